Background: an optimization exercise with open tools, aiming at small area. Do not read the settings as production practice.
Where RTL was checked, it was by simulation tests only, not by an equivalence proof against the original.
The runs stand in the order in which they began. Some may have run side by side, so a run need not build on the results above it, and the first need not be the original design.
Some runs may be left out. An edit can pass the tests and still lose a function that they never use.
No functional check of the RTL was part of runs 3 to 5, 7 and 13.
No activity file was given, so power comes from the tool's default toggle rates.

==> design/flow/design.v <==
module zacwire_rx (
    input  wire        clk,
    input  wire        rst,
    input  wire [1:0]  cfg_profile,    
    input  wire [15:0] cfg_rate,       
    input  wire        ev_valid,
    input  wire [32:0] ev_word,
    input  wire        cmd_valid,
    input  wire [66:0] cmd_word,
    output wire        cmd_ready,
    output reg         rsp_valid,
    output reg  [34:0] rsp_word
);
    localparam [2:0] PH_IDLE     = 3'd0,
                     PH_START    = 3'd1,
                     PH_RECV     = 3'd2,
                     PH_PARITY   = 3'd3,
                     PH_COMPLETE = 3'd4,
                     PH_ERROR    = 3'd5;
    localparam [2:0] OP_BEGIN = 3'd0, OP_END = 3'd1, OP_TAKE = 3'd2,
                     OP_ISCONN = 3'd3, OP_READ = 3'd4;
    localparam [2:0] ST_OK = 3'd0, ST_NOTCONN = 3'd1, ST_MISREAD = 3'd2,
                     ST_BEGINFAIL = 3'd3, ST_BADOP = 3'd4;
    localparam [31:0] GAP_US = 32'd1000;
    localparam [3:0]  G1 = 4'd9;
    localparam integer FRAC = 40;
    localparam integer QW   = 22 + FRAC;    
    wire        prof14  = cfg_profile[0];
    wire        narrow  = cfg_profile[1];
    wire [3:0]  d_bits  = prof14 ? 4'd14 : 4'd13;
    wire [13:0] m_div   = prof14 ? 14'd16383 : 14'd2047;         
    wire [7:0]  r_span  = narrow ? 8'd70 : 8'd200;               
    wire [5:0]  low_mag = narrow ? 6'd10 : 6'd50;                
    wire [13:0] p_mask  = prof14 ? 14'h3FFF : 14'h07FF;
    reg [2:0]  phase;
    reg [3:0]  bit_pos;
    reg        par_acc;
    reg [13:0] acc;
    reg        last_edge_valid;
    reg [31:0] last_edge_ts;
    reg [10:0] threshold;
    reg [13:0] buf_bits [0:1];
    reg        buf_valid [0:1];
    reg        vis_idx;
    reg        hb_valid;
    reg [31:0] hb_ts;
    reg        rep_valid;
    reg [13:0] rep_payload;
    reg [31:0] rep_ts;
    reg        armed;
    wire [2:0]  cmd_op   = cmd_word[66:64];
    wire [31:0] cmd_now  = cmd_word[63:32];
    wire [31:0] cmd_tmo  = cmd_word[31:0];
    wire        cmd_fire = cmd_valid && cmd_ready;
    wire begin_ok = cmd_fire && (cmd_op == OP_BEGIN) && cmd_word[0];
    wire end_cmd  = cmd_fire && (cmd_op == OP_END);
    wire [31:0] hb_elapsed = cmd_now - hb_ts;
    wire [41:0] tmo_us     = cmd_tmo * 42'd1000;
    wire        connected  = hb_valid && ({10'd0, hb_elapsed} <= tmo_us);
    wire [13:0] vis_bits  = buf_bits[vis_idx];
    wire        vis_valid = buf_valid[vis_idx];
    wire        armed_c = begin_ok ? 1'b1 : (end_cmd ? 1'b0 : armed);
    wire [2:0]  phase_c = begin_ok ? PH_IDLE : phase;
    wire        lev_c   = begin_ok ? 1'b0 : last_edge_valid;
    wire        ev_rise  = ev_word[32];
    wire [31:0] ev_ts    = ev_word[31:0];
    wire [31:0] interval = ev_ts - last_edge_ts;
    wire        is_gap   = interval > GAP_US;
    wire        bit_val  = ({21'd0, threshold} > interval);
    wire [3:0]  bit_pos_inc = bit_pos + 4'd1;
    always @(posedge clk) begin
        if (rst) begin
            phase           <= PH_IDLE;
            bit_pos         <= 4'd0;
            par_acc         <= 1'b0;
            acc             <= 14'd0;
            last_edge_valid <= 1'b0;
            last_edge_ts    <= 32'd0;
            threshold       <= 11'd0;
            buf_bits[0]     <= 14'd0;
            buf_bits[1]     <= 14'd0;
            buf_valid[0]    <= 1'b0;
            buf_valid[1]    <= 1'b0;
            vis_idx         <= 1'b0;
            hb_valid        <= 1'b0;
            hb_ts           <= 32'd0;
            armed           <= 1'b0;
        end else begin
            armed           <= armed_c;
            phase           <= phase_c;
            last_edge_valid <= lev_c;
            if (ev_valid && armed_c) begin
                if (!lev_c) begin
                    last_edge_ts    <= ev_ts;
                    last_edge_valid <= 1'b1;
                end else begin
                    last_edge_ts <= ev_ts;
                    if (is_gap) begin
                        phase   <= PH_START;
                        acc     <= 14'd0;
                        par_acc <= 1'b0;
                        bit_pos <= 4'd0;
                    end else if (ev_rise) begin
                        case (phase_c)
                            PH_START: begin
                                threshold <= interval[10:0] + {2'b00, threshold[10:2]};
                                phase     <= PH_RECV;
                            end
                            PH_RECV: begin
                                acc     <= {acc[12:0], bit_val} & (prof14 ? 14'h3FFF : 14'h1FFF);
                                par_acc <= par_acc ^ bit_val;
                                bit_pos <= bit_pos_inc;
                                if (bit_pos_inc == G1 || bit_pos_inc == d_bits)
                                    phase <= PH_PARITY;
                            end
                            PH_PARITY: begin
                                if (bit_val != par_acc) begin
                                    phase               <= PH_ERROR;
                                    buf_bits[~vis_idx]  <= acc;
                                    buf_valid[~vis_idx] <= 1'b0;
                                    vis_idx             <= ~vis_idx;
                                end else begin
                                    par_acc <= 1'b0;
                                    if (bit_pos == d_bits) begin
                                        buf_bits[~vis_idx]  <= acc;
                                        buf_valid[~vis_idx] <= 1'b1;
                                        vis_idx             <= ~vis_idx;
                                        hb_valid            <= 1'b1;
                                        hb_ts               <= ev_ts;
                                        phase               <= PH_COMPLETE;
                                    end else begin
                                        phase <= PH_RECV;
                                    end
                                end
                            end
                            default: ;
                        endcase
                    end
                end
            end
        end
    end
    localparam [2:0] C_IDLE = 3'd0, C_MUL = 3'd1, C_CMP = 3'd2,
                     C_DIV  = 3'd3, C_FIN = 3'd4;
    reg [2:0]    cstate;
    reg [13:0]   rd_payload;
    reg [31:0]   rd_now;
    reg          rd_neg;
    reg [QW-1:0] div_q;
    reg [14:0]   div_rem;
    reg [6:0]    div_cnt;
    reg [31:0]   rd_dt;
    reg [13:0]   rd_dp;
    reg [47:0]   rate_dt;
    reg          implausible;
    assign cmd_ready = (cstate == C_IDLE);
    wire [13:0] cmd_payload = vis_bits & p_mask;
    wire [21:0] num_pos     = cmd_payload * r_span;
    wire [19:0] num_low     = low_mag * m_div;
    wire        num_neg     = num_pos < {2'b00, num_low};
    wire [21:0] num_abs     = num_neg ? ({2'b00, num_low} - num_pos)
                                      : (num_pos - {2'b00, num_low});
    wire [14:0] rem_sh  = {div_rem[13:0], div_q[QW-1]};
    wire        rem_ge  = rem_sh >= {1'b0, m_div};
    wire [14:0] rem_nxt = rem_ge ? (rem_sh - {1'b0, m_div}) : rem_sh;
    wire [63:0] lhs = rd_dp * r_span * 64'd1000000000;
    wire [63:0] rhs = rate_dt * m_div;
    reg [6:0] lead;
    integer i;
    always @(*) begin
        lead = 7'd0;
        for (i = 0; i < QW; i = i + 1)
            if (div_q[i]) lead = i[6:0];
    end
    wire [QW-1:0] q_norm  = div_q << (QW - 1 - lead);
    wire [23:0]   mant    = q_norm[QW-1:QW-24];
    wire          rnd     = q_norm[QW-25];
    wire          sticky  = (|q_norm[QW-26:0]) || (div_rem != 15'd0);
    wire          rnd_up  = rnd && (sticky || mant[0]);
    wire [24:0]   mant_r  = {1'b0, mant} + {24'd0, rnd_up};
    wire [7:0]    exp_b   = lead + 8'd127 - FRAC;
    wire [7:0]    exp_f   = mant_r[24] ? exp_b + 8'd1 : exp_b;
    wire [22:0]   frac_f  = mant_r[24] ? mant_r[23:1] : mant_r[22:0];
    wire [31:0]   fp_val  = {rd_neg, exp_f, frac_f};
    always @(posedge clk) begin
        if (rst) begin
            cstate      <= C_IDLE;
            rsp_valid   <= 1'b0;
            rsp_word    <= 35'd0;
            rep_valid   <= 1'b0;
            rep_payload <= 14'd0;
            rep_ts      <= 32'd0;
            rd_payload  <= 14'd0;
            rd_now      <= 32'd0;
            rd_neg      <= 1'b0;
            div_q       <= {QW{1'b0}};
            div_rem     <= 15'd0;
            div_cnt     <= 7'd0;
            rd_dt       <= 32'd0;
            rd_dp       <= 14'd0;
            rate_dt     <= 48'd0;
            implausible <= 1'b0;
        end else begin
            rsp_valid <= 1'b0;
            case (cstate)
                C_IDLE: begin
                    if (cmd_fire) begin
                        case (cmd_op)
                            OP_BEGIN: begin
                                rsp_valid <= 1'b1;
                                rsp_word  <= cmd_word[0] ? {ST_OK, 32'd0} : {ST_BEGINFAIL, 32'd0};
                            end
                            OP_END: begin
                                rsp_valid <= 1'b1;
                                rsp_word  <= {ST_OK, 32'd0};
                            end
                            OP_TAKE: begin
                                rsp_valid <= 1'b1;
                                rsp_word  <= {ST_OK, vis_valid, 17'd0, vis_bits};
                            end
                            OP_ISCONN: begin
                                rsp_valid <= 1'b1;
                                rsp_word  <= {ST_OK, 31'd0, connected};
                            end
                            OP_READ: begin
                                if (!connected) begin
                                    rsp_valid <= 1'b1;
                                    rsp_word  <= {ST_NOTCONN, 32'd0};
                                end else if (!vis_valid) begin
                                    rsp_valid <= 1'b1;
                                    rsp_word  <= {ST_MISREAD, 32'd0};
                                end else begin
                                    rd_payload <= cmd_payload;
                                    rd_now     <= cmd_now;
                                    rd_neg     <= num_neg;
                                    div_q      <= {num_abs, {FRAC{1'b0}}};
                                    div_rem    <= 15'd0;
                                    div_cnt    <= 7'd0;
                                    rd_dt      <= cmd_now - rep_ts;
                                    rd_dp      <= (cmd_payload > rep_payload) ? cmd_payload - rep_payload
                                                                              : rep_payload - cmd_payload;
                                    cstate     <= C_MUL;
                                end
                            end
                            default: begin
                                rsp_valid <= 1'b1;
                                rsp_word  <= {ST_BADOP, 32'd0};
                            end
                        endcase
                    end
                end
                C_MUL: begin
                    rate_dt <= cfg_rate * rd_dt;
                    cstate  <= C_CMP;
                end
                C_CMP: begin
                    implausible <= rep_valid && (lhs > rhs);
                    cstate      <= C_DIV;
                end
                C_DIV: begin
                    div_q   <= {div_q[QW-2:0], rem_ge};
                    div_rem <= rem_nxt;
                    div_cnt <= div_cnt + 7'd1;
                    if (div_cnt == QW - 1)
                        cstate <= C_FIN;
                end
                C_FIN: begin
                    rsp_valid <= 1'b1;
                    if (implausible) begin
                        rsp_word <= {ST_MISREAD, 32'd0};
                    end else begin
                        rsp_word    <= {ST_OK, fp_val};
                        rep_valid   <= 1'b1;
                        rep_payload <= rd_payload;
                        rep_ts      <= rd_now;
                    end
                    cstate <= C_IDLE;
                end
                default: cstate <= C_IDLE;
            endcase
        end
    end
endmodule
==> design/flow/run.sh <==
#!/bin/bash
# synth_recipe.tcl (not shown) runs the flow's synth.tcl, then flattens the netlist and writes it again
# the make line also repeats each setting of config.mk as NAME=value (left out here)
make -C /OpenROAD-flow-scripts/flow DESIGN_CONFIG=/design/flow/config.mk WORK_HOME=/design/flow/orfs CLKGATE_MAP_FILE= SYNTH_SCRIPT=/design/flow/synth_recipe.tcl finish
==> design/flow/config.mk <==
export PLATFORM = sky130hd
export DESIGN_NAME = zacwire_rx
export DESIGN_NICKNAME = zacwire_rx
export VERILOG_FILES = /design/flow/design.v
export SDC_FILE = /design/flow/constraint.sdc
export NUM_CORES = 4
export LEC_CHECK = 0
export CAP_MARGIN = 20
export CORE_MARGIN = 2
export CORE_UTILIZATION = 40
export PLACE_DENSITY = 0.6
export SLEW_MARGIN = 20
==> design/flow/constraint.sdc <==
create_clock -name core_clock -period 20.0 [get_ports {clk}]
set_input_delay 4.0000 -clock core_clock [delete_from_list [all_inputs] [get_ports {clk}]]
set_output_delay 4.0000 -clock core_clock [all_outputs]
set_load 0.01 [all_outputs]
==> impl_results.md, run 1 <==
- Clk pin slew, worst setup/hold paths: around 60 ps
- DRT met1 WL: 101300 um
- Post-layout util: between 40% and 50%
- WL met2: roughly 100000 um
- Starting DRC count in detailed routing: between 4000 and 5000
- DP Wirelength: between 150000 and 200000 um
- Detail Route Antenna Nets: 0
- Max FO, Critical Path: 60
- Pre-CTS worst setup slack: around 2300 ps
- Seq pwr share: 15.0%
- Sequential element share of the synthesized area: 11.40%
- CP Capture Type: flip-flop
- Final nets: 11422
- Gr ovfl total: 0
- Combinational Power Share: 67.1%
- Clk root buf: clkbuf_16
- Core Footprint: between 200000 and 250000 um2
- FP Rows: around 160
- Final wirelength: 223100 um
- Synth-to-Final Area Change: 7.530%
- H-tree depth: 2
- Crit path launch: cfg_profile[1]
- RSZ-0062 raised after global routing: no
- Top post-synthesis cells by area: fa_1 31%, ha_1 14%, dfxtp_1 10%
- CTS Buf Count: 55
- Status: timing/DRC/antenna clean
- Hold buffers post-CTS: 0
- Post_cts resized: 0
- Worst path slowest cell: xor2_1
- Wire length on met3: roughly 12000 um
- Worst hold margin: about 420 ps
- Worst reg2reg path depth: 56
- Mapped Avg Cell Area: just under 9 um2
- CP startpoint kind: primary input
- Fin. max-slew vios: 0
- Worst VDD drop: between 0.15 and 0.2 mV
- First-pass GRT wire length: around 360000 um
- TritonCTS clock tree: done
- Non-filler cells in the finished layout: ~12000
- Clock skew: about 88 ps
- # port buffers: between 150 and 200
- Placer Congestion: between 0.9 and 1
- Slew HR: between 10% and 20%
- Initial antenna violation count: 11
- Largest area contributor in the netlist: fa_1
- Power Total: about 6 mW
- Post-CTS Setup Bufs: 0
- Hold Fails Final Rpt: 0
- First-pass detailed-route iteration total: 6
- Worst path max stage delay: 590 ps
- DP Area: between 80000 and 90000 um2
- # clock sinks: 444
- Crit Path Category: in -> reg
- WP buf/inv: 8
- Placed insts: 11758
- Fin area: 86700 um2
- Vias in the first global route: about 66000
- CTS Buffer Depth: 3
- Power share of the clock group: about 18%
- Hold Startpoint: rd_payload[3]$_SDFFE_PP0P_
- Max cap viols: 0
- DIE WIDTH: roughly 450 um
- Levels on crit path: 55
- Wirelength per Cell: around 19 um
- Period utilization: between 80% and 90%
- Mapped cell area: 80630 um2
- CP top delay family: adder cells
- Asr flop ratio synth: 0%
- Commonest non-fill, non-tap cell in the layout: inv_1
- Num ports: around 160
- Vias per cell: 5.436
- Critical Path RT: roughly 21000 ps
- Worst hold-check path type: reg -> reg
- Die area: about 210000 um2
- Worst EP arrival: approximately 18000 ps
- DIE HEIGHT: about 450 um
- Crit path time final: approximately 17000 ps
- EDFF count, synth: 30
- Final setup violation count: 0
- Total GRT Usage: between 20% and 30%
- Layout cell share with drive strength beyond 1: 3.911%
- P_int: around 3.4 mW
- Yosys top cell area share: a little under a third
- PD cells: about 70 nW/um2
- Synth Instances: 9216
- Main synth FF type: dfxtp_1
- Initial Utilization: between 40% and 50%
- Leak Pwr: approximately 40 nW
- Worst slew pin tran: approximately 1200 ps
- FF+latch count, synth: between 400 and 500
- Hold Crit Depth: 2
- # DRC: 0
- YS warnings: 1
- Sum of negative setup slack: 0 ps
- F_max: ~58 MHz
- Switching Power: 2.729 mW
- Top Layer Used: met5
- Reg-to-Reg Start: rd_dp[0]$_SDFFE_PP0P_
- Synth cell types: 123
- Setup ws final: approximately 2900 ps
- Commonest non-fill, non-tap cells in the layout: 1321 x inv_1, 1252 x fa_1, 1112 x nand2_1, 888 x ha_1, 606 x a21oi_1
- Sw Ratio: approximately 45%
- Largest net degree at the start of global routing: 79
- Clock latency on the worst-skew pair: just over 700 ps
- DR vias: about 65000
[routing by layer]
metal  global-route usage (%)  up-vias
li1                         -    30351
met1                    30.81    32325
met2                    35.89     1564
met3                    2.833      255
met4                    5.036        6
met5                        0        -
[worst reg2reg max path, delay by kind of cell (launching register included)]
| family | cells | cell delay [ps] |
|---|---|---|
| adders and majority gates | 13 | 5250 |
| AOI/OAI and AO/OA | 26 | 5230 |
| and+or+nand+nor | 7 | 1300 |
| xor gates and xnor gates | 2 | 680 |
| DFF | 1 | 510 |
| buffers and inverters | 8 | 510 |
[cell usage after synthesis, types with 51 or more instances]
cell,n
a211oi_1,87
a21o_1,124
a21oi_1,606
a31oi_1,52
and2_1,282
clkbuf_1,305
dfxtp_1,414
fa_1,1252
ha_1,889
inv_1,1322
mux2i_1,155
nand2_1,1112
nand2b_1,76
nand3_1,187
nand4_1,59
nor2_1,540
nor2b_1,82
nor3_1,160
nor4_1,51
o21a_1,80
o21ai_0,241
xnor2_1,200
xor2_1,107
[state kept, by name, indices dropped and copies added, names as in the netlist, 2 cells and up, named ones only]
| register | flops |
|---|---|
| rd_payload | 14 |
| buf_valid | 2 |
| last_edge_ts | 32 |
| threshold | 11 |
| rd_now | 32 |
| rep_ts | 32 |
| bit_pos | 4 |
| rd_dp | 14 |
| cstate | 3 |
| hb_ts | 32 |
| buf_bits | 28 |
| rate_dt | 48 |
| rd_dt | 32 |
| rsp_word | 35 |
| div_q | 62 |
| acc | 14 |
| div_rem | 15 |
| rep_payload | 14 |
| phase | 3 |
| div_cnt | 7 |
[area by class of cell]
| class | instances | area [um2] |
|---|---|---|
| antenna | 5 | 12.51 |
| clock buffer | 76 | 1545 |
| clock inverter | 27 | 425.4 |
| fill | 19686 | 113400 |
| inverter | 1326 | 4984 |
| multi-input combinational | 7087 | 65010 |
| sequential | 444 | 9189 |
| tap | 2656 | 3323 |
| timing repair buffer | 245 | 2213 |
[logic make-up (layout without fill, tap and decap cells)]
group                    Yosys count  count (layout)  share of synthesized area (%)
AND/OR/NAND/NOR                 2757            2757                          16.04
adder cells (fa/ha/maj)         2141            2141                          44.88
buffers and inverters           1709            1674                          8.201
AO/OA/AOI/OAI                   1653            1653                          13.26
flip-flops                       444             444                          11.40
XOR/XNOR                         307             307                          3.335
multiplexers                     203             203                          2.869
other                              2              31                       0.009314
[power groups by stage]
stage               Clock [mW]  Combinational, mW  Sequential [mW]
global placement             0               4.00            0.932
CTS                       1.12               4.12            0.913
floorplan                    0               3.17            0.929
finish                    1.09               4.08            0.913
detailed placement           0               4.08            0.933
global route              1.15               4.72            0.914
[final timing paths]
| path | endpoint | slack (ps) |
|---|---|---|
| worst max register to register | implausible$_SDFFE_PP0N_ | 6450 |
| worst min-delay path | rep_payload[3]$_SDFFE_PP0P_ | 420 |
| worst min register to register | rep_payload[3]$_SDFFE_PP0P_ | 420 |
| worst max-delay path | implausible$_SDFFE_PP0N_ | 2870 |
==> run 2: changes to the inputs <==
==> design/flow/design.v (replaced) <==
module zacwire_rx (
    input  wire        clk,
    input  wire        rst,
    input  wire [1:0]  cfg_profile,    
    input  wire [15:0] cfg_rate,       
    input  wire        ev_valid,
    input  wire [32:0] ev_word,
    input  wire        cmd_valid,
    input  wire [66:0] cmd_word,
    output wire        cmd_ready,
    output reg         rsp_valid,
    output wire [34:0] rsp_word
);
    localparam [2:0] PH_IDLE     = 3'd0,
                     PH_START    = 3'd1,
                     PH_RECV     = 3'd2,
                     PH_PARITY   = 3'd3,
                     PH_COMPLETE = 3'd4,
                     PH_ERROR    = 3'd5;
    localparam [2:0] ST_OK = 3'd0, ST_NOTCONN = 3'd1, ST_MISREAD = 3'd2,
                     ST_BEGINFAIL = 3'd3, ST_BADOP = 3'd4;
    localparam [37:0] C_FULL   = 38'd200000000000;    
    localparam [37:0] C_NARROW = 38'd70000000000;     
    wire        prof14 = cfg_profile[0];
    wire        narrow = cfg_profile[1];
    wire [3:0]  d_bits = prof14 ? 4'd14 : 4'd13;
    wire [13:0] p_mask = prof14 ? 14'h3FFF : 14'h07FF;
    reg [2:0]  phase;
    reg [3:0]  bit_pos;
    reg        par_acc;
    reg [13:0] acc;
    reg        lev;
    reg [31:0] let_ts;
    reg [10:0] thr;
    reg [13:0] vbits;           
    reg        vvalid;
    reg        hbv;
    reg [31:0] hbts;
    reg        repv;
    reg [13:0] repp;
    reg [31:0] rept;            
    reg        armed;
    localparam [2:0] E_IDLE = 3'd0, E_NW = 3'd1, E_WIN = 3'd2, E_R1 = 3'd3,
                     E_PL = 3'd4, E_PE = 3'd5, E_DIV = 3'd6;
    reg [2:0]  est;
    reg [4:0]  ofs;             
    reg [31:0] nreg;            
    reg [3:0]  dc;              
    reg        bel;             
    reg [1:0]  cz;              
    reg [3:0]  th1, th2;        
    reg [1:0]  th3;
    reg        conn;
    reg [13:0] preg;            
    reg        pv;
    reg [1:0]  kind;            
    reg [2:0]  rstat;
    reg [5:0]  cnt;
    reg        b1, b2;
    reg [17:0] acca;
    reg [13:0] rr;
    reg [7:0]  expo;
    reg        lead;
    reg [4:0]  sc;
    reg [22:0] frac;
    wire [2:0]  cmd_op  = cmd_word[66:64];
    wire [31:0] cmd_now = cmd_word[63:32];
    wire [31:0] cmd_tmo = cmd_word[31:0];
    wire        op_slow = (cmd_op == 3'd3) || (cmd_op == 3'd4);
    assign cmd_ready = ((est == E_IDLE) && !op_slow) || ((est == E_WIN) && (dc == 4'd10));
    wire   cmd_fire  = cmd_valid && cmd_ready;
    wire begin_ok = cmd_fire && (cmd_op == 3'd0) && cmd_word[0];
    wire end_cmd  = cmd_fire && (cmd_op == 3'd1);
    wire        armed_c = begin_ok ? 1'b1 : (end_cmd ? 1'b0 : armed);
    wire [2:0]  phase_c = begin_ok ? PH_IDLE : phase;
    wire        lev_c   = begin_ok ? 1'b0 : lev;
    wire        ev_rise  = ev_word[32];
    wire [31:0] ev_ts    = ev_word[31:0];
    wire [31:0] interval = ev_ts - let_ts;
    wire        is_gap   = (|interval[31:10]) || (interval[9:0] > 10'd1000);
    wire        bit_val  = {1'b0, interval[9:0]} < thr;
    wire [3:0]  bit_pos_inc = bit_pos + 4'd1;
    wire ev_act   = ev_valid && armed_c && lev_c && !is_gap && ev_rise;
    wire pub      = ev_act && (phase_c == PH_PARITY) &&
                    ((bit_val != par_acc) || (bit_pos == d_bits));
    wire hb_we    = ev_act && (phase_c == PH_PARITY) &&
                    (bit_val == par_acc) && (bit_pos == d_bits);
    always @(posedge clk) begin
        if (rst) begin
            phase  <= PH_IDLE;
            lev    <= 1'b0;
            thr    <= 11'd0;
            vbits  <= 14'd0;
            vvalid <= 1'b0;
            hbv    <= 1'b0;
            armed  <= 1'b0;
        end else begin
            armed <= armed_c;
            phase <= phase_c;
            lev   <= lev_c;
            if (ev_valid && armed_c) begin
                let_ts <= ev_ts;
                if (!lev_c) begin
                    lev <= 1'b1;
                end else if (is_gap) begin
                    phase   <= PH_START;
                    acc     <= 14'd0;
                    par_acc <= 1'b0;
                    bit_pos <= 4'd0;
                end else if (ev_rise) begin
                    case (phase_c)
                        PH_START: begin
                            thr   <= {1'b0, interval[9:0]} + {2'b00, thr[10:2]};
                            phase <= PH_RECV;
                        end
                        PH_RECV: begin
                            acc     <= {acc[12:0], bit_val} & (prof14 ? 14'h3FFF : 14'h1FFF);
                            par_acc <= par_acc ^ bit_val;
                            bit_pos <= bit_pos_inc;
                            if (bit_pos_inc == 4'd9 || bit_pos_inc == d_bits)
                                phase <= PH_PARITY;
                        end
                        PH_PARITY: begin
                            if (bit_val != par_acc) begin
                                phase <= PH_ERROR;
                            end else begin
                                par_acc <= 1'b0;
                                if (bit_pos == d_bits) phase <= PH_COMPLETE;
                                else                   phase <= PH_RECV;
                            end
                        end
                        default: ;
                    endcase
                end
            end
            if (pub) begin
                vbits  <= acc;
                vvalid <= (bit_val == par_acc);
            end
            if (hb_we) hbv <= 1'b1;
        end
    end
    always @(posedge clk)
        if (hb_we) hbts <= ev_ts;
    reg [3:0] now_d, hb_d, tmo_d;
    always @(*) begin
        case (dc[2:0])
            3'd0: begin now_d = cmd_now[3:0];   hb_d = hbts[3:0];   tmo_d = cmd_tmo[3:0];   end
            3'd1: begin now_d = cmd_now[7:4];   hb_d = hbts[7:4];   tmo_d = cmd_tmo[7:4];   end
            3'd2: begin now_d = cmd_now[11:8];  hb_d = hbts[11:8];  tmo_d = cmd_tmo[11:8];  end
            3'd3: begin now_d = cmd_now[15:12]; hb_d = hbts[15:12]; tmo_d = cmd_tmo[15:12]; end
            3'd4: begin now_d = cmd_now[19:16]; hb_d = hbts[19:16]; tmo_d = cmd_tmo[19:16]; end
            3'd5: begin now_d = cmd_now[23:20]; hb_d = hbts[23:20]; tmo_d = cmd_tmo[23:20]; end
            3'd6: begin now_d = cmd_now[27:24]; hb_d = hbts[27:24]; tmo_d = cmd_tmo[27:24]; end
            default: begin now_d = cmd_now[31:28]; hb_d = hbts[31:28]; tmo_d = cmd_tmo[31:28]; end
        endcase
    end
    wire        dhi    = dc[3];                        
    wire        dfirst = (dc == 4'd0);
    wire [4:0]  el_s   = {1'b0, now_d} - {1'b0, hb_d} - {4'd0, bel & !dfirst};
    wire [3:0]  el_d   = dhi ? 4'd0 : el_s[3:0];
    wire [13:0] tw     = {dhi ? 4'd0 : tmo_d,
                          dfirst ? 4'd0 : th1,
                          (dc < 4'd2) ? 4'd0 : th2,
                          (dc < 4'd3) ? 2'd0 : th3};    
    reg [1:0] zc [0:4];
    reg [3:0] zb;
    integer j;
    always @(*) begin
        zc[0] = dfirst ? 2'd2 : cz;
        for (j = 0; j < 4; j = j + 1) begin
            {zc[j+1], zb[j]} = {2'b00, tw[j]} + {2'b00, tw[j+7]} + {2'b00, ~tw[j+5]}
                             + {2'b00, ~el_d[j]} + {1'b0, zc[j]};
        end
    end
    wire conn_now = hbv && !zb[3];
    wire [13:0] pm   = preg & p_mask;
    wire [13:0] dp   = (pm > repp) ? (pm - repp) : (repp - pm);
    wire        klo  = !cnt[5];                                   
    wire        n0   = nreg[0];
    wire        r0   = rept[0];
    wire        nt   = prof14 ? nreg[18] : nreg[21];
    wire        rt   = prof14 ? rept[18] : rept[21];
    wire        tval = prof14 ? (cnt >= 6'd14 && cnt < 6'd46) : (cnt >= 6'd11 && cnt < 6'd43);
    wire        dt0  = klo & (n0 ^ r0 ^ b1);
    wire        b1n  = (~n0 & r0) | (~(n0 ^ r0) & b1);
    wire        dtn  = tval & (nt ^ rt ^ b2);
    wire        b2n  = tval & ((~nt & rt) | (~(nt ^ rt) & b2));
    wire        upos = dtn & ~dt0;
    wire        uneg = ~dtn & dt0;
    wire        ck   = (cnt < 6'd38) && (narrow ? C_NARROW[cnt] : C_FULL[cnt]);
    wire [18:0] opx  = upos ? {3'b000, cfg_rate} : (uneg ? ~{3'b000, cfg_rate} : 19'd0);
    wire [18:0] opd  = ck ? ~{5'd0, dp} : 19'd0;
    wire [18:0] asum = {acca[17], acca} + opx + opd + {18'd0, uneg} + {18'd0, ck};
    wire [21:0] xs     = narrow ? ({pm, 6'd0} + {6'd0, pm, 2'd0} + {7'd0, pm, 1'd0})
                                : ({pm, 7'd0} + {1'd0, pm, 6'd0} + {4'd0, pm, 3'd0});
    wire [19:0] lowm   = narrow ? (prof14 ? 20'd163830 : 20'd20470)
                                : (prof14 ? 20'd819150 : 20'd102350);
    wire [22:0] ndiff  = {1'b0, xs} - {3'd0, lowm};
    wire        nneg   = ndiff[22];
    wire [21:0] nabs   = nneg ? (~ndiff[21:0] + 22'd1) : ndiff[21:0];
    wire        nbit   = (cnt < 6'd22) ? nabs[5'd21 - cnt[4:0]] : 1'b0;
    wire [4:0]  rnd_s  = prof14 ? 5'd10 : 5'd13;                 
    wire        dbit   = nbit | (lead && (sc >= rnd_s));
    wire [14:0] rp     = {rr, dbit};
    wire [14:0] rinc   = rp + 15'd1;
    wire        qb     = prof14 ? rinc[14] : rinc[11];
    wire [13:0] rnext  = qb ? (rinc[13:0] & p_mask) : rp[13:0];
    assign rsp_word[34:32] = rstat;
    assign rsp_word[31:0]  = (kind == 2'd1) ? {pv, 17'd0, preg} :
                             (kind == 2'd2) ? {31'd0, conn} :
                             (kind == 2'd3) ? {nneg, expo, frac} : 32'd0;
    always @(posedge clk) begin
        nreg <= (est == E_NW && ofs == 5'd31) ? cmd_now : {nreg[0], nreg[31:1]};
        rept <= {rept[0], rept[31:1]};
        ofs  <= ofs + 5'd1;
        rsp_valid <= 1'b0;
        case (est)
            E_IDLE: begin
                if (cmd_valid) begin
                    if (cmd_op == 3'd3) begin
                        est <= E_WIN;
                        dc  <= 4'd0;
                    end else if (cmd_op == 3'd4) begin
                        est <= E_NW;
                    end else begin
                        rsp_valid <= 1'b1;
                        kind      <= 2'd0;
                        case (cmd_op)
                            3'd0: rstat <= cmd_word[0] ? ST_OK : ST_BEGINFAIL;
                            3'd1: rstat <= ST_OK;
                            3'd2: begin
                                rstat <= ST_OK;
                                kind  <= 2'd1;
                                preg  <= vbits;
                                pv    <= vvalid;
                            end
                            default: rstat <= ST_BADOP;
                        endcase
                    end
                end
            end
            E_NW: begin
                if (ofs == 5'd31) begin
                    est <= E_WIN;
                    dc  <= 4'd0;
                end
            end
            E_WIN: begin
                th1 <= tw[13:10];
                th2 <= th1;
                th3 <= th2[3:2];
                bel <= el_s[4];
                cz  <= zc[4];
                dc  <= dc + 4'd1;
                if (dc == 4'd10) begin
                    conn <= conn_now;
                    if (cmd_op == 3'd3) begin
                        rsp_valid <= 1'b1;
                        rstat     <= ST_OK;
                        kind      <= 2'd2;
                        est       <= E_IDLE;
                    end else begin
                        preg <= vbits;
                        pv   <= vvalid;
                        est  <= E_R1;
                    end
                end else if (hb_we) begin
                    dc <= 4'd0;
                end
            end
            E_R1: begin
                kind <= 2'd0;
                cnt  <= 6'd0;
                rr   <= 14'd0;
                expo <= 8'd148;
                lead <= 1'b0;
                sc   <= 5'd0;
                if (!conn) begin
                    rsp_valid <= 1'b1;
                    rstat     <= ST_NOTCONN;
                    est       <= E_IDLE;
                end else if (!pv) begin
                    rsp_valid <= 1'b1;
                    rstat     <= ST_MISREAD;
                    est       <= E_IDLE;
                end else if (!repv) begin
                    est <= E_DIV;
                end else if (ofs == 5'd31) begin
                    est  <= E_PL;
                    acca <= 18'd0;
                    b1   <= 1'b0;
                    b2   <= 1'b0;
                end
            end
            E_PL: begin
                acca <= asum[18:1];
                b1   <= b1n;
                b2   <= b2n;
                cnt  <= cnt + 6'd1;
                if (cnt == 6'd45) est <= E_PE;
            end
            E_PE: begin
                cnt <= 6'd0;
                if (acca[17]) begin
                    rsp_valid <= 1'b1;
                    rstat     <= ST_MISREAD;
                    est       <= E_IDLE;
                end else begin
                    est <= E_DIV;
                end
            end
            E_DIV: begin
                rr  <= rnext;
                cnt <= cnt + 6'd1;
                if (!lead) begin
                    if (qb) lead <= 1'b1;
                    else    expo <= expo - 8'd1;
                end else begin
                    frac <= {frac[21:0], qb};
                    sc   <= sc + 5'd1;
                    if (sc == 5'd22) begin
                        rsp_valid <= 1'b1;
                        rstat     <= ST_OK;
                        kind      <= 2'd3;
                        est       <= E_IDLE;
                        rept      <= {nreg[0], nreg[31:1]};
                        repp      <= pm;
                    end
                end
            end
            default: est <= E_IDLE;
        endcase
        if (rst) begin
            est       <= E_IDLE;
            rsp_valid <= 1'b0;
            ofs       <= 5'd0;
        end
    end
    always @(posedge clk) begin
        if (rst)
            repv <= 1'b0;
        else if (est == E_DIV && lead && sc == 5'd22)
            repv <= 1'b1;
    end
endmodule
==> impl_results.md, run 2 <==
- Yosys top cell area share: 27.79% (was 31.09%)
- Final wirelength: 59060 um (was 223100 um)
- Critical Path RT: 16000 ps (was 20540 ps)
- Gr ovfl total: 0 (unchanged)
- Hold Fails Final Rpt: 0 (unchanged)
- Crit Path Category: in -> out (was in -> reg)
- Post_cts resized: 0 (unchanged)
- H-tree depth: 2 (unchanged)
- FF+latch count, synth: 318 (was 444)
- Asr flop ratio synth: 0% (unchanged)
- Final setup violation count: 0 (unchanged)
- Synth Instances: 2343 (was 9216)
- Final nets: 2821 (was 11422)
- EDFF count, synth: 212 (was 30)
- DP Wirelength: 44390 um (was 186600 um)
- Largest net degree at the start of global routing: 54 (was 79)
- First-pass GRT wire length: 95000 um (was 363700 um)
- Starting DRC count in detailed routing: 1015 (was 4350)
- Top post-synthesis cells by area: edfxtp_1 28%, ha_1 9.4%, dfxtp_1 9.3% (was fa_1 31%, ha_1 14%, dfxtp_1 10%)
- DIE WIDTH: 243.3 um (was 453.0 um)
- Worst path max stage delay: 560 ps (was 590 ps)
- Worst path slowest cell: clkdlybuf4s50_1 (was xor2_1)
- DR vias: 17743 (was 64501)
- Ant diodes: 0 (was 5)
- PD cells: 82.09 nW/um2 (was 70.16 nW/um2)
- # clock sinks: 318 (was 444)
- Status: timing/DRC/antenna clean (unchanged)
- Clk pin slew, worst setup/hold paths: 60 ps (about the same)
- Most frequent cell after synthesis: inv_1 (unchanged)
- YS warnings: 2 (was 1)
- Pre-CTS worst setup slack: 6069 ps (was 2333 ps)
- FP Rows: 87 (was 164)
- Core Footprint: 56500 um2 (was 200100 um2)
- CP startpoint kind: primary input (unchanged)
- Worst slew pin tran: 993.8 ps (was 1203 ps)
- Sequential element share of the synthesized area: 37.05% (was 11.40%)
- Mapped Avg Cell Area: 9.778 um2 (was 8.749 um2)
- Post-CTS Setup Bufs: 0 (unchanged)
- Hold buffers post-CTS: 0 (unchanged)
- CTS Buf Count: 39 (was 55)
- CTS Buffer Depth: 3 (unchanged)
- Wirelength per Cell: 18.14 um (was 18.80 um)
- Clock latency on the worst-skew pair: 550 ps (was 710 ps)
- Vias per cell: 5.449 (was 5.436)
- Fill count: 5362 (was 19686)
- Layout cell share with drive strength beyond 1: 9.040% (was 3.911%)
- CP Capture Type: output port (was flip-flop)
- Commonest non-fill, non-tap cell in the layout: inv_1 (unchanged)
- Period utilization: 69.49% (was 85.66%)
- Worst hold margin: 429.6 ps (was 421.2 ps)
- Sum of negative setup slack: 0 ps (unchanged)
- Max cap viols: 0 (unchanged)
- Vias in the first global route: 17949 (was 66252)
- Synth-to-Final Area Change: 15.52% (was 7.530%)
- Fin. max-slew vios: 0 (unchanged)
- First-pass detailed-route iteration total: 4 (was 6)
- Setup ws final: 6102 ps (was 2869 ps)
- Total GRT Usage: 19.72% (was 21.95%)
- DIE HEIGHT: 243.3 um (was 453.0 um)
- Largest area contributor in the netlist: edfxtp_1 (was fa_1)
- Slew HR: 33.46% (was 18.94%)
- Worst EP arrival: 9900 ps (was 17680 ps)
- # port buffers: 158 (unchanged)
- RSZ-0062 raised after global routing: no (unchanged)
- # DRC: 0 (unchanged)
- F_max: 71.95 MHz (was 58.37 MHz)
- Clk root buf: clkbuf_16 (unchanged)
- Commonest non-fill, non-tap cells in the layout: 215 x inv_1, 212 x edfxtp_1, 196 x nor2_1, 172 x ha_1, 157 x clkdlybuf4s50_1 (was 1321 x inv_1, 1252 x fa_1, 1112 x nand2_1, 888 x ha_1, 606 x a21oi_1)
- Leak Pwr: 10.71 nW (was 39.78 nW)
- Main synth FF type: edfxtp_1 (was dfxtp_1)
- Detail Route Antenna Nets: 0 (unchanged)
- Power Total: 2.173 mW (was 6.082 mW)
- Num ports: 159 (unchanged)
- Crit path time final: 13900 ps (was 17130 ps)
- Die area: 59210 um2 (was 205200 um2)
- Top cells by count, synth: 215 x inv_1, 212 x edfxtp_1, 197 x nor2_1 (was 1322 x inv_1, 1252 x fa_1, 1112 x nand2_1)
- TritonCTS clock tree: done (unchanged)
- Max FO, Critical Path: 23 (was 60)
- Mapped cell area: 22910 um2 (was 80630 um2)
- Worst VDD drop: 0.06587 mV (was 0.1559 mV)
- Clock skew: 18.32 ps (was 87.60 ps)
- Initial antenna violation count: 1 (was 11)
- Worst hold-check path type: reg -> reg (unchanged)
- Synth cell types: 115 (was 123)
- Initial Utilization: 40.55% (was 40.30%)
- Placer Congestion: 0.8600 (was 0.9745)
## run 2: changes by cell type in the layout (fill, tap and decap cells not counted), sizes merged, moves of 182 or more
cell,delta
a21oi,-463
and2,-251
dfxtp,-308
edfxtp,+182
fa,-1196
ha,-717
inv,-1109
nand2,-982
nor2,-345
## run 2: worst paths after layout
| check | startpoint | endpoint | slack, ps | depth (start not counted) |
|---|---|---|---|---|
| max | cfg_profile[0] | rsp_word[31] | 6100 | 25 |
| max reg2reg | preg[1]$_DFFE_PP_ | expo[6]$_SDFFCE_PN0P_ | 10740 | 38 |
| min reg2reg | vbits[0]$_SDFFE_PP0P_ | preg[0]$_DFFE_PP_ | 430 | 0 |
| min | vbits[0]$_SDFFE_PP0P_ | preg[0]$_DFFE_PP_ | 430 | 0 |
## run 2: final cells by class
class	count	area [um2]	area share [%]
multi-input combinational	1709	13210	49.90
sequential	318	8488	32.07
timing repair buffer	183	1772	6.694
clock buffer	54	1084	4.094
tap	756	945.9	3.574
inverter	220	825.8	3.120
clock inverter	16	145.1	0.5484
## run 2: cell families after synthesis
kind of cell | share of synthesized area, %
and+or+nand+nor | 14.67
AOI/OAI and AO/OA | 16.56
DFF | 37.05
buffers and inverters | 5.385
adders and majority gates | 14.50
muxes | 7.050
xor gates and xnor gates | 4.773
## run 2: worst max-delay path, delay by kind of cell
family,cells,cell delay [ps]
buffers and inverters,5,1700
adders and majority gates,3,1180
AOI/OAI and AO/OA,7,1260
and+or+nand+nor,8,1430
xor gates and xnor gates,1,140
muxes,1,150
## run 2: metrics by stage
stage / cell area (um2) / utilization [%] / std cells
floorplan: 22910 / - / 2343
detailed placement: 25240 / 44.67 / 3186
CTS: 26470 / 46.85 / 3256
finish: 26470 / 46.85 / 3256
global placement: 25220 / 44.65 / 3185
global route: 26470 / 46.85 / 3256
## run 2: report_power, final
group          total (mW)  switching [mW]  leakage [nW]  internal [mW]
clock network       0.687           0.282         0.595          0.405
logic               0.740           0.425          7.32          0.315
registers           0.745          0.0252          2.80          0.720
total                2.17           0.732          10.7           1.44
## run 2: routing by layer
layer / up-vias / GRT usage, % / share of wire, %
met4: 2 / 5.305 / 2.1
li1: 8693 / - / -
met1: 8659 / 25.39 / 44
met2: 313 / 34.70 / 50
met3: 76 / 2.578 / 4.1
met5: - / 0 / 0.024
==> run 3: changes to the inputs <==
--- a/design/flow/design.v
+++ b/design/flow/design.v
@@ -40,9 +40,9 @@
     reg [13:0] repp;
     reg [31:0] rept;            
     reg        armed;
-    localparam [2:0] E_IDLE = 3'd0, E_NW = 3'd1, E_WIN = 3'd2, E_R1 = 3'd3,
-                     E_PL = 3'd4, E_PE = 3'd5, E_DIV = 3'd6;
-    reg [2:0]  est;
+    localparam [3:0] E_IDLE = 4'd0, E_NW = 4'd1, E_WIN = 4'd2, E_R1 = 4'd3,
+                     E_PL = 4'd4, E_PE = 4'd5, E_F1 = 4'd6, E_F2 = 4'd7, E_F3 = 4'd8;
+    reg [3:0]  est;
     reg [4:0]  ofs;             
     reg [31:0] nreg;            
     reg [3:0]  dc;              
@@ -59,10 +59,10 @@
     reg        b1, b2;
     reg [17:0] acca;
     reg [13:0] rr;
-    reg [7:0]  expo;
+    reg [7:0]  ireg;
+    reg        sgn;
     reg        lead;
     reg [4:0]  sc;
-    reg [22:0] frac;
     wire [2:0]  cmd_op  = cmd_word[66:64];
     wire [31:0] cmd_now = cmd_word[63:32];
     wire [31:0] cmd_tmo = cmd_word[31:0];
@@ -175,7 +175,8 @@
     end
     wire conn_now = hbv && !zb[3];
     wire [13:0] pm   = preg & p_mask;
-    wire [13:0] dp   = (pm > repp) ? (pm - repp) : (repp - pm);
+    wire [14:0] pdif = {1'b0, pm} - {1'b0, repp};
+    wire        pds  = pdif[14];                                  
     wire        klo  = !cnt[5];                                   
     wire        n0   = nreg[0];
     wire        r0   = rept[0];
@@ -189,30 +190,53 @@
     wire        upos = dtn & ~dt0;
     wire        uneg = ~dtn & dt0;
     wire        ck   = (cnt < 6'd38) && (narrow ? C_NARROW[cnt] : C_FULL[cnt]);
-    wire [18:0] opx  = upos ? {3'b000, cfg_rate} : (uneg ? ~{3'b000, cfg_rate} : 19'd0);
-    wire [18:0] opd  = ck ? ~{5'd0, dp} : 19'd0;
-    wire [18:0] asum = {acca[17], acca} + opx + opd + {18'd0, uneg} + {18'd0, ck};
-    wire [21:0] xs     = narrow ? ({pm, 6'd0} + {6'd0, pm, 2'd0} + {7'd0, pm, 1'd0})
-                                : ({pm, 7'd0} + {1'd0, pm, 6'd0} + {4'd0, pm, 3'd0});
-    wire [19:0] lowm   = narrow ? (prof14 ? 20'd163830 : 20'd20470)
-                                : (prof14 ? 20'd819150 : 20'd102350);
-    wire [22:0] ndiff  = {1'b0, xs} - {3'd0, lowm};
-    wire        nneg   = ndiff[22];
-    wire [21:0] nabs   = nneg ? (~ndiff[21:0] + 22'd1) : ndiff[21:0];
-    wire        nbit   = (cnt < 6'd22) ? nabs[5'd21 - cnt[4:0]] : 1'b0;
+    wire [18:0] opx  = (upos | uneg) ? ({3'b000, cfg_rate} ^ {19{uneg}}) : 19'd0;
+    wire [18:0] opd  = ck ? ({{4{pdif[14]}}, pdif} ^ {19{~pds}}) : 19'd0;
+    wire [18:0] asum = {acca[17], acca} + opx + opd + {18'd0, uneg} + {18'd0, ck & ~pds};
+    wire [3:0]  nm1    = prof14 ? 4'd13 : 4'd10;                  
+    wire        pbit   = pm[nm1 - cnt[3:0]];
     wire [4:0]  rnd_s  = prof14 ? 5'd10 : 5'd13;                 
-    wire        dbit   = nbit | (lead && (sc >= rnd_s));
-    wire [14:0] rp     = {rr, dbit};
-    wire [14:0] rinc   = rp + 15'd1;
-    wire        qb     = prof14 ? rinc[14] : rinc[11];
-    wire [13:0] rnext  = qb ? (rinc[13:0] & p_mask) : rp[13:0];
+    wire        rbit   = lead && (sc >= rnd_s);
+    wire        f1     = (est == E_F1);
+    wire [7:0]  span   = narrow ? 8'd70 : 8'd200;
+    wire [7:0]  radd   = f1 ? (pbit ? span : 8'd0) : {7'd0, rbit};
+    wire [15:0] rp     = {1'b0, rr, 1'b0} + {8'd0, radd};
+    wire [15:0] mval   = prof14 ? 16'd16383 : 16'd2047;
+    wire        qge1   = rp >= mval;
+    wire        qge2   = rp >= {mval[14:0], 1'b0};
+    wire [1:0]  qd     = qge2 ? 2'd2 : (qge1 ? 2'd1 : 2'd0);
+    wire [15:0] rsub   = rp + {14'd0, qd};
+    wire [13:0] rnext  = rsub[13:0] & p_mask;
+    wire [7:0]  inext  = {ireg[6:0], 1'b0} + (f1 ? {6'd0, qd} : 8'd0);
+    wire [7:0]  lowc   = narrow ? 8'd10 : 8'd50;
+    wire [8:0]  idif   = {1'b0, ireg} - {1'b0, lowc};
+    wire        ineg   = idif[8];
+    wire        rzero  = (rr == 14'd0);
+    wire [7:0]  ifix   = ineg ? (~idif[7:0] + {7'd0, rzero}) : idif[7:0];
+    wire [13:0] rfix   = (ineg && !rzero) ? (~rr & p_mask) : rr;
+    wire        sbit   = cnt[5:3] == 3'd0 ? ireg[7] : qge1;      
+    wire [7:0]  expo   = 8'd158 - {2'd0, cnt};
+    wire [22:0] frac;
+    genvar g;
+    generate
+        for (g = 0; g < 23; g = g + 1) begin : g_frac
+            assign frac[g] = nreg[31 - g];
+        end
+    endgenerate
     assign rsp_word[34:32] = rstat;
     assign rsp_word[31:0]  = (kind == 2'd1) ? {pv, 17'd0, preg} :
                              (kind == 2'd2) ? {31'd0, conn} :
-                             (kind == 2'd3) ? {nneg, expo, frac} : 32'd0;
+                             (kind == 2'd3) ? {sgn, expo, frac} : 32'd0;
+    wire commit = ((est == E_R1) && conn && pv && !repv) ||
+                  ((est == E_PE) && !acca[17]);
+    wire f3push = (est == E_F3) && lead;
     always @(posedge clk) begin
-        nreg <= (est == E_NW && ofs == 5'd31) ? cmd_now : {nreg[0], nreg[31:1]};
-        rept <= {rept[0], rept[31:1]};
+        if (est == E_NW && ofs == 5'd31)
+            nreg <= cmd_now;
+        else
+            nreg <= {f3push ? sbit : nreg[0], nreg[31:1]};
+        rept <= commit ? {nreg[0], nreg[31:1]} : {rept[0], rept[31:1]};
+        if (commit) repp <= pm;
         ofs  <= ofs + 5'd1;
         rsp_valid <= 1'b0;
         case (est)
@@ -273,9 +297,7 @@
                 kind <= 2'd0;
                 cnt  <= 6'd0;
                 rr   <= 14'd0;
-                expo <= 8'd148;
-                lead <= 1'b0;
-                sc   <= 5'd0;
+                ireg <= 8'd0;
                 if (!conn) begin
                     rsp_valid <= 1'b1;
                     rstat     <= ST_NOTCONN;
@@ -285,7 +307,7 @@
                     rstat     <= ST_MISREAD;
                     est       <= E_IDLE;
                 end else if (!repv) begin
-                    est <= E_DIV;
+                    est <= E_F1;
                 end else if (ofs == 5'd31) begin
                     est  <= E_PL;
                     acca <= 18'd0;
@@ -307,25 +329,37 @@
                     rstat     <= ST_MISREAD;
                     est       <= E_IDLE;
                 end else begin
-                    est <= E_DIV;
+                    est <= E_F1;
                 end
             end
-            E_DIV: begin
-                rr  <= rnext;
+            E_F1: begin
+                rr   <= rnext;
+                ireg <= inext;
+                cnt  <= cnt + 6'd1;
+                if (cnt[3:0] == nm1) est <= E_F2;
+            end
+            E_F2: begin
+                sgn  <= ineg;
+                ireg <= ifix;
+                rr   <= rfix;
+                cnt  <= 6'd0;
+                sc   <= 5'd0;
+                lead <= 1'b0;
+                est  <= E_F3;
+            end
+            E_F3: begin
+                ireg <= {ireg[6:0], 1'b0};
+                if (cnt[5:3] != 3'd0) rr <= rnext;
                 cnt <= cnt + 6'd1;
                 if (!lead) begin
-                    if (qb) lead <= 1'b1;
-                    else    expo <= expo - 8'd1;
+                    if (sbit) lead <= 1'b1;
                 end else begin
-                    frac <= {frac[21:0], qb};
-                    sc   <= sc + 5'd1;
+                    sc <= sc + 5'd1;
                     if (sc == 5'd22) begin
                         rsp_valid <= 1'b1;
                         rstat     <= ST_OK;
                         kind      <= 2'd3;
                         est       <= E_IDLE;
-                        rept      <= {nreg[0], nreg[31:1]};
-                        repp      <= pm;
                     end
                 end
             end
@@ -340,7 +374,7 @@
     always @(posedge clk) begin
         if (rst)
             repv <= 1'b0;
-        else if (est == E_DIV && lead && sc == 5'd22)
+        else if (commit)
             repv <= 1'b1;
     end
 endmodule
==> impl_results.md, run 3 <==
- TritonCTS clock tree: done (unchanged)
- Setup ws final: 8691 ps (was 6102 ps)
- Final setup violation count: 0 (unchanged)
- Mapped Avg Cell Area: 9.823 um2 (was 9.778 um2)
- DIE WIDTH: 226.0 um (was 243.3 um)
- PD cells: 72.15 nW/um2 (was 82.09 nW/um2)
- Period utilization: 56.55% (was 69.49%)
- Initial antenna violation count: 7 (was 1)
- Synth Instances: 2007 (was 2343)
- Max cap viols: 0 (unchanged)
- Sum of negative setup slack: 0 ps (unchanged)
- Leak Pwr: 9.002 nW (was 10.71 nW)
- DP Wirelength: 44160 um (was 44390 um)
- CTS Buf Count: 35 (was 39)
- Largest area contributor in the netlist: edfxtp_1 (unchanged)
- Clk pin slew, worst setup/hold paths: 60 ps (about the same)
- Starting DRC count in detailed routing: 1190 (was 1015)
- EDFF count, synth: 190 (was 212)
- Die area: 51080 um2 (was 59210 um2)
- # port buffers: 158 (unchanged)
- # clock sinks: 297 (was 318)
- DIE HEIGHT: 226.0 um (was 243.3 um)
- Detail Route Antenna Nets: 0 (unchanged)
- Top post-synthesis cells by area: edfxtp_1 29%, dfxtp_1 11%, ha_1 8.4% (was edfxtp_1 28%, ha_1 9.4%, dfxtp_1 9.3%)
- Gr ovfl total: 0 (unchanged)
- CP Capture Type: flip-flop (was output port)
- Worst EP arrival: 11560 ps (was 9900 ps)
- Top cells by count, synth: 190 x edfxtp_1, 161 x nor2_1, 153 x nand2_1 (was 215 x inv_1, 212 x edfxtp_1, 197 x nor2_1)
- Synth cell types: 87 (was 115)
- First-pass GRT wire length: 88200 um (was 95000 um)
- Post_cts resized: 0 (unchanged)
- FF+latch count, synth: 297 (was 318)
- H-tree depth: 2 (unchanged)
- Mapped cell area: 19720 um2 (was 22910 um2)
- First-pass detailed-route iteration total: 6 (was 4)
- Wirelength per Cell: 20.32 um (was 18.14 um)
- Commonest non-fill, non-tap cell in the layout: edfxtp_1 (was inv_1)
- Clock latency on the worst-skew pair: 560 ps (was 550 ps)
- Asr flop ratio synth: 0% (unchanged)
- Vias in the first global route: 15420 (was 17949)
- Main synth FF type: edfxtp_1 (unchanged)
- Status: timing/DRC/antenna clean (unchanged)
- Post-layout util: 47.49% (was 46.85%)
- Sequential element share of the synthesized area: 39.80% (was 37.05%)
- Gr busiest metal: met2 (unchanged)
- Initial Utilization: 40.44% (was 40.55%)
- Met3 usage: 4.007% (was 2.578%)
- Fin. max-slew vios: 0 (unchanged)
- Num ports: 159 (unchanged)
- Worst path max stage delay: 580 ps (was 560 ps)
- Synth-to-Final Area Change: 17.43% (was 15.52%)
- Most frequent cell after synthesis: edfxtp_1 (was inv_1)
- Final nets: 2429 (was 2821)
- # DRC: 0 (unchanged)
- Worst VDD drop: 0.06565 mV (was 0.06587 mV)
- CTS Buffer Depth: 3 (unchanged)
- Hold Fails Final Rpt: 0 (unchanged)
- Core Footprint: 48750 um2 (was 56500 um2)
- YS warnings: 2 (unchanged)
- Hold buffers post-CTS: 0 (unchanged)
- Met1 GRT Util: 29.67% (was 25.39%)
- Worst slew pin tran: 944.6 ps (was 993.8 ps)
- Post-CTS Setup Bufs: 0 (unchanged)
- Pre-CTS worst setup slack: 8318 ps (was 6069 ps)
- Critical Path RT: 20250 ps (was 16000 ps)
- Crit Path Category: in -> reg (was in -> out)
- Largest net degree at the start of global routing: 46 (was 54)
- Fill count: 4536 (was 5362)
- Cell mode on critical path: ha_1
- Layout cell share with drive strength beyond 1: 8.881% (was 9.040%)
- Max FO, Critical Path: 19 (was 23)
- Global routing met2 resource utilization: 37.62% (was 34.70%)
- Vias per cell: 5.582 (was 5.449)
- Commonest non-fill, non-tap cells in the layout: 190 x edfxtp_1, 161 x nor2_1, 158 x clkdlybuf4s50_1, 153 x nand2_1, 133 x ha_1 (was 215 x inv_1, 212 x edfxtp_1, 196 x nor2_1, 172 x ha_1, 157 x clkdlybuf4s50_1)
- Worst path slowest cell: fa_1 (was clkdlybuf4s50_1)
- Yosys top cell area share: 28.94% (was 27.79%)
- Slew HR: 37.03% (was 33.46%)
- DR vias: 15798 (was 17743)
- RSZ-0062 raised after global routing: no (unchanged)
- Final wirelength: 57510 um (was 59060 um)
- F_max: 88.42 MHz (was 71.95 MHz)
- Clock skew: 18.48 ps (was 18.32 ps)
- Clk root buf: clkbuf_16 (unchanged)
- Total GRT Usage: 22.44% (was 19.72%)
- Placer Congestion: 0.9399 (was 0.8600)
- CP startpoint kind: primary input (unchanged)
- Crit path time final: 11310 ps (was 13900 ps)
- Worst hold-check path type: reg -> reg (unchanged)
- FP Rows: 81 (was 87)
[run 3: kinds of logic after synthesis]
kind of cell | Yosys count | share of synthesized area, %
AND/OR/NAND/NOR | 640 | 16.51
multiplexers | 122 | 6.841
adder cells (fa/ha/maj) | 170 | 12.20
AO/OA/AOI/OAI | 425 | 14.53
buffers and inverters | 225 | 4.436
flip-flops | 297 | 39.80
XOR/XNOR | 128 | 5.686
[run 3: power by group]
part,switching [mW],internal [mW]
logic,0.187,0.153
clock network,0.270,0.378
registers,0.0150,0.667
total,0.472,1.20
[run 3: stage by stage]
stage / total power, mW / area, um2 / hold slack [ps] / cells
after global routing: 1.746 / 23140 / 438.3 / 2826
after detailed placement: 1.033 / 21970 / 407.0 / 2763
final: 1.670 / 23150 / 429.4 / 2830
after floorplan: 0.9090 / 19720 / 400.3 / 2007
after global placement: 1.027 / 21970 / 405.4 / 2763
after CTS: 1.687 / 23130 / 429.6 / 2825
[run 3: worst paths after layout]
| path | startpoint | end | slack [ps] | depth (start not counted) |
|---|---|---|---|---|
| min | vbits[13]$_SDFFE_PP0P_ | preg[13]$_DFFE_PP_ | 430 | 0 |
| max reg2reg | cnt[0]$_SDFFCE_PN0P_ | rr[6]$_SDFFCE_PN0P_ | 12650 | 28 |
| max | cfg_profile[0] | rr[6]$_SDFFCE_PN0P_ | 8690 | 31 |
| min reg2reg | vbits[13]$_SDFFE_PP0P_ | preg[13]$_DFFE_PP_ | 430 | 0 |
[run 3: per-layer routing]
metal | share of wire [%] | vias up
li1 | - | 7574
met1 | 44 | 7625
met3 | 6.8 | 81
met2 | 47 | 512
met4 | 2.4 | 6
met5 | 0.063 | -
[run 3: area by class of cell]
class / count / area [um2] / share of cell area, %
inverter: 131 / 491.7 / 2.124
antenna: 4 / 10.01 / 0.04324
multi-input combinational: 1485 / 11010 / 47.55
tap: 664 / 830.8 / 3.589
clock buffer: 45 / 1028 / 4.443
sequential: 297 / 7848 / 33.90
timing repair buffer: 187 / 1805 / 7.799
clock inverter: 17 / 127.6 / 0.5513
[run 3: critical path: cells and delay by family]
kind                     cells  cell delay [ps]
AO/OA/AOI/OAI                8             1770
XOR/XNOR                     2              450
adder cells (fa/ha/maj)      6             2060
buffers and inverters        5             1170
multiplexers                 2              620
AND/OR/NAND/NOR              8             1450
==> run 4: changes to the inputs <==
--- a/design/flow/config.mk
+++ b/design/flow/config.mk
@@ -5,8 +5,9 @@
 export SDC_FILE = /design/flow/constraint.sdc
 export NUM_CORES = 4
 export LEC_CHECK = 0
+export ABC_AREA = 1
 export CAP_MARGIN = 20
 export CORE_MARGIN = 2
-export CORE_UTILIZATION = 40
-export PLACE_DENSITY = 0.6
+export CORE_UTILIZATION = 70
+export PLACE_DENSITY = 0.8
 export SLEW_MARGIN = 20
==> impl_results.md, run 4 <==
- EDFF count, synth: 190 (unchanged)
- Critical Path RT: 20450 ps (was 20250 ps)
- YS warnings: 2 (unchanged)
- Top cells by count, synth: 544 x nand2_1, 404 x inv_1, 231 x nor2_1 (was 190 x edfxtp_1, 161 x nor2_1, 153 x nand2_1)
- Power Total: 1.691 mW (was 1.670 mW)
- Commonest non-fill, non-tap cells in the layout: 543 x nand2_1, 404 x inv_1, 229 x nor2_1, 190 x edfxtp_1, 183 x o21ai_0 (was 190 x edfxtp_1, 161 x nor2_1, 158 x clkdlybuf4s50_1, 153 x nand2_1, 133 x ha_1)
- Final nets: 2960 (was 2429)
- Gr busiest metal: met2 (unchanged)
- DIE HEIGHT: 172.4 um (was 226.0 um)
- Total GRT Usage: 39.66% (was 22.44%)
- FF+latch count, synth: 297 (unchanged)
- Crit Path Category: in -> reg (unchanged)
- Wirelength per Cell: 19.07 um (was 20.32 um)
- Fin area: 22740 um2 (was 23150 um2)
- Global routing met2 resource utilization: 70.49% (was 37.62%)
- Synth cell types: 61 (was 87)
- Final wirelength: 58530 um (was 57510 um)
- CP Capture Type: flip-flop (unchanged)
- # port buffers: 158 (unchanged)
- Clk pin slew, worst setup/hold paths: 60 ps (about the same)
- Sum of negative setup slack: 0 ps (unchanged)
- Detail Route Antenna Nets: 0 (unchanged)
- Num ports: 159 (unchanged)
- Main synth FF type: edfxtp_1 (unchanged)
- TritonCTS clock tree: done (unchanged)
- CTS Buffer Depth: 3 (unchanged)
- Sequential element share of the synthesized area: 39.55% (was 39.80%)
- DIE WIDTH: 172.4 um (was 226.0 um)
- F_max: 92.97 MHz (was 88.42 MHz)
- Starting DRC count in detailed routing: 2271 (was 1190)
- Worst EP arrival: 11210 ps (was 11560 ps)
- CP startpoint kind: primary input (unchanged)
- Mapped Avg Cell Area: 7.883 um2 (was 9.823 um2)
- Post-layout util: 81.63% (was 47.49%)
- Core Footprint: 27860 um2 (was 48750 um2)
- Worst path max stage delay: 920 ps (was 580 ps)
- Hold buffers post-CTS: 0 (unchanged)
- Die area: 29710 um2 (was 51080 um2)
- H-tree depth: 1 (was 2)
- Max cap viols: 0 (unchanged)
- Synth Instances: 2517 (was 2007)
- Worst slew pin tran: 1033 ps (was 944.6 ps)
- First-pass detailed-route iteration total: 8 (was 6)
- Setup ws final: 9244 ps (was 8691 ps)
- Initial Utilization: 71.22% (was 40.44%)
- Period utilization: 53.78% (was 56.55%)
- Worst path slowest cell: clkdlybuf4s50_1 (was fa_1)
- Most frequent cell after synthesis: nand2_1 (was edfxtp_1)
- Vias in the first global route: 18293 (was 15420)
- Synth-to-Final Area Change: 14.60% (was 17.43%)
- Placed insts: 3013 (was 2763)
- Ant diodes: 0 (was 4)
- DP Wirelength: 43860 um (was 44160 um)
- Slew HR: 30.73% (was 37.03%)
- Vias per cell: 6.015 (was 5.582)
- Met3 usage: 6.706% (was 4.007%)
- CTS Buf Count: 31 (was 35)
- Gr ovfl total: 0 (unchanged)
- Cell mode on critical path: nand2_1 (was ha_1)
- Post-CTS Setup Bufs: 0 (unchanged)
- Placer Congestion: 0.9674 (was 0.9399)
- Clk root buf: clkbuf_16 (unchanged)
- Largest area contributor in the netlist: edfxtp_1 (unchanged)
- RSZ-0062 raised after global routing: no (unchanged)
- Layout cell share with drive strength beyond 1: 4.941% (was 8.881%)
- Met1 GRT Util: 44.72% (was 29.67%)
- Commonest non-fill, non-tap cell in the layout: nand2_1 (was edfxtp_1)
- Worst hold margin: 432.7 ps (was 429.4 ps)
- Yosys top cell area share: 28.76% (was 28.94%)
- Clock skew: 10.20 ps (was 18.48 ps)
- # DRC: 0 (unchanged)
- Asr flop ratio synth: 0% (unchanged)
- Pre-CTS worst setup slack: 8884 ps (was 8318 ps)
- Top post-synthesis cells by area: edfxtp_1 29%, dfxtp_1 11%, nand2_1 10% (was edfxtp_1 29%, dfxtp_1 11%, ha_1 8.4%)
- Fin. max-slew vios: 0 (unchanged)
- First-pass GRT wire length: 91490 um (was 88200 um)
- DR vias: 18465 (was 15798)
- Max FO, Critical Path: 17 (was 19)
- Worst hold-check path type: reg -> reg (unchanged)
- Status: timing/DRC/antenna clean (unchanged)
- Non-filler cells in the finished layout: 3070 (was 2830)
- Largest net degree at the start of global routing: 56 (was 46)
- Clock latency on the worst-skew pair: 580 ps (was 560 ps)
- Post_cts resized: 0 (unchanged)
- # clock sinks: 297 (unchanged)
- Worst VDD drop: 0.08150 mV (was 0.06565 mV)
- PD cells: 74.38 nW/um2 (was 72.15 nW/um2)
- Hold Fails Final Rpt: 0 (unchanged)
- Mapped cell area: 19840 um2 (was 19720 um2)
- Leak Pwr: 10.32 nW (was 9.002 nW)
- DP Area: 21780 um2 (was 21970 um2)
- Crit path time final: 10760 ps (was 11310 ps)
- Reg2Reg Setup Slack: 13310 ps (was 12650 ps)
- Final setup violation count: 0 (unchanged)
- Initial antenna violation count: 0 (was 7)
- FP Rows: 61 (was 81)
run 4: cell type report:
cell class              count  area, um2
clock inverters            10      62.56
multi-input cells        1755      10240
repair buffers            169       1664
inverters                 414       1558
clock buffers              47      897.1
well taps                 378      473.0
fillers                  1815       5119
flip-flops and latches    297       7848
run 4: kinds of logic (layout without fill, tap and decap cells):
logic type | count (synthesis) | after routing | share of synthesized area [%]
buffers and inverters | 465 | 640 | 9.005
flip-flops | 297 | 297 | 39.55
AO/OA/AOI/OAI | 482 | 482 | 13.66
adder cells (fa/ha/maj) | 170 | 170 | 12.12
XOR/XNOR | 77 | 77 | 3.475
AND/OR/NAND/NOR | 1026 | 1026 | 22.19
run 4: path summary, 6_finish.rpt:
| check | from | endpoint | cells past startpoint |
|---|---|---|---|
| max | cfg_profile[0] | rr[12]$_SDFFCE_PN0P_ | 40 |
| min | rept[1]$_DFF_P_ | rept[0]$_DFF_P_ | 2 |
| max reg2reg | dc[1]$_SDFFCE_PN0P_ | cz[0]$_DFFE_PP_ | 17 |
| min reg2reg | rept[1]$_DFF_P_ | rept[0]$_DFF_P_ | 2 |
run 4: worst max-delay path: cells and delay by family:
family	cells	cell delay [ps]
simple gates	19	2440
fa+ha+maj	6	1940
buf+inv	9	1760
compound gates	4	620
xor+xnor	2	410
run 4: power breakdown:
| part | internal, mW | switching [mW] | total [mW] |
|---|---|---|---|
| clock | 0.309 | 0.246 | 0.555 |
| sequential | 0.680 | 0.0169 | 0.697 |
| combinational | 0.172 | 0.267 | 0.439 |
| total | 1.16 | 0.530 | 1.69 |
run 4: metal layers:
layer | part of all wire, % | up-vias
met1 | 36 | 8518
met4 | 6.8 | 0
met5 | 0 | -
li1 | - | 8625
met3 | 8.5 | 275
met2 | 49 | 1047
==> run 5: changes to the inputs <==
==> design/flow/flow/run.sh (new file) <==
#!/bin/bash
# Standard ORFS layout (standard.sh, standard synthesis unchanged), with
# the port buffers made of the smallest buffer cell instead of the default.
set -euo pipefail
echo 'export BUFFER_PORTS_ARGS = -buffer_cell sky130_fd_sc_hd__buf_1' >> config.mk
bash standard.sh finish > standard_flow.log 2>&1
==> design/flow/standard.sh (new file) <==
#!/bin/bash
# synth_recipe.tcl (not shown) runs the flow's synth.tcl, then flattens the netlist and writes it again
# the make line also repeats each setting of config.mk as NAME=value (left out here)
make -C /OpenROAD-flow-scripts/flow DESIGN_CONFIG=/design/flow/config.mk WORK_HOME=/design/flow/orfs CLKGATE_MAP_FILE= SYNTH_SCRIPT=/design/flow/synth_recipe.tcl "${@:-finish}"
==> design/flow/config.mk (replaced) <==
export PLATFORM = sky130hd
export DESIGN_NAME = zacwire_rx
export DESIGN_NICKNAME = zacwire_rx
export VERILOG_FILES = /design/flow/design.v
export SDC_FILE = /design/flow/constraint.sdc
export NUM_CORES = 4
export LEC_CHECK = 0
export CAP_MARGIN = 20
export CORE_MARGIN = 2
export CORE_UTILIZATION = 40
export PLACE_DENSITY = 0.6
export SLEW_MARGIN = 20
export BUFFER_PORTS_ARGS = -buffer_cell sky130_fd_sc_hd__buf_1
removed: design/flow/run.sh
==> impl_results.md, run 5 <==
- Worst hold-check path type: reg -> reg (unchanged)
- Hold buffers post-CTS: 0 (unchanged)
- Crit path time final: 10900 ps (was 10760 ps)
- Detail Route Antenna Nets: 0 (unchanged)
- Mapped cell area: 19720 um2 (was 19840 um2)
- Mapped Avg Cell Area: 9.823 um2 (was 7.883 um2)
- Hold Crit Depth: 0 (was 2)
- Hold Fails Final Rpt: 0 (unchanged)
- Gr ovfl total: 0 (unchanged)
- Num ports: 159 (unchanged)
- Top cells by count, synth: 190 x edfxtp_1, 161 x nor2_1, 153 x nand2_1 (was 544 x nand2_1, 404 x inv_1, 231 x nor2_1)
- Crit Path Category: in -> reg (unchanged)
- Initial Utilization: 40.44% (was 71.22%)
- YS warnings: 2 (unchanged)
- # DRC: 0 (unchanged)
- Slew HR: 30.00% (was 30.73%)
- DIE WIDTH: 226.0 um (was 172.4 um)
- Critical Path RT: 20250 ps (was 20450 ps)
- PD cells: 76.09 nW/um2 (was 74.38 nW/um2)
- RSZ-0062 raised after global routing: no (unchanged)
- Worst hold margin: 422.2 ps (was 432.7 ps)
- Worst reg2reg path depth: 28 (was 17)
- TritonCTS clock tree: done (unchanged)
- CTS Buf Count: 36 (was 31)
- Layout cell share with drive strength beyond 1: 9.015% (was 4.941%)
- Clk pin slew, worst setup/hold paths: 60 ps (about the same)
- Worst EP arrival: 11150 ps (was 11210 ps)
- Commonest non-fill, non-tap cell in the layout: edfxtp_1 (was nand2_1)
- Cell mode on critical path: ha_1 (was nand2_1)
- Fin. max-slew vios: 0 (unchanged)
- Worst path max stage delay: 570 ps (was 920 ps)
- CP startpoint kind: primary input (unchanged)
- Yosys top cell area share: 28.94% (was 28.76%)
- FF+latch count, synth: 297 (unchanged)
- Synth Instances: 2007 (was 2517)
- Main synth FF type: edfxtp_1 (unchanged)
- Most frequent cell after synthesis: edfxtp_1 (was nand2_1)
- Leak Pwr: 8.619 nW (was 10.32 nW)
- Fin area: 22230 um2 (was 22740 um2)
- Largest area contributor in the netlist: edfxtp_1 (unchanged)
- Worst path slowest cell: fa_1 (was clkdlybuf4s50_1)
- Largest net degree at the start of global routing: 46 (was 56)
- CP Capture Type: flip-flop (unchanged)
- Setup ws final: 9104 ps (was 9244 ps)
- Status: timing/DRC/antenna clean (unchanged)
- Post_cts resized: 0 (unchanged)
- First-pass GRT wire length: 87400 um (was 91490 um)
- Total GRT Usage: 22.26% (was 39.66%)
- # port buffers: 158 (unchanged)
- Sum of negative setup slack: 0 ps (unchanged)
- Fill count: 4647 (was 1815)
- Synth cell types: 87 (was 61)
- F_max: 91.78 MHz (was 92.97 MHz)
- Final setup violation count: 0 (unchanged)
- DR vias: 15814 (was 18465)
- FP Rows: 81 (was 61)
- Wirelength per Cell: 20.12 um (was 19.07 um)
- Pre-CTS worst setup slack: 8641 ps (was 8884 ps)
- Post-layout util: 45.61% (was 81.63%)
- Asr flop ratio synth: 0% (unchanged)
- # clock sinks: 297 (unchanged)
- Top post-synthesis cells by area: edfxtp_1 29%, dfxtp_1 11%, ha_1 8.4% (was edfxtp_1 29%, dfxtp_1 11%, nand2_1 10%)
- First-pass detailed-route iteration total: 5 (was 8)
- Synth-to-Final Area Change: 12.77% (was 14.60%)
- Placer Congestion: 0.9609 (was 0.9674)
- Clock latency on the worst-skew pair: 560 ps (was 580 ps)
- EDFF count, synth: 190 (unchanged)
- DP Wirelength: 43930 um (was 43860 um)
- Core Footprint: 48750 um2 (was 27860 um2)
- Clock skew: 21.18 ps (was 10.20 ps)
- DP Area: 20970 um2 (was 21780 um2)
- Final wirelength: 56940 um (was 58530 um)
- H-tree depth: 2 (was 1)
- Worst VDD drop: 0.07289 mV (was 0.08150 mV)
- Commonest non-fill, non-tap cells in the layout: 190 x edfxtp_1, 161 x nor2_1, 158 x buf_1, 153 x nand2_1, 133 x ha_1 (was 543 x nand2_1, 404 x inv_1, 229 x nor2_1, 190 x edfxtp_1, 183 x o21ai_0)
- Die area: 51080 um2 (was 29710 um2)
- Clk root buf: clkbuf_16 (unchanged)
- Starting DRC count in detailed routing: 1150 (was 2271)
- CTS Buffer Depth: 3 (unchanged)
- Max FO, Critical Path: 19 (was 17)
- Worst slew pin tran: 1050 ps (was 1033 ps)
- Initial antenna violation count: 8 (was 0)
- Period utilization: 54.48% (was 53.78%)
- Post-CTS Setup Bufs: 0 (unchanged)
- Vias in the first global route: 15352 (was 18293)
- Max cap viols: 0 (unchanged)
- Final nets: 2428 (was 2960)
- Sequential element share of the synthesized area: 39.80% (was 39.55%)
- DIE HEIGHT: 226.0 um (was 172.4 um)
- Vias per cell: 5.588 (was 6.015)
## run 5: cell count changes after synthesis, moves of 31 or more
cell / previous run / this run
xnor2_1: 26 / 86
nor2_1: 231 / 161
o21ai_0: 183 / 62
mux2_2: 0 / 82
clkbuf_1: 42 / 81
nor2b_1: 0 / 38
inv_1: 404 / 130
mux2i_1: 0 / 38
nand3_1: 132 / 40
and2_1: 0 / 35
and3_1: 0 / 31
nand2_1: 544 / 153
a21oi_1: 182 / 114
## run 5: kinds of logic after synthesis
group	count (synthesis)	share of synthesized area, %
buf+inv	225	4.436
compound gates	425	14.53
fa+ha+maj	170	12.20
flops	297	39.80
xor+xnor	128	5.686
mux	122	6.841
simple gates	640	16.51
## run 5: final timing paths
kind | from | end | slack [ps]
max | cfg_profile[0] | rr[6]$_SDFFCE_PN0P_ | 9100
min | vbits[2]$_SDFFE_PP0P_ | preg[2]$_DFFE_PP_ | 420
max reg2reg | cnt[0]$_SDFFCE_PN0P_ | rr[6]$_SDFFCE_PN0P_ | 12720
min reg2reg | vbits[2]$_SDFFE_PP0P_ | preg[2]$_DFFE_PP_ | 420
## run 5: critical path: cells and delay by family
family | cells | cell delay (ps)
AND/OR/NAND/NOR | 8 | 1470
adder cells (fa/ha/maj) | 6 | 2080
buffers and inverters | 5 | 820
multiplexers | 2 | 610
AO/OA/AOI/OAI | 8 | 1690
XOR/XNOR | 2 | 450
## run 5: power breakdown
| part | internal (mW) | total [mW] | switching (mW) |
|---|---|---|---|
| clock | 0.423 | 0.699 | 0.275 |
| sequential | 0.667 | 0.683 | 0.0166 |
| combinational | 0.127 | 0.310 | 0.183 |
| total | 1.22 | 1.69 | 0.475 |
## run 5: cell type report
type	count	area [um2]	share of cell area [%]
timing repair buffer	185	795.8	3.579
sequential	297	7848	35.30
inverter	131	491.7	2.212
antenna	3	7.507	0.03377
clock inverter	21	246.5	1.109
tap	664	830.8	3.737
clock buffer	44	1003	4.513
multi-input combinational	1485	11010	49.52
## run 5: stage by stage
step | cells | total power, mW
after detailed placement | 2761 | 1.005
final | 2830 | 1.692
after global routing | 2827 | 1.762
after CTS | 2826 | 1.706
after floorplan | 2007 | 0.9090
after global placement | 2761 | 1.000
## run 5: routing by layer
layer  global-route usage, %  wire length (um)  up-vias
met5                       0                58        -
met4                   8.744              2168       10
met3                   4.124              3500      127
met2                   36.39             26020      476
met1                   29.16             25190     7613
li1                        -                 -     7588
==> run 6: changes to the inputs <==
--- a/design/flow/design.v
+++ b/design/flow/design.v
@@ -45,7 +45,6 @@
     reg [3:0]  est;
     reg [4:0]  ofs;             
     reg [31:0] nreg;            
-    reg [3:0]  dc;              
     reg        bel;             
     reg [1:0]  cz;              
     reg [3:0]  th1, th2;        
@@ -57,9 +56,10 @@
     reg [2:0]  rstat;
     reg [5:0]  cnt;
     reg        b1, b2;
-    reg [17:0] acca;
-    reg [13:0] rr;
-    reg [7:0]  ireg;
+    reg [21:0] acca;            
+    wire [13:0] rr   = acca[13:0];
+    wire [7:0]  ireg = acca[21:14];
+    wire [3:0]  dc   = cnt[3:0];      
     reg        sgn;
     reg        lead;
     reg [4:0]  sc;
@@ -192,7 +192,7 @@
     wire        ck   = (cnt < 6'd38) && (narrow ? C_NARROW[cnt] : C_FULL[cnt]);
     wire [18:0] opx  = (upos | uneg) ? ({3'b000, cfg_rate} ^ {19{uneg}}) : 19'd0;
     wire [18:0] opd  = ck ? ({{4{pdif[14]}}, pdif} ^ {19{~pds}}) : 19'd0;
-    wire [18:0] asum = {acca[17], acca} + opx + opd + {18'd0, uneg} + {18'd0, ck & ~pds};
+    wire [18:0] asum = {acca[17], acca[17:0]} + opx + opd + {18'd0, uneg} + {18'd0, ck & ~pds};
     wire [3:0]  nm1    = prof14 ? 4'd13 : 4'd10;                  
     wire        pbit   = pm[nm1 - cnt[3:0]];
     wire [4:0]  rnd_s  = prof14 ? 5'd10 : 5'd13;                 
@@ -244,7 +244,7 @@
                 if (cmd_valid) begin
                     if (cmd_op == 3'd3) begin
                         est <= E_WIN;
-                        dc  <= 4'd0;
+                        cnt <= 6'd0;
                     end else if (cmd_op == 3'd4) begin
                         est <= E_NW;
                     end else begin
@@ -267,7 +267,7 @@
             E_NW: begin
                 if (ofs == 5'd31) begin
                     est <= E_WIN;
-                    dc  <= 4'd0;
+                    cnt <= 6'd0;
                 end
             end
             E_WIN: begin
@@ -276,7 +276,7 @@
                 th3 <= th2[3:2];
                 bel <= el_s[4];
                 cz  <= zc[4];
-                dc  <= dc + 4'd1;
+                cnt <= cnt + 6'd1;
                 if (dc == 4'd10) begin
                     conn <= conn_now;
                     if (cmd_op == 3'd3) begin
@@ -290,14 +290,13 @@
                         est  <= E_R1;
                     end
                 end else if (hb_we) begin
-                    dc <= 4'd0;
+                    cnt <= 6'd0;
                 end
             end
             E_R1: begin
                 kind <= 2'd0;
                 cnt  <= 6'd0;
-                rr   <= 14'd0;
-                ireg <= 8'd0;
+                acca <= 22'd0;
                 if (!conn) begin
                     rsp_valid <= 1'b1;
                     rstat     <= ST_NOTCONN;
@@ -310,20 +309,20 @@
                     est <= E_F1;
                 end else if (ofs == 5'd31) begin
                     est  <= E_PL;
-                    acca <= 18'd0;
                     b1   <= 1'b0;
                     b2   <= 1'b0;
                 end
             end
             E_PL: begin
-                acca <= asum[18:1];
+                acca <= {4'd0, asum[18:1]};
                 b1   <= b1n;
                 b2   <= b2n;
                 cnt  <= cnt + 6'd1;
                 if (cnt == 6'd45) est <= E_PE;
             end
             E_PE: begin
-                cnt <= 6'd0;
+                cnt  <= 6'd0;
+                acca <= 22'd0;
                 if (acca[17]) begin
                     rsp_valid <= 1'b1;
                     rstat     <= ST_MISREAD;
@@ -333,23 +332,20 @@
                 end
             end
             E_F1: begin
-                rr   <= rnext;
-                ireg <= inext;
+                acca <= {inext, rnext};
                 cnt  <= cnt + 6'd1;
                 if (cnt[3:0] == nm1) est <= E_F2;
             end
             E_F2: begin
                 sgn  <= ineg;
-                ireg <= ifix;
-                rr   <= rfix;
+                acca <= {ifix, rfix};
                 cnt  <= 6'd0;
                 sc   <= 5'd0;
                 lead <= 1'b0;
                 est  <= E_F3;
             end
             E_F3: begin
-                ireg <= {ireg[6:0], 1'b0};
-                if (cnt[5:3] != 3'd0) rr <= rnext;
+                acca <= {ireg[6:0], 1'b0, (cnt[5:3] != 3'd0) ? rnext : rr};
                 cnt <= cnt + 6'd1;
                 if (!lead) begin
                     if (sbit) lead <= 1'b1;
==> design/flow/run.sh (new file) <==
#!/bin/bash
# synth_recipe.tcl (not shown) runs the flow's synth.tcl, then flattens the netlist and writes it again
# the make line also repeats each setting of config.mk as NAME=value (left out here)
make -C /OpenROAD-flow-scripts/flow DESIGN_CONFIG=/design/flow/config.mk WORK_HOME=/design/flow/orfs CLKGATE_MAP_FILE= SYNTH_SCRIPT=/design/flow/synth_recipe.tcl finish
--- a/design/flow/config.mk
+++ b/design/flow/config.mk
@@ -10,4 +10,3 @@
 export CORE_UTILIZATION = 40
 export PLACE_DENSITY = 0.6
 export SLEW_MARGIN = 20
-export BUFFER_PORTS_ARGS = -buffer_cell sky130_fd_sc_hd__buf_1
removed: design/flow/flow/run.sh
removed: design/flow/standard.sh
==> impl_results.md, run 6 <==
- Max FO, Critical Path: 18 (was 19)
- # DRC: 0 (unchanged)
- Post-CTS Setup Bufs: 0 (unchanged)
- EDFF count, synth: 168 (was 190)
- Hold buffers post-CTS: 0 (unchanged)
- Total GRT Usage: 21.55% (was 22.26%)
- # clock sinks: 275 (was 297)
- H-tree depth: 2 (unchanged)
- Most frequent cell after synthesis: edfxtp_1 (unchanged)
- Max cap viols: 0 (unchanged)
- Final setup violation count: 0 (unchanged)
- Wirelength per Cell: 19.90 um (was 20.12 um)
- DR vias: 15454 (was 15814)
- Placer Congestion: 0.8639 (was 0.9609)
- Vias in the first global route: 15090 (was 15352)
- Sequential element share of the synthesized area: 37.84% (was 39.80%)
- Clock skew: 16.51 ps (was 21.18 ps)
- Fin. max-slew vios: 0 (unchanged)
- Worst path slowest cell: fa_1 (unchanged)
- FP Rows: 79 (was 81)
- Slew HR: 28.64% (was 30.00%)
- Clk pin slew, worst setup/hold paths: 60 ps (about the same)
- Detail Route Antenna Nets: 0 (unchanged)
- DIE WIDTH: 221.9 um (was 226.0 um)
- Setup ws final: 8358 ps (was 9104 ps)
- CP Capture Type: flip-flop (unchanged)
- Layout cell share with drive strength beyond 1: 8.263% (was 9.015%)
- Worst EP arrival: 11910 ps (was 11150 ps)
- Crit Path Category: in -> reg (unchanged)
- Asr flop ratio synth: 0% (unchanged)
- Worst slew pin tran: 1064 ps (was 1050 ps)
- Crit path time final: 11640 ps (was 10900 ps)
- TritonCTS clock tree: done (unchanged)
- Mapped cell area: 18990 um2 (was 19720 um2)
- Fin area: 22300 um2 (was 22230 um2)
- PD cells: 74.78 nW/um2 (was 76.09 nW/um2)
- Top post-synthesis cells by area: edfxtp_1 27%, dfxtp_1 11%, ha_1 8.6% (was edfxtp_1 29%, dfxtp_1 11%, ha_1 8.4%)
- Main synth FF type: edfxtp_1 (unchanged)
- Commonest non-fill, non-tap cells in the layout: 168 x edfxtp_1, 158 x clkdlybuf4s50_1, 142 x nor2_1, 139 x nand2_1, 137 x a21oi_1 (was 190 x edfxtp_1, 161 x nor2_1, 158 x buf_1, 153 x nand2_1, 133 x ha_1)
- Critical Path RT: 20260 ps (was 20250 ps)
- DIE HEIGHT: 221.9 um (was 226.0 um)
- RSZ-0062 raised after global routing: no (unchanged)
- Largest net degree at the start of global routing: 49 (was 46)
- Top cells by count, synth: 168 x edfxtp_1, 142 x nor2_1, 139 x nand2_1 (was 190 x edfxtp_1, 161 x nor2_1, 153 x nand2_1)
- Clock latency on the worst-skew pair: 540 ps (was 560 ps)
- Worst hold-check path type: reg -> reg (unchanged)
- Die area: 49250 um2 (was 51080 um2)
- Worst hold margin: 419.5 ps (was 422.2 ps)
- Num ports: 159 (unchanged)
- Mapped Avg Cell Area: 9.681 um2 (was 9.823 um2)
- Ant diodes: 0 (was 3)
- Synth cell types: 90 (was 87)
- Largest area contributor in the netlist: edfxtp_1 (unchanged)
- Leak Pwr: 8.794 nW (was 8.619 nW)
- First-pass GRT wire length: 84210 um (was 87400 um)
- DP Wirelength: 41530 um (was 43930 um)
- Pre-CTS worst setup slack: 7909 ps (was 8641 ps)
- Initial antenna violation count: 0 (was 8)
- Non-filler cells in the finished layout: 2725 (was 2830)
- Sum of negative setup slack: 0 ps (unchanged)
- YS warnings: 2 (unchanged)
- WP buf/inv: 5 (unchanged)
- Final wirelength: 54220 um (was 56940 um)
- F_max: 85.89 MHz (was 91.78 MHz)
- Starting DRC count in detailed routing: 1269 (was 1150)
- CTS Buf Count: 34 (was 36)
- Cell mode on critical path: ha_1 (unchanged)
- Post_cts resized: 0 (unchanged)
- Synth Instances: 1962 (was 2007)
- Vias per cell: 5.671 (was 5.588)
- Status: timing/DRC/antenna clean (unchanged)
- Worst VDD drop: 0.06106 mV (was 0.07289 mV)
- Initial Utilization: 40.63% (was 40.44%)
- Final nets: 2383 (was 2428)
- Fill count: 4390 (was 4647)
- Core Footprint: 46750 um2 (was 48750 um2)
- Post-layout util: 47.70% (was 45.61%)
- Synth-to-Final Area Change: 17.41% (was 12.77%)
- Period utilization: 58.21% (was 54.48%)
- Power Total: 1.668 mW (was 1.692 mW)
- Clk root buf: clkbuf_16 (unchanged)
- # port buffers: 158 (unchanged)
- Hold Fails Final Rpt: 0 (unchanged)
- CTS Buffer Depth: 3 (unchanged)
- Placed insts: 2664 (was 2761)
- DP Area: 21180 um2 (was 20970 um2)
- First-pass detailed-route iteration total: 6 (was 5)
- CP startpoint kind: primary input (unchanged)
- Worst path max stage delay: 590 ps (was 570 ps)
- Yosys top cell area share: 26.56% (was 28.94%)
- FF+latch count, synth: 275 (was 297)
- CP top delay family: adder cells (unchanged)
- Gr ovfl total: 0 (unchanged)
- Commonest non-fill, non-tap cell in the layout: edfxtp_1 (unchanged)
run 6: cell types whose count changed after synthesis, sizes merged, moves of 14 or more:
cell / change
a21oi: +22
a222oi: +22
a22oi: -17
edfxtp: -22
mux2: -14
nand2: -14
nor2: -18
o21ai: +28
run 6: path summary, 6_finish.rpt:
kind | from | to | slack (ps) | cells past startpoint
max | cfg_profile[0] | acca[10]$_DFFE_PP_ | 8360 | 31
min | th2[2]$_DFFE_PP_ | th3[0]$_DFFE_PP_ | 420 | 0
max reg2reg | cnt[2]$_DFFE_PP_ | acca[10]$_DFFE_PP_ | 12110 | 28
min reg2reg | th2[2]$_DFFE_PP_ | th3[0]$_DFFE_PP_ | 420 | 0
run 6: worst reg2reg max path, delay by kind of cell, from the launching register on:
kind,cells,cell delay (ps)
xor+xnor,2,560
simple gates,8,1630
fa+ha+maj,5,1730
flops,1,570
compound gates,9,2090
buf+inv,3,720
mux,1,320
run 6: kinds of logic (layout without fill, tap and decap cells):
group                      count (synthesis)  in the layout  share of synthesized area (%)
DFF                                      275            275                          37.84
muxes                                    119            119                          6.851
buffers and inverters                    219            375                          4.413
adders and majority gates                168            168                          12.53
and+or+nand+nor                          581            581                          15.61
AOI/OAI and AO/OA                        479            479                          17.19
xor gates and xnor gates                 121            121                          5.579
run 6: layout make-up:
class / count / area [um2] / area share (%)
clock buffer: 48 / 1040 / 4.662
multi-input combinational: 1468 / 10990 / 49.29
clock inverter: 13 / 77.57 / 0.3478
sequential: 275 / 7187 / 32.23
timing repair buffer: 179 / 1739 / 7.798
inverter: 135 / 506.7 / 2.272
tap: 607 / 759.5 / 3.406
run 6: report_power, final:
group	switching, mW	internal, mW	total (mW)
clock	0.251	0.365	0.616
sequential	0.0156	0.625	0.640
combinational	0.229	0.182	0.411
total	0.496	1.17	1.67
run 6: layer usage:
metal | GRT usage [%] | vias to the layer above | wire [um]
li1 | - | 7455 | -
met1 | 27.80 | 7517 | 24010
met2 | 36.54 | 373 | 26020
met3 | 3.167 | 109 | 2167
met4 | 8.152 | 0 | 2025
met5 | 0 | - | 0
==> run 7: changes to the inputs <==
==> design/flow/design.v: back to that of run 3 <==
==> design/flow/flow/run.sh (new file) <==
#!/bin/bash
# Standard ORFS layout (standard.sh, standard synthesis unchanged), with
# the port buffers made of the smallest buffer cell instead of the default.
set -euo pipefail
echo 'export BUFFER_PORTS_ARGS = -buffer_cell sky130_fd_sc_hd__buf_1' >> config.mk
bash standard.sh finish > standard_flow.log 2>&1
==> design/flow/standard.sh (new file) <==
#!/bin/bash
# synth_recipe.tcl (not shown) runs the flow's synth.tcl, then flattens the netlist and writes it again
# the make line also repeats each setting of config.mk as NAME=value (left out here)
make -C /OpenROAD-flow-scripts/flow DESIGN_CONFIG=/design/flow/config.mk WORK_HOME=/design/flow/orfs CLKGATE_MAP_FILE= SYNTH_SCRIPT=/design/flow/synth_recipe.tcl "${@:-finish}"
--- a/design/flow/config.mk
+++ b/design/flow/config.mk
@@ -8,5 +8,7 @@
 export CAP_MARGIN = 20
 export CORE_MARGIN = 2
 export CORE_UTILIZATION = 40
+export CTS_BUF_LIST = sky130_fd_sc_hd__clkbuf_4
 export PLACE_DENSITY = 0.6
 export SLEW_MARGIN = 20
+export BUFFER_PORTS_ARGS = -buffer_cell sky130_fd_sc_hd__buf_1
removed: design/flow/run.sh
==> impl_results.md, run 7 <==
- Total GRT Usage: 22.59% (was 21.55%)
- Max FO, Critical Path: 19 (was 18)
- Most frequent cell after synthesis: edfxtp_1 (unchanged)
- EDFF count, synth: 190 (was 168)
- First-pass GRT wire length: 88350 um (was 84210 um)
- Wirelength per Cell: 19.66 um (was 19.90 um)
- # clock sinks: 297 (was 275)
- DR vias: 16180 (was 15454)
- Fill count: 4710 (was 4390)
- TritonCTS clock tree: done (unchanged)
- RSZ-0062 raised after global routing: no (unchanged)
- FP Rows: 81 (was 79)
- Hold Startpoint: vbits[12]$_SDFFE_PP0P_ (was th2[2]$_DFFE_PP_)
- Combinational Power Share: 19.2% (was 24.6%)
- Num ports: 159 (unchanged)
- Worst hold-check path type: reg -> reg (unchanged)
- Worst path slowest cell: fa_1 (unchanged)
- Critical Path RT: 20510 ps (was 20260 ps)
- Worst slew pin tran: 1052 ps (was 1064 ps)
- DIE WIDTH: 226.0 um (was 221.9 um)
- Post-CTS Setup Bufs: 0 (unchanged)
- Non-filler cells in the finished layout: 2923 (was 2725)
- Area of the multi-input gates: 11010 um2 (was 10990 um2)
- Placer Congestion: 0.9609 (was 0.8639)
- Reg2Reg Setup Slack: 12720 ps (was 12110 ps)
- CP startpoint kind: primary input (unchanged)
- Final nets: 2477 (was 2383)
- Layout cell share with drive strength beyond 1: 12.25% (was 8.263%)
- Seq pwr share: 42.2% (was 38.4%)
- Clk pin slew, worst setup/hold paths: 70 ps (was 60 ps)
- Reg-to-Reg Start: cnt[0]$_SDFFCE_PN0P_ (was cnt[2]$_DFFE_PP_)
- DIE HEIGHT: 226.0 um (was 221.9 um)
- CTS Buf Count: 85 (was 34)
- FF+latch count, synth: 297 (was 275)
- F_max: 94.06 MHz (was 85.89 MHz)
- Yosys top cell area share: 28.94% (was 26.56%)
- Asr flop ratio synth: 0% (unchanged)
- P_int: 1.138 mW (was 1.172 mW)
- Power Total: 1.619 mW (was 1.668 mW)
- Synth-to-Final Area Change: 12.45% (was 17.41%)
- Cell mode on critical path: ha_1 (unchanged)
- Hold buffers post-CTS: 0 (unchanged)
- CTS Buffer Depth: 3 (unchanged)
- Post_cts resized: 0 (unchanged)
- Sw Ratio: 29.72% (about the same)
- Worst reg2reg path depth: 28 (unchanged)
- Worst hold margin: 411.6 ps (was 419.5 ps)
- Die area: 51080 um2 (was 49250 um2)
- Crit Path Category: in -> reg (unchanged)
- Mapped cell area: 19720 um2 (was 18990 um2)
- CP Capture Type: flip-flop (unchanged)
- Largest area contributor in the netlist: edfxtp_1 (unchanged)
- Period utilization: 53.16% (was 58.21%)
- Clock skew: 70.47 ps (was 16.51 ps)
- Final setup violation count: 0 (unchanged)
- # port buffers: 158 (unchanged)
- Sum of negative setup slack: 0 ps (unchanged)
- Leak Pwr: 8.710 nW (was 8.794 nW)
- Max cap viols: 0 (unchanged)
- Starting DRC count in detailed routing: 1137 (was 1269)
- Main synth FF type: edfxtp_1 (unchanged)
- Sequential element share of the synthesized area: 39.80% (was 37.84%)
- YS warnings: 2 (unchanged)
- H-tree depth: 3 (was 2)
- Worst path max stage delay: 580 ps (was 590 ps)
- Detail Route Antenna Nets: 0 (unchanged)
- Commonest non-fill, non-tap cell in the layout: edfxtp_1 (unchanged)
- Crit path time final: 10630 ps (was 11640 ps)
- Switching Power: 0.4812 mW (was 0.4957 mW)
- Mapped Avg Cell Area: 9.823 um2 (was 9.681 um2)
- Top cells by count, synth: 190 x edfxtp_1, 161 x nor2_1, 153 x nand2_1 (was 168 x edfxtp_1, 142 x nor2_1, 139 x nand2_1)
- Fin. max-slew vios: 0 (unchanged)
- PD cells: 73.03 nW/um2 (was 74.78 nW/um2)
- Gr ovfl total: 0 (unchanged)
- Synth cell types: 87 (was 90)
- Status: timing/DRC/antenna clean (unchanged)
- Core Footprint: 48750 um2 (was 46750 um2)
- Vias in the first global route: 15870 (was 15090)
- Storage cell area: 7848 um2 (was 7187 um2)
- Hold Crit Depth: 0 (unchanged)
- Hold Fails Final Rpt: 0 (unchanged)
- Vias per cell: 5.535 (was 5.671)
- Initial Utilization: 40.44% (was 40.63%)
- Final wirelength: 57460 um (was 54220 um)
- Worst EP arrival: 11140 ps (was 11910 ps)
- # DRC: 0 (unchanged)
- Crit path launch: cfg_profile[0] (unchanged)
- Clock latency on the worst-skew pair: 830 ps (was 540 ps)
- Worst VDD drop: 0.03912 mV (was 0.06106 mV)
- Slew HR: 29.87% (was 28.64%)
- DP Wirelength: 43930 um (was 41530 um)
- Synth Instances: 2007 (was 1962)
- Placed insts: 2761 (was 2664)
- Commonest non-fill, non-tap cells in the layout: 190 x edfxtp_1, 161 x nor2_1, 158 x buf_1, 153 x nand2_1, 133 x ha_1 (was 168 x edfxtp_1, 158 x clkdlybuf4s50_1, 142 x nor2_1, 139 x nand2_1, 137 x a21oi_1)
- Power share of the clock group: 38.7% (was 37.0%)
- Initial antenna violation count: 10 (was 0)
- First-pass detailed-route iteration total: 5 (was 6)
- Clk root buf: clkbuf_4 (was clkbuf_16)
- Top post-synthesis cells by area: edfxtp_1 29%, dfxtp_1 11%, ha_1 8.4% (was edfxtp_1 27%, dfxtp_1 11%, ha_1 8.6%)
- Largest net degree at the start of global routing: 46 (was 49)
## run 7: cell types whose count changed after synthesis, sizes merged, moves of 17 or more
cell and change:
o21ai -28, edfxtp +22, a21oi -22, nor2 +18, a22oi +17, a222oi -22
## run 7: final timing paths
check | to
worst max-delay path | rr[6]$_SDFFCE_PN0P_
worst min-delay path | preg[12]$_DFFE_PP_
worst max register to register | rr[6]$_SDFFCE_PN0P_
worst min register to register | preg[12]$_DFFE_PP_
## run 7: per-stage QoR
| step | area (um2) | setup WS, ps | util, % |
|---|---|---|---|
| 2_1_floorplan | 19720 | 10060 | - |
| 3_3_place_gp | 20970 | 8696 | 43.01 |
| 3_5_place_dp | 20970 | 8641 | 43.01 |
| 4_1_cts | 22150 | 9495 | 45.43 |
| 5_1_grt | 22160 | 8885 | 45.45 |
| 6_report | 22170 | 9369 | 45.48 |
## run 7: cell families (layout without fill, tap and decap cells)
kind of cell / count (synthesis) / after routing / share of synthesized area, %
AOI/OAI and AO/OA: 425 / 425 / 14.53
xor gates and xnor gates: 128 / 128 / 5.686
adders and majority gates: 170 / 170 / 12.20
buffers and inverters: 225 / 471 / 4.436
DFF: 297 / 297 / 39.80
muxes: 122 / 122 / 6.841
other: 0 / 6 / 0
and+or+nand+nor: 640 / 640 / 16.51
## run 7: area by class of cell
type	count	share of cell area (%)
Sequential cell	297	35.40
Inverter	131	2.218
Antenna cell	6	0.06772
Multi-Input combinational cell	1485	49.66
Timing Repair Buffer	185	3.589
Clock buffer	128	4.334
Tap cell	664	3.747
Clock inverter	27	0.9876
## run 7: worst max-delay path: cells and delay by family
family | cells | cell delay, ps
adder cells (fa/ha/maj) | 6 | 2090
AND/OR/NAND/NOR | 8 | 1460
multiplexers | 2 | 610
buffers and inverters | 5 | 810
AO/OA/AOI/OAI | 8 | 1680
XOR/XNOR | 2 | 450
## run 7: routing by layer
| layer | wire length [um] | part of all wire, % | vias up | global-route usage (%) |
|---|---|---|---|---|
| met3 | 4020 | 7.0 | 125 | 5.191 |
| li1 | - | - | 7736 | - |
| met1 | 24980 | 43 | 7769 | 28.85 |
| met5 | 61 | 0.11 | - | 0 |
| met4 | 2035 | 3.5 | 10 | 9.890 |
| met2 | 26360 | 46 | 540 | 36.59 |
## run 7: power groups by stage
stage	sequential [mW]	combinational, mW	clock (mW)
finish	0.683	0.310	0.626
detailed placement	0.696	0.309	0
global placement	0.696	0.304	0
CTS	0.683	0.311	0.642
floorplan	0.686	0.224	0
global route	0.684	0.345	0.672
==> run 8: changes to the inputs <==
--- a/design/flow/design.v
+++ b/design/flow/design.v
@@ -21,6 +21,19 @@
                      ST_BEGINFAIL = 3'd3, ST_BADOP = 3'd4;
     localparam [37:0] C_FULL   = 38'd200000000000;    
     localparam [37:0] C_NARROW = 38'd70000000000;     
+    function automatic uge16(input [15:0] x, input [15:0] c);
+        integer k;
+        reg gt, eq;
+        begin
+            gt = 1'b0;
+            eq = 1'b1;
+            for (k = 15; k >= 0; k = k - 1) begin
+                gt = gt | (eq & x[k] & ~c[k]);
+                eq = eq & ~(x[k] ^ c[k]);
+            end
+            uge16 = gt | eq;
+        end
+    endfunction
     wire        prof14 = cfg_profile[0];
     wire        narrow = cfg_profile[1];
     wire [3:0]  d_bits = prof14 ? 4'd14 : 4'd13;
@@ -45,21 +58,24 @@
     reg [3:0]  est;
     reg [4:0]  ofs;             
     reg [31:0] nreg;            
-    reg [3:0]  dc;              
-    reg        bel;             
-    reg [1:0]  cz;              
-    reg [3:0]  th1, th2;        
-    reg [1:0]  th3;
     reg        conn;
     reg [13:0] preg;            
     reg        pv;
     reg [1:0]  kind;            
     reg [2:0]  rstat;
     reg [5:0]  cnt;
-    reg        b1, b2;
-    reg [17:0] acca;
-    reg [13:0] rr;
-    reg [7:0]  ireg;
+    reg [21:0] acca;            
+    wire [13:0] rr   = acca[13:0];
+    wire [7:0]  ireg = acca[21:14];
+    wire [3:0]  dc   = cnt[3:0];      
+    wire [3:0]  th1  = acca[3:0];       
+    wire [3:0]  th2  = acca[7:4];
+    wire [1:0]  th3  = acca[9:8];
+    wire        bel  = acca[10];        
+    wire [1:0]  cz   = acca[12:11];     
+    wire        b1   = acca[18];
+    wire        b2   = acca[19];
+    wire        b3   = acca[20];
     reg        sgn;
     reg        lead;
     reg [4:0]  sc;
@@ -76,8 +92,21 @@
     wire        lev_c   = begin_ok ? 1'b0 : lev;
     wire        ev_rise  = ev_word[32];
     wire [31:0] ev_ts    = ev_word[31:0];
-    wire [31:0] interval = ev_ts - let_ts;
-    wire        is_gap   = (|interval[31:10]) || (interval[9:0] > 10'd1000);
+    wire [10:0] ivlo     = {1'b0, ev_ts[9:0]} - {1'b0, let_ts[9:0]};
+    wire [9:0]  interval = ivlo[9:0];
+    wire [21:0] ts_hi    = ev_ts[31:10];
+    wire [21:0] lt_hi    = let_ts[31:10];
+    wire [21:0] hi_x     = ts_hi ^ lt_hi;
+    wire [21:0] hi_c;                                   
+    assign hi_c[0] = 1'b1;
+    genvar gi;
+    generate
+        for (gi = 1; gi < 22; gi = gi + 1) begin : g_hic
+            assign hi_c[gi] = hi_c[gi-1] & lt_hi[gi-1];
+        end
+    endgenerate
+    wire        hi_zero  = ivlo[10] ? ~|(hi_x ^ hi_c) : ~|hi_x;
+    wire        is_gap   = !hi_zero || (&interval[9:5] && (interval[4] || (interval[3] && |interval[2:0])));
     wire        bit_val  = {1'b0, interval[9:0]} < thr;
     wire [3:0]  bit_pos_inc = bit_pos + 4'd1;
     wire ev_act   = ev_valid && armed_c && lev_c && !is_gap && ev_rise;
@@ -161,8 +190,8 @@
     wire [3:0]  el_d   = dhi ? 4'd0 : el_s[3:0];
     wire [13:0] tw     = {dhi ? 4'd0 : tmo_d,
                           dfirst ? 4'd0 : th1,
-                          (dc < 4'd2) ? 4'd0 : th2,
-                          (dc < 4'd3) ? 2'd0 : th3};    
+                          (dc[3:1] == 3'd0) ? 4'd0 : th2,
+                          (dc[3:2] == 2'd0 && !(dc[1] & dc[0])) ? 2'd0 : th3};    
     reg [1:0] zc [0:4];
     reg [3:0] zb;
     integer j;
@@ -182,28 +211,33 @@
     wire        r0   = rept[0];
     wire        nt   = prof14 ? nreg[18] : nreg[21];
     wire        rt   = prof14 ? rept[18] : rept[21];
-    wire        tval = prof14 ? (cnt >= 6'd14 && cnt < 6'd46) : (cnt >= 6'd11 && cnt < 6'd43);
+    wire        tval = prof14 ? uge16({10'd0, cnt}, 16'd14) : (uge16({10'd0, cnt}, 16'd11) && !uge16({10'd0, cnt}, 16'd43));
     wire        dt0  = klo & (n0 ^ r0 ^ b1);
     wire        b1n  = (~n0 & r0) | (~(n0 ^ r0) & b1);
     wire        dtn  = tval & (nt ^ rt ^ b2);
     wire        b2n  = tval & ((~nt & rt) | (~(nt ^ rt) & b2));
-    wire        upos = dtn & ~dt0;
-    wire        uneg = ~dtn & dt0;
-    wire        ck   = (cnt < 6'd38) && (narrow ? C_NARROW[cnt] : C_FULL[cnt]);
-    wire [18:0] opx  = (upos | uneg) ? ({3'b000, cfg_rate} ^ {19{uneg}}) : 19'd0;
+    wire        dm   = dtn ^ dt0 ^ b3;                            
+    wire        b3n  = (~dtn & dt0) | (~(dtn ^ dt0) & b3);
+    wire        ck   = !uge16({10'd0, cnt}, 16'd38) && (narrow ? C_NARROW[cnt] : C_FULL[cnt]);
+    wire [18:0] opx  = dm ? {3'b000, cfg_rate} : 19'd0;
     wire [18:0] opd  = ck ? ({{4{pdif[14]}}, pdif} ^ {19{~pds}}) : 19'd0;
-    wire [18:0] asum = {acca[17], acca} + opx + opd + {18'd0, uneg} + {18'd0, ck & ~pds};
-    wire [3:0]  nm1    = prof14 ? 4'd13 : 4'd10;                  
-    wire        pbit   = pm[nm1 - cnt[3:0]];
-    wire [4:0]  rnd_s  = prof14 ? 5'd10 : 5'd13;                 
-    wire        rbit   = lead && (sc >= rnd_s);
+    wire [18:0] asum = {acca[17], acca[17:0]} + opx + opd + {18'd0, ck & ~pds};
+    wire [13:0] pmrev;                                           
+    genvar gp;
+    generate
+        for (gp = 0; gp < 14; gp = gp + 1) begin : g_pmrev
+            assign pmrev[gp] = pm[13 - gp];
+        end
+    endgenerate
+    wire        pbit   = pmrev[cnt[3:0]];                        
+    wire        rbit   = lead && (prof14 ? uge16({11'd0, sc}, 16'd10) : uge16({11'd0, sc}, 16'd13));
     wire        f1     = (est == E_F1);
     wire [7:0]  span   = narrow ? 8'd70 : 8'd200;
     wire [7:0]  radd   = f1 ? (pbit ? span : 8'd0) : {7'd0, rbit};
     wire [15:0] rp     = {1'b0, rr, 1'b0} + {8'd0, radd};
     wire [15:0] mval   = prof14 ? 16'd16383 : 16'd2047;
-    wire        qge1   = rp >= mval;
-    wire        qge2   = rp >= {mval[14:0], 1'b0};
+    wire        qge1   = uge16(rp, mval);
+    wire        qge2   = uge16(rp, {mval[14:0], 1'b0});
     wire [1:0]  qd     = qge2 ? 2'd2 : (qge1 ? 2'd1 : 2'd0);
     wire [15:0] rsub   = rp + {14'd0, qd};
     wire [13:0] rnext  = rsub[13:0] & p_mask;
@@ -244,7 +278,7 @@
                 if (cmd_valid) begin
                     if (cmd_op == 3'd3) begin
                         est <= E_WIN;
-                        dc  <= 4'd0;
+                        cnt <= 6'd0;
                     end else if (cmd_op == 3'd4) begin
                         est <= E_NW;
                     end else begin
@@ -267,16 +301,12 @@
             E_NW: begin
                 if (ofs == 5'd31) begin
                     est <= E_WIN;
-                    dc  <= 4'd0;
+                    cnt <= 6'd0;
                 end
             end
             E_WIN: begin
-                th1 <= tw[13:10];
-                th2 <= th1;
-                th3 <= th2[3:2];
-                bel <= el_s[4];
-                cz  <= zc[4];
-                dc  <= dc + 4'd1;
+                acca <= {9'd0, zc[4], el_s[4], th2[3:2], th1, tw[13:10]};
+                cnt <= cnt + 6'd1;
                 if (dc == 4'd10) begin
                     conn <= conn_now;
                     if (cmd_op == 3'd3) begin
@@ -290,14 +320,13 @@
                         est  <= E_R1;
                     end
                 end else if (hb_we) begin
-                    dc <= 4'd0;
+                    cnt <= 6'd0;
                 end
             end
             E_R1: begin
                 kind <= 2'd0;
                 cnt  <= 6'd0;
-                rr   <= 14'd0;
-                ireg <= 8'd0;
+                acca <= 22'd0;
                 if (!conn) begin
                     rsp_valid <= 1'b1;
                     rstat     <= ST_NOTCONN;
@@ -308,22 +337,19 @@
                     est       <= E_IDLE;
                 end else if (!repv) begin
                     est <= E_F1;
+                    cnt <= prof14 ? 6'd0 : 6'd3;
                 end else if (ofs == 5'd31) begin
                     est  <= E_PL;
-                    acca <= 18'd0;
-                    b1   <= 1'b0;
-                    b2   <= 1'b0;
                 end
             end
             E_PL: begin
-                acca <= asum[18:1];
-                b1   <= b1n;
-                b2   <= b2n;
+                acca <= {1'b0, b3n, b2n, b1n, asum[18:1]};
                 cnt  <= cnt + 6'd1;
                 if (cnt == 6'd45) est <= E_PE;
             end
             E_PE: begin
-                cnt <= 6'd0;
+                cnt  <= prof14 ? 6'd0 : 6'd3;
+                acca <= 22'd0;
                 if (acca[17]) begin
                     rsp_valid <= 1'b1;
                     rstat     <= ST_MISREAD;
@@ -333,23 +359,20 @@
                 end
             end
             E_F1: begin
-                rr   <= rnext;
-                ireg <= inext;
+                acca <= {inext, rnext};
                 cnt  <= cnt + 6'd1;
-                if (cnt[3:0] == nm1) est <= E_F2;
+                if (cnt[3:0] == 4'd13) est <= E_F2;
             end
             E_F2: begin
                 sgn  <= ineg;
-                ireg <= ifix;
-                rr   <= rfix;
+                acca <= {ifix, rfix};
                 cnt  <= 6'd0;
                 sc   <= 5'd0;
                 lead <= 1'b0;
                 est  <= E_F3;
             end
             E_F3: begin
-                ireg <= {ireg[6:0], 1'b0};
-                if (cnt[5:3] != 3'd0) rr <= rnext;
+                acca <= {ireg[6:0], 1'b0, (cnt[5:3] != 3'd0) ? rnext : rr};
                 cnt <= cnt + 6'd1;
                 if (!lead) begin
                     if (sbit) lead <= 1'b1;
==> design/flow/flow/run.sh (replaced) <==
#!/bin/bash
# Standard ORFS layout (standard.sh, standard synthesis unchanged), with
# the port buffers made of the smallest buffer cell and a clock tree of
# smaller buffers without dummy loads.
set -euo pipefail
echo 'export BUFFER_PORTS_ARGS = -buffer_cell sky130_fd_sc_hd__buf_1' >> config.mk
echo 'export CTS_ARGS = -sink_clustering_enable -repair_clock_nets -dont_use_dummy_load -buf_list sky130_fd_sc_hd__clkbuf_8 -sink_clustering_size 20 -sink_clustering_max_diameter 60' >> config.mk
bash standard.sh finish > standard_flow.log 2>&1
--- a/design/flow/config.mk
+++ b/design/flow/config.mk
@@ -8,7 +8,7 @@
 export CAP_MARGIN = 20
 export CORE_MARGIN = 2
 export CORE_UTILIZATION = 40
-export CTS_BUF_LIST = sky130_fd_sc_hd__clkbuf_4
 export PLACE_DENSITY = 0.6
 export SLEW_MARGIN = 20
 export BUFFER_PORTS_ARGS = -buffer_cell sky130_fd_sc_hd__buf_1
+export CTS_ARGS = -sink_clustering_enable -repair_clock_nets -dont_use_dummy_load -buf_list sky130_fd_sc_hd__clkbuf_8 -sink_clustering_size 20 -sink_clustering_max_diameter 60
==> impl_results.md, run 8 <==
- YS warnings: 2 (unchanged)
- Gr ovfl total: 0 (unchanged)
- First-pass GRT wire length: 78920 um (was 88350 um)
- Detail Route Antenna Nets: 0 (unchanged)
- Reg-to-Reg Start: cnt[1]$_DFFE_PP_ (was cnt[0]$_SDFFCE_PN0P_)
- Die area: 45080 um2 (was 51080 um2)
- Period utilization: 49.57% (was 53.16%)
- Worst path slowest cell: a21boi_0 (was fa_1)
- Top post-synthesis cells by area: edfxtp_1 26%, dfxtp_1 12%, ha_1 7.2% (was edfxtp_1 29%, dfxtp_1 11%, ha_1 8.4%)
- CP endpoint: acca[10]$_DFFE_PP_ (was rr[6]$_SDFFCE_PN0P_)
- Fin. max-slew vios: 0 (unchanged)
- Worst path max stage delay: 530 ps (was 580 ps)
- Placer Congestion: 0.8749 (was 0.9609)
- Sum of negative setup slack: 0 ps (unchanged)
- Synth Instances: 1773 (was 2007)
- Total GRT Usage: 22.74% (was 22.59%)
- DIE WIDTH: 212.3 um (was 226.0 um)
- Initial antenna violation count: 1 (was 10)
- Top cells by count, synth: 162 x nor2_1, 153 x edfxtp_1, 107 x dfxtp_1 (was 190 x edfxtp_1, 161 x nor2_1, 153 x nand2_1)
- Clock skew: 125.4 ps (was 70.47 ps)
- Main synth FF type: edfxtp_1 (unchanged)
- Layout cell share with drive strength beyond 1: 7.579% (was 12.25%)
- # clock sinks: 260 (was 297)
- Final nets: 2159 (was 2477)
- Largest area contributor in the netlist: edfxtp_1 (unchanged)
- Switching Power: 0.4587 mW (was 0.4812 mW)
- Synth cell types: 90 (was 87)
- # port buffers: 158 (unchanged)
- DIE HEIGHT: 212.3 um (was 226.0 um)
- DP Wirelength: 39230 um (was 43930 um)
- Post-CTS Setup Bufs: 0 (unchanged)
- Hold buffers post-CTS: 0 (unchanged)
- Sw Ratio: 34.33% (was 29.72%)
- Post-layout util: 44.00% (was 45.48%)
- CP Capture Type: flip-flop (unchanged)
- Vias per cell: 5.623 (was 5.535)
- Clk root buf: clkbuf_8 (was clkbuf_4)
- Max FO, Critical Path: 21 (was 19)
- Leak Pwr: 7.287 nW (was 8.710 nW)
- Final setup violation count: 0 (unchanged)
- H-tree depth: 1 (was 3)
- Vias in the first global route: 13674 (was 15870)
- Reg2Reg Setup Slack: 12730 ps (was 12720 ps)
- Yosys top cell area share: 26.46% (was 28.94%)
- Initial Utilization: 40.39% (was 40.44%)
- CP startpoint kind: primary input (unchanged)
- Hold Fails Final Rpt: 0 (unchanged)
- Max cap viols: 0 (unchanged)
- Worst VDD drop: 0.06588 mV (was 0.03912 mV)
- Combinational Power Share: 31.9% (was 19.2%)
- Mapped Avg Cell Area: 9.792 um2 (was 9.823 um2)
- DR vias: 13979 (was 16180)
- Starting DRC count in detailed routing: 1144 (was 1137)
- # DRC: 0 (unchanged)
- Status: timing/DRC/antenna clean (unchanged)
- PD cells: 70.66 nW/um2 (was 73.03 nW/um2)
- Levels on crit path: 23 (was 31)
- Core Footprint: 42980 um2 (was 48750 um2)
- Post_cts resized: 0 (unchanged)
- First-pass detailed-route iteration total: 6 (was 5)
- Worst EP arrival: 10190 ps (was 11140 ps)
- EDFF count, synth: 153 (was 190)
- Sequential element share of the synthesized area: 38.80% (was 39.80%)
- Commonest non-fill, non-tap cell in the layout: nor2_1 (was edfxtp_1)
- Power share of the clock group: 22.0% (was 38.7%)
- Worst reg2reg path depth: 22 (was 28)
- FF-to-FF End: acca[11]$_DFFE_PP_ (was rr[6]$_SDFFCE_PN0P_)
- Critical Path RT: 20280 ps (was 20510 ps)
- Worst slew pin tran: 994.2 ps (was 1052 ps)
- TritonCTS clock tree: done (unchanged)
- Crit path launch: cfg_profile[0] (unchanged)
- Slew HR: 33.72% (was 29.87%)
- CTS Buf Count: 26 (was 85)
- Wirelength per Cell: 20.78 um (was 19.66 um)
- Clk pin slew, worst setup/hold paths: 110 ps (was 70 ps)
- P_int: 0.8775 mW (was 1.138 mW)
- Final wirelength: 51660 um (was 57460 um)
- Clock latency on the worst-skew pair: 650 ps (was 830 ps)
- Asr flop ratio synth: 0% (unchanged)
- CP top delay family: compound AO/OA/AOI/OAI gates (was adder cells)
- Worst hold-check path type: reg -> reg (unchanged)
- RSZ-0062 raised after global routing: no (unchanged)
- WP buf/inv: 4 (was 5)
- Num ports: 159 (unchanged)
- Crit-path cells: buf_1 > buf_4 > inv_1 > o311ai_2 > o2111ai_4 > nor2_1 > ha_1 > a21oi_1 > a21boi_0 > a21oi_1 > nor4b_1 > o21ai_0 > a22oi_1 > o41a_1 > and2_1 > ha_1 > inv_1 > fa_1 > nand2b_1 > nor4_1 > xnor2_1 > a222oi_1 > o21ai_1
- Crit path time final: 9914 ps (was 10630 ps)
- F_max: 100.9 MHz (was 94.06 MHz)
- Mapped cell area: 17360 um2 (was 19720 um2)
- Largest net degree at the start of global routing: 45 (was 46)
- Most frequent cell after synthesis: nor2_1 (was edfxtp_1)
- Crit Path Category: in -> reg (unchanged)
- Seq pwr share: 46.1% (was 42.2%)
- Synth-to-Final Area Change: 8.930% (was 12.45%)
- FF+latch count, synth: 260 (was 297)
- Commonest non-fill, non-tap cells in the layout: 162 x nor2_1, 157 x buf_1, 153 x edfxtp_1, 107 x dfxtp_1, 106 x a21oi_1 (was 190 x edfxtp_1, 161 x nor2_1, 158 x buf_1, 153 x nand2_1, 133 x ha_1)
- Fill count: 4232 (was 4710)
- CTS Buffer Depth: 3 (unchanged)
- FP Rows: 76 (was 81)
- Worst hold margin: 394.4 ps (was 411.6 ps)
-- run 8: changes by cell type after synthesis, moves of 11 or more --
cell and change:
a22oi_1 -16, ha_1 -33, nor2b_1 +20, a211oi_1 -11, edfxtp_1 -37, and2_1 -20, inv_1 -26, a21o_1 -17
a222oi_1 +23, mux2i_1 +27, clkbuf_1 -16, nand2_1 -56, o21ai_0 +13
-- run 8: how the worst min path moves through the flow --
stage,startpoint,end,cells after the start
3_3_place_gp,vbits[3]$_SDFFE_PP0P_,preg[3]$_DFFE_PP_,0
4_1_cts,rept[31]$_DFF_P_,rept[30]$_DFF_P_,1
2_1_floorplan,vbits[0]$_SDFFE_PP0P_,preg[0]$_DFFE_PP_,0
6_report,rept[31]$_DFF_P_,rept[30]$_DFF_P_,1
5_1_grt,rept[31]$_DFF_P_,rept[30]$_DFF_P_,1
3_5_place_dp,vbits[8]$_SDFFE_PP0P_,preg[8]$_DFFE_PP_,0
-- run 8: final cells by class --
cell class	instances	area, um2	share of cell area, %
tap	585	732.0	3.871
inverter	106	400.4	2.117
sequential	260	6736	35.62
clock buffer	26	357.8	1.892
timing repair buffer	177	737.0	3.897
antenna	1	2.502	0.01323
multi-input combinational	1331	9945	52.59
-- run 8: per-stage QoR --
step | cells | worst slack, ps | instance area (um2) | power, mW
detailed placement | 2459 | 9656 | 18550 | 1.051
global route | 2485 | 9620 | 18910 | 1.412
finish | 2486 | 10090 | 18910 | 1.336
CTS | 2485 | 10180 | 18910 | 1.343
floorplan | 1773 | 10600 | 17360 | 0.9095
global placement | 2459 | 9749 | 18550 | 1.044
-- run 8: worst register-to-register path, stage by stage, from the launching register on --
cell and delay [ps]:
edfxtp_1 750, inv_1 270, ha_1 310, buf_4 260, a222oi_1 690, mux2i_1 160, a21oi_1 170, a21oi_1 130
fa_1 570, or2_2 300, ha_1 280, a31oi_1 210, fa_1 440, inv_1 60, a21oi_1 70, fa_1 480
inv_1 40, a21o_1 180, fa_1 470, fa_1 390, fa_1 500, a21oi_1 150, o21ai_0 100
-- run 8: power groups by stage --
| stage | Sequential, mW | Clock (mW) | Combinational, mW |
|---|---|---|---|
| after global routing | 0.619 | 0.319 | 0.473 |
| after CTS | 0.616 | 0.302 | 0.426 |
| final | 0.616 | 0.293 | 0.427 |
| after floorplan | 0.612 | 0 | 0.298 |
| after detailed placement | 0.628 | 0 | 0.423 |
| after global placement | 0.628 | 0 | 0.416 |
-- run 8: layer usage --
metal  vias up  wire (um)  share of wire [%]  global-route usage, %
met1      6774      22060                 43                  28.89
met2       390      24610                 48                  38.56
met4         0       1550                3.0                  6.848
li1       6732          -                  -                      -
met5         -          0                  0                      0
met3        83       3439                6.7                  5.170
-- run 8: cells by family (layout without fill, tap and decap cells) --
| family | Yosys count | in the layout | share of synthesized area, % |
|---|---|---|---|
| and+or+nand+nor | 567 | 567 | 16.74 |
| AOI/OAI and AO/OA | 370 | 370 | 14.41 |
| DFF | 260 | 260 | 38.80 |
| buffers and inverters | 182 | 309 | 4.058 |
| muxes | 140 | 140 | 8.742 |
| adders and majority gates | 135 | 135 | 11.24 |
| xor gates and xnor gates | 119 | 119 | 6.004 |
| other | 0 | 1 | 0 |
==> run 9: changes to the inputs <==
==> design/flow/flow/run.sh (replaced) <==
#!/bin/bash
# Standard ORFS layout (standard.sh, standard synthesis unchanged), with
# the port buffers made of the smallest buffer cell and a clock tree of
# smaller buffers without dummy loads.
set -euo pipefail
echo 'export BUFFER_PORTS_ARGS = -buffer_cell sky130_fd_sc_hd__buf_1' >> config.mk
echo 'export CTS_ARGS = -sink_clustering_enable -repair_clock_nets -dont_use_dummy_load -buf_list sky130_fd_sc_hd__clkbuf_8 -sink_clustering_size 16 -sink_clustering_max_diameter 50' >> config.mk
bash standard.sh finish > standard_flow.log 2>&1
==> design/flow/config.mk (replaced) <==
export PLATFORM = sky130hd
export DESIGN_NAME = zacwire_rx
export DESIGN_NICKNAME = zacwire_rx
export VERILOG_FILES = /design/flow/design.v
export SDC_FILE = /design/flow/constraint.sdc
export NUM_CORES = 4
export LEC_CHECK = 0
export CAP_MARGIN = 20
export CORE_MARGIN = 2
export CORE_UTILIZATION = 55
export GPL_TIMING_DRIVEN = 0
export PLACE_DENSITY = 0.7
export SLEW_MARGIN = 20
export BUFFER_PORTS_ARGS = -buffer_cell sky130_fd_sc_hd__buf_1
export CTS_ARGS = -sink_clustering_enable -repair_clock_nets -dont_use_dummy_load -buf_list sky130_fd_sc_hd__clkbuf_8 -sink_clustering_size 16 -sink_clustering_max_diameter 50
==> impl_results.md, run 9 <==
- CP startpoint kind: primary input (unchanged)
- Layout cell share with drive strength beyond 1: 7.325% (was 7.579%)
- Crit Path Category: in -> reg (unchanged)
- Compound-Gate Fraction of Synth Area: 14.41% (unchanged)
- PD cells: 71.79 nW/um2 (was 70.66 nW/um2)
- Post-synthesis mux area share: 8.742% (unchanged)
- Cell mode on critical path: fa_1
- Clk root buf: clkbuf_8 (unchanged)
- CTS Buf Count: 29 (was 26)
- Synth cell types: 90 (unchanged)
- DIE WIDTH: 181.7 um (was 212.3 um)
- Leak Pwr: 7.363 nW (was 7.287 nW)
- # DRC: 0 (unchanged)
- Asr flop ratio synth: 0% (unchanged)
- Crit path time final: 10810 ps (was 9914 ps)
- Initial antenna violation count: 2 (was 1)
- Critical Path RT: 20390 ps (was 20280 ps)
- Mapped cell area: 17360 um2 (unchanged)
- CTS Buffer Depth: 3 (unchanged)
- CP Capture Type: flip-flop (unchanged)
- Area share of and/or/nand/nor cells after synthesis: 16.74% (unchanged)
- Starting DRC count in detailed routing: 1237 (was 1144)
- H-tree depth: 1 (unchanged)
- Detail Route Antenna Nets: 0 (unchanged)
- Worst EP arrival: 11210 ps (was 10190 ps)
- RSZ-0062 raised after global routing: no (unchanged)
- Post-synthesis adder-cell area fraction: 11.24% (unchanged)
- Wirelength per Cell: 21.41 um (was 20.78 um)
- Top cells by count, synth: 162 x nor2_1, 153 x edfxtp_1, 107 x dfxtp_1 (unchanged)
- Clock skew: 72.00 ps (was 125.4 ps)
- Final nets: 2225 (was 2159)
- Hold Fails Final Rpt: 0 (unchanged)
- FP Rows: 65 (was 76)
- Worst VDD drop: 0.06355 mV (was 0.06588 mV)
- FF+latch count, synth: 260 (unchanged)
- Sum of negative setup slack: 0 ps (unchanged)
- Largest area contributor in the netlist: edfxtp_1 (unchanged)
- DR vias: 14466 (was 13979)
- Top post-synthesis cells by area: edfxtp_1 26%, dfxtp_1 12%, ha_1 7.2% (unchanged)
- Final wirelength: 50710 um (was 51660 um)
- Core Footprint: 31310 um2 (was 42980 um2)
- Worst path slowest cell: fa_1 (was a21boi_0)
- Die area: 33000 um2 (was 45080 um2)
- Num ports: 159 (unchanged)
- Clk pin slew, worst setup/hold paths: 90 ps (was 110 ps)
- Clock latency on the worst-skew pair: 620 ps (was 650 ps)
- Hold Crit Depth: 1 (unchanged)
- Crit-path cells: buf_1 > clkbuf_1 > clkbuf_1 > mux2_2 > fa_1 > nand2b_1 > fa_1 > nor2b_1 > fa_1 > and3_1 > fa_1 > a21o_1 > a21o_1 > a21oi_1 > o21a_1 > o21ai_0 > o41a_1 > a221o_1 > a2111oi_0 > nor4_1 > o21ai_0 (was buf_1 > buf_4 > inv_1 > o311ai_2 > o2111ai_4 > nor2_1 > ha_1 > a21oi_1 > a21boi_0 > a21oi_1 > nor4b_1 > o21ai_0 > a22oi_1 > o41a_1 > and2_1 > ha_1 > inv_1 > fa_1 > nand2b_1 > nor4_1 > xnor2_1 > a222oi_1 > o21ai_1)
- Period utilization: 54.07% (was 49.57%)
- Gr ovfl total: 0 (unchanged)
- XOR/XNOR Fraction of Synth Area: 6.004% (unchanged)
- Slew HR: 24.11% (was 33.72%)
- Levels on crit path: 21 (was 23)
- Initial Utilization: 55.44% (was 40.39%)
- Worst hold-check path type: reg -> reg (unchanged)
- WP buf/inv: 3 (was 4)
- Max FO, Critical Path: 10 (was 21)
- Commonest non-fill, non-tap cell in the layout: buf_1 (was nor2_1)
- Worst slew pin tran: 1138 ps (was 994.2 ps)
- First-pass detailed-route iteration total: 7 (was 6)
- Main synth FF type: edfxtp_1 (unchanged)
- Placer Congestion: 0.9598 (was 0.8749)
- Most frequent cell after synthesis: nor2_1 (unchanged)
- DIE HEIGHT: 181.7 um (was 212.3 um)
- Largest family of logic cells by synthesized area: simple AND/OR/NAND/NOR gates (unchanged)
- Worst path max stage delay: 780 ps (was 530 ps)
- Synth Instances: 1773 (unchanged)
- Largest net degree at the start of global routing: 33 (was 45)
- Vias in the first global route: 13945 (was 13674)
- F_max: 92.47 MHz (was 100.9 MHz)
- Commonest non-fill, non-tap cells in the layout: 162 x buf_1, 161 x nor2_1, 153 x edfxtp_1, 107 x dfxtp_1, 105 x a21oi_1 (was 162 x nor2_1, 157 x buf_1, 153 x edfxtp_1, 107 x dfxtp_1, 106 x a21oi_1)
- EDFF count, synth: 153 (unchanged)
- Fin. max-slew vios: 0 (unchanged)
- Yosys top cell area share: 26.46% (unchanged)
- CP top delay family: compound AO/OA/AOI/OAI gates (unchanged)
- # port buffers: 157 (was 158)
- # clock sinks: 260 (unchanged)
- Vias per cell: 6.106 (was 5.623)
- YS warnings: 2 (unchanged)
- Hold buffers post-CTS: 0 (unchanged)
- Post_cts resized: 0 (unchanged)
- DP Wirelength: 39520 um (was 39230 um)
- Total GRT Usage: 30.14% (was 22.74%)
- Final setup violation count: 0 (unchanged)
- Status: timing/DRC/antenna clean (unchanged)
- First-pass GRT wire length: 77830 um (was 78920 um)
- TritonCTS clock tree: done (unchanged)
- Worst reg2reg path depth: 24 (was 22)
- Synth-to-Final Area Change: 9.031% (was 8.930%)
- Sequential element share of the synthesized area: 38.80% (unchanged)
- Post-layout util: 60.45% (was 44.00%)
- Mapped Avg Cell Area: 9.792 um2 (unchanged)
- Post-CTS Setup Bufs: 0 (unchanged)
- Max cap viols: 0 (unchanged)
run 9: cell count changes in the layout (fill, tap and decap cells not counted), moves of 2 or more:
cell,previous run,this run
buf_1,157,162
buf_6,0,2
clkbuf_1,0,64
buf_4,19,5
clkbuf_8,26,29
buf_2,0,6
run 9: final timing paths:
kind                            slack (ps)            endpoint              from
worst max-delay path                  9190  acca[17]$_DFFE_PP_    cfg_profile[0]
worst min-delay path                   410     rept[3]$_DFF_P_   rept[4]$_DFF_P_
worst max register to register       12620  acca[11]$_DFFE_PP_  cnt[0]$_DFFE_PP_
worst min register to register         410     rept[3]$_DFF_P_   rept[4]$_DFF_P_
run 9: stage by stage:
| stage | cell area, um2 | power, mW | setup WS (ps) | std cells | hold slack (ps) |
|---|---|---|---|---|---|
| finish | 18930 | 1.359 | 9186 | 2369 | 412.3 |
| floorplan | 17360 | 0.9095 | 10600 | 1773 | 407.6 |
| CTS | 18930 | 1.359 | 9219 | 2368 | 411.5 |
| global placement | 18450 | 1.051 | 8748 | 2332 | 413.3 |
| detailed placement | 18530 | 1.058 | 8677 | 2339 | 416.5 |
| global route | 18930 | 1.428 | 8911 | 2368 | 426.8 |
run 9: cells by family (layout without fill, tap and decap cells):
kind of cell             count (synthesis)  in the layout
adder cells (fa/ha/maj)                135            135
AND/OR/NAND/NOR                        567            567
buffers and inverters                  182            375
flip-flops                             260            260
AO/OA/AOI/OAI                          370            370
multiplexers                           140            140
XOR/XNOR                               119            119
other                                    0              1
run 9: power breakdown:
group | switching, mW | leakage (nW) | internal, mW
combinational | 0.273 | 4.88 | 0.175
clock | 0.176 | 0.209 | 0.127
sequential | 0.0177 | 2.27 | 0.590
run 9: worst register-to-register path: cells and delay by family, from the launching register on:
kind | cells | cell delay (ps)
AOI/OAI and AO/OA | 8 | 1400
adders and majority gates | 8 | 3180
buffers and inverters | 6 | 1500
DFF | 1 | 510
muxes | 1 | 190
and+or+nand+nor | 1 | 300
run 9: cell type report:
type,instances,area (um2)
Fill cell,2698,12380
Buffer,76,305.3
Multi-Input combinational cell,1331,9943
Sequential cell,260,6736
Inverter,106,400.4
Clock buffer,29,399.1
Tap cell,402,503.0
Timing Repair Buffer,164,638.1
Antenna cell,1,2.502
run 9: metal layers:
| metal | up-vias | global-route usage, % | share of wire (%) |
|---|---|---|---|
| met5 | - | 0 | 0.022 |
| met4 | 2 | 10.02 | 3.6 |
| met3 | 124 | 6.197 | 8.0 |
| met2 | 549 | 51.25 | 48 |
| met1 | 6935 | 38.44 | 41 |
| li1 | 6856 | - | - |
==> run 10: changes to the inputs <==
--- a/design/flow/config.mk
+++ b/design/flow/config.mk
@@ -7,9 +7,8 @@
 export LEC_CHECK = 0
 export CAP_MARGIN = 20
 export CORE_MARGIN = 2
-export CORE_UTILIZATION = 55
-export GPL_TIMING_DRIVEN = 0
-export PLACE_DENSITY = 0.7
+export CORE_UTILIZATION = 40
+export PLACE_DENSITY = 0.6
 export SLEW_MARGIN = 20
 export BUFFER_PORTS_ARGS = -buffer_cell sky130_fd_sc_hd__buf_1
 export CTS_ARGS = -sink_clustering_enable -repair_clock_nets -dont_use_dummy_load -buf_list sky130_fd_sc_hd__clkbuf_8 -sink_clustering_size 16 -sink_clustering_max_diameter 50
==> impl_results.md, run 10 <==
- Status: timing/DRC/antenna clean (unchanged)
- CP Capture Type: flip-flop (unchanged)
- Commonest non-fill, non-tap cells in the layout: 162 x nor2_1, 157 x buf_1, 153 x edfxtp_1, 107 x dfxtp_1, 106 x a21oi_1 (was 162 x buf_1, 161 x nor2_1, 153 x edfxtp_1, 107 x dfxtp_1, 105 x a21oi_1)
- CP startpoint kind: primary input (unchanged)
- Setup ws final: 10150 ps (was 9186 ps)
- Hold buffers post-CTS: 0 (unchanged)
- Placer Congestion: 0.8749 (was 0.9598)
- Largest family of logic cells by synthesized area: simple AND/OR/NAND/NOR gates (unchanged)
- Post-synthesis adder-cell area fraction: 11.24% (unchanged)
- Vias per cell: 5.622 (was 6.106)
- Worst reg2reg path depth: 22 (was 24)
- # DRC: 0 (unchanged)
- Clock latency on the worst-skew pair: 670 ps (was 620 ps)
- Top post-synthesis cells by area: edfxtp_1 26%, dfxtp_1 12%, ha_1 7.2% (unchanged)
- First-pass GRT wire length: 79020 um (was 77830 um)
- Asr flop ratio synth: 0% (unchanged)
- Hold Startpoint: rept[20]$_DFF_P_ (was rept[4]$_DFF_P_)
- Worst EP arrival: 10170 ps (was 11210 ps)
- Leak Pwr: 7.322 nW (was 7.363 nW)
- Pre-CTS worst setup slack: 9656 ps (was 8677 ps)
- FP Rows: 76 (was 65)
- Reg-to-Reg Start: cnt[1]$_DFFE_PP_ (was cnt[0]$_DFFE_PP_)
- F_max: 101.5 MHz (was 92.47 MHz)
- Core Footprint: 42980 um2 (was 31310 um2)
- Fin area: 18980 um2 (was 18930 um2)
- TritonCTS clock tree: done (unchanged)
- RSZ-0062 raised after global routing: no (unchanged)
- Gr ovfl total: 0 (unchanged)
- EDFF count, synth: 153 (unchanged)
- Critical Path RT: 20320 ps (was 20390 ps)
- Final setup violation count: 0 (unchanged)
- Post-layout util: 44.16% (was 60.45%)
- CTS Buf Count: 31 (was 29)
- DIE WIDTH: 212.3 um (was 181.7 um)
- Sequential element share of the synthesized area: 38.80% (unchanged)
- Mapped Avg Cell Area: 9.792 um2 (unchanged)
- Clock skew: 111.6 ps (was 72.00 ps)
- Largest area contributor in the netlist: edfxtp_1 (unchanged)
- Max cap viols: 0 (unchanged)
- Area share of and/or/nand/nor cells after synthesis: 16.74% (unchanged)
- Max FO, Critical Path: 21 (was 10)
- Yosys top cell area share: 26.46% (unchanged)
- Vias in the first global route: 13701 (was 13945)
- Crit Path Category: in -> reg (unchanged)
- Reg2Reg Setup Slack: 12790 ps (was 12620 ps)
- # port buffers: 158 (was 157)
- Fill count: 4219 (was 2698)
- Main synth FF type: edfxtp_1 (unchanged)
- DP Area: 18550 um2 (was 18530 um2)
- Starting DRC count in detailed routing: 1072 (was 1237)
- Initial Utilization: 40.39% (was 55.44%)
- Slew HR: 34.15% (was 24.11%)
- Top cells by count, synth: 162 x nor2_1, 153 x edfxtp_1, 107 x dfxtp_1 (unchanged)
- Hold Crit Depth: 1 (unchanged)
- # clock sinks: 260 (unchanged)
- Largest net degree at the start of global routing: 45 (was 33)
- Sum of negative setup slack: 0 ps (unchanged)
- Most frequent cell after synthesis: nor2_1 (unchanged)
- PD cells: 71.83 nW/um2 (was 71.79 nW/um2)
- Post-CTS Setup Bufs: 0 (unchanged)
- Period utilization: 49.25% (was 54.07%)
- Clk root buf: clkbuf_8 (unchanged)
- Synth-to-Final Area Change: 9.326% (was 9.031%)
- Mapped cell area: 17360 um2 (unchanged)
- Num ports: 159 (unchanged)
- Worst hold-check path type: reg -> reg (unchanged)
- H-tree depth: 1 (unchanged)
- Die area: 45080 um2 (was 33000 um2)
- FF+latch count, synth: 260 (unchanged)
- DP Wirelength: 39230 um (was 39520 um)
- Synth Instances: 1773 (unchanged)
- Commonest non-fill, non-tap cell in the layout: nor2_1 (was buf_1)
- Compound-Gate Fraction of Synth Area: 14.41% (unchanged)
- First-pass detailed-route iteration total: 6 (was 7)
- Layout cell share with drive strength beyond 1: 7.822% (was 7.325%)
- Non-filler cells in the finished layout: 2491 (was 2369)
- Clk pin slew, worst setup/hold paths: 100 ps (was 90 ps)
- Post-synthesis mux area share: 8.742% (unchanged)
- Wirelength per Cell: 20.82 um (was 21.41 um)
- YS warnings: 2 (unchanged)
- Total GRT Usage: 22.79% (was 30.14%)
- Fin. max-slew vios: 0 (unchanged)
- Final nets: 2164 (was 2225)
- Detail Route Antenna Nets: 0 (unchanged)
- Post_cts resized: 0 (unchanged)
- Crit path time final: 9850 ps (was 10810 ps)
- Hold Fails Final Rpt: 0 (unchanged)
- CTS Buffer Depth: 3 (unchanged)
- Placed insts: 2459 (was 2339)
- XOR/XNOR Fraction of Synth Area: 6.004% (unchanged)
- Synth cell types: 90 (unchanged)
- DIE HEIGHT: 212.3 um (was 181.7 um)
- Worst slew pin tran: 987.8 ps (was 1138 ps)
- Final wirelength: 51860 um (was 50710 um)
- FF-to-FF End: acca[11]$_DFFE_PP_ (unchanged)
- Worst VDD drop: 0.06296 mV (was 0.06355 mV)
- DR vias: 14004 (was 14466)
- Hold Path End: rept[19]$_DFF_P_ (was rept[3]$_DFF_P_)
- Initial antenna violation count: 1 (was 2)
## run 10: worst max-delay path by stage
| stage | slack, ps | cells past startpoint | end | start |
|---|---|---|---|---|
| 2_1_floorplan | 10600 | 20 | acca[17]$_DFFE_PP_ | cfg_profile[0] |
| 6_report | 10150 | 23 | acca[10]$_DFFE_PP_ | cfg_profile[0] |
| 3_5_place_dp | 9660 | 22 | acca[13]$_DFFE_PP_ | cfg_profile[0] |
| 3_3_place_gp | 9750 | 22 | acca[13]$_DFFE_PP_ | cfg_profile[0] |
| 5_1_grt | 9660 | 23 | acca[10]$_DFFE_PP_ | cfg_profile[0] |
| 4_1_cts | 10240 | 22 | acca[13]$_DFFE_PP_ | cfg_profile[0] |
## run 10: kinds of logic (layout without fill, tap and decap cells)
| logic type | count (synthesis) | count (layout) |
|---|---|---|
| buffers and inverters | 182 | 314 |
| multiplexers | 140 | 140 |
| AND/OR/NAND/NOR | 567 | 567 |
| adder cells (fa/ha/maj) | 135 | 135 |
| flip-flops | 260 | 260 |
| XOR/XNOR | 119 | 119 |
| AO/OA/AOI/OAI | 370 | 370 |
| other | 0 | 1 |
## run 10: layout make-up
| class | instances | area, um2 | share of cell area (%) |
|---|---|---|---|
| antenna | 1 | 2.502 | 0.01318 |
| clock buffer | 31 | 426.7 | 2.248 |
| sequential | 260 | 6736 | 35.49 |
| tap | 585 | 732.0 | 3.857 |
| timing repair buffer | 177 | 737.0 | 3.883 |
| inverter | 106 | 400.4 | 2.110 |
| multi-input combinational | 1331 | 9945 | 52.40 |
## run 10: where the power goes
group	leakage, nW	switching [mW]	total, mW	internal (mW)
logic	4.83	0.254	0.426	0.172
registers	2.27	0.0265	0.617	0.590
clock network	0.223	0.184	0.320	0.136
## run 10: layer usage
layer | share of wire [%] | track usage [%] | up-vias | routed length (um)
li1 | - | - | 6734 | -
met1 | 42 | 28.88 | 6759 | 21910
met2 | 47 | 38.54 | 412 | 24580
met3 | 7.2 | 5.347 | 99 | 3733
met4 | 3.2 | 6.969 | 0 | 1638
met5 | 0 | 0 | - | 0
## run 10: per-stage QoR
| stage | power [mW] | hold WS, ps |
|---|---|---|
| 2_1_floorplan | 0.9095 | 407.6 |
| 3_3_place_gp | 1.044 | 413.6 |
| 3_5_place_dp | 1.051 | 419.1 |
| 4_1_cts | 1.370 | 431.5 |
| 5_1_grt | 1.440 | 432.0 |
| 6_report | 1.363 | 426.5 |
## run 10: worst max-delay path, stage by stage
cell       delay, ps
buf_1            100
buf_4            300
inv_1            240
o311ai_2         500
o2111ai_4        230
nor2_1           210
ha_1             320
a21oi_1          410
a21boi_0         530
a21oi_1          240
nor4b_1          510
o21ai_0          170
a22oi_1          230
o41a_1           320
and2_1           190
ha_1             170
inv_1             50
fa_1             430
nand2b_1         210
nor4_1           240
xnor2_1          110
a222oi_1         330
o21ai_1          110
==> run 11: changes to the inputs <==
--- a/design/flow/config.mk
+++ b/design/flow/config.mk
@@ -7,8 +7,8 @@
 export LEC_CHECK = 0
 export CAP_MARGIN = 20
 export CORE_MARGIN = 2
-export CORE_UTILIZATION = 40
-export PLACE_DENSITY = 0.6
+export CORE_UTILIZATION = 60
+export PLACE_DENSITY = 0.75
 export SLEW_MARGIN = 20
 export BUFFER_PORTS_ARGS = -buffer_cell sky130_fd_sc_hd__buf_1
 export CTS_ARGS = -sink_clustering_enable -repair_clock_nets -dont_use_dummy_load -buf_list sky130_fd_sc_hd__clkbuf_8 -sink_clustering_size 16 -sink_clustering_max_diameter 50
==> impl_results.md, run 11 <==
- Status: timing/DRC/antenna clean (unchanged)
- Wire length on met3: 3985 um (was 3733 um)
- First-pass detailed-route iteration total: 7 (was 6)
- Worst EP arrival: 10100 ps (was 10170 ps)
- Vias in the first global route: 14040 (was 13701)
- Hold buffers post-CTS: 0 (unchanged)
- Crit Path Category: in -> reg (unchanged)
- CP Capture Type: flip-flop (unchanged)
- Crit path time final: 9825 ps (was 9850 ps)
- DIE WIDTH: 174.1 um (was 212.3 um)
- Fin. max-slew vios: 0 (unchanged)
- Period utilization: 49.13% (was 49.25%)
- Slew HR: 17.61% (was 34.15%)
- Commonest non-fill, non-tap cells in the layout: 162 x nor2_1, 157 x buf_1, 153 x edfxtp_1, 107 x dfxtp_1, 106 x a21oi_1 (unchanged)
- EDFF count, synth: 153 (unchanged)
- Top post-synthesis cells by area: edfxtp_1 26%, dfxtp_1 12%, ha_1 7.2% (unchanged)
- CTS Buffer Depth: 3 (unchanged)
- Max FO, Critical Path: 21 (unchanged)
- Max cap viols: 0 (unchanged)
- Starting DRC count in detailed routing: 1286 (was 1072)
- H-tree depth: 1 (unchanged)
- Wirelength per Cell: 21.23 um (was 20.82 um)
- Setup ws final: 10170 ps (was 10150 ps)
- Fill count: 2327 (was 4219)
- Clk root buf: clkbuf_8 (unchanged)
- Hold Fails Final Rpt: 0 (unchanged)
- Gr ovfl total: 0 (unchanged)
- DP Area: 18300 um2 (was 18550 um2)
- Worst hold margin: 385.0 ps (was 426.5 ps)
- Clock latency on the worst-skew pair: 650 ps (was 670 ps)
- Asr flop ratio synth: 0% (unchanged)
- Initial antenna violation count: 2 (was 1)
- Total GRT Usage: 31.59% (was 22.79%)
- Leak Pwr: 7.315 nW (was 7.322 nW)
- Mapped Avg Cell Area: 9.792 um2 (unchanged)
- YS warnings: 2 (unchanged)
- Yosys top cell area share: 26.46% (unchanged)
- Core Footprint: 28630 um2 (was 42980 um2)
- Top cells by count, synth: 162 x nor2_1, 153 x edfxtp_1, 107 x dfxtp_1 (unchanged)
- Commonest non-fill, non-tap cell in the layout: nor2_1 (unchanged)
- Num ports: 159 (unchanged)
- Critical Path RT: 20280 ps (was 20320 ps)
- Clk pin slew, worst setup/hold paths: 100 ps (about the same)
- Post_cts resized: 0 (unchanged)
- Detail Route Antenna Nets: 0 (unchanged)
- Synth cell types: 90 (unchanged)
- Pre-CTS worst setup slack: 9709 ps (was 9656 ps)
- Sequential element share of the synthesized area: 38.80% (unchanged)
- Post-CTS Setup Bufs: 0 (unchanged)
- PD cells: 71.95 nW/um2 (was 71.83 nW/um2)
- Most frequent cell after synthesis: nor2_1 (unchanged)
- Worst hold-check path type: reg -> reg (unchanged)
- Layout cell share with drive strength beyond 1: 7.725% (was 7.822%)
- TritonCTS clock tree: done (unchanged)
- Final nets: 2162 (was 2164)
- Fin area: 18710 um2 (was 18980 um2)
- Initial Utilization: 60.65% (was 40.39%)
- CP startpoint kind: primary input (unchanged)
- # clock sinks: 260 (unchanged)
- Top Layer Used: met5 (was met4)
- Placer Congestion: 0.9192 (was 0.8749)
- Largest area contributor in the netlist: edfxtp_1 (unchanged)
- Power Total: 1.346 mW (was 1.363 mW)
- Worst VDD drop: 0.06568 mV (was 0.06296 mV)
- Vias per cell: 6.283 (was 5.622)
- Final setup violation count: 0 (unchanged)
- Clock skew: 113.8 ps (was 111.6 ps)
- Ant diodes: 0 (was 1)
- DIE HEIGHT: 174.1 um (was 212.3 um)
- WL met2: 22810 um (was 24580 um)
- Synth Instances: 1773 (unchanged)
- CTS Buf Count: 30 (was 31)
- FP Rows: 62 (was 76)
- Mapped cell area: 17360 um2 (unchanged)
- Largest net degree at the start of global routing: 45 (unchanged)
- DRT met1 WL: 19340 um (was 21910 um)
- First-pass GRT wire length: 75430 um (was 79020 um)
- FF+latch count, synth: 260 (unchanged)
- Main synth FF type: edfxtp_1 (unchanged)
- # DRC: 0 (unchanged)
- DR vias: 14369 (was 14004)
- RSZ-0062 raised after global routing: no (unchanged)
- # port buffers: 158 (unchanged)
- Sum of negative setup slack: 0 ps (unchanged)
- Die area: 30310 um2 (was 45080 um2)
- Synth-to-Final Area Change: 7.769% (was 9.326%)
- Worst slew pin tran: 1220 ps (was 987.8 ps)
- Final wirelength: 48560 um (was 51860 um)
- DP Wirelength: 36990 um (was 39230 um)
- F_max: 101.8 MHz (was 101.5 MHz)
## run 11: final cells by class
| class | count | area (um2) | area share (%) |
|---|---|---|---|
| multi-input cells | 1331 | 9946 | 53.16 |
| flip-flops and latches | 260 | 6736 | 36.01 |
| repair buffers | 176 | 733.2 | 3.919 |
| well taps | 384 | 480.5 | 2.568 |
| clock buffers | 30 | 412.9 | 2.207 |
| inverters | 106 | 400.4 | 2.140 |
## run 11: worst max-delay path, stage by stage
cell and delay [ps]:
buf_1 90, buf_4 280, inv_1 230, o311ai_2 470, o2111ai_4 230, nor2_1 210
ha_1 310, a21oi_1 430, a21boi_0 530, nand2_1 170, xor2_1 240, nand3_1 220
or4_1 490, o41a_1 490, inv_1 90, ha_1 170, a21oi_1 50, or4_1 440
or3b_1 440, nor3_1 220, xnor2_1 150, o221ai_1 110
## run 11: per-layer routing
metal / global-route usage [%] / vias to the layer above
li1: - / 6736
met1: 39.64 / 6879
met2: 51.89 / 612
met3: 7.262 / 138
met4: 14.85 / 4
met5: 0 / -
## run 11: report_power, final
group | switching, mW | total (mW) | leakage, nW | internal (mW)
Combinational | 0.248 | 0.420 | 4.83 | 0.172
Clock | 0.175 | 0.307 | 0.216 | 0.132
Sequential | 0.0289 | 0.619 | 2.27 | 0.590
Total | 0.453 | 1.35 | 7.31 | 0.894
## run 11: logic make-up (layout without fill, tap and decap cells)
kind of cell	after synthesis	in the layout	synth area share [%]
adders and majority gates	135	135	11.24
and+or+nand+nor	567	567	16.74
buffers and inverters	182	312	4.058
muxes	140	140	8.742
DFF	260	260	38.80
xor gates and xnor gates	119	119	6.004
AOI/OAI and AO/OA	370	370	14.41
## run 11: stage by stage
stage	std cells	util [%]
5_1_grt	2287	65.36
4_1_cts	2287	65.36
3_5_place_dp	2257	63.92
3_3_place_gp	2256	63.88
6_report	2287	65.36
2_1_floorplan	1773	-
## run 11: final timing paths
kind,endpoint,start,slack [ps],depth (start not counted)
worst max-delay path,acca[13]$_DFFE_PP_,cfg_profile[0],10170,22
worst max register to register,acca[11]$_DFFE_PP_,cnt[1]$_DFFE_PP_,12700,22
worst min register to register,rept[28]$_DFF_P_,rept[29]$_DFF_P_,390,1
worst min-delay path,rept[28]$_DFF_P_,rept[29]$_DFF_P_,390,1
==> run 12: changes to the inputs <==
==> design/flow/flow/run.sh (replaced) <==
#!/bin/bash
# Standard ORFS layout (standard.sh, standard synthesis unchanged), with
# the port buffers made of the smallest buffer cell and a clock tree of
# smaller buffers without dummy loads.
set -euo pipefail
echo 'export BUFFER_PORTS_ARGS = -buffer_cell sky130_fd_sc_hd__buf_1' >> config.mk
echo 'export CTS_ARGS = -sink_clustering_enable -repair_clock_nets -dont_use_dummy_load -buf_list sky130_fd_sc_hd__clkbuf_16 -sink_clustering_size 28 -sink_clustering_max_diameter 60' >> config.mk
bash standard.sh finish > standard_flow.log 2>&1
==> design/flow/config.mk (replaced) <==
export PLATFORM = sky130hd
export DESIGN_NAME = zacwire_rx
export DESIGN_NICKNAME = zacwire_rx
export VERILOG_FILES = /design/flow/design.v
export SDC_FILE = /design/flow/constraint.sdc
export NUM_CORES = 4
export LEC_CHECK = 0
export CAP_MARGIN = 20
export CORE_MARGIN = 2
export CORE_UTILIZATION = 40
export PLACE_DENSITY = 0.6
export SLEW_MARGIN = 20
export BUFFER_PORTS_ARGS = -buffer_cell sky130_fd_sc_hd__buf_1
export CTS_ARGS = -sink_clustering_enable -repair_clock_nets -dont_use_dummy_load -buf_list sky130_fd_sc_hd__clkbuf_16 -sink_clustering_size 28 -sink_clustering_max_diameter 60
==> impl_results.md, run 12 <==
- Status: timing/DRC/antenna clean (unchanged)
- DIE WIDTH: 212.3 um (was 174.1 um)
- Worst hold-check path type: reg -> reg (unchanged)
- Final nets: 2159 (was 2162)
- # port buffers: 158 (unchanged)
- FP Rows: 76 (was 62)
- Total GRT Usage: 22.73% (was 31.59%)
- Worst reg2reg path depth: 22 (unchanged)
- FF-to-FF End: acca[12]$_DFFE_PP_ (was acca[11]$_DFFE_PP_)
- Most frequent cell after synthesis: nor2_1 (unchanged)
- DP Wirelength: 39230 um (was 36990 um)
- First-pass detailed-route iteration total: 6 (was 7)
- CP endpoint: acca[13]$_DFFE_PP_ (unchanged)
- Mapped cell area: 17360 um2 (unchanged)
- Largest net degree at the start of global routing: 45 (unchanged)
- WL met2: 24360 um (was 22810 um)
- Power Total: 1.463 mW (was 1.346 mW)
- Reg2Reg Setup Slack: 12780 ps (was 12700 ps)
- Crit path time final: 9960 ps (was 9825 ps)
- Top Layer Used: met4 (was met5)
- Crit Path Category: in -> reg (unchanged)
- Worst VDD drop: 0.07815 mV (was 0.06568 mV)
- Slew HR: 33.54% (was 17.61%)
- FF+latch count, synth: 260 (unchanged)
- Synth Instances: 1773 (unchanged)
- Period utilization: 49.80% (was 49.13%)
- CP Capture Type: flip-flop (unchanged)
- Synth cell types: 90 (unchanged)
- PD cells: 76.20 nW/um2 (was 71.95 nW/um2)
- Vias per cell: 5.649 (was 6.283)
- Die area: 45080 um2 (was 30310 um2)
- Post-CTS Setup Bufs: 0 (unchanged)
- Fin. max-slew vios: 0 (unchanged)
- Final setup violation count: 0 (unchanged)
- Sequential element share of the synthesized area: 38.80% (unchanged)
- Largest area contributor in the netlist: edfxtp_1 (unchanged)
- CTS Buf Count: 26 (was 30)
- Post_cts resized: 0 (unchanged)
- Asr flop ratio synth: 0% (unchanged)
- # DRC: 0 (unchanged)
- YS warnings: 2 (unchanged)
- Layout cell share with drive strength beyond 1: 7.579% (was 7.725%)
- Synth-to-Final Area Change: 10.62% (was 7.769%)
- Commonest non-fill, non-tap cell in the layout: nor2_1 (unchanged)
- Max cap viols: 0 (unchanged)
- Main synth FF type: edfxtp_1 (unchanged)
- Crit path launch: cfg_profile[0] (unchanged)
- # clock sinks: 260 (unchanged)
- Hold buffers post-CTS: 0 (unchanged)
- Num ports: 159 (unchanged)
- Top cells by count, synth: 162 x nor2_1, 153 x edfxtp_1, 107 x dfxtp_1 (unchanged)
- DRT met1 WL: 21700 um (was 19340 um)
- Top post-synthesis cells by area: edfxtp_1 26%, dfxtp_1 12%, ha_1 7.2% (unchanged)
- Final wirelength: 51670 um (was 48560 um)
- Core Footprint: 42980 um2 (was 28630 um2)
- Fill count: 4184 (was 2327)
- Leak Pwr: 7.420 nW (was 7.315 nW)
- TritonCTS clock tree: done (unchanged)
- RSZ-0062 raised after global routing: no (unchanged)
- First-pass GRT wire length: 78790 um (was 75430 um)
- H-tree depth: 1 (unchanged)
- F_max: 100.4 MHz (was 101.8 MHz)
- Clock skew: 115.8 ps (was 113.8 ps)
- Initial antenna violation count: 2 (unchanged)
- Worst slew pin tran: 996.9 ps (was 1220 ps)
- Mapped Avg Cell Area: 9.792 um2 (unchanged)
- Yosys top cell area share: 26.46% (unchanged)
- Clock latency on the worst-skew pair: 610 ps (was 650 ps)
- DR vias: 14044 (was 14369)
- Gr ovfl total: 0 (unchanged)
- Placer Congestion: 0.8749 (was 0.9192)
- Wirelength per Cell: 20.79 um (was 21.23 um)
- Max FO, Critical Path: 21 (unchanged)
- Critical Path RT: 20210 ps (was 20280 ps)
- Vias in the first global route: 13720 (was 14040)
- Hold Fails Final Rpt: 0 (unchanged)
- Starting DRC count in detailed routing: 1164 (was 1286)
- CP startpoint kind: primary input (unchanged)
- Clk pin slew, worst setup/hold paths: 70 ps (was 100 ps)
- Commonest non-fill, non-tap cells in the layout: 162 x nor2_1, 157 x buf_1, 153 x edfxtp_1, 107 x dfxtp_1, 106 x a21oi_1 (unchanged)
- CTS Buffer Depth: 3 (unchanged)
- DIE HEIGHT: 212.3 um (was 174.1 um)
- Clk root buf: clkbuf_16 (was clkbuf_8)
- Reg-to-Reg Start: cnt[1]$_DFFE_PP_ (unchanged)
- Sum of negative setup slack: 0 ps (unchanged)
- Detail Route Antenna Nets: 0 (unchanged)
- Initial Utilization: 40.39% (was 60.65%)
- EDFF count, synth: 153 (unchanged)
- Worst EP arrival: 10170 ps (was 10100 ps)
- Wire length on met3: 3705 um (was 3985 um)
## run 12: cell counts after synthesis
Identical to the previous run, type by type.
## run 12: cell type report
type / instances / area [um2] / share of cell area, %
multi-input combinational: 1331 / 9945 / 51.79
sequential: 260 / 6736 / 35.08
timing repair buffer: 177 / 737.0 / 3.838
tap: 585 / 732.0 / 3.812
clock buffer: 26 / 650.6 / 3.388
inverter: 106 / 400.4 / 2.085
antenna: 1 / 2.502 / 0.01303
## run 12: layer usage
metal	up-vias	track usage, %
met2	410	38.11
li1	6741	-
met5	-	0
met3	95	5.672
met1	6798	28.43
met4	0	8.054
## run 12: through the flow
step | util [%] | cell area [um2] | setup slack (ps) | hold slack [ps] | instances
final | 44.68 | 19200 | 10040 | 406.8 | 2486
after global routing | 44.67 | 19200 | 9566 | 414.4 | 2485
after CTS | 44.67 | 19200 | 10130 | 392.7 | 2485
after detailed placement | 43.16 | 18550 | 9656 | 419.1 | 2459
after global placement | 43.16 | 18550 | 9749 | 413.6 | 2459
after floorplan | - | 17360 | 10600 | 407.6 | 1773
## run 12: cell families after synthesis
family                     Yosys count  synth area share [%]
AOI/OAI and AO/OA                  370                 14.41
xor gates and xnor gates           119                 6.004
muxes                              140                 8.742
buffers and inverters              182                 4.058
DFF                                260                 38.80
adders and majority gates          135                 11.24
and+or+nand+nor                    567                 16.74
## run 12: power by group
| part | internal [mW] | leakage, nW | total (mW) | switching [mW] |
|---|---|---|---|---|
| logic | 0.172 | 4.83 | 0.428 | 0.255 |
| registers | 0.591 | 2.27 | 0.617 | 0.0263 |
| clock network | 0.226 | 0.320 | 0.419 | 0.192 |
| total | 0.989 | 7.42 | 1.46 | 0.474 |
## run 12: worst min-delay path by stage
stage                                startpoint                end  depth (start not counted)
after floorplan           vbits[0]$_SDFFE_PP0P_  preg[0]$_DFFE_PP_                          0
after global placement    vbits[3]$_SDFFE_PP0P_  preg[3]$_DFFE_PP_                          0
after detailed placement  vbits[8]$_SDFFE_PP0P_  preg[8]$_DFFE_PP_                          0
after CTS                      rept[31]$_DFF_P_   rept[30]$_DFF_P_                          1
after global routing           rept[31]$_DFF_P_   rept[30]$_DFF_P_                          1
final                          rept[31]$_DFF_P_   rept[30]$_DFF_P_                          1
## run 12: critical path: stages
cell	delay [ps]
buf_1	100
buf_4	310
inv_1	240
o311ai_2	500
o2111ai_4	230
nor2_1	210
ha_1	320
a21oi_1	410
a21boi_0	540
nand2_1	180
xor2_1	260
nand3_1	210
or4_1	490
o41a_1	490
inv_1	90
ha_1	170
a21oi_1	60
or4_1	440
or3b_1	430
nor3_1	200
xnor2_1	150
o221ai_1	130
==> run 13: changes to the inputs <==
--- a/design/flow/design.v
+++ b/design/flow/design.v
@@ -54,7 +54,8 @@
     reg [31:0] rept;            
     reg        armed;
     localparam [3:0] E_IDLE = 4'd0, E_NW = 4'd1, E_WIN = 4'd2, E_R1 = 4'd3,
-                     E_PL = 4'd4, E_PE = 4'd5, E_F1 = 4'd6, E_F2 = 4'd7, E_F3 = 4'd8;
+                     E_PL = 4'd4, E_PE = 4'd5, E_F1 = 4'd6, E_F2 = 4'd7, E_F3 = 4'd8,
+                     E_CP = 4'd9;
     reg [3:0]  est;
     reg [4:0]  ofs;             
     reg [31:0] nreg;            
@@ -265,11 +266,8 @@
                   ((est == E_PE) && !acca[17]);
     wire f3push = (est == E_F3) && lead;
     always @(posedge clk) begin
-        if (est == E_NW && ofs == 5'd31)
-            nreg <= cmd_now;
-        else
-            nreg <= {f3push ? sbit : nreg[0], nreg[31:1]};
-        rept <= commit ? {nreg[0], nreg[31:1]} : {rept[0], rept[31:1]};
+        nreg <= {(est == E_NW) ? cmd_now[ofs] : (f3push ? sbit : nreg[0]), nreg[31:1]};
+        rept <= {(est == E_CP) ? nreg[0] : rept[0], rept[31:1]};
         if (commit) repp <= pm;
         ofs  <= ofs + 5'd1;
         rsp_valid <= 1'b0;
@@ -281,6 +279,7 @@
                         cnt <= 6'd0;
                     end else if (cmd_op == 3'd4) begin
                         est <= E_NW;
+                        cnt <= 6'd0;
                     end else begin
                         rsp_valid <= 1'b1;
                         kind      <= 2'd0;
@@ -299,11 +298,19 @@
                 end
             end
             E_NW: begin
-                if (ofs == 5'd31) begin
+                cnt <= cnt + 6'd1;
+                if (cnt[4:0] == 5'd31) begin
                     est <= E_WIN;
                     cnt <= 6'd0;
                 end
             end
+            E_CP: begin
+                cnt <= cnt + 6'd1;
+                if (cnt[4:0] == 5'd31) begin
+                    est <= E_F1;
+                    cnt <= prof14 ? 6'd0 : 6'd3;
+                end
+            end
             E_WIN: begin
                 acca <= {9'd0, zc[4], el_s[4], th2[3:2], th1, tw[13:10]};
                 cnt <= cnt + 6'd1;
@@ -336,8 +343,7 @@
                     rstat     <= ST_MISREAD;
                     est       <= E_IDLE;
                 end else if (!repv) begin
-                    est <= E_F1;
-                    cnt <= prof14 ? 6'd0 : 6'd3;
+                    est <= E_CP;
                 end else if (ofs == 5'd31) begin
                     est  <= E_PL;
                 end
@@ -348,14 +354,14 @@
                 if (cnt == 6'd45) est <= E_PE;
             end
             E_PE: begin
-                cnt  <= prof14 ? 6'd0 : 6'd3;
+                cnt  <= 6'd0;
                 acca <= 22'd0;
                 if (acca[17]) begin
                     rsp_valid <= 1'b1;
                     rstat     <= ST_MISREAD;
                     est       <= E_IDLE;
                 end else begin
-                    est <= E_F1;
+                    est <= E_CP;
                 end
             end
             E_F1: begin
==> design/flow/flow/run.sh (replaced) <==
#!/bin/bash
# Standard ORFS layout (standard.sh, standard synthesis unchanged), with
# the port buffers made of the smallest buffer cell and a clock tree of
# smaller buffers without dummy loads.
set -euo pipefail
echo 'export BUFFER_PORTS_ARGS = -buffer_cell sky130_fd_sc_hd__buf_1' >> config.mk
echo 'export CTS_ARGS = -sink_clustering_enable -repair_clock_nets -dont_use_dummy_load -buf_list sky130_fd_sc_hd__clkbuf_8 -sink_clustering_size 16 -sink_clustering_max_diameter 50' >> config.mk
bash standard.sh finish > standard_flow.log 2>&1
--- a/design/flow/config.mk
+++ b/design/flow/config.mk
@@ -11,4 +11,4 @@
 export PLACE_DENSITY = 0.6
 export SLEW_MARGIN = 20
 export BUFFER_PORTS_ARGS = -buffer_cell sky130_fd_sc_hd__buf_1
-export CTS_ARGS = -sink_clustering_enable -repair_clock_nets -dont_use_dummy_load -buf_list sky130_fd_sc_hd__clkbuf_16 -sink_clustering_size 28 -sink_clustering_max_diameter 60
+export CTS_ARGS = -sink_clustering_enable -repair_clock_nets -dont_use_dummy_load -buf_list sky130_fd_sc_hd__clkbuf_8 -sink_clustering_size 16 -sink_clustering_max_diameter 50
==> impl_results.md, run 13 <==
- DP Area: 18130 um2 (was 18550 um2)
- Fin area: 18560 um2 (was 19200 um2)
- Levels on crit path: 23 (was 22)
- F_max: 99.33 MHz (was 100.4 MHz)
- Die area: 44180 um2 (was 45080 um2)
- Vias per cell: 5.780 (was 5.649)
- Clock latency on the worst-skew pair: 650 ps (was 610 ps)
- Period utilization: 50.34% (was 49.80%)
- Power Total: 1.582 mW (was 1.463 mW)
- Placer Congestion: 0.9285 (was 0.8749)
- Worst path max stage delay: 700 ps (was 540 ps)
- Largest area contributor in the netlist: edfxtp_1 (unchanged)
- # clock sinks: 260 (unchanged)
- Commonest non-fill, non-tap cell in the layout: buf_1 (was nor2_1)
- Clk root buf: clkbuf_8 (was clkbuf_16)
- Worst path slowest cell: or4_1 (was a21boi_0)
- Num ports: 159 (unchanged)
- Final setup violation count: 0 (unchanged)
- EDFF count, synth: 153 (unchanged)
- Crit-path cells: buf_1 > buf_4 > and2_1 > nand3_1 > a41oi_2 > nand2_1 > xnor2_1 > ha_1 > or2_2 > a2111oi_4 > nor3b_1 > or4_1 > or4b_1 > nor3b_1 > nor3_1 > ha_1 > inv_1 > fa_1 > nand3b_1 > nor3_1 > xnor2_1 > a221oi_1 > o21ai_0 (was buf_1 > buf_4 > inv_1 > o311ai_2 > o2111ai_4 > nor2_1 > ha_1 > a21oi_1 > a21boi_0 > nand2_1 > xor2_1 > nand3_1 > or4_1 > o41a_1 > inv_1 > ha_1 > a21oi_1 > or4_1 > or3b_1 > nor3_1 > xnor2_1 > o221ai_1)
- Worst reg2reg path depth: 21 (was 22)
- Reg2Reg Setup Slack: 12700 ps (was 12780 ps)
- Asr flop ratio synth: 0% (unchanged)
- Hold Fails Final Rpt: 0 (unchanged)
- Max FO, Critical Path: 17 (was 21)
- Worst VDD drop: 0.05044 mV (was 0.07815 mV)
- Synth cell types: 82 (was 90)
- FP Rows: 75 (was 76)
- Slew HR: 27.51% (was 33.54%)
- TritonCTS clock tree: done (unchanged)
- Yosys top cell area share: 27.02% (was 26.46%)
- Status: timing/DRC/antenna clean (unchanged)
- Clk pin slew, worst setup/hold paths: 100 ps (was 70 ps)
- DIE HEIGHT: 210.2 um (was 212.3 um)
- Worst EP arrival: 10380 ps (was 10170 ps)
- PD cells: 85.24 nW/um2 (was 76.20 nW/um2)
- Wirelength per Cell: 20.74 um (was 20.79 um)
- DIE WIDTH: 210.2 um (was 212.3 um)
- Fill count: 4101 (was 4184)
- Largest net degree at the start of global routing: 46 (was 45)
- FF-to-FF End: acca[11]$_DFFE_PP_ (was acca[12]$_DFFE_PP_)
- RSZ-0062 raised after global routing: no (unchanged)
- FF+latch count, synth: 260 (unchanged)
- Crit path launch: cfg_profile[0] (unchanged)
- Reg-to-Reg Start: cnt[0]$_DFFE_PP_ (was cnt[1]$_DFFE_PP_)
- First-pass detailed-route iteration total: 8 (was 6)
- First-pass GRT wire length: 78040 um (was 78790 um)
- YS warnings: 2 (unchanged)
- Detail Route Antenna Nets: 0 (unchanged)
- Commonest non-fill, non-tap cells in the layout: 157 x buf_1, 153 x edfxtp_1, 146 x nor2_1, 136 x a21oi_1, 124 x nand2_1 (was 162 x nor2_1, 157 x buf_1, 153 x edfxtp_1, 107 x dfxtp_1, 106 x a21oi_1)
- # port buffers: 158 (unchanged)
- CP startpoint kind: primary input (unchanged)
- # DRC: 0 (unchanged)
- Synth Instances: 1767 (was 1773)
- CP Capture Type: flip-flop (unchanged)
- Leak Pwr: 7.027 nW (was 7.420 nW)
- Mapped cell area: 17010 um2 (was 17360 um2)
- DP Wirelength: 38670 um (was 39230 um)
- Sum of negative setup slack: 0 ps (unchanged)
- Final nets: 2162 (was 2159)
- WP buf/inv: 3 (was 4)
- DR vias: 14121 (was 14044)
- Initial antenna violation count: 7 (was 2)
- Initial Utilization: 40.54% (was 40.39%)
- Max cap viols: 0 (unchanged)
- Crit path time final: 10070 ps (was 9960 ps)
- Main synth FF type: edfxtp_1 (unchanged)
- Sequential element share of the synthesized area: 39.61% (was 38.80%)
- Final wirelength: 50670 um (was 51670 um)
- Vias in the first global route: 13560 (was 13720)
- Worst hold-check path type: reg -> reg (unchanged)
- Post-CTS Setup Bufs: 0 (unchanged)
- Mapped Avg Cell Area: 9.624 um2 (was 9.792 um2)
- CTS Buf Count: 31 (was 26)
- H-tree depth: 1 (unchanged)
- Top post-synthesis cells by area: edfxtp_1 27%, dfxtp_1 13%, ha_1 7.4% (was edfxtp_1 26%, dfxtp_1 12%, ha_1 7.2%)
- Fin. max-slew vios: 0 (unchanged)
- CP endpoint: acca[8]$_DFFE_PP_ (was acca[13]$_DFFE_PP_)
- Synth-to-Final Area Change: 9.152% (was 10.62%)
- Gr ovfl total: 0 (unchanged)
- Starting DRC count in detailed routing: 1124 (was 1164)
- Crit Path Category: in -> reg (unchanged)
- Clock skew: 93.89 ps (was 115.8 ps)
- Most frequent cell after synthesis: edfxtp_1 (was nor2_1)
- Hold buffers post-CTS: 0 (unchanged)
- Worst slew pin tran: 1060 ps (was 996.9 ps)
- CP top delay family: simple AND/OR/NAND/NOR gates (was compound AO/OA/AOI/OAI gates)
- Post_cts resized: 0 (unchanged)
- CTS Buffer Depth: 3 (unchanged)
- Total GRT Usage: 22.66% (was 22.73%)
- Core Footprint: 41950 um2 (was 42980 um2)
- Critical Path RT: 20310 ps (was 20210 ps)
- Top cells by count, synth: 153 x edfxtp_1, 147 x nor2_1, 136 x a21oi_1 (was 162 x nor2_1, 153 x edfxtp_1, 107 x dfxtp_1)
- Layout cell share with drive strength beyond 1: 4.942% (was 7.579%)
## run 13: cell types whose count changed after synthesis, sizes merged, moves of 14 or more
cell and change:
a21oi +30, and2 +27, mux2 -68, mux2i -14
nand2 +27, nor2 -15, nor2b -21
## run 13: power by group
| part | internal (mW) | switching [mW] |
|---|---|---|
| Combinational | 0.259 | 0.382 |
| Clock | 0.136 | 0.178 |
| Sequential | 0.594 | 0.0330 |
| Total | 0.989 | 0.594 |
## run 13: logic make-up after synthesis
kind of cell               Yosys count  share of synthesized area (%)
muxes                               68                          4.922
and+or+nand+nor                    602                          17.89
adders and majority gates          136                          11.55
buffers and inverters              180                          4.024
xor gates and xnor gates           112                          5.768
DFF                                260                          39.61
AOI/OAI and AO/OA                  409                          16.24
## run 13: metrics by stage
stage                     setup WS (ps)  util, %  hold WS [ps]  std cells
final                              9932    44.25         307.7       2443
after global routing               9429    44.24         302.6       2441
after CTS                         10020    44.24         305.3       2441
after detailed placement           9384    43.22         312.1       2410
after global placement             9442    43.22         309.8       2410
after floorplan                   10370        -         309.6       1767
## run 13: how the worst min path moves through the flow
stage | from | end | slack (ps) | cells past startpoint
3_3_place_gp | rept[1]$_DFF_P_ | rept[0]$_DFF_P_ | 310 | 0
3_5_place_dp | rept[20]$_DFF_P_ | rept[19]$_DFF_P_ | 310 | 0
2_1_floorplan | nreg[1]$_DFF_P_ | nreg[0]$_DFF_P_ | 310 | 0
6_report | rept[8]$_DFF_P_ | rept[7]$_DFF_P_ | 310 | 0
4_1_cts | rept[8]$_DFF_P_ | rept[7]$_DFF_P_ | 310 | 0
5_1_grt | rept[8]$_DFF_P_ | rept[7]$_DFF_P_ | 300 | 0
## run 13: routing by layer
layer  part of all wire, %  wire (um)  global-route usage [%]  up-vias
met1                    44      22230                   30.89     6800
met4                   2.3       1158                   5.723        6
met3                   7.4       3753                   4.082       78
met5                 0.077         39                       0        -
met2                    46      23480                   37.29      515
li1                      -          -                       -     6722
## run 13: layout make-up
type | instances | area, um2 | share of cell area (%)
timing repair buffer | 175 | 721.9 | 3.889
clock buffer | 31 | 426.7 | 2.298
inverter | 109 | 409.1 | 2.204
tap | 539 | 674.4 | 3.633
multi-input combinational | 1327 | 9589 | 51.66
sequential | 260 | 6736 | 36.29
antenna | 2 | 5.005 | 0.02696
## run 13: worst register-to-register path: stages, from the launching register on
cell,delay [ps]
edfxtp_1,710
inv_1,330
ha_1,290
buf_4,240
a2111o_1,760
nor2_1,220
a21oi_1,90
fa_1,510
or2_2,290
ha_1,280
a31oi_1,220
fa_1,450
inv_1,60
a21oi_1,70
fa_1,500
inv_1,40
a21o_1,180
fa_1,440
fa_1,410
fa_1,520
a21oi_1,180
o311ai_0,170
==> run 14: changes to the inputs <==
--- a/design/flow/design.v
+++ b/design/flow/design.v
@@ -78,8 +78,6 @@
     wire        b2   = acca[19];
     wire        b3   = acca[20];
     reg        sgn;
-    reg        lead;
-    reg [4:0]  sc;
     wire [2:0]  cmd_op  = cmd_word[66:64];
     wire [31:0] cmd_now = cmd_word[63:32];
     wire [31:0] cmd_tmo = cmd_word[31:0];
@@ -231,7 +229,9 @@
         end
     endgenerate
     wire        pbit   = pmrev[cnt[3:0]];                        
-    wire        rbit   = lead && (prof14 ? uge16({11'd0, sc}, 16'd10) : uge16({11'd0, sc}, 16'd13));
+    wire        lead   = |nreg[31:9];
+    wire        fdone  = nreg[9];                                 
+    wire        rbit   = prof14 ? |nreg[21:9] : |nreg[18:9];      
     wire        f1     = (est == E_F1);
     wire [7:0]  span   = narrow ? 8'd70 : 8'd200;
     wire [7:0]  radd   = f1 ? (pbit ? span : 8'd0) : {7'd0, rbit};
@@ -264,9 +264,11 @@
                              (kind == 2'd3) ? {sgn, expo, frac} : 32'd0;
     wire commit = ((est == E_R1) && conn && pv && !repv) ||
                   ((est == E_PE) && !acca[17]);
-    wire f3push = (est == E_F3) && lead;
     always @(posedge clk) begin
-        nreg <= {(est == E_NW) ? cmd_now[ofs] : (f3push ? sbit : nreg[0]), nreg[31:1]};
+        nreg <= {(est == E_NW) ? cmd_now[ofs] :
+                 (est == E_F3) ? sbit :
+                 (est == E_CP || est == E_F1 || est == E_F2) ? 1'b0 : nreg[0],
+                 nreg[31:1]};
         rept <= {(est == E_CP) ? nreg[0] : rept[0], rept[31:1]};
         if (commit) repp <= pm;
         ofs  <= ofs + 5'd1;
@@ -373,18 +375,13 @@
                 sgn  <= ineg;
                 acca <= {ifix, rfix};
                 cnt  <= 6'd0;
-                sc   <= 5'd0;
-                lead <= 1'b0;
                 est  <= E_F3;
             end
             E_F3: begin
                 acca <= {ireg[6:0], 1'b0, (cnt[5:3] != 3'd0) ? rnext : rr};
                 cnt <= cnt + 6'd1;
-                if (!lead) begin
-                    if (sbit) lead <= 1'b1;
-                end else begin
-                    sc <= sc + 5'd1;
-                    if (sc == 5'd22) begin
+                if (fdone) begin
+                    begin
                         rsp_valid <= 1'b1;
                         rstat     <= ST_OK;
                         kind      <= 2'd3;
==> impl_results.md, run 14 <==
- Vias in the first global route: 13407 (was 13560)
- Placed insts: 2378 (was 2410)
- Hold buffers post-CTS: 0 (unchanged)
- Worst path slowest cell: nor4_1 (was or4_1)
- Clock skew: 107.1 ps (was 93.89 ps)
- Synth-to-Final Area Change: 9.134% (was 9.152%)
- First-pass GRT wire length: 76270 um (was 78040 um)
- H-tree depth: 1 (unchanged)
- Crit Path Category: in -> reg (unchanged)
- Pre-CTS worst setup slack: 9931 ps (was 9384 ps)
- Yosys top cell area share: 26.22% (was 27.02%)
- Post-CTS Setup Bufs: 0 (unchanged)
- Ant diodes: 0 (was 2)
- WP buf/inv: 3 (unchanged)
- Clock latency on the worst-skew pair: 630 ps (was 650 ps)
- DRT met1 WL: 21820 um (was 22230 um)
- Gr ovfl total: 0 (unchanged)
- TritonCTS clock tree: done (unchanged)
- Worst path max stage delay: 590 ps (was 700 ps)
- Die area: 43740 um2 (was 44180 um2)
- Final wirelength: 49150 um (was 50670 um)
- Crit path time final: 9549 ps (was 10070 ps)
- Synth Instances: 1746 (was 1767)
- Vias per cell: 5.735 (was 5.780)
- Commonest non-fill, non-tap cells in the layout: 157 x buf_1, 147 x edfxtp_1, 136 x a21oi_1, 135 x nor2_1, 108 x inv_1 (was 157 x buf_1, 153 x edfxtp_1, 146 x nor2_1, 136 x a21oi_1, 124 x nand2_1)
- Post_cts resized: 0 (unchanged)
- CTS Buffer Depth: 3 (unchanged)
- Final setup violation count: 0 (unchanged)
- CP top delay family: simple AND/OR/NAND/NOR gates (unchanged)
- Num ports: 159 (unchanged)
- Top Layer Used: met5 (unchanged)
- Period utilization: 47.74% (was 50.34%)
- Leak Pwr: 6.946 nW (was 7.027 nW)
- Setup ws final: 10450 ps (was 9932 ps)
- Final nets: 2130 (was 2162)
- # port buffers: 158 (unchanged)
- F_max: 104.7 MHz (was 99.33 MHz)
- Main synth FF type: edfxtp_1 (unchanged)
- DIE HEIGHT: 209.2 um (was 210.2 um)
- Layout cell share with drive strength beyond 1: 5.235% (was 4.942%)
- EDFF count, synth: 147 (was 153)
- Initial antenna violation count: 1 (was 7)
- Sum of negative setup slack: 0 ps (unchanged)
- Worst VDD drop: 0.09687 mV (was 0.05044 mV)
- Total GRT Usage: 22.08% (was 22.66%)
- Max cap viols: 0 (unchanged)
- PD cells: 126.6 nW/um2 (was 85.24 nW/um2)
- DP Wirelength: 37940 um (was 38670 um)
- Starting DRC count in detailed routing: 976 (was 1124)
- Non-filler cells in the finished layout: 2411 (was 2443)
- Worst EP arrival: 9820 ps (was 10380 ps)
- Top post-synthesis cells by area: edfxtp_1 26%, dfxtp_1 13%, ha_1 7.4% (was edfxtp_1 27%, dfxtp_1 13%, ha_1 7.4%)
- Wire length on met3: 3165 um (was 3753 um)
- DR vias: 13828 (was 14121)
- Power Total: 2.326 mW (was 1.582 mW)
- Worst slew pin tran: 991.0 ps (was 1060 ps)
- WL met2: 23170 um (was 23480 um)
- YS warnings: 2 (unchanged)
- Synth cell types: 88 (was 82)
- Crit-path cells: buf_1 > buf_4 > and2_1 > nand3_1 > a41o_1 > nor4_1 > ha_1 > o211ai_1 > nor3_1 > a21oi_1 > xnor2_1 > o2111ai_1 > nor4_1 > nand4_1 > nand3_1 > inv_1 > fa_1 > nor4_1 > xnor2_1 > o2bb2ai_1 > a221o_1 (was buf_1 > buf_4 > and2_1 > nand3_1 > a41oi_2 > nand2_1 > xnor2_1 > ha_1 > or2_2 > a2111oi_4 > nor3b_1 > or4_1 > or4b_1 > nor3b_1 > nor3_1 > ha_1 > inv_1 > fa_1 > nand3b_1 > nor3_1 > xnor2_1 > a221oi_1 > o21ai_0)
- DIE WIDTH: 209.2 um (was 210.2 um)
- Hold Fails Final Rpt: 0 (unchanged)
- RSZ-0062 raised after global routing: no (unchanged)
- FF+latch count, synth: 254 (was 260)
- Mapped Avg Cell Area: 9.642 um2 (was 9.624 um2)
- Post-layout util: 44.00% (was 44.25%)
- Most frequent cell after synthesis: edfxtp_1 (unchanged)
- Top cells by count, synth: 147 x edfxtp_1, 137 x nor2_1, 136 x a21oi_1 (was 153 x edfxtp_1, 147 x nor2_1, 136 x a21oi_1)
- Asr flop ratio synth: 0% (unchanged)
- Largest area contributor in the netlist: edfxtp_1 (unchanged)
- Clk pin slew, worst setup/hold paths: 90 ps (was 100 ps)
- Slew HR: 33.86% (was 27.51%)
- # DRC: 0 (unchanged)
- # clock sinks: 254 (was 260)
- Largest net degree at the start of global routing: 47 (was 46)
- Core Footprint: 41760 um2 (was 41950 um2)
- Detail Route Antenna Nets: 0 (unchanged)
- CP startpoint kind: primary input (unchanged)
- Critical Path RT: 20280 ps (was 20310 ps)
- First-pass detailed-route iteration total: 9 (was 8)
- FP Rows: 75 (unchanged)
- Cell mode on critical path: nor4_1
- Placer Congestion: 0.9154 (was 0.9285)
- Commonest non-fill, non-tap cell in the layout: buf_1 (unchanged)
- Max FO, Critical Path: 19 (was 17)
- CTS Buf Count: 31 (unchanged)
- Status: timing/DRC/antenna clean (unchanged)
- CP Capture Type: flip-flop (unchanged)
- Clk root buf: clkbuf_8 (unchanged)
- Sequential element share of the synthesized area: 38.94% (was 39.61%)
- Worst hold-check path type: reg -> reg (unchanged)
- Mapped cell area: 16830 um2 (was 17010 um2)
- Wirelength per Cell: 20.38 um (was 20.74 um)
- Initial Utilization: 40.31% (was 40.54%)
- Fin. max-slew vios: 0 (unchanged)
==> run 14: cell count changes after synthesis, moves of 6 or more <==
cell / previous run / this run
nand2_1: 124 / 94
xnor2_1: 83 / 67
o21ai_0: 68 / 83
nor2_1: 147 / 137
xor2_1: 29 / 37
a31oi_1: 9 / 16
edfxtp_1: 153 / 147
nand3_1: 60 / 54
==> run 14: final timing paths <==
| check | from | endpoint | slack, ps | depth (start not counted) |
|---|---|---|---|---|
| setup / recovery | cfg_profile[0] | acca[12]$_DFFE_PP_ | 10450 | 21 |
| hold / removal | rept[4]$_DFF_P_ | rept[3]$_DFF_P_ | 270 | 0 |
| setup reg to reg | cnt[1]$_DFFE_PP_ | acca[12]$_DFFE_PP_ | 12820 | 20 |
| hold reg to reg | rept[4]$_DFF_P_ | rept[3]$_DFF_P_ | 270 | 0 |
==> run 14: area by class of cell <==
class / count / area, um2
fillers: 4031 / 23390
multi-input cells: 1302 / 9560
inverters: 110 / 412.9
clock buffers: 31 / 426.7
flip-flops and latches: 254 / 6556
well taps: 539 / 674.4
repair buffers: 175 / 742.0
==> run 14: cells by family (layout without fill, tap and decap cells) <==
kind of cell,count (synthesis),after routing,share of synthesized area [%]
buffers and inverters,190,316,4.392
muxes,71,71,5.232
adders and majority gates,134,134,11.52
DFF,254,254,38.94
xor gates and xnor gates,104,104,5.411
AOI/OAI and AO/OA,437,437,17.41
and+or+nand+nor,556,556,17.09
==> run 14: metrics by stage <==
| step | area, um2 | hold slack (ps) |
|---|---|---|
| after floorplan | 16830 | 309.6 |
| after global placement | 17900 | 310.3 |
| after detailed placement | 17910 | 312.1 |
| after CTS | 18340 | 265.4 |
| after global routing | 18370 | 262.9 |
| final | 18370 | 266.6 |
==> run 14: where the power goes <==
| group | total [mW] | internal (mW) | leakage, nW | switching (mW) |
|---|---|---|---|---|
| logic | 1.33 | 0.531 | 4.46 | 0.800 |
| registers | 0.690 | 0.616 | 2.26 | 0.0739 |
| clock network | 0.305 | 0.136 | 0.223 | 0.170 |
==> run 14: per-layer routing <==
layer	vias to the layer above	GRT usage, %
li1	6654	-
met1	6692	29.91
met2	422	37.74
met3	58	2.901
met4	2	4.828
met5	-	0
==> run 15: changes to the inputs <==
==> design/flow/flow/run.sh (replaced) <==
#!/bin/bash
# Standard ORFS layout (standard.sh, standard synthesis unchanged), with
# the port buffers made of the smallest buffer cell and a clock tree of
# smaller buffers without dummy loads.
set -euo pipefail
echo 'export BUFFER_PORTS_ARGS = -buffer_cell sky130_fd_sc_hd__buf_1' >> config.mk
echo 'export CTS_ARGS = -sink_clustering_enable -repair_clock_nets -dont_use_dummy_load -buf_list sky130_fd_sc_hd__clkbuf_8 -sink_clustering_size 18 -sink_clustering_max_diameter 45' >> config.mk
bash standard.sh finish > standard_flow.log 2>&1
--- a/design/flow/config.mk
+++ b/design/flow/config.mk
@@ -11,4 +11,4 @@
 export PLACE_DENSITY = 0.6
 export SLEW_MARGIN = 20
 export BUFFER_PORTS_ARGS = -buffer_cell sky130_fd_sc_hd__buf_1
-export CTS_ARGS = -sink_clustering_enable -repair_clock_nets -dont_use_dummy_load -buf_list sky130_fd_sc_hd__clkbuf_8 -sink_clustering_size 16 -sink_clustering_max_diameter 50
+export CTS_ARGS = -sink_clustering_enable -repair_clock_nets -dont_use_dummy_load -buf_list sky130_fd_sc_hd__clkbuf_8 -sink_clustering_size 18 -sink_clustering_max_diameter 45
==> impl_results.md, run 15 <==
- Ant diodes: 0 (unchanged)
- RSZ-0062 raised after global routing: no (unchanged)
- Die area: 43740 um2 (unchanged)
- Mapped cell area: 16830 um2 (unchanged)
- Commonest non-fill, non-tap cell in the layout: buf_1 (unchanged)
- Clk root buf: clkbuf_8 (unchanged)
- FP Rows: 75 (unchanged)
- Largest area contributor in the netlist: edfxtp_1 (unchanged)
- Fin. max-slew vios: 0 (unchanged)
- Synth cell types: 88 (unchanged)
- CP startpoint kind: primary input (unchanged)
- # clock sinks: 254 (unchanged)
- Cell mode on critical path: nor4_1 (unchanged)
- Period utilization: 48.01% (was 47.74%)
- Largest family of logic cells by synthesized area: compound AO/OA/AOI/OAI gates (unchanged)
- CP top delay family: simple AND/OR/NAND/NOR gates (unchanged)
- H-tree depth: 2 (was 1)
- Synth Instances: 1746 (unchanged)
- First-pass detailed-route iteration total: 7 (was 9)
- DIE HEIGHT: 209.2 um (unchanged)
- Status: timing/DRC/antenna clean (unchanged)
- Final nets: 2134 (was 2130)
- Clock latency on the worst-skew pair: 560 ps (was 630 ps)
- Hold Fails Final Rpt: 0 (unchanged)
- Initial Utilization: 40.31% (unchanged)
- Num ports: 159 (unchanged)
- Clk pin slew, worst setup/hold paths: 90 ps (about the same)
- Clock skew: 87.34 ps (was 107.1 ps)
- Worst path slowest cell: nor4_1 (unchanged)
- Mapped Avg Cell Area: 9.642 um2 (unchanged)
- Detail Route Antenna Nets: 0 (unchanged)
- Commonest non-fill, non-tap cells in the layout: 157 x buf_1, 147 x edfxtp_1, 136 x a21oi_1, 135 x nor2_1, 108 x inv_1 (unchanged)
- CP Capture Type: flip-flop (unchanged)
- First-pass GRT wire length: 76510 um (was 76270 um)
- Gr ovfl total: 0 (unchanged)
- WP buf/inv: 3 (unchanged)
- Layout cell share with drive strength beyond 1: 5.437% (was 5.235%)
- DIE WIDTH: 209.2 um (unchanged)
- Most frequent cell after synthesis: edfxtp_1 (unchanged)
- Vias per cell: 5.766 (was 5.735)
- Top Layer Used: met5 (unchanged)
- Largest net degree at the start of global routing: 47 (unchanged)
- YS warnings: 2 (unchanged)
- Sum of negative setup slack: 0 ps (unchanged)
- Main synth FF type: edfxtp_1 (unchanged)
- Setup ws final: 10400 ps (was 10450 ps)
- CTS Buffer Depth: 3 (unchanged)
- Top post-synthesis cells by area: edfxtp_1 26%, dfxtp_1 13%, ha_1 7.4% (unchanged)
- Wire length on met3: 3229 um (was 3165 um)
- DP Wirelength: 37940 um (unchanged)
- Max cap viols: 0 (unchanged)
- Leak Pwr: 6.973 nW (was 6.946 nW)
- Post-layout util: 44.12% (was 44.00%)
- Compound-Gate Fraction of Synth Area: 17.41% (unchanged)
- Wirelength per Cell: 20.41 um (was 20.38 um)
- Post-synthesis mux area share: 5.232% (unchanged)
- Worst hold-check path type: reg -> reg (unchanged)
- Reg2Reg Setup Slack: 12880 ps (was 12820 ps)
- Final setup violation count: 0 (unchanged)
- Initial antenna violation count: 1 (unchanged)
- Hold buffers post-CTS: 0 (unchanged)
- Placer Congestion: 0.9154 (unchanged)
- Yosys top cell area share: 26.22% (unchanged)
- EDFF count, synth: 147 (unchanged)
- Fill count: 4029 (was 4031)
- Core Footprint: 41760 um2 (unchanged)
- FF+latch count, synth: 254 (unchanged)
- Crit path time final: 9602 ps (was 9549 ps)
- Synth-to-Final Area Change: 9.446% (was 9.134%)
- Final wirelength: 49290 um (was 49150 um)
- Starting DRC count in detailed routing: 1033 (was 976)
- Top cells by count, synth: 147 x edfxtp_1, 137 x nor2_1, 136 x a21oi_1 (unchanged)
- DRT met1 WL: 21690 um (was 21820 um)
- Worst VDD drop: 0.09221 mV (was 0.09687 mV)
- Asr flop ratio synth: 0% (unchanged)
- Post-CTS Setup Bufs: 0 (unchanged)
- Total GRT Usage: 22.30% (was 22.08%)
- Slew HR: 32.89% (was 33.86%)
- F_max: 104.1 MHz (was 104.7 MHz)
- Pre-CTS worst setup slack: 9931 ps (unchanged)
- # port buffers: 158 (unchanged)
- Post-synthesis adder-cell area fraction: 11.52% (unchanged)
- Worst hold margin: 231.3 ps (was 266.6 ps)
- CTS Buf Count: 35 (was 31)
- Crit Path Category: in -> reg (unchanged)
- Vias in the first global route: 13434 (was 13407)
- DR vias: 13924 (was 13828)
- Worst EP arrival: 9830 ps (was 9820 ps)
- PD cells: 127.6 nW/um2 (was 126.6 nW/um2)
- Post_cts resized: 0 (unchanged)
- Worst slew pin tran: 1006 ps (was 991.0 ps)
- Worst path max stage delay: 600 ps (was 590 ps)
- WL met2: 23360 um (was 23170 um)
- Critical Path RT: 20230 ps (was 20280 ps)
- Max FO, Critical Path: 19 (unchanged)
- XOR/XNOR Fraction of Synth Area: 5.411% (unchanged)
- Area share of and/or/nand/nor cells after synthesis: 17.09% (unchanged)
- Crit-path cells: buf_1 > buf_4 > and2_1 > nand3_1 > a41o_1 > nor4_1 > ha_1 > o211ai_1 > nor3_1 > a21oi_1 > xnor2_1 > o2111ai_1 > nor4_1 > nand4_1 > nand3_1 > inv_1 > fa_1 > nor4_1 > xnor2_1 > o2bb2ai_1 > a221o_1 (unchanged)
- TritonCTS clock tree: done (unchanged)
- # DRC: 0 (unchanged)
- Sequential element share of the synthesized area: 38.94% (unchanged)
==> run 15: cell counts after synthesis <==
Identical to the previous run, type by type.
==> run 15: final timing paths <==
kind | start | end | cells past startpoint
hold reg to reg | rept[4]$_DFF_P_ | rept[3]$_DFF_P_ | 0
setup / recovery | cfg_profile[0] | acca[12]$_DFFE_PP_ | 21
setup reg to reg | cnt[1]$_DFFE_PP_ | acca[12]$_DFFE_PP_ | 20
hold / removal | rept[4]$_DFF_P_ | rept[3]$_DFF_P_ | 0
==> run 15: final cells by class <==
type | instances | area, um2 | share of cell area [%]
Clock buffer | 35 | 481.7 | 2.614
Inverter | 110 | 412.9 | 2.241
Multi-Input combinational cell | 1302 | 9560 | 51.89
Sequential cell | 254 | 6556 | 35.58
Tap cell | 539 | 674.4 | 3.660
Timing Repair Buffer | 175 | 739.5 | 4.013
==> run 15: cell families after synthesis <==
| kind of cell | after synthesis |
|---|---|
| AND/OR/NAND/NOR | 556 |
| AO/OA/AOI/OAI | 437 |
| flip-flops | 254 |
| buffers and inverters | 190 |
| adder cells (fa/ha/maj) | 134 |
| XOR/XNOR | 104 |
| multiplexers | 71 |
==> run 15: per-stage QoR <==
| step | cell area (um2) | power (mW) | std cells |
|---|---|---|---|
| floorplan | 16830 | 1.588 | 1746 |
| global placement | 17900 | 1.995 | 2378 |
| detailed placement | 17910 | 2.011 | 2378 |
| CTS | 18390 | 2.353 | 2413 |
| global route | 18430 | 2.527 | 2415 |
| finish | 18430 | 2.351 | 2415 |
==> run 15: worst register-to-register path, stage by stage (launching register included) <==
cell and delay, ps:
edfxtp_1 730, inv_1 290, ha_1 280, buf_4 250, a2111o_1 700, nor2_1 260, a21oi_1 90, fa_1 510
or2_2 280, ha_1 280, a31oi_1 200, fa_1 440, inv_1 70, a21oi_1 70, fa_1 490, inv_1 50
a21o_1 180, fa_1 460, fa_1 400, fa_1 450, a221o_1 340
==> run 15: power by group <==
part | switching [mW] | internal (mW) | leakage, nW | total (mW)
Clock | 0.176 | 0.155 | 0.252 | 0.331
Sequential | 0.0741 | 0.617 | 2.26 | 0.691
Combinational | 0.800 | 0.530 | 4.46 | 1.33
Total | 1.05 | 1.30 | 6.97 | 2.35
==> run 15: per-layer routing <==
layer,vias to the layer above,global-route usage (%)
met2,489,37.78
met4,2,5.394
met1,6723,29.93
li1,6653,-
met3,57,3.457
met5,-,0
==> run 16: changes to the inputs <==
==> design/flow/flow/run.sh (replaced) <==
#!/bin/bash
# Standard ORFS layout (standard.sh, standard synthesis unchanged), with
# the port buffers made of the smallest buffer cell and a clock tree of
# smaller buffers without dummy loads.
set -euo pipefail
echo 'export BUFFER_PORTS_ARGS = -buffer_cell sky130_fd_sc_hd__buf_1' >> config.mk
echo 'export CTS_ARGS = -sink_clustering_enable -repair_clock_nets -dont_use_dummy_load -buf_list sky130_fd_sc_hd__clkbuf_8 -sink_clustering_size 16 -sink_clustering_max_diameter 50' >> config.mk
bash standard.sh finish > standard_flow.log 2>&1
==> design/flow/config.mk (replaced) <==
export PLATFORM = sky130hd
export DESIGN_NAME = zacwire_rx
export DESIGN_NICKNAME = zacwire_rx
export VERILOG_FILES = /design/flow/design.v
export SDC_FILE = /design/flow/constraint.sdc
export NUM_CORES = 4
export LEC_CHECK = 0
export CAP_MARGIN = 0
export CORE_MARGIN = 2
export CORE_UTILIZATION = 40
export PLACE_DENSITY = 0.6
export SLEW_MARGIN = 0
export BUFFER_PORTS_ARGS = -buffer_cell sky130_fd_sc_hd__buf_1
export CTS_ARGS = -sink_clustering_enable -repair_clock_nets -dont_use_dummy_load -buf_list sky130_fd_sc_hd__clkbuf_8 -sink_clustering_size 16 -sink_clustering_max_diameter 50
==> impl_results.md, run 16 <==
- Status: timing/DRC/antenna clean (unchanged)
- Initial Utilization: 40.31% (unchanged)
- First-pass GRT wire length: 76280 um (was 76510 um)
- Clock skew: 99.45 ps (was 87.34 ps)
- Power Total: 2.317 mW (was 2.351 mW)
- Post_cts resized: 0 (unchanged)
- # DRC: 0 (unchanged)
- FP Rows: 75 (unchanged)
- Starting DRC count in detailed routing: 1062 (was 1033)
- Total GRT Usage: 22.08% (was 22.30%)
- WP buf/inv: 3 (unchanged)
- Vias per cell: 5.756 (was 5.766)
- # clock sinks: 254 (unchanged)
- DR vias: 13865 (was 13924)
- Placer Congestion: 0.9154 (unchanged)
- Worst hold margin: 262.8 ps (was 231.3 ps)
- Yosys top cell area share: 26.22% (unchanged)
- Area of the multi-input gates: 9554 um2 (was 9560 um2)
- Sum of negative setup slack: 0 ps (unchanged)
- Ant diodes: 0 (unchanged)
- Placed insts: 2378 (unchanged)
- Critical Path RT: 20290 ps (was 20230 ps)
- Num ports: 159 (unchanged)
- # port buffers: 158 (unchanged)
- Crit-path cells: buf_1 > buf_4 > and2_1 > nand3_1 > a41o_1 > nor4_1 > ha_1 > o211ai_1 > nor3_1 > a21oi_1 > xnor2_1 > o2111ai_1 > nor4_1 > nand4_1 > nand3_1 > inv_1 > fa_1 > nor4_1 > xnor2_1 > o2bb2ai_1 > a221o_1 (unchanged)
- Seq pwr share: 30.0% (was 29.4%)
- Asr flop ratio synth: 0% (unchanged)
- Detail Route Antenna Nets: 0 (unchanged)
- YS warnings: 2 (unchanged)
- PD cells: 126.4 nW/um2 (was 127.6 nW/um2)
- Synth cell types: 88 (unchanged)
- Final setup violation count: 0 (unchanged)
- Slew HR: 17.62% (was 32.89%)
- DIE WIDTH: 209.2 um (unchanged)
- Worst slew pin tran: 1230 ps (was 1006 ps)
- H-tree depth: 1 (was 2)
- Hold Fails Final Rpt: 0 (unchanged)
- Switching Power: 1.041 mW (was 1.050 mW)
- Worst path slowest cell: nor4_1 (unchanged)
- Fin. max-slew vios: 0 (unchanged)
- Clk root buf: clkbuf_8 (unchanged)
- Leak Pwr: 6.929 nW (was 6.973 nW)
- Die area: 43740 um2 (unchanged)
- CTS Buffer Depth: 3 (unchanged)
- Layout cell share with drive strength beyond 1: 5.134% (was 5.437%)
- P_int: 1.276 mW (was 1.301 mW)
- Synth-to-Final Area Change: 8.889% (was 9.446%)
- Post-CTS Setup Bufs: 0 (unchanged)
- Max cap viols: 0 (unchanged)
- Period utilization: 47.91% (was 48.01%)
- Worst hold-check path type: reg -> reg (unchanged)
- Power share of the clock group: 13.3% (was 14.1%)
- CTS Buf Count: 31 (was 35)
- DIE HEIGHT: 209.2 um (unchanged)
- Top cells by count, synth: 147 x edfxtp_1, 137 x nor2_1, 136 x a21oi_1 (unchanged)
- Vias in the first global route: 13378 (was 13434)
- CP Capture Type: flip-flop (unchanged)
- Hold buffers post-CTS: 0 (unchanged)
- Mapped Avg Cell Area: 9.642 um2 (unchanged)
- Setup ws final: 10420 ps (was 10400 ps)
- CP top delay family: simple AND/OR/NAND/NOR gates (unchanged)
- Worst VDD drop: 0.09171 mV (was 0.09221 mV)
- Clk pin slew, worst setup/hold paths: 90 ps (about the same)
- Max FO, Critical Path: 19 (unchanged)
- Commonest non-fill, non-tap cells in the layout: 157 x buf_1, 147 x edfxtp_1, 136 x a21oi_1, 135 x nor2_1, 108 x inv_1 (unchanged)
- First-pass detailed-route iteration total: 7 (unchanged)
- Sw Ratio: 44.94% (was 44.66%)
- Combinational Power Share: 56.6% (about the same)
- CP startpoint kind: primary input (unchanged)
- Core Footprint: 41760 um2 (unchanged)
- Worst path max stage delay: 610 ps (was 600 ps)
- Largest area contributor in the netlist: edfxtp_1 (unchanged)
- Clock latency on the worst-skew pair: 630 ps (was 560 ps)
- Cell mode on critical path: nor4_1 (unchanged)
- RSZ-0062 raised after global routing: no (unchanged)
- FF+latch count, synth: 254 (unchanged)
- Crit path time final: 9583 ps (was 9602 ps)
- Top post-synthesis cells by area: edfxtp_1 26%, dfxtp_1 13%, ha_1 7.4% (unchanged)
- Final nets: 2128 (was 2134)
- Sequential element share of the synthesized area: 38.94% (unchanged)
- Crit Path Category: in -> reg (unchanged)
- Worst EP arrival: 9870 ps (was 9830 ps)
- Most frequent cell after synthesis: edfxtp_1 (unchanged)
- Final wirelength: 49330 um (was 49290 um)
- Largest net degree at the start of global routing: 47 (unchanged)
- Non-filler cells in the finished layout: 2409 (was 2415)
- Commonest non-fill, non-tap cell in the layout: buf_1 (unchanged)
- Pre-CTS worst setup slack: 9919 ps (was 9931 ps)
- Wirelength per Cell: 20.48 um (was 20.41 um)
- Fill count: 4039 (was 4029)
- TritonCTS clock tree: done (unchanged)
- Mapped cell area: 16830 um2 (unchanged)
- DP Wirelength: 37920 um (was 37940 um)
- Initial antenna violation count: 0 (was 1)
- Gr ovfl total: 0 (unchanged)
- F_max: 104.4 MHz (was 104.1 MHz)
- Main synth FF type: edfxtp_1 (unchanged)
- Storage cell area: 6556 um2 (unchanged)
- EDFF count, synth: 147 (unchanged)
- Synth Instances: 1746 (unchanged)
-- run 16: cell types whose count changed in the layout (fill, tap and decap cells not counted), sizes merged --
cell / previous run / this run
clkbuf: 36 / 32
buf: 174 / 172
-- run 16: worst paths after layout --
check	startpoint	end	slack [ps]	cells past startpoint
max	cfg_profile[0]	acca[12]$_DFFE_PP_	10420	21
min reg2reg	rept[4]$_DFF_P_	rept[3]$_DFF_P_	260	0
min	rept[4]$_DFF_P_	rept[3]$_DFF_P_	260	0
max reg2reg	cnt[1]$_DFFE_PP_	acca[12]$_DFFE_PP_	12800	20
-- run 16: metal layers --
layer	share of wire (%)	GRT usage, %
met1	45	29.93
met2	47	37.57
met3	6.4	2.870
met4	2.1	5.123
met5	0	0
-- run 16: per-stage QoR --
stage / util [%] / cell area, um2
after floorplan: - / 16830
after global placement: 42.88 / 17900
after detailed placement: 42.88 / 17900
after CTS: 43.90 / 18330
after global routing: 43.90 / 18330
final: 43.90 / 18330
-- run 16: cell type report --
type,count,share of cell area [%]
Multi-Input combinational cell,1302,52.12
Sequential cell,254,35.77
Timing Repair Buffer,173,3.856
Tap cell,539,3.679
Clock buffer,31,2.327
Inverter,110,2.252
-- run 16: power groups by stage --
stage / Clock (mW) / Combinational [mW] / Sequential (mW)
floorplan: 0 / 0.936 / 0.652
global placement: 0 / 1.29 / 0.705
detailed placement: 0 / 1.31 / 0.705
CTS: 0.319 / 1.32 / 0.694
global route: 0.336 / 1.46 / 0.703
finish: 0.309 / 1.31 / 0.695
-- run 16: kinds of logic after synthesis --
family / count (synthesis) / synth area share, %
AO/OA/AOI/OAI: 437 / 17.41
XOR/XNOR: 104 / 5.411
adder cells (fa/ha/maj): 134 / 11.52
buffers and inverters: 190 / 4.392
flip-flops: 254 / 38.94
multiplexers: 71 / 5.232
AND/OR/NAND/NOR: 556 / 17.09

## static timing again, ports no longer ideal
In the flow no input, the clock included, has a driving cell. The finished layouts below were timed again as built, in two steps. Step 1 (the two cells are an assumption about what drives the block):
set clk [get_ports {clk}]
set_driving_cell -lib_cell sky130_fd_sc_hd__clkbuf_16 $clk
set_driving_cell -lib_cell sky130_fd_sc_hd__buf_2 [delete_from_list [all_inputs] $clk]
Step 2 adds t to the input delays and takes it off the output delays; t is the mean of the earliest and latest rising clock arrival at the registers after step 1. Input paths then give back, and output paths get back, about the clock's delay inside the block. a / b / c = no drivers / after step 1 / after step 2; a / b = the first two.
run	t, ns	setup slack, ns	worst hold slack (ns)	worst setup path at the end	cell pins on the clock port's net
run 1	0.750	2.869 / 2.935 / 2.185	0.421 / 0.421 / 0.421	input to register	1
run 2	0.598	6.102 / 6.082 / 6.082	0.430 / 0.430 / 0.430	input to output	1
run 3	0.600	8.691 / 8.718 / 8.118	0.429 / 0.429 / 0.429	input to register	1
run 4	0.624	9.244 / 9.274 / 8.650	0.433 / 0.433 / 0.433	input to register	1
run 5	0.609	9.104 / 9.136 / 8.527	0.422 / 0.422 / 0.422	input to register	1
run 6	0.583	8.358 / 8.387 / 7.803	0.420 / 0.420 / 0.420	input to register	1
run 7	0.851	9.369 / 9.397 / 8.546	0.412 / 0.412 / 0.412	input to register	1
run 8	0.638	10.087 / 10.113 / 9.475	0.394 / 0.394 / 0.394	input to register	1
run 9	0.640	9.186 / 9.212 / 8.572	0.412 / 0.412 / 0.412	input to register	1
run 10	0.662	10.150 / 10.176 / 9.514	0.426 / 0.426 / 0.426	input to register	1
run 11	0.636	10.175 / 10.179 / 9.543	0.385 / 0.385 / 0.385	input to register	1
run 12	0.602	10.040 / 10.070 / 9.468	0.407 / 0.407 / 0.407	input to register	1
run 13	0.650	9.932 / 9.952 / 9.302	0.308 / 0.308 / 0.308	input to register	1
run 14	0.618	10.451 / 10.473 / 9.855	0.267 / 0.267 / 0.267	input to register	1
run 15	0.564	10.398 / 10.419 / 9.855	0.231 / 0.231 / 0.231	input to register	1
run 16	0.623	10.417 / 10.439 / 9.816	0.263 / 0.263 / 0.263	input to register	1
After both steps setup and hold are still met in every run listed. The setup slack of run 7, which loses most, moves by +0.028 ns with the drivers and by -0.823 ns with both steps.
